This is an optimization exercise on Yosys and OpenROAD, whose aim is small area, not a production implementation.
RTL that was checked went through simulation tests only; none was proved equivalent to the original.
The runs stand in the order in which they began. Some may have run side by side, so a run need not build on the results above it, and the first need not be the original design.
Not every run is shown, and edits may drop behaviour that the tests do not exercise.
For runs 10 to 13, only the layout was checked, not whether the RTL still works.
Power and IR drop assume default switching activity.

[flow/config.mk]
export PLATFORM = sky130hd
export DESIGN_NAME = uart_spi_seq
export DESIGN_NICKNAME = uart_spi_seq
export VERILOG_FILES = /design/flow/design.v
export SDC_FILE = /design/flow/constraint.sdc
export NUM_CORES = 4
export LEC_CHECK = 0
export CAP_MARGIN = 20
export CORE_MARGIN = 2
export CORE_UTILIZATION = 40
export SLEW_MARGIN = 20
[flow/constraint.sdc]
create_clock -name core_clock -period 10.0 [get_ports {clk}]
set_input_delay 2.0000 -clock core_clock [delete_from_list [all_inputs] [get_ports {clk}]]
set_output_delay 2.0000 -clock core_clock [all_outputs]
set_load 0.01 [all_outputs]
[flow/design.v]
module uart_spi_seq (
    input  wire        clk,
    input  wire        rst,           
    input  wire        crystal,       
    input  wire [39:0] now_ns,        
    input  wire        open_req,
    input  wire        close_req,
    input  wire        push_valid,
    input  wire [7:0]  push_data,
    output wire        push_ready,
    input  wire        fmt_valid,
    input  wire [17:0] fmt_baud,
    input  wire [3:0]  fmt_wlen,
    input  wire [1:0]  fmt_par,       
    input  wire [1:0]  fmt_stop,
    input  wire        flush_req,
    input  wire        stop_tx_req,
    input  wire        start_tx_req,
    input  wire        irq,
    output reg         x_valid,
    output reg  [15:0] x_word,
    input  wire        x_done,
    input  wire        x_err,
    input  wire [15:0] x_resp,
    output reg         rx_valid,
    output reg  [7:0]  rx_char,
    output reg         rx_perr,
    output reg  [1:0]  line_state,    
    output reg  [1:0]  de_state,      
    output reg  [1:0]  outcome,       
    output reg         txe,
    output reg         rxa,
    output reg         cts
);
    localparam [2:0] PH_EXITED = 3'd0, PH_PARKED = 3'd1, PH_TOP = 3'd2,
                     PH_DRAIN  = 3'd3, PH_TX     = 3'd4, PH_END = 3'd5,
                     PH_XWAIT  = 3'd6;
    localparam [2:0] K_CFG = 3'd0, K_DEOFF = 3'd1, K_RD = 3'd2,
                     K_TXD = 3'd3, K_STOP  = 3'd4;
    localparam [1:0] LN_SHUTDOWN = 2'd0, LN_STARTING = 2'd1, LN_ACTIVE = 2'd2;
    localparam [1:0] DE_OFF = 2'd0, DE_ON = 2'd1, DE_UNKNOWN = 2'd2;
    localparam [1:0] OC_NONE = 2'd0, OC_APPLIED = 2'd1, OC_SUPERSEDED = 2'd2;
    localparam [1:0] PAR_NONE = 2'd0, PAR_EVEN = 2'd1, PAR_ODD = 2'd2;
    localparam [15:0] W_RD    = 16'h0000;
    localparam [15:0] W_DEOFF = 16'h8400;
    localparam [2:0] RX_DRAIN_LAST = 3'd7;     
    localparam FW = 26;
    function [17:0] f_baud (input [FW-1:0] f); f_baud = f[25:8]; endfunction
    function [3:0]  f_code (input [FW-1:0] f); f_code = f[7:4];  endfunction
    function        f_w7   (input [FW-1:0] f); f_w7   = f[3];    endfunction
    function [1:0]  f_par  (input [FW-1:0] f); f_par  = f[2:1];  endfunction
    function        f_st2  (input [FW-1:0] f); f_st2  = f[0];    endfunction
    function [4:0] baud_lookup (input xtal, input [17:0] b);
        reg [4:0] c0;
        begin
            case (b)
                18'd300:    c0 = {1'b1, 4'd15};
                18'd600:    c0 = {1'b1, 4'd14};
                18'd1200:   c0 = {1'b1, 4'd13};
                18'd2400:   c0 = {1'b1, 4'd12};
                18'd4800:   c0 = {1'b1, 4'd11};
                18'd9600:   c0 = {1'b1, 4'd10};
                18'd19200:  c0 = {1'b1, 4'd9};
                18'd38400:  c0 = {1'b1, 4'd8};
                18'd57600:  c0 = {1'b1, 4'd1};
                18'd115200: c0 = {1'b1, 4'd0};
                18'd230400: c0 = {1'b1, 4'd15};    
                default:    c0 = {1'b0, 4'd0};
            endcase
            if (!xtal) begin
                baud_lookup = (b == 18'd230400) ? 5'd0 : c0;
            end else begin
                if (b == 18'd300)
                    baud_lookup = 5'd0;
                else if (b == 18'd230400)
                    baud_lookup = {1'b1, 4'd0};
                else
                    baud_lookup = {c0[4], c0[3:0] + 4'd1};
            end
        end
    endfunction
    function [21:0] bit_time (input [17:0] b);
        case (b)
            18'd300:    bit_time = 22'd3333333;
            18'd600:    bit_time = 22'd1666666;
            18'd1200:   bit_time = 22'd833333;
            18'd2400:   bit_time = 22'd416666;
            18'd4800:   bit_time = 22'd208333;
            18'd9600:   bit_time = 22'd104166;
            18'd19200:  bit_time = 22'd52083;
            18'd38400:  bit_time = 22'd26041;
            18'd57600:  bit_time = 22'd17361;
            18'd115200: bit_time = 22'd8680;
            18'd230400: bit_time = 22'd4340;
            default:    bit_time = 22'd0;
        endcase
    endfunction
    function [3:0] bits_per_char (input [FW-1:0] f);
        bits_per_char = 4'd1 + (f_w7(f) ? 4'd7 : 4'd8)
                      + ((f_par(f) != PAR_NONE) ? 4'd1 : 4'd0)
                      + (f_st2(f) ? 4'd2 : 4'd1);
    endfunction
    function [25:0] hold_ns (input [FW-1:0] f);
        hold_ns = bit_time(f_baud(f)) * bits_per_char(f);
    endfunction
    function [7:0] char_mask (input w7);
        char_mask = w7 ? 8'h7F : 8'hFF;
    endfunction
    function parity_bit (input [7:0] c, input w7, input odd);
        parity_bit = odd ^ (^(c & char_mask(w7)));
    endfunction
    function [15:0] cfg_word (input [FW-1:0] f, input shdn);
        cfg_word = {2'b11, 1'b0, shdn, 1'b0, 1'b1, 1'b0, 1'b0, 1'b0,
                    f_st2(f), (f_par(f) != PAR_NONE), f_w7(f), f_code(f)};
    endfunction
    function [15:0] txd_word (input [FW-1:0] f, input [7:0] c);
        reg [7:0] d;
        reg       pt;
        begin
            d  = c & char_mask(f_w7(f));
            pt = (f_par(f) == PAR_NONE) ? 1'b0 : parity_bit(d, f_w7(f), f_par(f) == PAR_ODD);
            txd_word = {2'b10, 3'b000, 1'b0, 1'b1, pt, d};
        end
    endfunction
    function [FW-1:0] resolve (input xtal, input [17:0] b, input [3:0] wl,
                               input [1:0] par, input [1:0] st, input [FW-1:0] g);
        reg [4:0]  lk;
        reg [17:0] rb;
        reg [3:0]  rc;
        reg        rw7;
        reg [1:0]  rp;
        reg        rst2;
        begin
            lk = baud_lookup(xtal, b);
            if (lk[4]) begin rb = b;         rc = lk[3:0];   end
            else       begin rb = f_baud(g); rc = f_code(g); end
            if (wl == 4'd7)      rw7 = 1'b1;
            else if (wl == 4'd8) rw7 = 1'b0;
            else                 rw7 = f_w7(g);
            rp   = (par == 2'd3) ? f_par(g) : par;
            if (st == 2'd1)      rst2 = 1'b0;
            else if (st == 2'd2) rst2 = 1'b1;
            else                 rst2 = f_st2(g);
            resolve = {rb, rc, rw7, rp, rst2};
        end
    endfunction
    reg [2:0]    phase;
    reg [2:0]    kind;            
    reg [2:0]    drain_k;
    reg [FW-1:0] stg;             
    reg [FW-1:0] fmt;             
    reg [FW-1:0] pfmt;            
    reg [25:0]   hold;
    reg [39:0]   dl;              
    reg          os_v;            
    reg [39:0]   os_d;            
    reg          f_cfg, f_dis, f_txn, f_txs, f_rxp, f_stop, f_fls;
    reg          wake, armed, fail, txstop;
    reg [7:0]    q [0:15];
    reg [3:0]    head, tail;
    wire [3:0] q_count = head - tail;
    wire       q_empty = (head == tail);
    wire       accept  = (line_state != LN_SHUTDOWN) && !f_stop;
    assign push_ready = accept && (q_count != 4'd15);
    wire [FW-1:0] default_fmt = {18'd9600, (crystal ? 4'd11 : 4'd10), 1'b0, PAR_NONE, 1'b0};
    reg [2:0]    phase_n, kind_n, drain_k_n;
    reg [FW-1:0] stg_n, fmt_n, pfmt_n;
    reg [25:0]   hold_n;
    reg [39:0]   dl_n, os_d_n;
    reg          os_v_n;
    reg          f_cfg_n, f_dis_n, f_txn_n, f_txs_n, f_rxp_n, f_stop_n, f_fls_n;
    reg          wake_n, armed_n, fail_n, txstop_n;
    reg [3:0]    head_n, tail_n;
    reg          q_we;
    reg          x_valid_n;
    reg [15:0]   x_word_n;
    reg          rx_valid_n, rx_perr_n;
    reg [7:0]    rx_char_n;
    reg [1:0]    line_n, de_n, outcome_n;
    reg          txe_n, rxa_n, cts_n;
    reg [7:0]    rch;
    always @* begin
        phase_n    = phase;
        kind_n     = kind;
        drain_k_n  = drain_k;
        stg_n      = stg;
        fmt_n      = fmt;
        pfmt_n     = pfmt;
        hold_n     = hold;
        dl_n       = dl;
        os_v_n     = os_v;
        os_d_n     = os_d;
        f_cfg_n    = f_cfg;
        f_dis_n    = f_dis;
        f_txn_n    = f_txn;
        f_txs_n    = f_txs;
        f_rxp_n    = f_rxp;
        f_stop_n   = f_stop;
        f_fls_n    = f_fls;
        wake_n     = wake;
        armed_n    = armed;
        fail_n     = fail;
        txstop_n   = txstop;
        head_n     = head;
        tail_n     = tail;
        q_we       = 1'b0;
        x_valid_n  = x_valid;
        x_word_n   = x_word;
        rx_valid_n = 1'b0;
        rx_char_n  = rx_char;
        rx_perr_n  = rx_perr;
        line_n     = line_state;
        de_n       = de_state;
        outcome_n  = outcome;
        txe_n      = txe;
        rxa_n      = rxa;
        cts_n      = cts;
        rch        = x_resp[7:0] & char_mask(f_w7(fmt));
        case (phase)
            PH_PARKED: begin
                if (wake) begin
                    wake_n  = 1'b0;
                    fail_n  = 1'b0;
                    phase_n = PH_TOP;
                end
            end
            PH_TOP: begin
                if (f_stop) begin
                    x_valid_n = 1'b1;
                    x_word_n  = cfg_word(fmt, 1'b1);
                    kind_n    = K_STOP;
                    phase_n   = PH_XWAIT;
                end else if (f_dis) begin
                    f_dis_n = 1'b0;
                    if (f_txs || !q_empty) begin
                        os_v_n    = 1'b0;
                        outcome_n = OC_SUPERSEDED;
                    end else if (de_state == DE_OFF) begin
                        outcome_n = OC_SUPERSEDED;
                    end else if (now_ns < dl) begin
                        os_v_n = 1'b1;
                        os_d_n = dl;
                    end else begin
                        x_valid_n = 1'b1;
                        x_word_n  = W_DEOFF;
                        kind_n    = K_DEOFF;
                        phase_n   = PH_XWAIT;
                    end
                end else if (f_cfg) begin
                    f_cfg_n   = 1'b0;
                    pfmt_n    = stg;
                    x_valid_n = 1'b1;
                    x_word_n  = cfg_word(stg, 1'b0);
                    kind_n    = K_CFG;
                    phase_n   = PH_XWAIT;
                end else if (line_state == LN_ACTIVE) begin
                    f_txs_n = 1'b0;
                    f_txn_n = 1'b0;
                    f_rxp_n = 1'b0;
                    if (f_fls) begin
                        tail_n  = head;
                        f_fls_n = 1'b0;
                    end
                    drain_k_n = 3'd0;
                    phase_n   = PH_DRAIN;
                end else begin
                    phase_n = PH_END;
                end
            end
            PH_DRAIN: begin
                if (f_stop) begin
                    phase_n = PH_TOP;
                end else begin
                    x_valid_n = 1'b1;
                    x_word_n  = W_RD;
                    kind_n    = K_RD;
                    phase_n   = PH_XWAIT;
                end
            end
            PH_TX: begin
                if (f_stop) begin
                    phase_n = PH_TOP;
                end else if (q_empty || txstop || !txe) begin
                    phase_n = PH_END;
                end else begin
                    x_valid_n = 1'b1;
                    x_word_n  = txd_word(fmt, q[tail]);
                    kind_n    = K_TXD;
                    phase_n   = PH_XWAIT;
                end
            end
            PH_END: begin
                if (q_empty && de_state != DE_OFF && !os_v && !f_dis &&
                    line_state == LN_ACTIVE) begin
                    os_v_n = 1'b1;
                    os_d_n = dl;
                end
                if (fail)
                    phase_n = PH_PARKED;
                else if (f_stop || f_dis || f_cfg || f_txn || f_txs || f_rxp || f_fls ||
                         (!q_empty && !txstop))
                    phase_n = PH_TOP;
                else
                    phase_n = PH_PARKED;
            end
            PH_XWAIT: begin
                if (x_done) begin
                    x_valid_n = 1'b0;
                    if (kind == K_STOP) begin
                        if (!x_err) begin
                            txe_n = x_resp[14];
                            rxa_n = x_resp[15];
                        end
                        os_v_n   = 1'b0;
                        armed_n  = 1'b0;
                        f_cfg_n  = 1'b0;
                        f_dis_n  = 1'b0;
                        f_txn_n  = 1'b0;
                        f_txs_n  = 1'b0;
                        f_rxp_n  = 1'b0;
                        f_stop_n = 1'b0;
                        f_fls_n  = 1'b0;
                        wake_n   = 1'b0;
                        tail_n   = head;
                        de_n     = DE_UNKNOWN;
                        line_n   = LN_SHUTDOWN;
                        phase_n  = PH_EXITED;
                    end else if (x_err) begin
                        fail_n = 1'b1;
                        case (kind)
                            K_CFG:   f_cfg_n = 1'b1;
                            K_DEOFF: f_dis_n = 1'b1;
                            default: f_txn_n = 1'b1;
                        endcase
                        phase_n = PH_END;
                    end else begin
                        txe_n = x_resp[14];
                        rxa_n = x_resp[15];
                        if (kind != K_CFG) begin
                            cts_n = x_resp[9];
                            if (x_resp[15]) begin
                                rx_valid_n = 1'b1;
                                rx_char_n  = rch;
                                rx_perr_n  = (f_par(fmt) != PAR_NONE) &&
                                             (x_resp[8] != parity_bit(rch, f_w7(fmt),
                                                                      f_par(fmt) == PAR_ODD));
                                if (kind != K_RD)
                                    f_rxp_n = 1'b1;
                            end
                        end
                        case (kind)
                            K_CFG: begin
                                fmt_n  = pfmt;
                                hold_n = hold_ns(pfmt);
                                if (x_resp[15])
                                    f_rxp_n = 1'b1;
                                if (line_state == LN_STARTING)
                                    line_n = LN_ACTIVE;
                                phase_n = PH_TOP;
                            end
                            K_DEOFF: begin
                                de_n      = DE_OFF;
                                outcome_n = OC_APPLIED;
                                phase_n   = PH_TOP;
                            end
                            K_RD: begin
                                if (!x_resp[15]) begin
                                    phase_n = PH_TX;
                                end else if (drain_k == RX_DRAIN_LAST) begin
                                    f_rxp_n = 1'b1;
                                    phase_n = PH_TX;
                                end else begin
                                    drain_k_n = drain_k + 3'd1;
                                    phase_n   = PH_DRAIN;
                                end
                            end
                            default: begin   
                                tail_n = tail + 4'd1;
                                de_n   = DE_ON;
                                if (os_v || f_dis)
                                    outcome_n = OC_SUPERSEDED;
                                os_v_n  = 1'b0;
                                f_dis_n = 1'b0;
                                dl_n    = ((now_ns < dl) ? dl : now_ns) + {14'd0, hold};
                                phase_n = PH_TX;
                            end
                        endcase
                    end
                end
            end
            default: ;   
        endcase
        if (open_req && line_state == LN_SHUTDOWN) begin
            line_n   = LN_STARTING;
            txstop_n = 1'b0;
            f_cfg_n  = 1'b1;
            armed_n  = 1'b1;
            phase_n  = PH_PARKED;
            wake_n   = 1'b1;
        end
        if (close_req && accept) begin
            f_stop_n = 1'b1;
            wake_n   = 1'b1;
        end
        if (push_valid && push_ready) begin
            q_we    = 1'b1;
            head_n  = head + 4'd1;
            f_txs_n = 1'b1;
            wake_n  = 1'b1;
        end
        if (fmt_valid && line_state == LN_ACTIVE && !f_stop) begin
            stg_n   = resolve(crystal, fmt_baud, fmt_wlen, fmt_par, fmt_stop, stg);
            f_cfg_n = 1'b1;
            wake_n  = 1'b1;
        end
        if (flush_req && accept) begin
            f_fls_n = 1'b1;
            f_txn_n = 1'b1;
            wake_n  = 1'b1;
        end
        if (stop_tx_req && accept)
            txstop_n = 1'b1;
        if (start_tx_req && accept) begin
            txstop_n = 1'b0;
            f_txs_n  = 1'b1;
            wake_n   = 1'b1;
        end
        if (irq && armed && !f_stop) begin
            f_txn_n = 1'b1;
            f_rxp_n = 1'b1;
            wake_n  = 1'b1;
        end
        if (os_v_n && now_ns >= os_d_n) begin
            os_v_n  = 1'b0;
            f_dis_n = 1'b1;
            wake_n  = 1'b1;
        end
    end
    always @(posedge clk) begin
        if (q_we)
            q[head] <= push_data;
    end
    always @(posedge clk) begin
        if (rst) begin
            phase      <= PH_EXITED;
            kind       <= K_CFG;
            drain_k    <= 3'd0;
            stg        <= default_fmt;
            fmt        <= default_fmt;
            pfmt       <= default_fmt;
            hold       <= 26'd1041660;
            dl         <= 40'd0;
            os_v       <= 1'b0;
            os_d       <= 40'd0;
            f_cfg      <= 1'b0;
            f_dis      <= 1'b0;
            f_txn      <= 1'b0;
            f_txs      <= 1'b0;
            f_rxp      <= 1'b0;
            f_stop     <= 1'b0;
            f_fls      <= 1'b0;
            wake       <= 1'b0;
            armed      <= 1'b0;
            fail       <= 1'b0;
            txstop     <= 1'b0;
            head       <= 4'd0;
            tail       <= 4'd0;
            x_valid    <= 1'b0;
            x_word     <= 16'd0;
            rx_valid   <= 1'b0;
            rx_char    <= 8'd0;
            rx_perr    <= 1'b0;
            line_state <= LN_SHUTDOWN;
            de_state   <= DE_OFF;
            outcome    <= OC_NONE;
            txe        <= 1'b0;
            rxa        <= 1'b0;
            cts        <= 1'b0;
        end else begin
            phase      <= phase_n;
            kind       <= kind_n;
            drain_k    <= drain_k_n;
            stg        <= stg_n;
            fmt        <= fmt_n;
            pfmt       <= pfmt_n;
            hold       <= hold_n;
            dl         <= dl_n;
            os_v       <= os_v_n;
            os_d       <= os_d_n;
            f_cfg      <= f_cfg_n;
            f_dis      <= f_dis_n;
            f_txn      <= f_txn_n;
            f_txs      <= f_txs_n;
            f_rxp      <= f_rxp_n;
            f_stop     <= f_stop_n;
            f_fls      <= f_fls_n;
            wake       <= wake_n;
            armed      <= armed_n;
            fail       <= fail_n;
            txstop     <= txstop_n;
            head       <= head_n;
            tail       <= tail_n;
            x_valid    <= x_valid_n;
            x_word     <= x_word_n;
            rx_valid   <= rx_valid_n;
            rx_char    <= rx_char_n;
            rx_perr    <= rx_perr_n;
            line_state <= line_n;
            de_state   <= de_n;
            outcome    <= outcome_n;
            txe        <= txe_n;
            rxa        <= rxa_n;
            cts        <= cts_n;
        end
    end
endmodule
[flow/run.sh]
#!/bin/bash
# synth_recipe.tcl (not shown) runs the flow's synth.tcl, then flattens the netlist and writes it again
# the make line also repeats each setting of config.mk as NAME=value (left out here)
make -C /OpenROAD-flow-scripts/flow DESIGN_CONFIG=/design/flow/config.mk WORK_HOME=/design/flow/orfs CLKGATE_MAP_FILE= SYNTH_SCRIPT=/design/flow/synth_recipe.tcl finish
==> results of run 1 <==
## per-stage QoR
step / instance area, sq um / setup slack, ns / instances
after global placement: 24190 / 1.726 / 3194
after floorplan: 22160 / 3.593 / 2398
after global routing: 25530 / 1.693 / 3269
final: 25530 / 2.156 / 3269
after CTS: 25520 / 2.291 / 3268
after detailed placement: 24190 / 1.691 / 3194
## report_power, final
group | internal (W) | switching [W]
Sequential | 0.00156 | 0.0000400
Combinational | 0.000374 | 0.000563
Clock | 0.000846 | 0.000633
Total | 0.00278 | 0.00124
## per-layer routing
metal | GRT usage [%] | vias up
met3 | 4.103 | 92
met5 | 0 | -
met2 | 33.77 | 561
met1 | 29.08 | 8723
li1 | - | 8892
met4 | 5.189 | 2
## Yosys cell counts (7+ instances only)
| cell | count |
|---|---|
| a2111oi_0 | 7 |
| a211oi_1 | 26 |
| a21o_1 | 51 |
| a21oi_1 | 174 |
| a22oi_1 | 14 |
| a31oi_1 | 22 |
| and2_1 | 40 |
| and3_1 | 19 |
| buf_2 | 8 |
| clkbuf_1 | 91 |
| dfxtp_1 | 220 |
| edfxtp_1 | 140 |
| fa_1 | 43 |
| ha_1 | 156 |
| inv_1 | 114 |
| mux2i_1 | 74 |
| mux4_1 | 16 |
| mux4_2 | 16 |
| nand2_1 | 330 |
| nand2b_1 | 19 |
| nand3_1 | 72 |
| nand3b_1 | 11 |
| nand4_1 | 32 |
| nand4b_1 | 8 |
| nor2_1 | 213 |
| nor2b_1 | 22 |
| nor3_1 | 47 |
| nor4_1 | 13 |
| o2111ai_1 | 12 |
| o211ai_1 | 21 |
| o21a_1 | 12 |
| o21ai_0 | 83 |
| o21ai_1 | 32 |
| o221ai_1 | 10 |
| o31ai_1 | 13 |
| or3_1 | 14 |
| or4_1 | 11 |
| xnor2_1 | 40 |
| xor2_1 | 19 |
## worst max-delay path, stage by stage
cell	delay, ns
clkdlybuf4s50_1	0.68
ha_1	0.31
a21o_1	0.18
a21o_1	0.16
a21oi_1	0.17
or3_1	0.14
nand3_1	0.44
nor2_1	0.85
nand2_1	0.10
o21ai_0	0.11
ha_1	0.22
inv_1	0.06
fa_1	0.42
nor2b_1	0.17
o31ai_1	0.10
buf_4	0.16
a211oi_1	0.32
o31ai_1	0.25
o21a_1	0.45
a221oi_1	0.56
mux2i_1	0.16
a221o_1	0.27
## area by class of cell
class                           count  area, sq um
Clock buffer                       56         1154
Inverter                          119        446.7
Clock inverter                     18        172.7
Multi-Input combinational cell   1806        12660
Sequential cell                   360         8611
Tap cell                          748        935.9
Fill cell                        5236        29450
Timing Repair Buffer              162         1558
## state kept, by name, summed over array words and instances, names as in the netlist, 3 cells and up, named ones only
name     cells
hold        26
x_word      14
drain_k      3
fmt          8
q          128
dl          40
stg         26
head         4
rx_char      8
phase        3
tail         4
pfmt        26
os_d        40
## cell families (layout without fill, tap and decap cells)
family / Yosys count / count (layout)
mux: 110 / 110
simple gates: 882 / 882
flops: 360 / 360
fa+ha+maj: 199 / 199
compound gates: 553 / 553
xor+xnor: 60 / 60
other cells: 1 / 2
buf+inv: 232 / 355
## worst max path at each step
stage / from / endpoint / slack [ns] / cells after the start
final: now_ns[29] / dl[38]$_SDFFE_PP0P_ / 2.16 / 22
after global routing: now_ns[29] / dl[38]$_SDFFE_PP0P_ / 1.69 / 22
after CTS: now_ns[29] / dl[38]$_SDFFE_PP0P_ / 2.29 / 22
after detailed placement: now_ns[29] / dl[38]$_SDFFE_PP0P_ / 1.69 / 22
after global placement: now_ns[29] / dl[38]$_SDFFE_PP0P_ / 1.73 / 22
after floorplan: now_ns[25] / dl[24]$_SDFFE_PP0P_ / 3.59 / 20
==> impl_metrics.toml, run 1 <==
[synthesis]
synth_area_leader_cell = "dfxtp_1"
ys_seq_area_share_pct = 38.85
syn_area_sq_mm = 0.02216
synthAdderAreaFrac_pct = 12.69
synth-edff-count = 140
synth_comb_area_leader = "simple AND/OR/NAND/NOR gates"
syn_area_per_cell_sq_um = 9.244
synth_xor_area_share_pct = 2.405
ys.flop_type = "dfxtp_1"
yosys-mux-area-fraction_pct = 7.069
synth_simple_gate_area_share_pct = 18.59
yosysUniqueCellTypes = 89
synth_compound_area_share_pct = 16.12
ys_warn_count = 1
netlist_instances = 2397
synth-seq-cells = 360
synthDominantCellAreaShare_pct = 19.88
async_flop_share_pct = 0
synth.area.top_cells = "dfxtp_1 20%, edfxtp_1 19%, ha_1 8.8%"

[routing]
maxUsedRoutingLayer = "met5"
viasPerCell = 5.589
dr.pass1.iters = 7
ant_nets = 0
met3WireLength_um = 4014
wl_met1_um = 27980
drt_wl_total_um = 60430
wl_met2_um = 27280
route.vias.total = 18270
wl_per_cell_um = 18.49
drc = 0
drt_first_iter_violations = 1520

[finish]
drive_gt1_share_pct = 5.395
final_cell_mix = "329 x nand2_1, 218 x dfxtp_1, 213 x nor2_1"
syn_to_final_growth_pct = 15.23
fin_nets = 2793
final_util_pct = 46.44
layout_commonest_cell = "nand2_1"
n_antenna_cell = 0

[timing]
hold_violations = 0
tns_ns = 0
clock_skew_ns = 0.05636
period_share_pct = 78.44
setup_viol = 0
tightest_slew_ns = 1.147
maxSlewViolCount = 0
slew_headroom_pct = 23.55
rsz0062_at_grt = "false"
fin_crit_ns = 7.844
finalHoldWorstSlack_ns = 0.4376
fmax_mhz = 127.5

[clock_network]
cts_hold_buf = 0
root_buffer = "clkbuf_16"
clkTransAtPathRegs_ns = 0.06
clk_latency_ns = 0.59
cts_max_level = 2
numCtsBuffers = 42
clkSinkCount = 360
cts_resized = 0
cts_tree = "built"
cts_setup_buffers = 0
cts.path.max_buffers = 3

[critical_path]
critPathKind = "in2reg"
critical_path_arrival_ns = 8.31
r2r_slack_ns = 3.77
required_ns = 10.47
rr_worst_depth = 22
r2r-end = "dl[38]$_SDFFE_PP0P_"
crit_path_start_kind = "input port"
setup.worst_path.end_class = "register"
cp_max_fo = 15
timing.rr.start = "dl[29]$_SDFFE_PP0P_"

[placed_design]
dp_hpwl_um = 43820
gp_congestion = 0.9077
io_buffers = 133

[global_routing]
grt_pass1_vias = 17850
grt_use_total_pct = 21.02
grt_start_max_net_pins = 74
grt_pass1_wl_um = 96670
grt_overflow_total = 0
antenna_found_initial = 1

[min_path]
holdPathStages = 2
min_from = "pfmt[0]$_SDFFE_PP0P_"
min_path_type = "reg2reg"
hold_path_end = "fmt[0]$_SDFFE_PP0P_"

[power_and_ir_drop]
power_w = 0.004013
p_leak_nw = 9.615
irDropWorstVdd_mv = 0.1327
powerDensity_mw_per_mm2 = 157.1

[floorplanning]
dieArea_sq_mm = 0.05730
die_h_um = 239.4
core_sq_mm = 0.05499
rows = 86
ios = 140
start_util_pct = 40.30
die_x_um = 239.4

[job]
drv_cap = 0

[outcome]
status = "no timing/DRC/antenna violations"
==> inputs of run 2 (changes only) <==
==> flow/design.v (replaced) <==
module uart_spi_seq (
    input  wire        clk,
    input  wire        rst,           
    input  wire        crystal,       
    input  wire [39:0] now_ns,        
    input  wire        open_req,
    input  wire        close_req,
    input  wire        push_valid,
    input  wire [7:0]  push_data,
    output wire        push_ready,
    input  wire        fmt_valid,
    input  wire [17:0] fmt_baud,
    input  wire [3:0]  fmt_wlen,
    input  wire [1:0]  fmt_par,       
    input  wire [1:0]  fmt_stop,
    input  wire        flush_req,
    input  wire        stop_tx_req,
    input  wire        start_tx_req,
    input  wire        irq,
    output wire        x_valid,
    output reg  [15:0] x_word,
    input  wire        x_done,
    input  wire        x_err,
    input  wire [15:0] x_resp,
    output reg         rx_valid,
    output reg  [7:0]  rx_char,
    output reg         rx_perr,
    output wire [1:0]  line_state,    
    output reg  [1:0]  de_state,      
    output reg  [1:0]  outcome,       
    output reg         txe,
    output reg         rxa,
    output reg         cts
);
    localparam [3:0] S_EXITED = 4'd0, S_PARKED = 4'd1, S_TOP = 4'd2,
                     S_DRAIN  = 4'd3, S_TX     = 4'd4, S_END = 4'd5,
                     W_CFG    = 4'd8, W_DEOFF  = 4'd9, W_RD  = 4'd10,
                     W_TXD    = 4'd11, W_STOP  = 4'd12;
    localparam [1:0] DE_OFF = 2'd0, DE_ON = 2'd1, DE_UNKNOWN = 2'd2;
    localparam [1:0] OC_NONE = 2'd0, OC_APPLIED = 2'd1, OC_SUPERSEDED = 2'd2;
    function [3:0] f_code (input [7:0] f); f_code = f[3:0]; endfunction
    function       f_w7   (input [7:0] f); f_w7   = f[4];   endfunction
    function       f_pe   (input [7:0] f); f_pe   = f[5];   endfunction
    function       f_st2  (input [7:0] f); f_st2  = f[6];   endfunction
    function       f_odd  (input [7:0] f); f_odd  = f[7];   endfunction
    function [4:0] baud_lookup (input xtal, input [17:0] b);
        reg [4:0] c0;
        begin
            case (b)
                18'd300:    c0 = {1'b1, 4'd15};
                18'd600:    c0 = {1'b1, 4'd14};
                18'd1200:   c0 = {1'b1, 4'd13};
                18'd2400:   c0 = {1'b1, 4'd12};
                18'd4800:   c0 = {1'b1, 4'd11};
                18'd9600:   c0 = {1'b1, 4'd10};
                18'd19200:  c0 = {1'b1, 4'd9};
                18'd38400:  c0 = {1'b1, 4'd8};
                18'd57600:  c0 = {1'b1, 4'd1};
                18'd115200: c0 = {1'b1, 4'd0};
                18'd230400: c0 = {1'b1, 4'd15};
                default:    c0 = {1'b0, 4'd0};
            endcase
            if (!xtal) begin
                baud_lookup = (b == 18'd230400) ? 5'd0 : c0;
            end else begin
                if (b == 18'd300)
                    baud_lookup = 5'd0;
                else if (b == 18'd230400)
                    baud_lookup = {1'b1, 4'd0};
                else
                    baud_lookup = {c0[4], c0[3:0] + 4'd1};
            end
        end
    endfunction
    function [21:0] bit_time (input xtal, input [3:0] code);
        case ({xtal, code})
            5'h0F: bit_time = 22'd3333333;
            5'h0E: bit_time = 22'd1666666;
            5'h0D: bit_time = 22'd833333;
            5'h0C: bit_time = 22'd416666;
            5'h0B: bit_time = 22'd208333;
            5'h0A: bit_time = 22'd104166;
            5'h09: bit_time = 22'd52083;
            5'h08: bit_time = 22'd26041;
            5'h01: bit_time = 22'd17361;
            5'h00: bit_time = 22'd8680;
            5'h1F: bit_time = 22'd1666666;
            5'h1E: bit_time = 22'd833333;
            5'h1D: bit_time = 22'd416666;
            5'h1C: bit_time = 22'd208333;
            5'h1B: bit_time = 22'd104166;
            5'h1A: bit_time = 22'd52083;
            5'h19: bit_time = 22'd26041;
            5'h12: bit_time = 22'd17361;
            5'h11: bit_time = 22'd8680;
            5'h10: bit_time = 22'd4340;
            default: bit_time = 22'd0;
        endcase
    endfunction
    function [3:0] bits_per_char (input [7:0] f);
        bits_per_char = 4'd1 + (f_w7(f) ? 4'd7 : 4'd8) + {3'd0, f_pe(f)}
                      + (f_st2(f) ? 4'd2 : 4'd1);
    endfunction
    function [25:0] hold_ns (input xtal, input [7:0] f);
        hold_ns = bit_time(xtal, f_code(f)) * bits_per_char(f);
    endfunction
    function [7:0] resolve (input xtal, input [17:0] b, input [3:0] wl,
                            input [1:0] par, input [1:0] st, input [7:0] g);
        reg [4:0] lk;
        reg [3:0] rc;
        reg       rw7, rpe, rodd, rst2;
        begin
            lk = baud_lookup(xtal, b);
            rc = lk[4] ? lk[3:0] : f_code(g);
            if (wl == 4'd7)      rw7 = 1'b1;
            else if (wl == 4'd8) rw7 = 1'b0;
            else                 rw7 = f_w7(g);
            if (par == 2'd3) begin rpe = f_pe(g); rodd = f_odd(g); end
            else             begin rpe = (par != 2'd0); rodd = (par == 2'd2); end
            if (st == 2'd1)      rst2 = 1'b0;
            else if (st == 2'd2) rst2 = 1'b1;
            else                 rst2 = f_st2(g);
            resolve = {rodd, rst2, rpe, rw7, rc};
        end
    endfunction
    reg [3:0]  st;
    reg [2:0]  drain_k;
    reg [7:0]  stg;             
    reg [7:0]  fmt;             
    reg [7:0]  pfmt;            
    reg [39:0] dl;              
    reg        dv;              
    reg        os_v;            
    reg        active;          
    reg        f_cfg, f_dis, f_tr, f_txs, f_stop, f_fls;
    reg        wake, fail, txstop;
    reg [7:0]  q [0:15];
    reg [3:0]  head, tail;
    wire       exited  = (st == S_EXITED);
    wire [3:0] q_count = head - tail;
    wire       q_empty = (head == tail);
    wire       accept  = !exited && !f_stop;
    wire       lt      = dv && (now_ns < dl);
    assign push_ready = accept && (q_count != 4'd15);
    assign x_valid    = st[3];
    assign line_state = {active, !active && !exited};
    wire [7:0] default_fmt = {1'b0, 1'b0, 1'b0, 1'b0, (crystal ? 4'd11 : 4'd10)};
    wire [7:0] txd  = q[tail] & {!f_w7(fmt), 7'h7F};
    wire       txpt = f_pe(fmt) & (f_odd(fmt) ^ (^txd));
    always @* begin
        case (st[2:0])
            3'd0:    x_word = {8'hC4, 1'b0, pfmt[6:0]};
            3'd1:    x_word = 16'h8400;
            3'd3:    x_word = {7'b1000001, txpt, txd};
            3'd4:    x_word = {8'hD4, 1'b0, fmt[6:0]};
            default: x_word = 16'h0000;
        endcase
    end
    wire [7:0] rch = x_resp[7:0] & {!f_w7(fmt), 7'h7F};
    reg [3:0]  st_n;
    reg [2:0]  drain_k_n;
    reg [7:0]  stg_n, fmt_n, pfmt_n;
    reg [39:0] dl_n;
    reg        dv_n, os_v_n, active_n;
    reg        f_cfg_n, f_dis_n, f_tr_n, f_txs_n, f_stop_n, f_fls_n;
    reg        wake_n, fail_n, txstop_n;
    reg [3:0]  head_n, tail_n;
    reg        q_we;
    reg        rx_valid_n;
    reg [1:0]  de_n, outcome_n;
    reg        txe_n, rxa_n, cts_n;
    always @* begin
        st_n       = st;
        drain_k_n  = drain_k;
        stg_n      = stg;
        fmt_n      = fmt;
        pfmt_n     = pfmt;
        dl_n       = dl;
        dv_n       = dv;
        os_v_n     = os_v;
        active_n   = active;
        f_cfg_n    = f_cfg;
        f_dis_n    = f_dis;
        f_tr_n     = f_tr;
        f_txs_n    = f_txs;
        f_stop_n   = f_stop;
        f_fls_n    = f_fls;
        wake_n     = wake;
        fail_n     = fail;
        txstop_n   = txstop;
        head_n     = head;
        tail_n     = tail;
        q_we       = 1'b0;
        rx_valid_n = 1'b0;
        de_n       = de_state;
        outcome_n  = outcome;
        txe_n      = txe;
        rxa_n      = rxa;
        cts_n      = cts;
        case (st)
            S_PARKED: begin
                if (wake) begin
                    wake_n = 1'b0;
                    fail_n = 1'b0;
                    st_n   = S_TOP;
                end
            end
            S_TOP: begin
                if (f_stop) begin
                    st_n = W_STOP;
                end else if (f_dis) begin
                    f_dis_n = 1'b0;
                    if (f_txs || !q_empty) begin
                        os_v_n    = 1'b0;
                        outcome_n = OC_SUPERSEDED;
                    end else if (de_state == DE_OFF) begin
                        outcome_n = OC_SUPERSEDED;
                    end else if (lt) begin
                        os_v_n = 1'b1;
                    end else begin
                        st_n = W_DEOFF;
                    end
                end else if (f_cfg) begin
                    f_cfg_n = 1'b0;
                    pfmt_n  = stg;
                    st_n    = W_CFG;
                end else if (active) begin
                    f_txs_n = 1'b0;
                    f_tr_n  = 1'b0;
                    if (f_fls) begin
                        tail_n  = head;
                        f_fls_n = 1'b0;
                    end
                    drain_k_n = 3'd0;
                    st_n      = S_DRAIN;
                end else begin
                    st_n = S_END;
                end
            end
            S_DRAIN: begin
                st_n = f_stop ? S_TOP : W_RD;
            end
            S_TX: begin
                if (f_stop)
                    st_n = S_TOP;
                else if (q_empty || txstop || !txe)
                    st_n = S_END;
                else
                    st_n = W_TXD;
            end
            S_END: begin
                if (q_empty && de_state != DE_OFF && !os_v && !f_dis && active)
                    os_v_n = 1'b1;
                if (fail)
                    st_n = S_PARKED;
                else if (f_stop || f_dis || f_cfg || f_tr || f_txs || (!q_empty && !txstop))
                    st_n = S_TOP;
                else
                    st_n = S_PARKED;
            end
            W_CFG, W_DEOFF, W_RD, W_TXD, W_STOP: begin
                if (x_done) begin
                    if (st == W_STOP) begin
                        if (!x_err) begin
                            txe_n = x_resp[14];
                            rxa_n = x_resp[15];
                        end
                        os_v_n   = 1'b0;
                        active_n = 1'b0;
                        f_cfg_n  = 1'b0;
                        f_dis_n  = 1'b0;
                        f_tr_n   = 1'b0;
                        f_txs_n  = 1'b0;
                        f_stop_n = 1'b0;
                        f_fls_n  = 1'b0;
                        wake_n   = 1'b0;
                        tail_n   = head;
                        de_n     = DE_UNKNOWN;
                        st_n     = S_EXITED;
                    end else if (x_err) begin
                        fail_n = 1'b1;
                        case (st)
                            W_CFG:   f_cfg_n = 1'b1;
                            W_DEOFF: f_dis_n = 1'b1;
                            default: f_tr_n  = 1'b1;
                        endcase
                        st_n = S_END;
                    end else begin
                        txe_n = x_resp[14];
                        rxa_n = x_resp[15];
                        if (st != W_CFG) begin
                            cts_n = x_resp[9];
                            if (x_resp[15]) begin
                                rx_valid_n = 1'b1;
                                if (st != W_RD)
                                    f_tr_n = 1'b1;
                            end
                        end
                        case (st)
                            W_CFG: begin
                                fmt_n    = pfmt;
                                if (x_resp[15])
                                    f_tr_n = 1'b1;
                                active_n = 1'b1;
                                st_n     = S_TOP;
                            end
                            W_DEOFF: begin
                                de_n      = DE_OFF;
                                outcome_n = OC_APPLIED;
                                st_n      = S_TOP;
                            end
                            W_RD: begin
                                if (!x_resp[15]) begin
                                    st_n = S_TX;
                                end else if (drain_k == 3'd7) begin
                                    f_tr_n = 1'b1;
                                    st_n   = S_TX;
                                end else begin
                                    drain_k_n = drain_k + 3'd1;
                                    st_n      = S_DRAIN;
                                end
                            end
                            default: begin   
                                tail_n = tail + 4'd1;
                                de_n   = DE_ON;
                                if (os_v || f_dis)
                                    outcome_n = OC_SUPERSEDED;
                                os_v_n  = 1'b0;
                                f_dis_n = 1'b0;
                                dl_n    = (lt ? dl : now_ns) + {14'd0, hold_ns(crystal, fmt)};
                                dv_n    = 1'b1;
                                st_n    = S_TX;
                            end
                        endcase
                    end
                end
            end
            default: ;   
        endcase
        if (open_req && exited) begin
            txstop_n = 1'b0;
            f_cfg_n  = 1'b1;
            st_n     = S_PARKED;
            wake_n   = 1'b1;
        end
        if (close_req && accept) begin
            f_stop_n = 1'b1;
            wake_n   = 1'b1;
        end
        if (push_valid && push_ready) begin
            q_we    = 1'b1;
            head_n  = head + 4'd1;
            f_txs_n = 1'b1;
            wake_n  = 1'b1;
        end
        if (fmt_valid && active && !f_stop) begin
            stg_n   = resolve(crystal, fmt_baud, fmt_wlen, fmt_par, fmt_stop, stg);
            f_cfg_n = 1'b1;
            wake_n  = 1'b1;
        end
        if (flush_req && accept) begin
            f_fls_n = 1'b1;
            f_tr_n  = 1'b1;
            wake_n  = 1'b1;
        end
        if (stop_tx_req && accept)
            txstop_n = 1'b1;
        if (start_tx_req && accept) begin
            txstop_n = 1'b0;
            f_txs_n  = 1'b1;
            wake_n   = 1'b1;
        end
        if (irq && !exited && !f_stop) begin
            f_tr_n = 1'b1;
            wake_n = 1'b1;
        end
        if (os_v_n && !lt) begin
            os_v_n  = 1'b0;
            f_dis_n = 1'b1;
            wake_n  = 1'b1;
        end
    end
    always @(posedge clk) begin
        if (q_we)
            q[head] <= push_data;
    end
    always @(posedge clk) begin
        drain_k <= drain_k_n;
        pfmt    <= pfmt_n;
        dl      <= dl_n;
        fail    <= fail_n;
        txstop  <= txstop_n;
        wake    <= wake_n;
        f_cfg   <= f_cfg_n;
        rx_char <= rch;
        rx_perr <= f_pe(fmt) & (x_resp[8] ^ f_odd(fmt) ^ (^rch));
    end
    always @(posedge clk) begin
        if (rst) begin
            st       <= S_EXITED;
            stg      <= default_fmt;
            fmt      <= default_fmt;
            dv       <= 1'b0;
            os_v     <= 1'b0;
            active   <= 1'b0;
            f_dis    <= 1'b0;
            f_tr     <= 1'b0;
            f_txs    <= 1'b0;
            f_stop   <= 1'b0;
            f_fls    <= 1'b0;
            head     <= 4'd0;
            tail     <= 4'd0;
            rx_valid <= 1'b0;
            de_state <= DE_OFF;
            outcome  <= OC_NONE;
            txe      <= 1'b0;
            rxa      <= 1'b0;
            cts      <= 1'b0;
        end else begin
            st       <= st_n;
            stg      <= stg_n;
            fmt      <= fmt_n;
            dv       <= dv_n;
            os_v     <= os_v_n;
            active   <= active_n;
            f_dis    <= f_dis_n;
            f_tr     <= f_tr_n;
            f_txs    <= f_txs_n;
            f_stop   <= f_stop_n;
            f_fls    <= f_fls_n;
            head     <= head_n;
            tail     <= tail_n;
            rx_valid <= rx_valid_n;
            de_state <= de_n;
            outcome  <= outcome_n;
            txe      <= txe_n;
            rxa      <= rxa_n;
            cts      <= cts_n;
        end
    end
endmodule
==> impl_metrics.toml, run 2 <==
[synthesis]
ys.flop_type = "edfxtp_1"
syn_area_sq_mm = 0.01616
ys_warn_count = 1
synthDominantCellAreaShare_pct = 34.93
synth-seq-cells = 240
netlist_instances = 1521
ys_seq_area_share_pct = 41.38
synth.area.top_cells = "edfxtp_1 35%, fa_1 7.9%, ha_1 7.7%"
yosysMostFrequentCell = "edfxtp_1"
syn_area_per_cell_sq_um = 10.62
synth-edff-count = 188
synth_area_leader_cell = "edfxtp_1"
synthTopCellsByCount = "188 x edfxtp_1, 164 x nor2_1, 140 x inv_1"
async_flop_share_pct = 0
yosysUniqueCellTypes = 81

[critical_path]
crit_start = "now_ns[1]"
r2r-end = "dl[37]$_DFFE_PP_"
cp_cell_sequence = "clkdlybuf4s50_1 > ha_1 > a2111o_1 > a311oi_1 > a21oi_1 > o31ai_4 > buf_4 > mux2_1 > fa_1 > ha_1 > and3_1 > and4_1 > nand4_1 > o21ai_1 > o221ai_1 > buf_4 > nor3_1 > xnor2_1 > mux2i_1"
cp_max_fo = 14
critPathKind = "in2reg"
setup.worst_path.end_class = "register"
r2r_slack_ns = 3.46
worst_path_max_delay_cell = "o31ai_4"
required_ns = 10.29
crit_path_start_kind = "input port"
crit_cells = 19
crit_family = "compound AO/OA/AOI/OAI gates"
critical_path_arrival_ns = 7.96
timing.rr.start = "fmt[4]$_SDFFE_PP0P_"
critPathCapture = "dl[34]$_DFFE_PP_"
max_stage_delay_ns = 0.86
rr_worst_depth = 22
critical_path_buf_inv_count = 3

[clock_network]
root_buffer = "clkbuf_16"
cts_max_level = 1
cts_resized = 0
cts_tree = "built"
numCtsBuffers = 28
clkTransAtPathRegs_ns = 0.06
cts_hold_buf = 0
clkSinkCount = 240
cts.path.max_buffers = 3
cts_setup_buffers = 0
clk_latency_ns = 0.58

[routing]
wl_met1_um = 17650
maxUsedRoutingLayer = "met4"
dr.pass1.iters = 5
drt_first_iter_violations = 692
drc = 0
met3WireLength_um = 2018
wl_per_cell_um = 17.76
ant_nets = 0
wl_met2_um = 18400
drt_wl_total_um = 38930
route.vias.total = 11650
viasPerCell = 5.313

[timing]
tightest_slew_ns = 0.9662
slew_headroom_pct = 35.59
finalHoldWorstSlack_ns = 0.4249
hold_violations = 0
fin_crit_ns = 7.673
setup_viol = 0
rsz0062_at_grt = "false"
fmax_mhz = 130.3
maxSlewViolCount = 0
period_share_pct = 76.73
tns_ns = 0
clock_skew_ns = 0.03347

[finish]
regMostFlops = "q"
largest_reg_flops = 128
n_antenna_cell = 0
layout_commonest_cell = "edfxtp_1"
fin_nets = 1911
layout.cells.non_filler = 2192
nFillCells = 3752
design_area_sq_mm = 0.01897
multiInputGateArea_sq_mm = 0.008682
largestRegisters = "q x128, dl x40"
regArea_sq_mm = 0.006689
syn_to_final_growth_pct = 17.40
final_cell_mix = "188 x edfxtp_1, 164 x nor2_1, 140 x inv_1"
drive_gt1_share_pct = 6.899

[power_and_ir_drop]
irDropWorstVdd_mv = 0.1244
powerDensity_mw_per_mm2 = 210.4
p_leak_nw = 7.229

[floorplanning]
die_h_um = 205
core_sq_mm = 0.03982
dieArea_sq_mm = 0.04203
start_util_pct = 40.58
ios = 140
rows = 73
die_x_um = 205

[global_routing]
grt_use_total_pct = 18.67
grt_overflow_total = 0
grt_pass1_wl_um = 62200
grt_pass1_vias = 11610
grt_start_max_net_pins = 43
antenna_found_initial = 0

[min_path]
min_from = "stg[7]$_SDFFE_PP0P_"
min_path_type = "reg2reg"
holdPathStages = 0

[placed_design]
dp_hpwl_um = 29230
gp_congestion = 0.8774
placed_area_sq_mm = 0.01803
io_buffers = 133
dp_cells = 2140

[outcome]
status = "no timing/DRC/antenna violations"

[job]
drv_cap = 0
-- run 2: cell count changes in the layout (fill, tap and decap cells not counted), sizes merged, moves of 48 or more --
cell,delta
nand2,-221
dfxtp,-168
a21oi,-105
ha,-57
nor2,-49
edfxtp,+48
-- run 2: final cells by class --
cell class              instances  share of cell area [%]
clock buffers                  34                   4.030
clock inverters                18                  0.9167
inverters                     145                   2.869
multi-input cells            1079                   45.76
flip-flops and latches        240                   35.26
well taps                     525                   3.462
repair buffers                151                   7.703
-- run 2: how the worst min path moves through the flow --
stage,endpoint,slack [ns]
final,pfmt[7]$_DFFE_PP_,0.42
after global routing,pfmt[7]$_DFFE_PP_,0.42
after CTS,pfmt[7]$_DFFE_PP_,0.42
after detailed placement,pfmt[0]$_DFFE_PP_,0.42
after global placement,pfmt[1]$_DFFE_PP_,0.41
after floorplan,pfmt[0]$_DFFE_PP_,0.40
-- run 2: cells by family (layout without fill, tap and decap cells) --
group | after synthesis | after routing | share of synthesized area, %
compound gates | 249 | 249 | 9.709
xor+xnor | 69 | 69 | 3.832
fa+ha+maj | 163 | 163 | 15.59
buf+inv | 203 | 348 | 5.071
flops | 240 | 240 | 41.38
mux | 99 | 99 | 9.453
other cells | 1 | 2 | 0.02320
simple gates | 497 | 497 | 14.94
-- run 2: stage by stage --
stage | worst slack [ns] | utilization, % | power [W]
detailed placement | 1.756 | 45.28 | 0.002983
global placement | 1.807 | 45.28 | 0.002956
finish | 2.327 | 47.64 | 0.003991
CTS | 2.324 | 47.64 | 0.004025
floorplan | 2.941 | - | 0.002526
global route | 2.062 | 47.64 | 0.004273
-- run 2: worst register-to-register path, cell delays in order (launching register included) --
cell and delay, ns:
dfxtp_1 0.63, ha_1 0.22, inv_1 0.04, ha_1 0.17, ha_1 0.41, clkinv_1 0.49, nor2_1 0.27, fa_1 0.47
fa_1 0.54, inv_1 0.06, fa_1 0.53, inv_1 0.04, ha_1 0.36, nand2_1 0.09, o211ai_1 0.32, or4b_1 0.54
a21oi_1 0.17, nor2_1 0.10, o21ai_1 0.15, buf_4 0.21, nand4_1 0.16, xnor2_1 0.18, mux2i_1 0.09
-- run 2: layer usage --
metal  GRT usage, %  vias to the layer above
li1               -                     5688
met1          25.67                     5612
met2          31.23                      293
met3          2.800                       52
met4          4.137                        0
met5              0                        -
-- run 2: power by group --
part / total, W / switching, W / internal (W)
combinational: 0.00168 / 0.000923 / 0.000758
sequential: 0.00128 / 0.0000824 / 0.00120
clock: 0.00103 / 0.000431 / 0.000600
==> inputs of run 3 (changes only) <==
--- a/flow/design.v
+++ b/flow/design.v
@@ -36,2 +36,3 @@
                      S_DRAIN  = 4'd3, S_TX     = 4'd4, S_END = 4'd5,
+                     S_TXA    = 4'd6,    
                      W_CFG    = 4'd8, W_DEOFF  = 4'd9, W_RD  = 4'd10,
@@ -40,3 +41,3 @@
     localparam [1:0] OC_NONE = 2'd0, OC_APPLIED = 2'd1, OC_SUPERSEDED = 2'd2;
-    function [3:0] f_code (input [7:0] f); f_code = f[3:0]; endfunction
+    function [3:0] f_rate (input [7:0] f); f_rate = f[3:0]; endfunction
     function       f_w7   (input [7:0] f); f_w7   = f[4];   endfunction
@@ -45,62 +46,83 @@
     function       f_odd  (input [7:0] f); f_odd  = f[7];   endfunction
-    function [4:0] baud_lookup (input xtal, input [17:0] b);
-        reg [4:0] c0;
-        begin
-            case (b)
-                18'd300:    c0 = {1'b1, 4'd15};
-                18'd600:    c0 = {1'b1, 4'd14};
-                18'd1200:   c0 = {1'b1, 4'd13};
-                18'd2400:   c0 = {1'b1, 4'd12};
-                18'd4800:   c0 = {1'b1, 4'd11};
-                18'd9600:   c0 = {1'b1, 4'd10};
-                18'd19200:  c0 = {1'b1, 4'd9};
-                18'd38400:  c0 = {1'b1, 4'd8};
-                18'd57600:  c0 = {1'b1, 4'd1};
-                18'd115200: c0 = {1'b1, 4'd0};
-                18'd230400: c0 = {1'b1, 4'd15};
-                default:    c0 = {1'b0, 4'd0};
-            endcase
-            if (!xtal) begin
-                baud_lookup = (b == 18'd230400) ? 5'd0 : c0;
-            end else begin
-                if (b == 18'd300)
-                    baud_lookup = 5'd0;
-                else if (b == 18'd230400)
-                    baud_lookup = {1'b1, 4'd0};
-                else
-                    baud_lookup = {c0[4], c0[3:0] + 4'd1};
-            end
-        end
+    function [4:0] rate_lookup (input [17:0] b);
+        case (b)
+            18'd300:    rate_lookup = {1'b1, 4'd0};
+            18'd600:    rate_lookup = {1'b1, 4'd1};
+            18'd1200:   rate_lookup = {1'b1, 4'd2};
+            18'd2400:   rate_lookup = {1'b1, 4'd3};
+            18'd4800:   rate_lookup = {1'b1, 4'd4};
+            18'd9600:   rate_lookup = {1'b1, 4'd5};
+            18'd19200:  rate_lookup = {1'b1, 4'd6};
+            18'd38400:  rate_lookup = {1'b1, 4'd7};
+            18'd57600:  rate_lookup = {1'b1, 4'd8};
+            18'd115200: rate_lookup = {1'b1, 4'd9};
+            18'd230400: rate_lookup = {1'b1, 4'd10};
+            default:    rate_lookup = 5'd0;
+        endcase
+    endfunction
+    function [3:0] rate_code (input xtal, input [3:0] r);
+        if (r[3])
+            rate_code = (xtal ? 4'd2 : 4'd1) - {2'd0, r[1:0]};
+        else
+            rate_code = (xtal ? 4'd0 : 4'd15) - {1'b0, r[2:0]};
     endfunction
-    function [21:0] bit_time (input xtal, input [3:0] code);
-        case ({xtal, code})
-            5'h0F: bit_time = 22'd3333333;
-            5'h0E: bit_time = 22'd1666666;
-            5'h0D: bit_time = 22'd833333;
-            5'h0C: bit_time = 22'd416666;
-            5'h0B: bit_time = 22'd208333;
-            5'h0A: bit_time = 22'd104166;
-            5'h09: bit_time = 22'd52083;
-            5'h08: bit_time = 22'd26041;
-            5'h01: bit_time = 22'd17361;
-            5'h00: bit_time = 22'd8680;
-            5'h1F: bit_time = 22'd1666666;
-            5'h1E: bit_time = 22'd833333;
-            5'h1D: bit_time = 22'd416666;
-            5'h1C: bit_time = 22'd208333;
-            5'h1B: bit_time = 22'd104166;
-            5'h1A: bit_time = 22'd52083;
-            5'h19: bit_time = 22'd26041;
-            5'h12: bit_time = 22'd17361;
-            5'h11: bit_time = 22'd8680;
-            5'h10: bit_time = 22'd4340;
-            default: bit_time = 22'd0;
+    function [25:0] hold_rom (input [5:0] i);
+        case (i)
+            6'd0: hold_rom = 26'd29999997;
+            6'd1: hold_rom = 26'd33333330;
+            6'd2: hold_rom = 26'd36666663;
+            6'd3: hold_rom = 26'd39999996;
+            6'd4: hold_rom = 26'd14999994;
+            6'd5: hold_rom = 26'd16666660;
+            6'd6: hold_rom = 26'd18333326;
+            6'd7: hold_rom = 26'd19999992;
+            6'd8: hold_rom = 26'd7499997;
+            6'd9: hold_rom = 26'd8333330;
+            6'd10: hold_rom = 26'd9166663;
+            6'd11: hold_rom = 26'd9999996;
+            6'd12: hold_rom = 26'd3749994;
+            6'd13: hold_rom = 26'd4166660;
+            6'd14: hold_rom = 26'd4583326;
+            6'd15: hold_rom = 26'd4999992;
+            6'd16: hold_rom = 26'd1874997;
+            6'd17: hold_rom = 26'd2083330;
+            6'd18: hold_rom = 26'd2291663;
+            6'd19: hold_rom = 26'd2499996;
+            6'd20: hold_rom = 26'd937494;
+            6'd21: hold_rom = 26'd1041660;
+            6'd22: hold_rom = 26'd1145826;
+            6'd23: hold_rom = 26'd1249992;
+            6'd24: hold_rom = 26'd468747;
+            6'd25: hold_rom = 26'd520830;
+            6'd26: hold_rom = 26'd572913;
+            6'd27: hold_rom = 26'd624996;
+            6'd28: hold_rom = 26'd234369;
+            6'd29: hold_rom = 26'd260410;
+            6'd30: hold_rom = 26'd286451;
+            6'd31: hold_rom = 26'd312492;
+            6'd32: hold_rom = 26'd156249;
+            6'd33: hold_rom = 26'd173610;
+            6'd34: hold_rom = 26'd190971;
+            6'd35: hold_rom = 26'd208332;
+            6'd36: hold_rom = 26'd78120;
+            6'd37: hold_rom = 26'd86800;
+            6'd38: hold_rom = 26'd95480;
+            6'd39: hold_rom = 26'd104160;
+            6'd40: hold_rom = 26'd39060;
+            6'd41: hold_rom = 26'd43400;
+            6'd42: hold_rom = 26'd47740;
+            6'd43: hold_rom = 26'd52080;
+            default: hold_rom = 26'd0;
         endcase
     endfunction
-    function [3:0] bits_per_char (input [7:0] f);
-        bits_per_char = 4'd1 + (f_w7(f) ? 4'd7 : 4'd8) + {3'd0, f_pe(f)}
-                      + (f_st2(f) ? 4'd2 : 4'd1);
+    function [1:0] extra_bits (input [7:0] f);    
+        extra_bits = {1'b0, !f_w7(f)} + {1'b0, f_pe(f)} + {1'b0, f_st2(f)};
     endfunction
-    function [25:0] hold_ns (input xtal, input [7:0] f);
-        hold_ns = bit_time(xtal, f_code(f)) * bits_per_char(f);
+    function less (input [39:0] a, input [39:0] b);
+        integer i;
+        begin
+            less = 1'b0;
+            for (i = 0; i < 40; i = i + 1)
+                less = (!a[i] & b[i]) | (!(a[i] ^ b[i]) & less);
+        end
     endfunction
@@ -112,4 +134,7 @@
         begin
-            lk = baud_lookup(xtal, b);
-            rc = lk[4] ? lk[3:0] : f_code(g);
+            lk = rate_lookup(b);
+            if (lk[4] && !(xtal ? (lk[3:0] == 4'd0) : (lk[3:0] == 4'd10)))
+                rc = lk[3:0];
+            else
+                rc = f_rate(g);
             if (wl == 4'd7)      rw7 = 1'b1;
@@ -142,3 +167,3 @@
     wire       accept  = !exited && !f_stop;
-    wire       lt      = dv && (now_ns < dl);
+    wire       lt      = dv && less(now_ns, dl);
     assign push_ready = accept && (q_count != 4'd15);
@@ -146,3 +171,3 @@
     assign line_state = {active, !active && !exited};
-    wire [7:0] default_fmt = {1'b0, 1'b0, 1'b0, 1'b0, (crystal ? 4'd11 : 4'd10)};
+    localparam [7:0] DEFAULT_FMT = {1'b0, 1'b0, 1'b0, 1'b0, 4'd5};    
     wire [7:0] txd  = q[tail] & {!f_w7(fmt), 7'h7F};
@@ -151,6 +176,6 @@
         case (st[2:0])
-            3'd0:    x_word = {8'hC4, 1'b0, pfmt[6:0]};
+            3'd0:    x_word = {8'hC4, 1'b0, pfmt[6:4], rate_code(crystal, f_rate(pfmt))};
             3'd1:    x_word = 16'h8400;
             3'd3:    x_word = {7'b1000001, txpt, txd};
-            3'd4:    x_word = {8'hD4, 1'b0, fmt[6:0]};
+            3'd4:    x_word = {8'hD4, 1'b0, fmt[6:4], rate_code(crystal, f_rate(fmt))};
             default: x_word = 16'h0000;
@@ -199,2 +224,4 @@
         cts_n      = cts;
+        if (st == S_TXA)
+            dl_n = dl + {14'd0, hold_rom({f_rate(fmt), extra_bits(fmt)})};
         case (st)
@@ -242,3 +269,3 @@
             end
-            S_TX: begin
+            S_TX, S_TXA: begin
                 if (f_stop)
@@ -329,5 +356,6 @@
                                 f_dis_n = 1'b0;
-                                dl_n    = (lt ? dl : now_ns) + {14'd0, hold_ns(crystal, fmt)};
+                                if (!lt)
+                                    dl_n = now_ns;
                                 dv_n    = 1'b1;
-                                st_n    = S_TX;
+                                st_n    = S_TXA;
                             end
@@ -400,4 +428,4 @@
             st       <= S_EXITED;
-            stg      <= default_fmt;
-            fmt      <= default_fmt;
+            stg      <= DEFAULT_FMT;
+            fmt      <= DEFAULT_FMT;
             dv       <= 1'b0;
==> impl_metrics.toml, run 3 <==
[clock_network]
cts_setup_buffers = 0
numCtsBuffers = 27
cts_resized = 0
clkTransAtPathRegs_ns = 0.06
cts_tree = "built"
clk_latency_ns = 0.57
cts.path.max_buffers = 3
cts_hold_buf = 0
cts_max_level = 1
clkSinkCount = 240
root_buffer = "clkbuf_16"

[finish]
design_area_sq_mm = 0.01720
n_antenna_cell = 0
largest_reg_flops = 128
largestRegisters = "q x128, dl x40"
final_cell_mix = "144 x nor2_1, 140 x edfxtp_1, 133 x clkdlybuf4s50_1"
layout_commonest_cell = "nor2_1"
syn_to_final_growth_pct = 17.55
regMostFlops = "q"
nFillCells = 3357
fin_nets = 1806
drive_gt1_share_pct = 7.451

[critical_path]
required_ns = 8.00
cp_max_fo = 8
worst_path_max_delay_cell = "clkdlybuf4s50_1"
critPathKind = "in2out"
crit_path_start_kind = "input port"
crit_path_frequent_cell = "clkdlybuf4s50_1"
critical_path_buf_inv_count = 3
rr_worst_depth = 19
max_stage_delay_ns = 0.73
crit_family = "buffers and inverters"
critical_path_arrival_ns = 4.90
crit_cells = 10
setup.worst_path.end_class = "primary output"
cp_cell_sequence = "clkdlybuf4s50_1 > inv_1 > ha_1 > a21o_1 > a21oi_1 > xnor2_1 > o211ai_1 > o311ai_0 > nand2_1 > clkdlybuf4s50_1"

[global_routing]
grt_pass1_vias = 11290
antenna_found_initial = 0
grt_overflow_total = 0
grt_pass1_wl_um = 60980
grt_start_max_net_pins = 79
grt_use_total_pct = 19.78

[timing]
tightest_slew_ns = 0.9847
slew_headroom_pct = 34.11
setup_viol = 0
rsz0062_at_grt = "false"
fin_crit_ns = 6.896
maxSlewViolCount = 0
hold_violations = 0
tns_ns = 0
clock_skew_ns = 0.02766
fmax_mhz = 145.0
period_share_pct = 68.96
worst_slack_ns = 3.104

[power_and_ir_drop]
p_leak_nw = 6.410
irDropWorstVdd_mv = 0.1377
powerDensity_mw_per_mm2 = 222.9

[placed_design]
placed_area_sq_mm = 0.01631
gp_congestion = 0.8846
post-place-ws_ns = 3.090
io_buffers = 133
dp_hpwl_um = 27290

[synthesis]
async_flop_share_pct = 0
synth.area.top_cells = "edfxtp_1 29%, dfxtp_1 14%, ha_1 7.9%"
syn_area_per_cell_sq_um = 9.746
synth-edff-count = 140
synthDominantCellAreaShare_pct = 28.74
ys_seq_area_share_pct = 42.42
synth_area_leader_cell = "edfxtp_1"
synthTopCellsByCount = "144 x nor2_1, 140 x edfxtp_1, 130 x nand2_1"
synth-seq-cells = 240
ys.flop_type = "edfxtp_1"
yosysMostFrequentCell = "nor2_1"
netlist_instances = 1501
ys_warn_count = 1
syn_area_sq_mm = 0.01463
yosysUniqueCellTypes = 83

[floorplanning]
die_h_um = 195.2
die_x_um = 195.2
start_util_pct = 40.25
dieArea_sq_mm = 0.03812
ios = 140
rows = 70
core_sq_mm = 0.03635

[outcome]
status = "no timing/DRC/antenna violations"

[routing]
drc = 0
drt_wl_total_um = 38200
wl_per_cell_um = 18.26
route.vias.total = 11630
drt_first_iter_violations = 856
viasPerCell = 5.558
ant_nets = 0
dr.pass1.iters = 6

[min_path]
holdPathStages = 0
min_path_type = "reg2reg"

[job]
drv_cap = 0
## run 3: cell count changes after synthesis, sizes merged, moves of 14 or more
cell / previous run / this run
dfxtp: 52 / 100
nand2b: 28 / 14
o21ai: 74 / 106
nand2: 109 / 130
inv: 142 / 87
mux2i: 48 / 14
a21oi: 70 / 106
a31oi: 8 / 28
a211oi: 5 / 26
edfxtp: 188 / 140
nor2: 164 / 144
fa: 64 / 7
## run 3: metrics by stage
step	utilization (%)	hold slack, ns	power [W]	cells
3_5_place_dp	44.88	0.4419	0.002861	2043
3_3_place_gp	44.88	0.4272	0.002833	2043
6_report	47.31	0.4349	0.003833	2092
4_1_cts	47.29	0.4456	0.003853	2092
2_1_floorplan	-	0.4076	0.002422	1502
5_1_grt	47.31	0.4561	0.004099	2092
## run 3: layout make-up
| cell class | instances | area (sq um) | share of cell area [%] |
|---|---|---|---|
| Tap cell | 468 | 585.6 | 3.405 |
| Clock inverter | 14 | 107.6 | 0.6257 |
| Clock buffer | 35 | 767.0 | 4.460 |
| Inverter | 87 | 326.6 | 1.899 |
| Sequential cell | 240 | 6207 | 36.10 |
| Multi-Input combinational cell | 1098 | 7744 | 45.03 |
| Timing Repair Buffer | 150 | 1459 | 8.484 |
## run 3: layer usage
| metal | part of all wire (%) | global-route usage [%] | vias up |
|---|---|---|---|
| met5 | 0 | 0 | - |
| met4 | 2.6 | 5.824 | 0 |
| met3 | 5.4 | 2.504 | 64 |
| met2 | 46 | 32.41 | 331 |
| met1 | 46 | 27.49 | 5461 |
| li1 | - | - | 5771 |
## run 3: final timing paths
check                           end  slack [ns]                start
hold / removal    pfmt[3]$_DFFE_PP_        0.43  stg[3]$_SDFFE_PP0P_
setup / recovery          x_word[3]        3.10              crystal
hold reg to reg   pfmt[3]$_DFFE_PP_        0.43  stg[3]$_SDFFE_PP0P_
setup reg to reg     dl[28]$_DFF_P_        4.10  fmt[5]$_SDFFE_PP0P_
## run 3: kinds of logic (layout without fill, tap and decap cells)
kind of cell | Yosys count | after routing | synth area share [%]
multiplexers | 55 | 55 | 6.988
flip-flops | 240 | 240 | 42.42
AND/OR/NAND/NOR | 475 | 475 | 15.48
buffers and inverters | 164 | 286 | 4.730
AO/OA/AOI/OAI | 410 | 410 | 18.00
XOR/XNOR | 56 | 56 | 3.455
adder cells (fa/ha/maj) | 100 | 100 | 8.895
other | 1 | 2 | 0.02563
## run 3: where the power goes
group / total (W) / internal, W / switching (W)
clock: 0.000977 / 0.000566 / 0.000411
combinational: 0.00154 / 0.000689 / 0.000850
sequential: 0.00132 / 0.00118 / 0.000136
==> inputs of run 4 (changes only) <==
--- a/flow/design.v
+++ b/flow/design.v
@@ -161,10 +161,9 @@
     reg        wake, fail, txstop;
-    reg [7:0]  q [0:15];
-    reg [3:0]  head, tail;
+    reg [119:0] qv;             
+    reg [3:0]  cnt;             
     wire       exited  = (st == S_EXITED);
-    wire [3:0] q_count = head - tail;
-    wire       q_empty = (head == tail);
+    wire       q_empty = (cnt == 4'd0);
     wire       accept  = !exited && !f_stop;
     wire       lt      = dv && less(now_ns, dl);
-    assign push_ready = accept && (q_count != 4'd15);
+    assign push_ready = accept && (cnt != 4'd15);
     assign x_valid    = st[3];
@@ -172,3 +171,24 @@
     localparam [7:0] DEFAULT_FMT = {1'b0, 1'b0, 1'b0, 1'b0, 4'd5};    
-    wire [7:0] txd  = q[tail] & {!f_w7(fmt), 7'h7F};
+    reg  [7:0] q_old;           
+    always @* begin
+        case (cnt)
+            4'd1: q_old = qv[7:0];
+            4'd2: q_old = qv[15:8];
+            4'd3: q_old = qv[23:16];
+            4'd4: q_old = qv[31:24];
+            4'd5: q_old = qv[39:32];
+            4'd6: q_old = qv[47:40];
+            4'd7: q_old = qv[55:48];
+            4'd8: q_old = qv[63:56];
+            4'd9: q_old = qv[71:64];
+            4'd10: q_old = qv[79:72];
+            4'd11: q_old = qv[87:80];
+            4'd12: q_old = qv[95:88];
+            4'd13: q_old = qv[103:96];
+            4'd14: q_old = qv[111:104];
+            4'd15: q_old = qv[119:112];
+            default: q_old = 8'd0;
+        endcase
+    end
+    wire [7:0] txd  = q_old & {!f_w7(fmt), 7'h7F};
     wire       txpt = f_pe(fmt) & (f_odd(fmt) ^ (^txd));
@@ -191,3 +211,3 @@
     reg        wake_n, fail_n, txstop_n;
-    reg [3:0]  head_n, tail_n;
+    reg        q_pop, q_clr;
     reg        q_we;
@@ -215,4 +235,4 @@
         txstop_n   = txstop;
-        head_n     = head;
-        tail_n     = tail;
+        q_pop      = 1'b0;
+        q_clr      = 1'b0;
         q_we       = 1'b0;
@@ -257,3 +277,3 @@
                     if (f_fls) begin
-                        tail_n  = head;
+                        q_clr   = 1'b1;
                         f_fls_n = 1'b0;
@@ -303,3 +323,3 @@
                         wake_n   = 1'b0;
-                        tail_n   = head;
+                        q_clr    = 1'b1;
                         de_n     = DE_UNKNOWN;
@@ -350,3 +370,3 @@
                             default: begin   
-                                tail_n = tail + 4'd1;
+                                q_pop  = 1'b1;
                                 de_n   = DE_ON;
@@ -379,3 +399,2 @@
             q_we    = 1'b1;
-            head_n  = head + 4'd1;
             f_txs_n = 1'b1;
@@ -410,5 +429,6 @@
     end
+    wire [3:0] cnt_n = (q_clr ? 4'd0 : cnt - {3'd0, q_pop}) + {3'd0, q_we};
     always @(posedge clk) begin
         if (q_we)
-            q[head] <= push_data;
+            qv <= {qv[111:0], push_data};
     end
@@ -438,4 +458,3 @@
             f_fls    <= 1'b0;
-            head     <= 4'd0;
-            tail     <= 4'd0;
+            cnt      <= 4'd0;
             rx_valid <= 1'b0;
@@ -458,4 +477,3 @@
             f_fls    <= f_fls_n;
-            head     <= head_n;
-            tail     <= tail_n;
+            cnt      <= cnt_n;
             rx_valid <= rx_valid_n;
==> impl_metrics.toml, run 4 <==
[placed_design]
placed_area_sq_mm = 0.01554
dp_hpwl_um = 27280
io_buffers = 133
gp_congestion = 0.9154

[synthesis]
ys_seq_area_share_pct = 41.96
ys_warn_count = 1
synthDominantCellAreaShare_pct = 28.65
ys.flop_type = "edfxtp_1"
yosysMostFrequentCell = "nand2_1"
syn_area_sq_mm = 0.01384
netlist_instances = 1530
async_flop_share_pct = 0
synth-seq-cells = 224
synth.area.top_cells = "edfxtp_1 29%, dfxtp_1 13%, ha_1 8.0%"
yosysUniqueCellTypes = 89
syn_area_per_cell_sq_um = 9.043
synth_area_leader_cell = "edfxtp_1"
synthTopCellsByCount = "166 x nand2_1, 148 x nor2_1, 132 x edfxtp_1"
synth-edff-count = 132

[finish]
design_area_sq_mm = 0.01646
drive_gt1_share_pct = 5.279
layout_commonest_cell = "nand2_1"
largestRegisters = "qv x120, dl x40"
regArea_sq_mm = 0.005806
final_cell_mix = "165 x nand2_1, 148 x nor2_1, 133 x clkdlybuf4s50_1"
syn_to_final_growth_pct = 18.97
multiInputGateArea_sq_mm = 0.007435
fin_nets = 1824
n_antenna_cell = 0
regMostFlops = "qv"
nFillCells = 3291
final_util_pct = 48.01
largest_reg_flops = 120

[timing]
hold_violations = 0
period_share_pct = 70.08
tns_ns = 0
finalHoldWorstSlack_ns = 0.4332
slew_headroom_pct = 28.15
tightest_slew_ns = 1.076
setup_viol = 0
fin_crit_ns = 7.008
fmax_mhz = 142.7
clock_skew_ns = 0.01246
rsz0062_at_grt = "false"
maxSlewViolCount = 0

[clock_network]
cts_tree = "built"
clkSinkCount = 224
cts_resized = 0
cts.path.max_buffers = 3
cts_max_level = 1
cts_hold_buf = 0
clk_latency_ns = 0.56
numCtsBuffers = 27
cts_setup_buffers = 0
root_buffer = "clkbuf_16"
clkTransAtPathRegs_ns = 0.06

[floorplanning]
dieArea_sq_mm = 0.03609
die_x_um = 190.0
rows = 68
ios = 140
core_sq_mm = 0.03429
die_h_um = 190.0
start_util_pct = 40.35

[job]
drv_cap = 0

[routing]
drc = 0
wl_per_cell_um = 18.27
route.vias.total = 11890
ant_nets = 0
drt_first_iter_violations = 1107
viasPerCell = 5.653
dr.pass1.iters = 5
drt_wl_total_um = 38420

[critical_path]
critical_path_arrival_ns = 5.01
crit_path_start_kind = "register"
cp_max_fo = 17
setup.worst_path.end_class = "primary output"
r2r_slack_ns = 3.49
critPathKind = "reg2out"
required_ns = 8.00

[global_routing]
busiest_layer = "met2"
grt_util_met1_pct = 30.34
gr-usage-met2_pct = 32.69
grt_pass1_vias = 11070
grt_start_max_net_pins = 81
grt_use_total_pct = 20.83
antenna_found_initial = 0
met3_usage_pct = 2.693
grt_overflow_total = 0
grt_pass1_wl_um = 60440

[power_and_ir_drop]
p_leak_nw = 6.089
irDropWorstVdd_mv = 0.3107
powerDensity_mw_per_mm2 = 255.2
power_w = 0.004200

[min_path]
min_path_type = "reg2reg"

[outcome]
status = "no timing/DRC/antenna violations"
==> run 4: layout make-up <==
| type | instances | area share, % |
|---|---|---|
| tap | 455 | 3.458 |
| inverter | 74 | 1.687 |
| multi-input combinational | 1150 | 45.17 |
| timing repair buffer | 150 | 8.863 |
| clock buffer | 39 | 4.629 |
| sequential | 224 | 35.27 |
| clock inverter | 11 | 0.9273 |
==> run 4: stage by stage <==
| stage | instances | worst slack, ns |
|---|---|---|
| 2_1_floorplan | 1531 | 3.864 |
| 3_3_place_gp | 2053 | 3.092 |
| 3_5_place_dp | 2053 | 3.042 |
| 4_1_cts | 2103 | 2.867 |
| 5_1_grt | 2103 | 2.831 |
| 6_report | 2103 | 2.992 |
==> run 4: worst paths after layout <==
| check | startpoint | cells after the start | end |
|---|---|---|---|
| setup / recovery | cnt[2]$_SDFF_PP0_ | 10 | x_word[8] |
| hold reg to reg | stg[1]$_SDFFE_PP0P_ | 0 | pfmt[1]$_DFFE_PP_ |
| hold / removal | stg[1]$_SDFFE_PP0P_ | 0 | pfmt[1]$_DFFE_PP_ |
| setup reg to reg | fmt[5]$_SDFFE_PP0P_ | 18 | dl[39]$_DFF_P_ |
==> run 4: critical path: stages, from the launching register on <==
cell	delay (ns)
dfxtp_1	0.83
nor2b_1	0.88
a22o_1	0.28
a221oi_1	0.06
o211a_1	0.27
o221ai_1	0.43
xor2_1	0.22
xnor2_1	0.17
nor2_1	0.06
nor4b_1	0.59
clkdlybuf4s50_1	0.66
==> run 4: kinds of logic after synthesis <==
logic type                 count (synthesis)  synth area share, %
buffers and inverters                    157                4.440
AOI/OAI and AO/OA                        445                20.58
xor gates and xnor gates                  57                3.608
DFF                                      224                41.96
and+or+nand+nor                          521                17.90
other                                      1              0.02710
muxes                                     30                2.586
adders and majority gates                 95                8.899
==> run 4: report_power, final <==
part / total, W / leakage, nW / switching (W) / internal [W]
sequential: 0.00152 / 1.98 / 0.000197 / 0.00133
combinational: 0.00166 / 3.67 / 0.000967 / 0.000697
clock: 0.00101 / 0.440 / 0.000404 / 0.000610
total: 0.00420 / 6.09 / 0.00157 / 0.00263
==> run 4: layer usage <==
layer  routed length, um  vias up
li1                    -     5833
met1               18150     5578
met2               16810      418
met3                2582       59
met4                 889        0
met5                   0        -
==> inputs of run 5 (changes only) <==
==> flow/flow/run.sh (new file) <==
#!/bin/bash
# Layout flow: the standard flow (standard.sh) with three changes:
#  - synthesis maps the logic with an area-oriented ABC script (abc_area.script
#    here, used in place of ORFS's abc_speed.script); everything else in
#    synthesis (synth_recipe.tcl, registers, flattening, renaming) is unchanged;
#  - each port gets its buffer from the smallest buffer cell;
#  - the clock tree uses no dummy loads.
# Each tool's output goes to a log file in this folder.
set -euo pipefail
here=$(pwd)
rm -rf scripts_local
cp -r "$FLOW_HOME/scripts" scripts_local
cp flow/abc_area.script scripts_local/abc_speed.script
cat >> config.mk <<'EOC'
export BUFFER_PORTS_ARGS = -buffer_cell sky130_fd_sc_hd__buf_1
export CTS_ARGS = -sink_clustering_enable -repair_clock_nets -dont_use_dummy_load
EOC
SCRIPTS_DIR="$here/scripts_local" bash standard.sh synth > synth.log 2>&1
bash standard.sh > layout.log 2>&1
rm -rf scripts_local
==> flow/flow/abc_area.script (new file) <==
&get -n
&st
&deepsyn -T 60
&put
dch -f
map -a
topo
stime -c
buffer -c
upsize -c
dnsize -c
==> flow/standard.sh (new file) <==
#!/bin/bash
# synth_recipe.tcl (not shown) runs the flow's synth.tcl, then flattens the netlist and writes it again
# the make line also repeats each setting of config.mk as NAME=value (left out here)
make -C /OpenROAD-flow-scripts/flow DESIGN_CONFIG=/design/flow/config.mk WORK_HOME=/design/flow/orfs CLKGATE_MAP_FILE= SYNTH_SCRIPT=/design/flow/synth_recipe.tcl "${@:-finish}"
--- a/flow/config.mk
+++ b/flow/config.mk
@@ -11 +11,3 @@
 export SLEW_MARGIN = 20
+export BUFFER_PORTS_ARGS = -buffer_cell sky130_fd_sc_hd__buf_1
+export CTS_ARGS = -sink_clustering_enable -repair_clock_nets -dont_use_dummy_load
removed: flow/run.sh
==> impl_metrics.toml, run 5 <==
[synthesis]
synth_simple_gate_area_share_pct = 15.23
yosys-mux-area-fraction_pct = 0
ys.flop_type = "edfxtp_1"
synth-seq-cells = 224
synth_compound_area_share_pct = 18.93
synthDominantCellAreaShare_pct = 31.74
synth_area_leader_cell = "edfxtp_1"
yosysUniqueCellTypes = 52
ys_warn_count = 1
yosysMostFrequentCell = "nor2_1"
synth_xor_area_share_pct = 2.104
synth.area.top_cells = "edfxtp_1 32%, dfxtp_1 15%, ha_1 8.8%"
ys_seq_area_share_pct = 46.49
syn_area_per_cell_sq_um = 8.926
synth_comb_area_leader = "compound AO/OA/AOI/OAI gates"
synth-edff-count = 132
async_flop_share_pct = 0
synthTopCellsByCount = "226 x nor2_1, 212 x inv_1, 137 x nand2_1"
netlist_instances = 1399
synthAdderAreaFrac_pct = 9.780
syn_area_sq_mm = 0.01249

[clock_network]
cts_max_level = 1
clkTransAtPathRegs_ns = 0.05
cts.path.max_buffers = 3
cts_tree = "built"
cts_hold_buf = 0
clk_latency_ns = 0.55
root_buffer = "clkbuf_16"
numCtsBuffers = 26
clkSinkCount = 224

[power_and_ir_drop]
p_int_w = 0.002146
p_comb_share_pct = 32.7
p_sw_w = 0.001223
clockPowerShare_pct = 23.5
power_w = 0.003369
irDropWorstVdd_mv = 0.1995
seq_power_share_pct = 43.8
p_leak_nw = 5.762
swShare_pct = 36.29
powerDensity_mw_per_mm2 = 236.5

[floorplanning]
dieArea_sq_mm = 0.03265
start_util_pct = 40.71
rows = 64
core_sq_mm = 0.03067
die_h_um = 180.7
ios = 140
die_x_um = 180.7

[timing]
period_share_pct = 92.97
slew_headroom_pct = 31.15
maxSlewViolCount = 0
setup_viol = 0
tightest_slew_ns = 1.029
rsz0062_at_grt = "false"
finalHoldWorstSlack_ns = 0.4156
tns_ns = 0
fmax_mhz = 107.6
hold_violations = 0
fin_crit_ns = 9.297
clock_skew_ns = 0.07628

[finish]
final_cell_mix = "225 x nor2_1, 211 x inv_1, 137 x nand2_1"
syn_to_final_growth_pct = 14.09
layout.cells.non_filler = 1952
fin_nets = 1755
largestRegisters = "qv x120, dl x40"
largest_reg_flops = 120
drive_gt1_share_pct = 4.563
layout_commonest_cell = "nor2_1"
regMostFlops = "qv"
design_area_sq_mm = 0.01425
n_antenna_cell = 0

[min_path]
min_path_type = "reg2reg"
hold_path_end = "qv[99]$_DFFE_PP_"
min_from = "qv[91]$_DFFE_PP_"
holdPathStages = 0

[placed_design]
gp_congestion = 0.9361
dp_hpwl_um = 25770
io_buffers = 133
dp_cells = 1924
placed_area_sq_mm = 0.01356

[critical_path]
r2r-end = "dl[39]$_DFF_P_"
critical_path_arrival_ns = 9.72
cp_max_fo = 5
rr_worst_depth = 65
critPathKind = "in2reg"
max_stage_delay_ns = 0.27
critical_path_buf_inv_count = 2
crit_path_start_kind = "input port"
timing.rr.start = "fmt[4]$_SDFFE_PP0P_"
required_ns = 10.42
r2r_slack_ns = 1.42
setup.worst_path.end_class = "register"
crit_path_frequent_cell = "o21a_1"
crit_family = "compound AO/OA/AOI/OAI gates"
worst_path_max_delay_cell = "ha_1"

[routing]
drt_first_iter_violations = 898
dr.pass1.iters = 5
drc = 0
viasPerCell = 5.483
ant_nets = 0
drt_wl_total_um = 34610
route.vias.total = 10700
wl_per_cell_um = 17.73

[outcome]
status = "no timing/DRC/antenna violations"

[global_routing]
grt_pass1_wl_um = 55060
grt_start_max_net_pins = 84
grt_overflow_total = 0
grt_pass1_vias = 10350
antenna_found_initial = 0
grt_use_total_pct = 20.85

[job]
drv_cap = 0
## run 5: cell count changes in the layout (fill, tap and decap cells not counted), sizes merged, moves of 34 or more
| cell | delta |
|---|---|
| nor2 | +79 |
| clkdlybuf4s50 | -133 |
| buf | +138 |
| a21oi | -74 |
| a22oi | +34 |
| inv | +137 |
## run 5: area by class of cell
cell class	count	area [sq um]
timing repair buffer	155	676.9
sequential	224	5806
fill	2974	16420
tap	396	495.5
timing repair inverter	1	5.005
multi-input combinational	932	5791
inverter	218	822.0
clock buffer	26	650.6
## run 5: worst max-delay path by stage
stage                                    from            endpoint  slack, ns  cells after the start
final                               now_ns[1]  st[2]$_SDFFE_PP0P_       0.70                     49
after global routing      fmt[5]$_SDFFE_PP0P_      dl[38]$_DFF_P_       0.04                     66
after CTS                 fmt[5]$_SDFFE_PP0P_      dl[38]$_DFF_P_       0.64                     65
after detailed placement            now_ns[1]  st[2]$_SDFFE_PP0P_       0.14                     49
after global placement              now_ns[1]  st[2]$_SDFFE_PP0P_       0.15                     49
after floorplan                     now_ns[1]  st[2]$_SDFFE_PP0P_       0.86                     48
## run 5: kinds of logic (layout without fill, tap and decap cells)
kind of cell | Yosys count | count (layout)
AND/OR/NAND/NOR | 457 | 457
flip-flops | 224 | 224
adder cells (fa/ha/maj) | 94 | 94
AO/OA/AOI/OAI | 349 | 349
other | 1 | 2
XOR/XNOR | 30 | 30
buffers and inverters | 244 | 400
## run 5: timing repair
item | 4_1_cts | 5_1_grt
gates resized for setup | 0 | 13
setup endpoints to repair | 0 | 5
setup buffers | 0 | 1
## run 5: worst register-to-register path: cells and delay by family (launching register included)
family / cells / cell delay (ns)
adder cells (fa/ha/maj): 3 / 1.16
flip-flops: 1 / 0.52
XOR/XNOR: 1 / 0.16
AO/OA/AOI/OAI: 8 / 1.23
AND/OR/NAND/NOR: 49 / 5.00
buffers and inverters: 4 / 0.41
## run 5: power by group through the flow
stage	Sequential, W	Combinational [W]	Clock, W
CTS	0.00147	0.00110	0.000811
detailed placement	0.00149	0.00110	0
finish	0.00147	0.00110	0.000791
global route	0.00151	0.00127	0.000846
floorplan	0.00145	0.000804	0
global placement	0.00148	0.00108	0
## run 5: metal layers
layer / share of wire (%) / up-vias / global-route usage (%) / wire length, um
met4: 3.0 / 0 / 6.581 / 1032
li1: - / 5218 / - / -
met5: 0 / - / 0 / 0
met3: 7.2 / 62 / 3.658 / 2496
met2: 46 / 438 / 33.78 / 15900
met1: 44 / 4985 / 28.38 / 15190
## run 5: stage by stage
| stage | utilization [%] | setup slack [ns] |
|---|---|---|
| finish | 46.45 | 0.7029 |
| floorplan | - | 0.8622 |
| global route | 46.45 | 0.04463 |
| global placement | 44.20 | 0.1451 |
| CTS | 46.32 | 0.6390 |
| detailed placement | 44.20 | 0.1424 |
==> inputs of run 6 (changes only) <==
--- a/flow/design.v
+++ b/flow/design.v
@@ -125,3 +125,3 @@
             for (i = 0; i < 40; i = i + 1)
-                less = (!a[i] & b[i]) | (!(a[i] ^ b[i]) & less);
+                less = (!a[i] & b[i]) | (!a[i] & less) | (b[i] & less);
         end
--- a/flow/flow/run.sh
+++ b/flow/flow/run.sh
@@ -1,6 +1,8 @@
 #!/bin/bash
-# Layout flow: the standard flow (standard.sh) with three changes:
+# Layout flow: the standard flow (standard.sh) with these changes:
 #  - synthesis maps the logic with an area-oriented ABC script (abc_area.script
-#    here, used in place of ORFS's abc_speed.script); everything else in
-#    synthesis (synth_recipe.tcl, registers, flattening, renaming) is unchanged;
+#    here, used in place of ORFS's abc_speed.script) and maps carry chains
+#    ($lcu) as ripple carries (lcu_ripple.v) instead of Kogge-Stone trees;
+#    everything else in synthesis (synth_recipe.tcl: registers, flattening,
+#    renaming) is unchanged;
 #  - each port gets its buffer from the smallest buffer cell;
@@ -13,3 +15,4 @@
 cp flow/abc_area.script scripts_local/abc_speed.script
-cat >> config.mk <<'EOC'
+cat >> config.mk <<EOC
+export SYNTH_OPERATIONS_ARGS = -extra-map $here/flow/lcu_ripple.v
 export BUFFER_PORTS_ARGS = -buffer_cell sky130_fd_sc_hd__buf_1
==> flow/flow/lcu_ripple.v (new file) <==
(* techmap_celltype = "$lcu" *)
module _80_lcu_ripple (P, G, CI, CO);
	parameter WIDTH = 2;
	(* force_downto *)
	input [WIDTH-1:0] P, G;
	input CI;
	(* force_downto *)
	output reg [WIDTH-1:0] CO;
	integer i;
	reg c;
	wire [1023:0] _TECHMAP_DO_ = "proc; opt -fast";
	always @* begin
		c = CI;
		for (i = 0; i < WIDTH; i = i + 1) begin
			c = G[i] | (P[i] & c);
			CO[i] = c;
		end
	end
endmodule
--- a/flow/config.mk
+++ b/flow/config.mk
@@ -11,2 +11,3 @@
 export SLEW_MARGIN = 20
+export SYNTH_OPERATIONS_ARGS = -extra-map /design/flow/flow/lcu_ripple.v
 export BUFFER_PORTS_ARGS = -buffer_cell sky130_fd_sc_hd__buf_1
==> impl_metrics.toml, run 6 <==
[global_routing]
grt_overflow_total = 0
grt_pass1_wl_um = 51460
grt_pass1_vias = 9568
grt_use_total_pct = 21.05
grt_start_max_net_pins = 72
antenna_found_initial = 0

[floorplanning]
ios = 140
core_sq_mm = 0.02878
start_util_pct = 40.79
rows = 62
die_x_um = 175.3
dieArea_sq_mm = 0.03074
die_h_um = 175.3

[synthesis]
syn_area_sq_mm = 0.01174
ys_seq_area_share_pct = 49.45
synthDominantCellAreaShare_pct = 33.76
syn_area_per_cell_sq_um = 9.671
synth-edff-count = 132
synth_area_leader_cell = "edfxtp_1"
ys.flop_type = "edfxtp_1"
yosysMostFrequentCell = "nor2_1"
async_flop_share_pct = 0
netlist_instances = 1214
synth-seq-cells = 224
synthTopCellsByCount = "181 x nor2_1, 166 x inv_1, 132 x edfxtp_1"
ys_warn_count = 1
yosysUniqueCellTypes = 59
synth.area.top_cells = "edfxtp_1 34%, dfxtp_1 16%, nor2_1 5.8%"

[min_path]
min_from = "qv[81]$_DFFE_PP_"
min_path_type = "reg2reg"
holdPathStages = 0

[critical_path]
setup.worst_path.end_class = "register"
r2r_slack_ns = -1.17
max_stage_delay_ns = 0.60
cp_max_fo = 3
crit_path_frequent_cell = "fa_2"
required_ns = 10.36
worst_path_max_delay_cell = "fa_2"
crit_start = "fmt[4]$_SDFFE_PP0P_"
critPathKind = "reg2reg"
crit_path_start_kind = "register"
timing.rr.start = "fmt[4]$_SDFFE_PP0P_"
critical_path_arrival_ns = 11.53
rr_worst_depth = 52

[clock_network]
root_buffer = "clkbuf_16"
cts_max_level = 1
cts.path.max_buffers = 3
clk_latency_ns = 0.54
cts_tree = "built"
clkTransAtPathRegs_ns = 0.06
cts_hold_buf = 0
clkSinkCount = 224
numCtsBuffers = 26

[timing]
period_share_pct = 111.7
fmax_mhz = 89.54
slew_headroom_pct = 30.46
maxSlewViolCount = 0
worst_slack_ns = -1.168
finalHoldWorstSlack_ns = 0.4313
tightest_slew_ns = 1.039
tns_ns = -7.007
hold_violations = 0
fin_crit_ns = 11.17
rsz0062_at_grt = "true"
clock_skew_ns = 0.06618
setup_viol = 10

[finish]
syn_to_final_growth_pct = 20.98
largestRegisters = "qv x120, dl x40"
largest_reg_flops = 120
layout_commonest_cell = "nor2_1"
fin_nets = 1606
n_antenna_cell = 0
drive_gt1_share_pct = 14.16
final_cell_mix = "180 x nor2_1, 160 x inv_1, 133 x buf_1"
regMostFlops = "qv"
final_util_pct = 49.35

[routing]
wl_met1_um = 15080
viasPerCell = 5.459
maxUsedRoutingLayer = "met4"
route.vias.total = 9924
wl_met2_um = 14690
drt_wl_total_um = 32750
ant_nets = 0
wl_per_cell_um = 18.02
drc = 0
met3WireLength_um = 2298
dr.pass1.iters = 5
drt_first_iter_violations = 1111

[outcome]
status = "finished with violations"
so.violations = "setup timing"

[power_and_ir_drop]
p_leak_nw = 5.562
powerDensity_mw_per_mm2 = 220.4
irDropWorstVdd_mv = 0.1384

[placed_design]
dp_hpwl_um = 24200
gp_congestion = 0.9419
io_buffers = 133

[job]
drv_cap = 0
==> run 6: cell types whose count changed after synthesis, sizes merged, moves of 19 or more <==
cell,before,now
ha,88,35
a221oi,15,34
o21a,37,5
inv,212,168
a22oi,48,67
o22ai,11,30
nor2,227,182
fa,6,32
==> run 6: kinds of logic after synthesis <==
logic type	after synthesis	synth area share, %
AOI/OAI and AO/OA	334	20.24
xor gates and xnor gates	17	1.268
adders and majority gates	67	9.187
buffers and inverters	198	6.661
DFF	224	49.45
other	1	0.03194
and+or+nand+nor	373	13.16
==> run 6: cell type report <==
class                           count  area (sq um)
Fill cell                        2692         14580
Timing Repair Buffer              222          1187
Clock buffer                       26         650.6
Sequential cell                   224          5809
Multi-Input combinational cell    793          5434
Inverter                          169         641.9
Tap cell                          384         480.5
==> run 6: metrics by stage <==
stage | worst slack, ns | total power, W | area (sq um) | cells
global placement | -1.144 | 0.002339 | 13510 | 1790
finish | -1.168 | 0.003131 | 14200 | 1818
detailed placement | -1.195 | 0.002357 | 13510 | 1790
floorplan | -0.9116 | 0.002075 | 12010 | 1215
global route | -1.553 | 0.003339 | 14200 | 1818
CTS | -1.214 | 0.003154 | 14180 | 1817
==> run 6: final timing paths <==
check | endpoint
worst max-delay path | dl[39]$_DFF_P_
worst min-delay path | qv[89]$_DFFE_PP_
worst max register to register | dl[39]$_DFF_P_
worst min register to register | qv[89]$_DFFE_PP_
==> run 6: repair_timing <==
action | CTS | global route
setup endpoints to repair | 11 | 15
gates resized for setup | 4 | 0
setup buffers | 1 | 0
pin swaps | 0 | 1
==> run 6: worst max-delay path: cells and delay by family (launching register included) <==
kind | cells | cell delay, ns
buffers and inverters | 5 | 0.33
XOR/XNOR | 1 | 0.14
AND/OR/NAND/NOR | 3 | 0.16
AO/OA/AOI/OAI | 3 | 0.25
adder cells (fa/ha/maj) | 40 | 9.83
flip-flops | 1 | 0.33
==> run 6: layer usage <==
| metal | track usage, % | up-vias |
|---|---|---|
| met4 | 5.694 | 0 |
| met1 | 30.16 | 4691 |
| met3 | 3.312 | 56 |
| li1 | - | 4779 |
| met2 | 33.25 | 398 |
| met5 | 0 | - |
==> run 6: power breakdown <==
part	total [W]	leakage (nW)	internal [W]	switching, W
clock	0.000786	0.320	0.000452	0.000334
sequential	0.00150	1.97	0.00132	0.000176
combinational	0.000849	3.27	0.000313	0.000536
total	0.00313	5.56	0.00209	0.00105
==> inputs of run 7 (changes only) <==
--- a/flow/flow/run.sh
+++ b/flow/flow/run.sh
@@ -4,3 +4,3 @@
 #    here, used in place of ORFS's abc_speed.script) and maps carry chains
-#    ($lcu) as ripple carries (lcu_ripple.v) instead of Kogge-Stone trees;
+#    ($lcu) as Brent-Kung trees (lcu_bk.v) instead of Kogge-Stone trees;
 #    everything else in synthesis (synth_recipe.tcl: registers, flattening,
@@ -16,3 +16,3 @@
 cat >> config.mk <<EOC
-export SYNTH_OPERATIONS_ARGS = -extra-map $here/flow/lcu_ripple.v
+export SYNTH_OPERATIONS_ARGS = -extra-map $here/flow/lcu_bk.v
 export BUFFER_PORTS_ARGS = -buffer_cell sky130_fd_sc_hd__buf_1
==> flow/flow/lcu_bk.v (new file) <==
(* techmap_celltype = "$lcu" *)
module _80_lcu_bk (P, G, CI, CO);
	parameter WIDTH = 2;

	(* force_downto *)
	input [WIDTH-1:0] P, G;
	input CI;

	(* force_downto *)
	output [WIDTH-1:0] CO;

	integer i, j;
	(* force_downto *)
	reg [WIDTH-1:0] p, g;

	wire [1023:0] _TECHMAP_DO_ = "proc; opt -fast";

	always @* begin
		p = P;
		g = G;

		// in almost all cases CI will be constant zero
		g[0] = g[0] | (p[0] & CI);

		// [[CITE]] Brent Kung Adder
		// R. P. Brent and H. T. Kung, "A Regular Layout for Parallel Adders",
		// IEEE Transaction on Computers, Vol. C-31, No. 3, p. 260-264, March, 1982

		// Main tree
		for (i = 1; i <= $clog2(WIDTH); i = i+1) begin
			for (j = 2**i - 1; j < WIDTH; j = j + 2**i) begin
				g[j] = g[j] | p[j] & g[j - 2**(i-1)];
				p[j] = p[j] & p[j - 2**(i-1)];
			end
		end

		// Inverse tree
		for (i = $clog2(WIDTH); i > 0; i = i-1) begin
			for (j = 2**i + 2**(i-1) - 1; j < WIDTH; j = j + 2**i) begin
				g[j] = g[j] | p[j] & g[j - 2**(i-1)];
				p[j] = p[j] & p[j - 2**(i-1)];
			end
		end
	end

	assign CO = g;
endmodule
--- a/flow/config.mk
+++ b/flow/config.mk
@@ -11,3 +11,3 @@
 export SLEW_MARGIN = 20
-export SYNTH_OPERATIONS_ARGS = -extra-map /design/flow/flow/lcu_ripple.v
+export SYNTH_OPERATIONS_ARGS = -extra-map /design/flow/flow/lcu_bk.v
 export BUFFER_PORTS_ARGS = -buffer_cell sky130_fd_sc_hd__buf_1
removed: flow/flow/lcu_ripple.v
==> impl_metrics.toml, run 7 <==
[floorplanning]
die_x_um = 177.9
ios = 140
start_util_pct = 40.70
rows = 63
core_sq_mm = 0.02972
dieArea_sq_mm = 0.03164
die_h_um = 177.9

[critical_path]
crit_path_start_kind = "register"
setup.worst_path.end_class = "register"
critPathKind = "reg2reg"
required_ns = 10.42
crit_family = "compound AO/OA/AOI/OAI gates"
critical_path_arrival_ns = 8.62
max_stage_delay_ns = 0.74
worst_path_max_delay_cell = "a2111oi_0"
critical_path_buf_inv_count = 5
cp_max_fo = 12

[clock_network]
cts_setup_buffers = 0
cts_resized = 0
cts_hold_buf = 0
root_buffer = "clkbuf_16"
cts_max_level = 1
clkSinkCount = 224
clkTransAtPathRegs_ns = 0.07
cts_tree = "built"
numCtsBuffers = 25
clk_latency_ns = 0.54
cts.path.max_buffers = 3

[timing]
setup_viol = 0
hold_violations = 0
finalHoldWorstSlack_ns = 0.4141
maxSlewViolCount = 0
slew_headroom_pct = 32.99
tns_ns = 0
rsz0062_at_grt = "false"
tightest_slew_ns = 1.001
period_share_pct = 81.97
clock_skew_ns = 0.05396
fmax_mhz = 122.0
fin_crit_ns = 8.197

[synthesis]
synthTopCellsByCount = "201 x inv_1, 156 x nor2_1, 145 x nand2_1"
yosysMostFrequentCell = "inv_1"
synthDominantCellAreaShare_pct = 32.77
syn_area_sq_mm = 0.01210
netlist_instances = 1309
async_flop_share_pct = 0
ys_seq_area_share_pct = 48.00
synth_area_leader_cell = "edfxtp_1"
ys_warn_count = 1
syn_area_per_cell_sq_um = 9.240
ys.flop_type = "edfxtp_1"
yosysUniqueCellTypes = 60
synth-seq-cells = 224
synth.area.top_cells = "edfxtp_1 33%, dfxtp_1 15%, inv_1 6.2%"
synth-edff-count = 132

[power_and_ir_drop]
p_leak_nw = 5.415
powerDensity_mw_per_mm2 = 244.4
irDropWorstVdd_mv = 0.1782

[global_routing]
antenna_found_initial = 0
grt_pass1_vias = 9831
grt_overflow_total = 0
grt_pass1_wl_um = 53460
grt_start_max_net_pins = 91
grt_use_total_pct = 21.56

[placed_design]
gp_congestion = 0.9198
io_buffers = 133
dp_hpwl_um = 25240

[min_path]
min_path_type = "reg2reg"

[routing]
drc = 0
ant_nets = 0
dr.pass1.iters = 9
wl_per_cell_um = 18.68
viasPerCell = 5.524
drt_wl_total_um = 34370
route.vias.total = 10160
drt_first_iter_violations = 908

[outcome]
status = "no timing/DRC/antenna violations"

[finish]
drive_gt1_share_pct = 3.724
final_cell_mix = "201 x inv_1, 156 x nor2_1, 145 x nand2_1"
regMostFlops = "qv"
fin_nets = 1628
largestRegisters = "qv x120, dl x40"
largest_reg_flops = 120
n_antenna_cell = 0
syn_to_final_growth_pct = 12.94
layout_commonest_cell = "inv_1"

[job]
drv_cap = 0
run 7: cell types whose count changed in the layout (fill, tap and decap cells not counted), moves of 19 or more:
cell / delta
ha_1: +32
buf_4: -81
nand2_1: +26
nor2_1: -24
fa_2: -26
inv_1: +41
a221oi_2: -19
run 7: cell type report:
type,count,area [sq um]
timing repair buffer,141,563.0
multi-input combinational,855,5404
sequential,224,5806
inverter,205,774.5
tap,390,488.0
clock buffer,25,625.6
fill,2893,16060
run 7: path summary, 6_finish.rpt:
kind                        from  slack, ns               end  cells after the start
max          fmt[5]$_SDFFE_PP0P_       1.80    dl[38]$_DFF_P_                     45
min             qv[42]$_DFFE_PP_       0.41  qv[50]$_DFFE_PP_                      0
max reg2reg  fmt[5]$_SDFFE_PP0P_       1.80    dl[38]$_DFF_P_                     45
min reg2reg     qv[42]$_DFFE_PP_       0.41  qv[50]$_DFFE_PP_                      0
run 7: worst register-to-register path: cells and delay by family (launching register included):
family / cells / cell delay, ns
AO/OA/AOI/OAI: 26 / 4.35
adder cells (fa/ha/maj): 4 / 1.56
buffers and inverters: 5 / 0.84
flip-flops: 1 / 0.39
AND/OR/NAND/NOR: 10 / 0.97
run 7: per-stage QoR:
| step | cell area (sq um) | util [%] | std cells | setup WS (ns) | total power (W) |
|---|---|---|---|---|---|
| after global placement | 13030 | 43.85 | 1815 | 1.848 | 0.002548 |
| after global routing | 13660 | 45.97 | 1840 | 0.8754 | 0.003568 |
| after CTS | 13660 | 45.96 | 1840 | 1.725 | 0.003362 |
| after floorplan | 12100 | - | 1310 | 2.876 | 0.002237 |
| final | 13660 | 45.97 | 1840 | 1.803 | 0.003339 |
| after detailed placement | 13030 | 43.85 | 1815 | 1.755 | 0.002574 |
run 7: kinds of logic after synthesis:
group / Yosys count / share of synthesized area (%)
other: 1 / 0.03100
DFF: 224 / 48.00
and+or+nand+nor: 398 / 14.02
AOI/OAI and AO/OA: 348 / 19.25
buffers and inverters: 231 / 7.448
adders and majority gates: 73 / 8.793
xor gates and xnor gates: 34 / 2.462
run 7: where the power goes:
part           switching [W]  leakage, nW  internal [W]  total (W)
sequential          0.000182         1.98       0.00132    0.00150
clock               0.000340        0.308      0.000435   0.000775
combinational       0.000683         3.13      0.000379    0.00106
total                0.00120         5.41       0.00213    0.00334
run 7: metal layers:
metal	global-route usage, %	part of all wire, %
met1	30.71	46
met5	0	0
met3	3.235	6.4
met4	6.216	2.7
met2	34.00	45
==> inputs of run 8 (changes only) <==
--- a/flow/flow/run.sh
+++ b/flow/flow/run.sh
@@ -3,4 +3,3 @@
 #  - synthesis maps the logic with an area-oriented ABC script (abc_area.script
-#    here, used in place of ORFS's abc_speed.script) and maps carry chains
-#    ($lcu) as Brent-Kung trees (lcu_bk.v) instead of Kogge-Stone trees;
+#    here, used in place of ORFS's abc_speed.script);
 #    everything else in synthesis (synth_recipe.tcl: registers, flattening,
@@ -16,3 +15,2 @@
 cat >> config.mk <<EOC
-export SYNTH_OPERATIONS_ARGS = -extra-map $here/flow/lcu_bk.v
 export BUFFER_PORTS_ARGS = -buffer_cell sky130_fd_sc_hd__buf_1
--- a/flow/config.mk
+++ b/flow/config.mk
@@ -11,3 +11,2 @@
 export SLEW_MARGIN = 20
-export SYNTH_OPERATIONS_ARGS = -extra-map /design/flow/flow/lcu_bk.v
 export BUFFER_PORTS_ARGS = -buffer_cell sky130_fd_sc_hd__buf_1
removed: flow/flow/lcu_bk.v
==> impl_metrics.toml, run 8 <==
[synthesis]
synth_xor_area_share_pct = 1.525
ys_seq_area_share_pct = 48.15
netlist_instances = 1362
async_flop_share_pct = 0
synthTopCellsByCount = "199 x nor2_1, 195 x inv_1, 138 x nand2_1"
synth-edff-count = 132
synth_area_leader_cell = "edfxtp_1"
ys_warn_count = 1
yosysMostFrequentCell = "nor2_1"
synth_simple_gate_area_share_pct = 15.49
synth-seq-cells = 224
synth.area.top_cells = "edfxtp_1 33%, dfxtp_1 15%, nor2_1 6.2%"
synthAdderAreaFrac_pct = 6.081
syn_area_sq_mm = 0.01206
syn_area_per_cell_sq_um = 8.853
synthDominantCellAreaShare_pct = 32.87
synth_comb_area_leader = "compound AO/OA/AOI/OAI gates"
yosys-mux-area-fraction_pct = 0
ys.flop_type = "edfxtp_1"
synth_compound_area_share_pct = 21.52
yosysUniqueCellTypes = 61

[finish]
layout.cells.non_filler = 1895
multiInputGateArea_sq_mm = 0.005393
syn_to_final_growth_pct = 13.21
largestRegisters = "qv x120, dl x40"
final_cell_mix = "199 x nor2_1, 195 x inv_1, 138 x nand2_1"
largest_reg_flops = 120
n_antenna_cell = 0
drive_gt1_share_pct = 4.917
design_area_sq_mm = 0.01365
regArea_sq_mm = 0.005806
fin_nets = 1665
layout_commonest_cell = "nor2_1"
nFillCells = 2917
regMostFlops = "qv"

[timing]
setup_viol = 0
clock_skew_ns = 0.06050
finalHoldWorstSlack_ns = 0.4283
fin_crit_ns = 8.347
tns_ns = 0
tightest_slew_ns = 1.084
rsz0062_at_grt = "false"
fmax_mhz = 119.8
hold_violations = 0
maxSlewViolCount = 0
period_share_pct = 83.47
slew_headroom_pct = 27.50

[critical_path]
crit_path_frequent_cell = "nor2_1"
crit_path_start_kind = "register"
cp_max_fo = 12
max_stage_delay_ns = 0.73
worst_path_max_delay_cell = "fa_1"
critPathKind = "reg2reg"
rr_worst_depth = 61
required_ns = 10.36
critical_path_arrival_ns = 8.71
setup.worst_path.end_class = "register"

[floorplanning]
die_x_um = 177.6
die_h_um = 177.6
rows = 63
dieArea_sq_mm = 0.03155
ios = 140
core_sq_mm = 0.02964
start_util_pct = 40.68

[global_routing]
grt_overflow_total = 0
grt_pass1_wl_um = 52170
gr-usage-met2_pct = 33.75
busiest_layer = "met2"
met3_usage_pct = 2.913
antenna_found_initial = 0
grt_start_max_net_pins = 71
grt_util_met1_pct = 29.19
grt_pass1_vias = 9808
grt_use_total_pct = 20.83

[job]
drv_cap = 0

[outcome]
status = "no timing/DRC/antenna violations"

[clock_network]
clk_latency_ns = 0.55
cts_resized = 0
cts_hold_buf = 0
cts_setup_buffers = 0
cts.path.max_buffers = 3
cts_max_level = 1
clkTransAtPathRegs_ns = 0.05
numCtsBuffers = 26
clkSinkCount = 224
cts_tree = "built"
root_buffer = "clkbuf_16"

[min_path]
min_path_type = "reg2reg"
holdPathStages = 0

[power_and_ir_drop]
p_leak_nw = 5.357
irDropWorstVdd_mv = 0.1055
powerDensity_mw_per_mm2 = 236.7

[routing]
drt_first_iter_violations = 983
drt_wl_total_um = 33570
route.vias.total = 10520
drc = 0
wl_per_cell_um = 17.72
ant_nets = 0
dr.pass1.iters = 6
viasPerCell = 5.550

[placed_design]
io_buffers = 133
placed_area_sq_mm = 0.01300
dp_hpwl_um = 24530
dp_cells = 1869
gp_congestion = 0.9150
## run 8: cell types whose count changed in the layout (fill, tap and decap cells not counted), moves of 8 or more
cell,delta
o21ai_0,+21
nor4_1,-8
nand3_1,+13
nor2_1,+43
xnor2_1,-9
fa_1,-14
a21oi_1,+10
## run 8: cells by family (layout without fill, tap and decap cells)
group | after synthesis | after routing
buf+inv | 227 | 369
fa+ha+maj | 55 | 55
xor+xnor | 21 | 21
simple gates | 444 | 444
other cells | 1 | 2
compound gates | 390 | 390
flops | 224 | 224
## run 8: path summary, 6_finish.rpt
kind	slack, ns	to	start
max reg2reg	1.65	dl[38]$_DFF_P_	fmt[5]$_SDFFE_PP0P_
max	1.65	dl[38]$_DFF_P_	fmt[5]$_SDFFE_PP0P_
min reg2reg	0.43	pfmt[1]$_DFFE_PP_	stg[1]$_SDFFE_PP0P_
min	0.43	pfmt[1]$_DFFE_PP_	stg[1]$_SDFFE_PP0P_
## run 8: layout make-up
| class | instances | area share [%] |
|---|---|---|
| sequential | 224 | 42.53 |
| multi-input combinational | 912 | 39.51 |
| inverter | 203 | 5.582 |
| clock buffer | 26 | 4.766 |
| timing repair buffer | 140 | 4.042 |
| tap | 390 | 3.575 |
## run 8: where the power goes
| group | internal (W) | switching [W] |
|---|---|---|
| clock network | 0.000452 | 0.000342 |
| logic | 0.000336 | 0.000642 |
| registers | 0.00130 | 0.000159 |
| total | 0.00209 | 0.00114 |
## run 8: layer usage
| layer | up-vias | wire length, um |
|---|---|---|
| met3 | 59 | 2262 |
| met1 | 4940 | 15300 |
| met4 | 0 | 733 |
| li1 | 5132 | - |
| met5 | - | 0 |
| met2 | 387 | 15280 |
## run 8: critical path, delay by kind of cell, from the launching register on
kind / cells / cell delay, ns
AOI/OAI and AO/OA: 14 / 2.45
and+or+nand+nor: 30 / 2.28
adders and majority gates: 3 / 1.60
buffers and inverters: 13 / 1.31
DFF: 1 / 0.39
xor gates and xnor gates: 1 / 0.13
## run 8: through the flow
stage / util [%] / total power (W) / setup WS [ns]
after detailed placement: 43.86 / 0.002443 / 1.703
after CTS: 46.06 / 0.003250 / 1.664
after floorplan: - / 0.002165 / 2.961
after global routing: 46.06 / 0.003439 / 0.3650
after global placement: 43.86 / 0.002423 / 1.673
final: 46.06 / 0.003232 / 1.653
==> inputs of run 9 (changes only) <==
--- a/flow/flow/run.sh
+++ b/flow/flow/run.sh
@@ -16,3 +16,3 @@
 export BUFFER_PORTS_ARGS = -buffer_cell sky130_fd_sc_hd__buf_1
-export CTS_ARGS = -sink_clustering_enable -repair_clock_nets -dont_use_dummy_load
+export CTS_ARGS = -sink_clustering_enable -repair_clock_nets -dont_use_dummy_load -buf_list sky130_fd_sc_hd__clkbuf_8 -root_buf sky130_fd_sc_hd__clkbuf_8 -sink_clustering_size 30
 EOC
--- a/flow/config.mk
+++ b/flow/config.mk
@@ -12,2 +12,2 @@
 export BUFFER_PORTS_ARGS = -buffer_cell sky130_fd_sc_hd__buf_1
-export CTS_ARGS = -sink_clustering_enable -repair_clock_nets -dont_use_dummy_load
+export CTS_ARGS = -sink_clustering_enable -repair_clock_nets -dont_use_dummy_load -buf_list sky130_fd_sc_hd__clkbuf_8 -root_buf sky130_fd_sc_hd__clkbuf_8 -sink_clustering_size 30
==> impl_metrics.toml, run 9 <==
[synthesis]
synth.area.top_cells = "edfxtp_1 33%, dfxtp_1 15%, nor2_1 6.2%"
yosysUniqueCellTypes = 61
synth-edff-count = 132
netlist_instances = 1362
syn_area_sq_mm = 0.01206
synthTopCellsByCount = "199 x nor2_1, 195 x inv_1, 138 x nand2_1"
syn_area_per_cell_sq_um = 8.853
synth_area_leader_cell = "edfxtp_1"
synthDominantCellAreaShare_pct = 32.87
yosysMostFrequentCell = "nor2_1"
ys.flop_type = "edfxtp_1"
async_flop_share_pct = 0
synth-seq-cells = 224
ys_seq_area_share_pct = 48.15
ys_warn_count = 1

[finish]
largest_reg_flops = 120
largestRegisters = "qv x120, dl x40"
fin_nets = 1679
syn_to_final_growth_pct = 12.38
final_cell_mix = "199 x nor2_1, 195 x inv_1, 138 x nand2_1"
drive_gt1_share_pct = 5.793
layout_commonest_cell = "nor2_1"
n_antenna_cell = 0
regMostFlops = "qv"
layout.cells.non_filler = 1909

[clock_network]
root_buffer = "clkbuf_8"
clkTransAtPathRegs_ns = 0.06
clk_latency_ns = 0.56
cts_setup_buffers = 0
cts_tree = "built"
cts_hold_buf = 0
cts_max_level = 2
clkSinkCount = 224
cts.path.max_buffers = 3
numCtsBuffers = 40
cts_resized = 0

[power_and_ir_drop]
p_sw_w = 0.001139
p_comb_share_pct = 31.2
p_leak_nw = 5.325
p_int_w = 0.001988
powerDensity_mw_per_mm2 = 230.8
swShare_pct = 36.42
irDropWorstVdd_mv = 0.1113
seq_power_share_pct = 46.7
clockPowerShare_pct = 22.1

[floorplanning]
rows = 63
die_h_um = 177.6
dieArea_sq_mm = 0.03155
die_x_um = 177.6
start_util_pct = 40.68
ios = 140
core_sq_mm = 0.02964

[timing]
fmax_mhz = 119.3
rsz0062_at_grt = "false"
tightest_slew_ns = 1.085
maxSlewViolCount = 0
tns_ns = 0
slew_headroom_pct = 27.38
hold_violations = 0
period_share_pct = 83.79
setup_viol = 0
clock_skew_ns = 0.09274
fin_crit_ns = 8.379

[routing]
drc = 0
drt_wl_total_um = 33620
route.vias.total = 10560
drt_first_iter_violations = 957
dr.pass1.iters = 5
ant_nets = 0
wl_per_cell_um = 17.61
viasPerCell = 5.533

[placed_design]
gp_congestion = 0.9150
dp_cells = 1869
dp_hpwl_um = 24530
io_buffers = 133

[global_routing]
grt_use_total_pct = 21.02
grt_pass1_vias = 9849
grt_start_max_net_pins = 71
antenna_found_initial = 0
grt_pass1_wl_um = 52250
grt_overflow_total = 0

[job]
drv_cap = 0

[critical_path]
worst_path_max_delay_cell = "fa_1"
critPathKind = "reg2reg"
max_stage_delay_ns = 0.74
crit_start = "fmt[5]$_SDFFE_PP0P_"
setup.worst_path.end_class = "register"
crit_path_frequent_cell = "nor2_1"
r2r_slack_ns = 1.62
critPathCapture = "dl[38]$_DFF_P_"
r2r-end = "dl[38]$_DFF_P_"
cp_max_fo = 12
required_ns = 10.36
critical_path_arrival_ns = 8.74
crit_path_start_kind = "register"
timing.rr.start = "fmt[5]$_SDFFE_PP0P_"
rr_worst_depth = 61

[min_path]
min_from = "stg[0]$_SDFFE_PP1P_"
min_path_type = "reg2reg"

[outcome]
status = "no timing/DRC/antenna violations"
## run 9: cell types whose count changed in the layout (fill, tap and decap cells not counted)
cell and change:
clkbuf_16 -26, clkbuf_8 +40
## run 9: metal layers
| layer | global-route usage [%] | wire length (um) | vias up |
|---|---|---|---|
| met1 | 29.38 | 15350 | 4945 |
| met2 | 33.27 | 15190 | 401 |
| li1 | - | - | 5155 |
| met4 | 6.489 | 804 | 0 |
| met3 | 3.599 | 2278 | 62 |
| met5 | 0 | 0 | - |
## run 9: critical path: cells and delay by family (launching register included)
family | cells | cell delay, ns
AND/OR/NAND/NOR | 30 | 2.28
adder cells (fa/ha/maj) | 3 | 1.61
flip-flops | 1 | 0.41
AO/OA/AOI/OAI | 14 | 2.43
buffers and inverters | 13 | 1.34
XOR/XNOR | 1 | 0.13
## run 9: how the worst min path moves through the flow
stage | to | slack [ns] | depth (start not counted)
5_1_grt | pfmt[0]$_DFFE_PP_ | 0.42 | 0
4_1_cts | pfmt[0]$_DFFE_PP_ | 0.41 | 0
2_1_floorplan | pfmt[6]$_DFFE_PP_ | 0.40 | 0
6_report | pfmt[0]$_DFFE_PP_ | 0.41 | 0
3_3_place_gp | pfmt[3]$_DFFE_PP_ | 0.42 | 0
3_5_place_dp | pfmt[1]$_DFFE_PP_ | 0.42 | 0
## run 9: through the flow
step	total power, W	hold slack, ns	utilization, %	cell area, sq um	setup WS [ns]
final	0.003127	0.4107	45.72	13550	1.621
after global routing	0.003344	0.4181	45.72	13550	0.4094
after CTS	0.003152	0.4129	45.72	13550	1.657
after detailed placement	0.002443	0.4166	43.86	13000	1.703
after global placement	0.002423	0.4187	43.86	13000	1.673
after floorplan	0.002165	0.4030	-	12060	2.961
## run 9: cell families (layout without fill, tap and decap cells)
logic type / count (synthesis) / in the layout / share of synthesized area, %
other: 1 / 2 / 0.03110
buffers and inverters: 227 / 383 / 7.201
DFF: 224 / 224 / 48.15
AOI/OAI and AO/OA: 390 / 390 / 21.52
xor gates and xnor gates: 21 / 21 / 1.525
adders and majority gates: 55 / 55 / 6.081
and+or+nand+nor: 444 / 444 / 15.49
## run 9: power by group through the flow
stage,clock [W],combinational [W],sequential (W)
global route,0.000752,0.00110,0.00149
CTS,0.000720,0.000978,0.00146
global placement,0,0.000958,0.00146
finish,0.000691,0.000977,0.00146
detailed placement,0,0.000972,0.00147
floorplan,0,0.000734,0.00143
## run 9: area by class of cell
cell class	count	area (sq um)
Timing Repair Buffer	140	551.8
Clock buffer	40	550.5
Multi-Input combinational cell	912	5393
Sequential cell	224	5806
Inverter	203	762.0
Tap cell	390	488.0
Fill cell	2919	16090
==> inputs of run 10 (changes only) <==
--- a/flow/design.v
+++ b/flow/design.v
@@ -37,2 +37,3 @@
                      S_TXA    = 4'd6,    
+                     S_ENDF   = 4'd7,    
                      W_CFG    = 4'd8, W_DEOFF  = 4'd9, W_RD  = 4'd10,
@@ -160,3 +161,3 @@
     reg        f_cfg, f_dis, f_tr, f_txs, f_stop, f_fls;
-    reg        wake, fail, txstop;
+    reg        wake, txstop;
     reg [119:0] qv;             
@@ -210,3 +211,3 @@
     reg        f_cfg_n, f_dis_n, f_tr_n, f_txs_n, f_stop_n, f_fls_n;
-    reg        wake_n, fail_n, txstop_n;
+    reg        wake_n, txstop_n;
     reg        q_pop, q_clr;
@@ -233,3 +234,2 @@
         wake_n     = wake;
-        fail_n     = fail;
         txstop_n   = txstop;
@@ -250,3 +250,2 @@
                     wake_n = 1'b0;
-                    fail_n = 1'b0;
                     st_n   = S_TOP;
@@ -297,6 +296,6 @@
             end
-            S_END: begin
+            S_END, S_ENDF: begin
                 if (q_empty && de_state != DE_OFF && !os_v && !f_dis && active)
                     os_v_n = 1'b1;
-                if (fail)
+                if (st == S_ENDF)
                     st_n = S_PARKED;
@@ -327,3 +326,2 @@
                     end else if (x_err) begin
-                        fail_n = 1'b1;
                         case (st)
@@ -333,3 +331,3 @@
                         endcase
-                        st_n = S_END;
+                        st_n = S_ENDF;
                     end else begin
@@ -438,3 +436,2 @@
         dl      <= dl_n;
-        fail    <= fail_n;
         txstop  <= txstop_n;
--- a/flow/flow/run.sh
+++ b/flow/flow/run.sh
@@ -16,3 +16,3 @@
 export BUFFER_PORTS_ARGS = -buffer_cell sky130_fd_sc_hd__buf_1
-export CTS_ARGS = -sink_clustering_enable -repair_clock_nets -dont_use_dummy_load -buf_list sky130_fd_sc_hd__clkbuf_8 -root_buf sky130_fd_sc_hd__clkbuf_8 -sink_clustering_size 30
+export CTS_ARGS = -sink_clustering_enable -repair_clock_nets -dont_use_dummy_load -buf_list sky130_fd_sc_hd__clkbuf_16 -root_buf sky130_fd_sc_hd__clkbuf_16 -sink_clustering_size 30 -sink_clustering_max_diameter 120
 EOC
--- a/flow/config.mk
+++ b/flow/config.mk
@@ -12,2 +12,2 @@
 export BUFFER_PORTS_ARGS = -buffer_cell sky130_fd_sc_hd__buf_1
-export CTS_ARGS = -sink_clustering_enable -repair_clock_nets -dont_use_dummy_load -buf_list sky130_fd_sc_hd__clkbuf_8 -root_buf sky130_fd_sc_hd__clkbuf_8 -sink_clustering_size 30
+export CTS_ARGS = -sink_clustering_enable -repair_clock_nets -dont_use_dummy_load -buf_list sky130_fd_sc_hd__clkbuf_16 -root_buf sky130_fd_sc_hd__clkbuf_16 -sink_clustering_size 30 -sink_clustering_max_diameter 120
==> impl_metrics.toml, run 10 <==
[outcome]
status = "no timing/DRC/antenna violations"

[global_routing]
grt_pass1_vias = 9764
grt_start_max_net_pins = 68
grt_overflow_total = 0
antenna_found_initial = 0
grt_pass1_wl_um = 52460
grt_use_total_pct = 21.11

[synthesis]
synthDominantCellAreaShare_pct = 32.72
synth.area.top_cells = "edfxtp_1 33%, dfxtp_1 15%, inv_1 6.0%"
async_flop_share_pct = 0
ys.flop_type = "edfxtp_1"
yosysUniqueCellTypes = 52
synth-seq-cells = 223
ys_seq_area_share_pct = 48.03
ys_warn_count = 1
syn_area_sq_mm = 0.01202
syn_area_per_cell_sq_um = 8.841
synthTopCellsByCount = "192 x inv_1, 172 x nor2_1, 146 x nand2_1"
netlist_instances = 1360
synth_area_leader_cell = "edfxtp_1"
yosysMostFrequentCell = "inv_1"
synth-edff-count = 131

[critical_path]
worst_path_max_delay_cell = "fa_1"
critical_path_arrival_ns = 8.79
cp_max_fo = 12
crit_path_start_kind = "register"
setup.worst_path.end_class = "register"
required_ns = 10.32
critPathKind = "reg2reg"
crit_path_frequent_cell = "a21oi_1"
max_stage_delay_ns = 0.77

[floorplanning]
rows = 63
die_x_um = 177.4
core_sq_mm = 0.02964
start_util_pct = 40.57
ios = 140
die_h_um = 177.4
dieArea_sq_mm = 0.03146

[min_path]
min_path_type = "reg2reg"

[routing]
drt_wl_total_um = 33550
route.vias.total = 10360
dr.pass1.iters = 6
viasPerCell = 5.506
drc = 0
wl_per_cell_um = 17.83
ant_nets = 0
drt_first_iter_violations = 1000

[power_and_ir_drop]
p_leak_nw = 5.125
irDropWorstVdd_mv = 0.2604
powerDensity_mw_per_mm2 = 229.5

[timing]
maxSlewViolCount = 0
period_share_pct = 84.69
tns_ns = 0
tightest_slew_ns = 0.9460
clock_skew_ns = 0.05074
worst_slack_ns = 1.531
hold_violations = 0
setup_viol = 0
slew_headroom_pct = 36.70
fin_crit_ns = 8.469
rsz0062_at_grt = "false"
fmax_mhz = 118.1
finalHoldWorstSlack_ns = 0.4115

[clock_network]
clk_latency_ns = 0.49
clkTransAtPathRegs_ns = 0.11
cts.path.max_buffers = 3
cts_resized = 0
cts_setup_buffers = 0
cts_hold_buf = 0
cts_tree = "built"
root_buffer = "clkbuf_16"
numCtsBuffers = 12
cts_max_level = 1
clkSinkCount = 223

[finish]
regMostFlops = "qv"
nFillCells = 3030
drive_gt1_share_pct = 4.359
fin_nets = 1651
syn_to_final_growth_pct = 10.50
n_antenna_cell = 0
final_util_pct = 44.83
largestRegisters = "qv x120, dl x40"
largest_reg_flops = 120
final_cell_mix = "191 x inv_1, 171 x nor2_1, 146 x nand2_1"
layout_commonest_cell = "inv_1"

[placed_design]
post-place-ws_ns = 1.601
io_buffers = 133
dp_hpwl_um = 25050
gp_congestion = 0.9083

[job]
drv_cap = 0
[run 10: cell types whose count changed after synthesis, moves of 8 or more]
| cell | delta |
|---|---|
| o21bai_2 | -9 |
| nand3_1 | -9 |
| a22oi_1 | +9 |
| a221oi_1 | -10 |
| o21ai_1 | +16 |
| nand2_1 | +8 |
| nor3_1 | +11 |
| o21ai_0 | -24 |
| nor2_1 | -27 |
[run 10: layer usage]
layer  part of all wire (%)  GRT usage (%)  wire, um
met5                      0              0         0
met2                     45          33.27     15050
met4                    2.0          4.645       675
met1                     46          30.49     15410
met3                    7.2          3.470      2407
[run 10: stage by stage]
| stage | instance area (sq um) | power, W | instances |
|---|---|---|---|
| after floorplan | 12030 | 0.002238 | 1361 |
| after global placement | 12990 | 0.002530 | 1869 |
| after detailed placement | 12990 | 0.002556 | 1869 |
| after CTS | 13290 | 0.003066 | 1881 |
| after global routing | 13290 | 0.003271 | 1881 |
| final | 13290 | 0.003049 | 1881 |
[run 10: path summary, 6_finish.rpt]
kind	from	to	slack [ns]	depth (start not counted)
max	fmt[5]$_SDFFE_PP0P_	dl[38]$_DFF_P_	1.53	45
max reg2reg	fmt[5]$_SDFFE_PP0P_	dl[38]$_DFF_P_	1.53	45
min reg2reg	stg[3]$_SDFFE_PP0P_	pfmt[3]$_DFFE_PP_	0.41	0
min	stg[3]$_SDFFE_PP0P_	pfmt[3]$_DFFE_PP_	0.41	0
[run 10: cell families after synthesis]
| kind of cell | count (synthesis) | share of synthesized area (%) |
|---|---|---|
| AOI/OAI and AO/OA | 392 | 21.47 |
| xor gates and xnor gates | 25 | 1.821 |
| adders and majority gates | 55 | 6.098 |
| buffers and inverters | 230 | 7.274 |
| DFF | 223 | 48.03 |
| other | 1 | 0.03119 |
| and+or+nand+nor | 434 | 15.28 |
[run 10: area by class of cell]
type                    instances  area (sq um)  area share (%)
clock buffers                  12         300.3           2.260
multi-input cells             908          5380           40.49
flip-flops and latches        223          5776           43.47
well taps                     390         488.0           3.673
repair buffers                142         566.8           4.266
inverters                     206         775.7           5.839
[run 10: worst max-delay path: cells and delay by family (launching register included)]
| family | cells | cell delay (ns) |
|---|---|---|
| adders and majority gates | 3 | 1.60 |
| and+or+nand+nor | 12 | 1.77 |
| DFF | 1 | 0.37 |
| buffers and inverters | 4 | 0.89 |
| xor gates and xnor gates | 1 | 0.14 |
| AOI/OAI and AO/OA | 25 | 3.56 |
[run 10: report_power, final]
group | switching (W) | internal, W
combinational | 0.000681 | 0.000344
clock | 0.000287 | 0.000217
sequential | 0.000185 | 0.00134
==> inputs of run 11 (changes only) <==
--- a/flow/flow/run.sh
+++ b/flow/flow/run.sh
@@ -16,3 +16,3 @@
 export BUFFER_PORTS_ARGS = -buffer_cell sky130_fd_sc_hd__buf_1
-export CTS_ARGS = -sink_clustering_enable -repair_clock_nets -dont_use_dummy_load -buf_list sky130_fd_sc_hd__clkbuf_16 -root_buf sky130_fd_sc_hd__clkbuf_16 -sink_clustering_size 30 -sink_clustering_max_diameter 120
+export CTS_ARGS = -sink_clustering_enable -repair_clock_nets -dont_use_dummy_load -buf_list sky130_fd_sc_hd__clkbuf_8 -root_buf sky130_fd_sc_hd__clkbuf_8 -sink_clustering_size 18 -sink_clustering_max_diameter 100
 EOC
--- a/flow/config.mk
+++ b/flow/config.mk
@@ -12,2 +12,2 @@
 export BUFFER_PORTS_ARGS = -buffer_cell sky130_fd_sc_hd__buf_1
-export CTS_ARGS = -sink_clustering_enable -repair_clock_nets -dont_use_dummy_load -buf_list sky130_fd_sc_hd__clkbuf_16 -root_buf sky130_fd_sc_hd__clkbuf_16 -sink_clustering_size 30 -sink_clustering_max_diameter 120
+export CTS_ARGS = -sink_clustering_enable -repair_clock_nets -dont_use_dummy_load -buf_list sky130_fd_sc_hd__clkbuf_8 -root_buf sky130_fd_sc_hd__clkbuf_8 -sink_clustering_size 18 -sink_clustering_max_diameter 100
==> impl_metrics.toml, run 11 <==
[routing]
drt_wl_total_um = 33520
wl_per_cell_um = 17.78
ant_nets = 0
drt_first_iter_violations = 961
dr.pass1.iters = 5
viasPerCell = 5.501
drc = 0
route.vias.total = 10370

[critical_path]
setup.worst_path.end_class = "register"
max_stage_delay_ns = 0.77
worst_path_max_delay_cell = "fa_1"
timing.rr.start = "fmt[5]$_SDFFE_PP0P_"
rr_worst_depth = 45
critical_path_arrival_ns = 8.85
crit_path_start_kind = "register"
crit_path_frequent_cell = "a21oi_1"
critPathKind = "reg2reg"
required_ns = 10.38
cp_max_fo = 12
crit_start = "fmt[5]$_SDFFE_PP0P_"

[finish]
syn_to_final_growth_pct = 9.833
final_cell_mix = "191 x inv_1, 171 x nor2_1, 146 x nand2_1"
largestRegisters = "qv x120, dl x40"
drive_gt1_share_pct = 4.615
largest_reg_flops = 120
n_antenna_cell = 0
design_area_sq_mm = 0.01321
final_util_pct = 44.56
nFillCells = 3034
regMostFlops = "qv"
fin_nets = 1655
layout_commonest_cell = "inv_1"

[clock_network]
root_buffer = "clkbuf_8"
cts_hold_buf = 0
clk_latency_ns = 0.55
clkSinkCount = 223
cts_resized = 0
cts_setup_buffers = 0
numCtsBuffers = 16
clkTransAtPathRegs_ns = 0.12
cts.path.max_buffers = 3
cts_max_level = 1
cts_tree = "built"

[synthesis]
synthDominantCellAreaShare_pct = 32.72
ys_warn_count = 1
ys.flop_type = "edfxtp_1"
ys_seq_area_share_pct = 48.03
yosysMostFrequentCell = "inv_1"
synth_area_leader_cell = "edfxtp_1"
yosysUniqueCellTypes = 52
syn_area_sq_mm = 0.01202
synth-seq-cells = 223
synthTopCellsByCount = "192 x inv_1, 172 x nor2_1, 146 x nand2_1"
async_flop_share_pct = 0
synth.area.top_cells = "edfxtp_1 33%, dfxtp_1 15%, inv_1 6.0%"
syn_area_per_cell_sq_um = 8.841
synth-edff-count = 131
netlist_instances = 1360

[timing]
fmax_mhz = 118.1
period_share_pct = 84.70
rsz0062_at_grt = "false"
hold_violations = 0
maxSlewViolCount = 0
setup_viol = 0
tightest_slew_ns = 0.9507
tns_ns = 0
clock_skew_ns = 0.08545
fin_crit_ns = 8.470
finalHoldWorstSlack_ns = 0.4203
slew_headroom_pct = 36.38

[placed_design]
gp_congestion = 0.9083
io_buffers = 133
placed_area_sq_mm = 0.01299
dp_hpwl_um = 25050

[global_routing]
busiest_layer = "met2"
met3_usage_pct = 3.513
grt_pass1_vias = 9804
grt_overflow_total = 0
grt_use_total_pct = 21.13
gr-usage-met2_pct = 33.45
grt_util_met1_pct = 30.48
grt_pass1_wl_um = 52530
antenna_found_initial = 0
grt_start_max_net_pins = 68

[floorplanning]
die_x_um = 177.4
dieArea_sq_mm = 0.03146
core_sq_mm = 0.02964
start_util_pct = 40.57
ios = 140
rows = 63
die_h_um = 177.4

[power_and_ir_drop]
irDropWorstVdd_mv = 0.2003
p_leak_nw = 5.092
power_w = 0.002970
powerDensity_mw_per_mm2 = 224.9

[min_path]
holdPathStages = 0
min_from = "qv[66]$_DFFE_PP_"
min_path_type = "reg2reg"

[job]
drv_cap = 0

[outcome]
status = "no timing/DRC/antenna violations"
## run 11: worst max-delay path: cells and delay by family (launching register included)
kind,cells,cell delay [ns]
and+or+nand+nor,12,1.75
DFF,1,0.37
AOI/OAI and AO/OA,25,3.57
adders and majority gates,3,1.60
buffers and inverters,4,0.88
xor gates and xnor gates,1,0.14
## run 11: power breakdown
part / internal, W / switching (W) / total [W]
registers: 0.00134 / 0.000184 / 0.00152
logic: 0.000344 / 0.000678 / 0.00102
clock network: 0.000145 / 0.000284 / 0.000429
total: 0.00182 / 0.00115 / 0.00297
## run 11: through the flow
stage	cells	setup slack, ns
5_1_grt	1885	0.5479
6_report	1885	1.530
3_5_place_dp	1869	1.601
3_3_place_gp	1869	1.753
2_1_floorplan	1361	3.068
4_1_cts	1885	1.532
## run 11: routing by layer
metal | wire [um] | up-vias
met2 | 14970 | 389
met3 | 2492 | 48
met5 | 0 | -
li1 | - | 5104
met4 | 632 | 0
met1 | 15420 | 4829
## run 11: path summary, 6_finish.rpt
path                                          to  slack, ns
worst min-delay path            qv[74]$_DFFE_PP_       0.42
worst max-delay path              dl[38]$_DFF_P_       1.53
worst max register to register    dl[38]$_DFF_P_       1.53
worst min register to register  qv[74]$_DFFE_PP_       0.42
## run 11: cells by family (layout without fill, tap and decap cells)
kind of cell             count (synthesis)  count (layout)  synth area share [%]
AO/OA/AOI/OAI                          392             392                 21.47
XOR/XNOR                                25              25                 1.821
adder cells (fa/ha/maj)                 55              55                 6.098
buffers and inverters                  230             364                 7.274
flip-flops                             223             223                 48.03
other                                    1               2               0.03119
AND/OR/NAND/NOR                        434             434                 15.28
## run 11: cell type report
class | count | area, sq um | area share [%]
Clock buffer | 16 | 220.2 | 1.667
Inverter | 206 | 775.7 | 5.874
Tap cell | 390 | 488.0 | 3.695
Multi-Input combinational cell | 908 | 5380 | 40.74
Timing Repair Buffer | 142 | 566.8 | 4.292
Sequential cell | 223 | 5776 | 43.73
==> inputs of run 12 (changes only) <==
--- a/flow/flow/run.sh
+++ b/flow/flow/run.sh
@@ -16,3 +16,3 @@
 export BUFFER_PORTS_ARGS = -buffer_cell sky130_fd_sc_hd__buf_1
-export CTS_ARGS = -sink_clustering_enable -repair_clock_nets -dont_use_dummy_load -buf_list sky130_fd_sc_hd__clkbuf_8 -root_buf sky130_fd_sc_hd__clkbuf_8 -sink_clustering_size 18 -sink_clustering_max_diameter 100
+export CTS_ARGS = -sink_clustering_enable -repair_clock_nets -dont_use_dummy_load -buf_list sky130_fd_sc_hd__clkbuf_16 -root_buf sky130_fd_sc_hd__clkbuf_16 -sink_clustering_size 24 -sink_clustering_max_diameter 100
 EOC
==> flow/flow/abc_area.script (replaced) <==
&get -n
&st
&deepsyn -T 60
&nf -R 1000
&put
topo
stime -c
buffer -c
upsize -c
dnsize -c
--- a/flow/config.mk
+++ b/flow/config.mk
@@ -12,2 +12,2 @@
 export BUFFER_PORTS_ARGS = -buffer_cell sky130_fd_sc_hd__buf_1
-export CTS_ARGS = -sink_clustering_enable -repair_clock_nets -dont_use_dummy_load -buf_list sky130_fd_sc_hd__clkbuf_8 -root_buf sky130_fd_sc_hd__clkbuf_8 -sink_clustering_size 18 -sink_clustering_max_diameter 100
+export CTS_ARGS = -sink_clustering_enable -repair_clock_nets -dont_use_dummy_load -buf_list sky130_fd_sc_hd__clkbuf_16 -root_buf sky130_fd_sc_hd__clkbuf_16 -sink_clustering_size 24 -sink_clustering_max_diameter 100
==> impl_metrics.toml, run 12 <==
[placed_design]
io_buffers = 133
dp_cells = 1710
placed_area_sq_mm = 0.01292
gp_congestion = 0.9110
dp_hpwl_um = 22160
post-place-ws_ns = 1.242

[routing]
route.vias.total = 9890
viasPerCell = 5.737
drc = 0
drt_first_iter_violations = 1023
wl_per_cell_um = 17.75
dr.pass1.iters = 6
drt_wl_total_um = 30610
ant_nets = 0

[finish]
largestRegisters = "qv x120, dl x40"
fin_nets = 1494
layout_commonest_cell = "buf_1"
n_antenna_cell = 0
drive_gt1_share_pct = 5.622
design_area_sq_mm = 0.01327
largest_reg_flops = 120
layout.cells.non_filler = 1724
final_cell_mix = "133 x buf_1, 131 x edfxtp_1, 119 x nor2_1"
syn_to_final_growth_pct = 10.69
regMostFlops = "qv"

[synthesis]
yosysMostFrequentCell = "edfxtp_1"
synthTopCellsByCount = "131 x edfxtp_1, 119 x nor2_1, 92 x dfxtp_1"
ys_seq_area_share_pct = 48.17
syn_area_sq_mm = 0.01199
synth.area.top_cells = "edfxtp_1 33%, dfxtp_1 15%, ha_1 5.1%"
synth-seq-cells = 223
synth-edff-count = 131
synth_area_leader_cell = "edfxtp_1"
yosysUniqueCellTypes = 78
netlist_instances = 1216
async_flop_share_pct = 0
synthDominantCellAreaShare_pct = 32.81
ys.flop_type = "edfxtp_1"
syn_area_per_cell_sq_um = 9.859
ys_warn_count = 1

[power_and_ir_drop]
p_sw_w = 0.001081
power_w = 0.003038
p_leak_nw = 4.848
swShare_pct = 35.58
p_comb_share_pct = 32.8
seq_power_share_pct = 49.4
powerDensity_mw_per_mm2 = 229.0
irDropWorstVdd_mv = 0.1903
p_int_w = 0.001957
clockPowerShare_pct = 17.8

[timing]
rsz0062_at_grt = "false"
worst_slack_ns = 1.226
period_share_pct = 87.74
maxSlewViolCount = 0
setup_viol = 0
clock_skew_ns = 0.04109
fin_crit_ns = 8.774
fmax_mhz = 114.0
hold_violations = 0
tightest_slew_ns = 1.017
tns_ns = 0
slew_headroom_pct = 31.96

[clock_network]
numCtsBuffers = 14
root_buffer = "clkbuf_16"
clkTransAtPathRegs_ns = 0.10
cts.path.max_buffers = 3
cts_tree = "built"
cts_max_level = 1
clkSinkCount = 223
cts_setup_buffers = 0
cts_resized = 0
cts_hold_buf = 0
clk_latency_ns = 0.50

[floorplanning]
dieArea_sq_mm = 0.03137
core_sq_mm = 0.02956
rows = 63
ios = 140
die_x_um = 177.1
die_h_um = 177.1
start_util_pct = 40.56

[outcome]
status = "no timing/DRC/antenna violations"

[critical_path]
r2r-end = "dl[38]$_DFF_P_"
critPathCapture = "dl[38]$_DFF_P_"
r2r_slack_ns = 1.23
critPathKind = "reg2reg"
crit_cells = 53
crit_path_frequent_cell = "nand2b_1"
crit_family = "simple AND/OR/NAND/NOR gates"
worst_path_max_delay_cell = "fa_1"
critical_path_buf_inv_count = 3
cp_max_fo = 19
timing.rr.start = "fmt[5]$_SDFFE_PP0P_"
rr_worst_depth = 53
required_ns = 10.36
critical_path_arrival_ns = 9.14
max_stage_delay_ns = 0.51
crit_start = "fmt[5]$_SDFFE_PP0P_"
setup.worst_path.end_class = "register"
crit_path_start_kind = "register"

[global_routing]
busiest_layer = "met2"
grt_start_max_net_pins = 92
grt_pass1_wl_um = 48640
grt_util_met1_pct = 26.71
grt_pass1_vias = 9350
antenna_found_initial = 0
gr-usage-met2_pct = 31.39
grt_use_total_pct = 19.16
grt_overflow_total = 0
met3_usage_pct = 3.243

[job]
drv_cap = 0

[min_path]
holdPathStages = 0
min_path_type = "reg2reg"
-- run 12: cell types whose count changed after synthesis, moves of 14 or more --
cell      change
a21oi_1      -23
a221o_1      +20
a22o_1       +16
a22oi_1      -23
and2_1       +16
clkbuf_1     +14
inv_1       -120
nand2_1      -57
nand2b_1     +29
nor2_1       -53
nor2b_1      +16
xnor2_1      +14
-- run 12: kinds of logic after synthesis --
logic type / after synthesis / synth area share [%]
and+or+nand+nor: 423 / 17.63
adders and majority gates: 60 / 6.585
other: 1 / 0.03128
AOI/OAI and AO/OA: 358 / 21.13
DFF: 223 / 48.17
xor gates and xnor gates: 28 / 2.045
muxes: 6 / 0.5635
buffers and inverters: 117 / 3.841
-- run 12: per-stage QoR --
stage / hold WS (ns) / util (%)
finish: 0.4190 / 44.89
global route: 0.4261 / 44.89
CTS: 0.4216 / 44.88
detailed placement: 0.4204 / 43.70
global placement: 0.4194 / 43.70
floorplan: 0.4005 / -
-- run 12: metal layers --
metal	up-vias	share of wire, %
met2	342	46
met5	-	0
met4	0	1.4
met1	4714	46
met3	32	7.0
li1	4802	-
-- run 12: worst min-delay path by stage --
stage | startpoint | slack, ns | endpoint
3_3_place_gp | stg[1]$_SDFFE_PP0P_ | 0.42 | pfmt[1]$_DFFE_PP_
4_1_cts | qv[88]$_DFFE_PP_ | 0.42 | qv[96]$_DFFE_PP_
5_1_grt | qv[56]$_DFFE_PP_ | 0.43 | qv[64]$_DFFE_PP_
3_5_place_dp | stg[1]$_SDFFE_PP0P_ | 0.42 | pfmt[1]$_DFFE_PP_
2_1_floorplan | stg[7]$_SDFFE_PP0P_ | 0.40 | pfmt[7]$_DFFE_PP_
6_report | qv[88]$_DFFE_PP_ | 0.42 | qv[96]$_DFFE_PP_
-- run 12: worst register-to-register path, delay by kind of cell (launching register included) --
family                   cells  cell delay [ns]
buffers and inverters        3             0.48
flip-flops                   1             0.48
AO/OA/AOI/OAI               16             2.34
multiplexers                 1             0.29
XOR/XNOR                     1             0.12
adder cells (fa/ha/maj)      3             1.30
AND/OR/NAND/NOR             29             3.63
-- run 12: power groups by stage --
stage	logic, W	clock network, W	registers, W
floorplan	0.000770	0	0.00145
global placement	0.000982	0	0.00151
detailed placement	0.00100	0	0.00152
CTS	0.00100	0.000565	0.00150
global route	0.00112	0.000593	0.00153
finish	0.000997	0.000540	0.00150
-- run 12: layout make-up --
cell class | instances | area [sq um]
multi-input cells | 877 | 5774
well taps | 390 | 488.0
clock buffers | 14 | 350.3
repair buffers | 147 | 608.1
fillers | 2875 | 16290
inverters | 73 | 274.0
flip-flops and latches | 223 | 5776
==> inputs of run 13 (changes only) <==
--- a/flow/flow/run.sh
+++ b/flow/flow/run.sh
@@ -16,3 +16,3 @@
 export BUFFER_PORTS_ARGS = -buffer_cell sky130_fd_sc_hd__buf_1
-export CTS_ARGS = -sink_clustering_enable -repair_clock_nets -dont_use_dummy_load -buf_list sky130_fd_sc_hd__clkbuf_16 -root_buf sky130_fd_sc_hd__clkbuf_16 -sink_clustering_size 24 -sink_clustering_max_diameter 100
+export CTS_ARGS = -sink_clustering_enable -repair_clock_nets -dont_use_dummy_load -buf_list sky130_fd_sc_hd__clkbuf_8 -root_buf sky130_fd_sc_hd__clkbuf_8 -sink_clustering_size 16 -sink_clustering_max_diameter 80
 EOC
--- a/flow/config.mk
+++ b/flow/config.mk
@@ -12,2 +12,2 @@
 export BUFFER_PORTS_ARGS = -buffer_cell sky130_fd_sc_hd__buf_1
-export CTS_ARGS = -sink_clustering_enable -repair_clock_nets -dont_use_dummy_load -buf_list sky130_fd_sc_hd__clkbuf_16 -root_buf sky130_fd_sc_hd__clkbuf_16 -sink_clustering_size 24 -sink_clustering_max_diameter 100
+export CTS_ARGS = -sink_clustering_enable -repair_clock_nets -dont_use_dummy_load -buf_list sky130_fd_sc_hd__clkbuf_8 -root_buf sky130_fd_sc_hd__clkbuf_8 -sink_clustering_size 16 -sink_clustering_max_diameter 80
==> impl_metrics.toml, run 13 <==
[timing]
clock_skew_ns = 0.08854
hold_violations = 0
period_share_pct = 88.81
rsz0062_at_grt = "false"
fmax_mhz = 112.6
slew_headroom_pct = 33.93
fin_crit_ns = 8.881
tightest_slew_ns = 0.9874
tns_ns = 0
maxSlewViolCount = 0
setup_viol = 0

[finish]
final_cell_mix = "133 x buf_1, 131 x edfxtp_1, 119 x nor2_1"
largest_reg_flops = 120
syn_to_final_growth_pct = 9.852
fin_nets = 1498
nFillCells = 2897
regMostFlops = "qv"
regArea_sq_mm = 0.005776
largestRegisters = "qv x120, dl x40"
drive_gt1_share_pct = 5.904
multiInputGateArea_sq_mm = 0.005774
layout_commonest_cell = "buf_1"
layout.cells.non_filler = 1729

[outcome]
status = "no timing/DRC/antenna violations"

[global_routing]
antenna_found_initial = 0
grt_use_total_pct = 19.21
grt_start_max_net_pins = 92
grt_pass1_vias = 9376
grt_pass1_wl_um = 48660
grt_overflow_total = 0

[routing]
ant_nets = 0
viasPerCell = 5.715
route.vias.total = 9881
drt_first_iter_violations = 1099
drc = 0
drt_wl_total_um = 30650
wl_per_cell_um = 17.73
dr.pass1.iters = 5

[critical_path]
critPathKind = "reg2reg"
setup.worst_path.end_class = "register"
required_ns = 10.39
crit_family = "simple AND/OR/NAND/NOR gates"
crit_path_start_kind = "register"
critical_path_arrival_ns = 9.27
cp_max_fo = 19
worst_path_max_delay_cell = "fa_1"
critical_path_buf_inv_count = 3
max_stage_delay_ns = 0.51
crit_path_frequent_cell = "nand2b_1"

[synthesis]
ys_seq_area_share_pct = 48.17
ys.flop_type = "edfxtp_1"
syn_area_per_cell_sq_um = 9.859
netlist_instances = 1216
synth_area_leader_cell = "edfxtp_1"
synth.area.top_cells = "edfxtp_1 33%, dfxtp_1 15%, ha_1 5.1%"
synth-seq-cells = 223
yosysUniqueCellTypes = 78
yosysMostFrequentCell = "edfxtp_1"
syn_area_sq_mm = 0.01199
async_flop_share_pct = 0
synth-edff-count = 131
synthDominantCellAreaShare_pct = 32.81
synthTopCellsByCount = "131 x edfxtp_1, 119 x nor2_1, 92 x dfxtp_1"
ys_warn_count = 1

[placed_design]
io_buffers = 133
dp_hpwl_um = 22160
gp_congestion = 0.9110
dp_cells = 1710

[floorplanning]
core_sq_mm = 0.02956
die_x_um = 177.1
die_h_um = 177.1
ios = 140
rows = 63
dieArea_sq_mm = 0.03137
start_util_pct = 40.56

[clock_network]
clk_latency_ns = 0.56
clkTransAtPathRegs_ns = 0.10
cts_tree = "built"
cts_resized = 0
cts_max_level = 1
cts_hold_buf = 0
clkSinkCount = 223
root_buffer = "clkbuf_8"
numCtsBuffers = 18
cts_setup_buffers = 0
cts.path.max_buffers = 3

[power_and_ir_drop]
p_leak_nw = 4.805
irDropWorstVdd_mv = 0.1916
powerDensity_mw_per_mm2 = 223.6

[job]
drv_cap = 0

[min_path]
min_path_type = "reg2reg"
## run 13: power breakdown
group,switching (W),internal [W]
Combinational,0.000601,0.000396
Clock,0.000286,0.000162
Sequential,0.000189,0.00131
Total,0.00108,0.00187
## run 13: worst register-to-register path: cells and delay by family (launching register included)
kind | cells | cell delay (ns)
xor gates and xnor gates | 1 | 0.12
buffers and inverters | 3 | 0.48
DFF | 1 | 0.49
AOI/OAI and AO/OA | 16 | 2.38
muxes | 1 | 0.29
and+or+nand+nor | 29 | 3.64
adders and majority gates | 3 | 1.30
## run 13: logic make-up (layout without fill, tap and decap cells)
| kind of cell | Yosys count | after routing | share of synthesized area (%) |
|---|---|---|---|
| AND/OR/NAND/NOR | 423 | 423 | 17.63 |
| AO/OA/AOI/OAI | 358 | 358 | 21.13 |
| flip-flops | 223 | 223 | 48.17 |
| buffers and inverters | 117 | 238 | 3.841 |
| adder cells (fa/ha/maj) | 60 | 60 | 6.585 |
| XOR/XNOR | 28 | 28 | 2.045 |
| multiplexers | 6 | 6 | 0.5635 |
| other | 1 | 3 | 0.03128 |
## run 13: area by class of cell
type / count / area share [%]
antenna: 1 / 0.01900
clock buffer: 18 / 1.881
inverter: 73 / 2.081
multi-input combinational: 877 / 43.84
sequential: 223 / 43.85
tap: 390 / 3.705
timing repair buffer: 147 / 4.617
## run 13: worst paths after layout
kind	startpoint	to	slack (ns)	cells after the start
setup / recovery	fmt[5]$_SDFFE_PP0P_	dl[38]$_DFF_P_	1.12	53
hold / removal	qv[102]$_DFFE_PP_	qv[110]$_DFFE_PP_	0.44	0
setup reg to reg	fmt[5]$_SDFFE_PP0P_	dl[38]$_DFF_P_	1.12	53
hold reg to reg	qv[102]$_DFFE_PP_	qv[110]$_DFFE_PP_	0.44	0
## run 13: through the flow
step           hold WS (ns)  total power [W]  cell area (sq um)  utilization [%]  worst slack, ns
2_1_floorplan        0.4005         0.002225              11990                -            2.247
3_3_place_gp         0.4194         0.002493              12920            43.70            1.351
3_5_place_dp         0.4204         0.002517              12920            43.70            1.242
4_1_cts              0.4418         0.002969              13160            44.53            1.132
5_1_grt              0.4582         0.003151              13170            44.55           0.2853
6_report             0.4399         0.002945              13170            44.55            1.119
## run 13: metal layers
metal  global-route usage [%]  share of wire [%]  vias up
li1                         -                  -     4810
met4                    4.304                1.7        0
met3                    3.136                7.2       38
met1                    26.84                 46     4654
met5                        0                  0        -
met2                    31.24                 45      379
==> inputs of run 14 (changes only) <==
--- a/flow/design.v
+++ b/flow/design.v
@@ -200,3 +200,3 @@
             3'd3:    x_word = {7'b1000001, txpt, txd};
-            3'd4:    x_word = {8'hD4, 1'b0, fmt[6:4], rate_code(crystal, f_rate(fmt))};
+            3'd4:    x_word = {8'hD4, 1'b0, pfmt[6:4], rate_code(crystal, f_rate(pfmt))};
             default: x_word = 16'h0000;
@@ -255,3 +255,4 @@
                 if (f_stop) begin
-                    st_n = W_STOP;
+                    pfmt_n = fmt;    
+                    st_n   = W_STOP;
                 end else if (f_dis) begin
--- a/flow/config.mk
+++ b/flow/config.mk
@@ -9,3 +9,3 @@
 export CORE_MARGIN = 2
-export CORE_UTILIZATION = 40
+export CORE_UTILIZATION = 60
 export SLEW_MARGIN = 20
==> impl_metrics.toml, run 14 <==
[outcome]
status = "no timing/DRC/antenna violations"

[min_path]
min_path_type = "reg2reg"
holdPathStages = 0
min_from = "qv[19]$_DFFE_PP_"

[floorplanning]
dieArea_sq_mm = 0.02096
die_h_um = 144.8
rows = 51
core_sq_mm = 0.01946
start_util_pct = 61.10
ios = 140
die_x_um = 144.8

[finish]
syn_to_final_growth_pct = 8.365
fin_nets = 1487
largest_reg_flops = 120
largestRegisters = "qv x120, dl x40"
n_antenna_cell = 0
layout_commonest_cell = "buf_1"
regMostFlops = "qv"
drive_gt1_share_pct = 6.081
regArea_sq_mm = 0.005776
final_cell_mix = "133 x buf_1, 131 x edfxtp_1, 124 x nor2_1"
multiInputGateArea_sq_mm = 0.005634
nFillCells = 1631

[timing]
tns_ns = 0
maxSlewViolCount = 0
setup_viol = 0
fmax_mhz = 112.7
fin_crit_ns = 8.876
clock_skew_ns = 0.06464
rsz0062_at_grt = "false"
tightest_slew_ns = 1.184
hold_violations = 0
finalHoldWorstSlack_ns = 0.4158
period_share_pct = 88.76
slew_headroom_pct = 19.06

[clock_network]
cts_max_level = 1
clkSinkCount = 223
cts_setup_buffers = 0
cts_resized = 0
clkTransAtPathRegs_ns = 0.10
clk_latency_ns = 0.54
root_buffer = "clkbuf_8"
numCtsBuffers = 18
cts_tree = "built"
cts_hold_buf = 0
cts.path.max_buffers = 3

[routing]
ant_nets = 0
viasPerCell = 6.252
route.vias.total = 9985
wl_met1_um = 12730
maxUsedRoutingLayer = "met4"
wl_per_cell_um = 18.41
wl_met2_um = 13640
drc = 0
dr.pass1.iters = 6
drt_wl_total_um = 29410
met3WireLength_um = 2101
drt_first_iter_violations = 921

[critical_path]
critical_path_arrival_ns = 9.30
crit_path_start_kind = "register"
worst_path_max_delay_cell = "fa_1"
cp_max_fo = 14
crit_path_frequent_cell = "nand2b_1"
timing.rr.start = "fmt[5]$_SDFFE_PP0P_"
max_stage_delay_ns = 0.88
setup.worst_path.end_class = "register"
required_ns = 10.42
rr_worst_depth = 52
crit_start = "fmt[5]$_SDFFE_PP0P_"
critPathKind = "reg2reg"

[placed_design]
gp_congestion = 0.9702
io_buffers = 133
dp_hpwl_um = 21220

[global_routing]
grt_use_total_pct = 27.78
grt_overflow_total = 0
grt_pass1_vias = 9027
antenna_found_initial = 0
grt_pass1_wl_um = 46030
grt_start_max_net_pins = 73

[power_and_ir_drop]
p_leak_nw = 4.724
irDropWorstVdd_mv = 0.2349
powerDensity_mw_per_mm2 = 217.0

[synthesis]
synth.area.top_cells = "edfxtp_1 33%, dfxtp_1 15%, ha_1 4.8%"
synthTopCellsByCount = "131 x edfxtp_1, 124 x nor2_1, 93 x nand2_1"
synth-seq-cells = 223
ys_seq_area_share_pct = 48.57
syn_area_per_cell_sq_um = 9.819
async_flop_share_pct = 0
netlist_instances = 1211
yosysMostFrequentCell = "edfxtp_1"
synth-edff-count = 131
ys.flop_type = "edfxtp_1"
ys_warn_count = 1
synthDominantCellAreaShare_pct = 33.08
syn_area_sq_mm = 0.01189
yosysUniqueCellTypes = 82
synth_area_leader_cell = "edfxtp_1"

[job]
drv_cap = 0
run 14: cell count changes after synthesis, moves of 4 or more:
cell,previous run,this run
a22oi_1,42,36
a31oi_1,5,12
a32o_1,0,4
a41oi_1,4,0
mux2_2,0,4
nand2_1,89,93
nand2b_1,29,34
nor2_1,119,124
nor3b_1,7,3
nor4b_1,6,0
o21ai_0,50,40
or3_1,9,1
run 14: layout make-up:
cell class	count	area share [%]
multi-input cells	867	43.72
inverters	76	2.214
clock buffers	18	1.923
repair buffers	148	4.748
flip-flops and latches	223	44.82
well taps	265	2.573
run 14: final timing paths:
| kind | to | slack (ns) |
|---|---|---|
| setup / recovery | dl[38]$_DFF_P_ | 1.12 |
| setup reg to reg | dl[38]$_DFF_P_ | 1.12 |
| hold reg to reg | qv[27]$_DFFE_PP_ | 0.42 |
| hold / removal | qv[27]$_DFFE_PP_ | 0.42 |
run 14: where the power goes:
part	switching, W	internal (W)	leakage [nW]	total [W]
sequential	0.000174	0.00129	1.96	0.00146
clock	0.000271	0.000162	0.129	0.000433
combinational	0.000544	0.000358	2.64	0.000902
run 14: through the flow:
step	cell area [sq um]	total power, W	std cells	setup WS [ns]	util [%]
final	12890	0.002796	1597	1.124	66.21
after global routing	12890	0.002985	1597	0.1907	66.21
after CTS	12890	0.002804	1597	1.106	66.21
after detailed placement	12640	0.002372	1579	1.224	64.94
after global placement	12640	0.002348	1579	1.365	64.94
after floorplan	11900	0.002124	1212	2.360	-
run 14: cells by family after synthesis:
kind of cell             synth area share, %
AO/OA/AOI/OAI                          21.73
other                                0.03154
multiplexers                          0.6313
adder cells (fa/ha/maj)                5.798
flip-flops                             48.57
XOR/XNOR                               1.915
AND/OR/NAND/NOR                        17.13
buffers and inverters                  4.198
run 14: worst max-delay path: cells and delay by family (launching register included):
family          cells  cell delay, ns
compound gates     15            2.25
flops               1            0.40
buf+inv             3            0.52
simple gates       30            3.60
xor+xnor            1            0.16
fa+ha+maj           3            1.82
run 14: per-layer routing:
metal,global-route usage [%],up-vias
met5,0,-
li1,-,4780
met2,44.99,402
met1,39.16,4736
met4,8.891,0
met3,3.422,67
==> inputs of run 15 (changes only) <==
--- a/flow/config.mk
+++ b/flow/config.mk
@@ -9,3 +9,3 @@
 export CORE_MARGIN = 2
-export CORE_UTILIZATION = 60
+export CORE_UTILIZATION = 40
 export SLEW_MARGIN = 20
==> impl_metrics.toml, run 15 <==
[outcome]
status = "no timing/DRC/antenna violations"

[placed_design]
post-place-ws_ns = 1.270
dp_hpwl_um = 22870
dp_cells = 1706
gp_congestion = 0.9297
io_buffers = 133
placed_area_sq_mm = 0.01280

[power_and_ir_drop]
p_leak_nw = 4.729
powerDensity_mw_per_mm2 = 217.0
irDropWorstVdd_mv = 0.1719

[clock_network]
clkSinkCount = 223
cts_resized = 0
cts_max_level = 1
cts.path.max_buffers = 3
clkTransAtPathRegs_ns = 0.10
clk_latency_ns = 0.56
cts_hold_buf = 0
root_buffer = "clkbuf_8"
numCtsBuffers = 18
cts_tree = "built"
cts_setup_buffers = 0

[min_path]
holdPathStages = 0
min_from = "qv[46]$_DFFE_PP_"
hold_path_end = "qv[54]$_DFFE_PP_"
min_path_type = "reg2reg"

[global_routing]
grt_pass1_wl_um = 49550
grt_overflow_total = 0
grt_start_max_net_pins = 84
grt_pass1_vias = 9279
antenna_found_initial = 0
grt_use_total_pct = 19.95

[finish]
layout_commonest_cell = "buf_1"
largestRegisters = "qv x120, dl x40"
design_area_sq_mm = 0.01305
largest_reg_flops = 120
n_antenna_cell = 0
fin_nets = 1489
nFillCells = 2920
regMostFlops = "qv"
layout.cells.non_filler = 1724
drive_gt1_share_pct = 6.147
final_util_pct = 44.27
syn_to_final_growth_pct = 9.764
final_cell_mix = "133 x buf_1, 131 x edfxtp_1, 124 x nor2_1"

[critical_path]
worst_path_max_delay_cell = "ha_1"
r2r-end = "dl[38]$_DFF_P_"
critPathKind = "reg2reg"
critical_path_buf_inv_count = 4
cp_max_fo = 14
crit_path_frequent_cell = "nand2b_1"
crit_start = "fmt[5]$_SDFFE_PP0P_"
required_ns = 10.44
timing.rr.start = "fmt[5]$_SDFFE_PP0P_"
rr_worst_depth = 53
max_stage_delay_ns = 0.56
setup.worst_path.end_class = "register"
r2r_slack_ns = 1.22
critical_path_arrival_ns = 9.23
crit_path_start_kind = "register"
crit_family = "simple AND/OR/NAND/NOR gates"

[floorplanning]
dieArea_sq_mm = 0.03112
die_x_um = 176.4
core_sq_mm = 0.02948
rows = 63
ios = 140
die_h_um = 176.4
start_util_pct = 40.34

[synthesis]
synthDominantCellAreaShare_pct = 33.08
synth.area.top_cells = "edfxtp_1 33%, dfxtp_1 15%, ha_1 4.8%"
ys.flop_type = "edfxtp_1"
synth_area_leader_cell = "edfxtp_1"
yosysUniqueCellTypes = 82
ys_warn_count = 1
synthTopCellsByCount = "131 x edfxtp_1, 124 x nor2_1, 93 x nand2_1"
syn_area_per_cell_sq_um = 9.819
netlist_instances = 1211
synth-edff-count = 131
ys_seq_area_share_pct = 48.57
syn_area_sq_mm = 0.01189
yosysMostFrequentCell = "edfxtp_1"
async_flop_share_pct = 0
synth-seq-cells = 223

[timing]
setup_viol = 0
slew_headroom_pct = 31.60
maxSlewViolCount = 0
hold_violations = 0
tns_ns = 0
fin_crit_ns = 8.784
period_share_pct = 87.84
clock_skew_ns = 0.08437
fmax_mhz = 113.8
worst_slack_ns = 1.216
rsz0062_at_grt = "false"
tightest_slew_ns = 1.026

[routing]
viasPerCell = 5.760
wl_per_cell_um = 18.47
drt_first_iter_violations = 912
route.vias.total = 9930
drt_wl_total_um = 31850
drc = 0
ant_nets = 0
dr.pass1.iters = 7

[job]
drv_cap = 0
[run 15: cells by family (layout without fill, tap and decap cells)]
logic type | after synthesis | after routing | synth area share (%)
adders and majority gates | 53 | 53 | 5.798
and+or+nand+nor | 418 | 418 | 17.13
muxes | 7 | 7 | 0.6313
buffers and inverters | 122 | 244 | 4.198
AOI/OAI and AO/OA | 361 | 361 | 21.73
xor gates and xnor gates | 26 | 26 | 1.915
DFF | 223 | 223 | 48.57
other | 1 | 2 | 0.03154
[run 15: how the worst max path moves through the flow]
stage | cells past startpoint | slack, ns | endpoint
floorplan | 54 | 2.36 | dl[38]$_DFF_P_
global placement | 53 | 1.41 | dl[38]$_DFF_P_
detailed placement | 53 | 1.27 | dl[38]$_DFF_P_
CTS | 53 | 1.17 | dl[38]$_DFF_P_
global route | 53 | 0.45 | dl[38]$_DFF_P_
finish | 53 | 1.22 | dl[38]$_DFF_P_
[run 15: worst reg2reg max path: cells and delay by family, from the launching register on]
family	cells	cell delay, ns
buffers and inverters	4	0.60
DFF	1	0.45
adders and majority gates	3	1.42
and+or+nand+nor	30	3.65
xor gates and xnor gates	1	0.13
AOI/OAI and AO/OA	15	2.41
[run 15: power by group]
part	switching [W]	internal (W)	total, W
registers	0.000177	0.00129	0.00146
logic	0.000558	0.000359	0.000917
clock network	0.000289	0.000162	0.000451
[run 15: area by class of cell]
class | instances | area (sq um) | area share, %
repair buffers | 150 | 626.9 | 4.803
clock buffers | 18 | 247.7 | 1.898
well taps | 390 | 488.0 | 3.739
flip-flops and latches | 223 | 5776 | 44.25
multi-input cells | 867 | 5629 | 43.13
inverters | 76 | 285.3 | 2.186
[run 15: metrics by stage]
step	hold slack (ns)	power, W
floorplan	0.4212	0.002124
CTS	0.4519	0.002859
global placement	0.4294	0.002382
detailed placement	0.4331	0.002401
finish	0.4389	0.002833
global route	0.4545	0.003018
[run 15: metal layers]
metal	wire length, um	global-route usage, %
met3	2452	2.972
met2	14430	32.19
met4	595	4.924
met5	0	0
met1	14370	28.19
==> inputs of run 16 (changes only) <==
--- a/flow/flow/run.sh
+++ b/flow/flow/run.sh
@@ -7,3 +7,5 @@
 #  - each port gets its buffer from the smallest buffer cell;
-#  - the clock tree uses no dummy loads.
+#  - the clock tree is built from clkbuf_8 cells over sink clusters of at most
+#    16 flip-flops (flip-flop clock-pin slew stays near 110 ps), with no
+#    dummy loads.
 # Each tool's output goes to a log file in this folder.
==> impl_metrics.toml, run 16 <==
[outcome]
status = "no timing/DRC/antenna violations"

[finish]
largest_reg_flops = 120
syn_to_final_growth_pct = 9.764
largestRegisters = "qv x120, dl x40"
n_antenna_cell = 0
layout_commonest_cell = "buf_1"
final_util_pct = 44.27
final_cell_mix = "133 x buf_1, 131 x edfxtp_1, 124 x nor2_1"
fin_nets = 1489
drive_gt1_share_pct = 6.147
regMostFlops = "qv"
regArea_sq_mm = 0.005776
nFillCells = 2920
multiInputGateArea_sq_mm = 0.005629

[synthesis]
async_flop_share_pct = 0
syn_area_sq_mm = 0.01189
synth-edff-count = 131
synthAdderAreaFrac_pct = 5.798
synth_comb_area_leader = "compound AO/OA/AOI/OAI gates"
synth_simple_gate_area_share_pct = 17.13
synth_xor_area_share_pct = 1.915
yosys-mux-area-fraction_pct = 0.6313
yosysMostFrequentCell = "edfxtp_1"
ys_warn_count = 1
ys_seq_area_share_pct = 48.57
synth_compound_area_share_pct = 21.73
synthTopCellsByCount = "131 x edfxtp_1, 124 x nor2_1, 93 x nand2_1"
ys.flop_type = "edfxtp_1"
netlist_instances = 1211
synthDominantCellAreaShare_pct = 33.08
yosysUniqueCellTypes = 82
synth_area_leader_cell = "edfxtp_1"
synth.area.top_cells = "edfxtp_1 33%, dfxtp_1 15%, ha_1 4.8%"
syn_area_per_cell_sq_um = 9.819
synth-seq-cells = 223

[timing]
maxSlewViolCount = 0
tightest_slew_ns = 1.026
clock_skew_ns = 0.08437
period_share_pct = 87.84
slew_headroom_pct = 31.60
rsz0062_at_grt = "false"
finalHoldWorstSlack_ns = 0.4389
setup_viol = 0
fin_crit_ns = 8.784
hold_violations = 0
worst_slack_ns = 1.216
tns_ns = 0
fmax_mhz = 113.8

[routing]
drc = 0
route.vias.total = 9930
ant_nets = 0
drt_wl_total_um = 31850
wl_per_cell_um = 18.47
drt_first_iter_violations = 912
dr.pass1.iters = 7
viasPerCell = 5.760

[clock_network]
cts_tree = "built"
root_buffer = "clkbuf_8"
cts_hold_buf = 0
numCtsBuffers = 18
cts_max_level = 1
cts_resized = 0
clk_latency_ns = 0.56
clkSinkCount = 223
clkTransAtPathRegs_ns = 0.10
cts.path.max_buffers = 3
cts_setup_buffers = 0

[critical_path]
required_ns = 10.44
worst_path_max_delay_cell = "ha_1"
cp_max_fo = 14
critical_path_arrival_ns = 9.23
crit_path_start_kind = "register"
critPathKind = "reg2reg"
crit_path_frequent_cell = "nand2b_1"
setup.worst_path.end_class = "register"
max_stage_delay_ns = 0.56

[power_and_ir_drop]
p_leak_nw = 4.729
irDropWorstVdd_mv = 0.1719
powerDensity_mw_per_mm2 = 217.0

[floorplanning]
core_sq_mm = 0.02948
ios = 140
rows = 63
dieArea_sq_mm = 0.03112
die_x_um = 176.4
die_h_um = 176.4
start_util_pct = 40.34

[placed_design]
dp_hpwl_um = 22870
post-place-ws_ns = 1.270
io_buffers = 133
gp_congestion = 0.9297

[global_routing]
grt_start_max_net_pins = 84
grt_overflow_total = 0
grt_pass1_vias = 9279
grt_pass1_wl_um = 49550
antenna_found_initial = 0
grt_use_total_pct = 19.95

[min_path]
min_path_type = "reg2reg"

[job]
drv_cap = 0
-- run 16: cell counts after synthesis --
No cell type changed its count.
-- run 16: worst max-delay path, delay by kind of cell (launching register included) --
| kind | cells | cell delay (ns) |
|---|---|---|
| simple gates | 30 | 3.65 |
| buf+inv | 4 | 0.59 |
| compound gates | 15 | 2.41 |
| xor+xnor | 1 | 0.13 |
| fa+ha+maj | 3 | 1.42 |
| flops | 1 | 0.45 |
-- run 16: where the power goes --
group	total [W]	internal, W	switching, W
combinational	0.000917	0.000359	0.000558
clock	0.000451	0.000162	0.000289
sequential	0.00146	0.00129	0.000177
-- run 16: area by class of cell --
cell class / instances / area share, %
flip-flops and latches: 223 / 44.25
multi-input cells: 867 / 43.13
repair buffers: 150 / 4.803
well taps: 390 / 3.739
inverters: 76 / 2.186
clock buffers: 18 / 1.898
-- run 16: logic make-up after synthesis --
kind of cell    after synthesis
simple gates                418
other cells                   1
flops                       223
fa+ha+maj                    53
buf+inv                     122
mux                           7
xor+xnor                     26
compound gates              361
-- run 16: per-stage QoR --
stage	cells	cell area (sq um)	power, W
3_5_place_dp	1706	12800	0.002401
5_1_grt	1724	13050	0.003018
6_report	1724	13050	0.002833
3_3_place_gp	1706	12800	0.002382
4_1_cts	1724	13050	0.002859
2_1_floorplan	1212	11900	0.002124
-- run 16: worst paths after layout --
path,start,endpoint,slack (ns),cells after the start
worst max-delay path,fmt[5]$_SDFFE_PP0P_,dl[38]$_DFF_P_,1.22,53
worst min-delay path,qv[46]$_DFFE_PP_,qv[54]$_DFFE_PP_,0.44,0
worst max register to register,fmt[5]$_SDFFE_PP0P_,dl[38]$_DFF_P_,1.22,53
worst min register to register,qv[46]$_DFFE_PP_,qv[54]$_DFFE_PP_,0.44,0
-- run 16: per-layer routing --
layer	global-route usage [%]	routed length (um)	vias up
li1	-	-	4774
met1	28.19	14370	4678
met2	32.19	14430	431
met3	2.972	2452	47
met4	4.924	595	0
met5	0	0	-
==> inputs of run 17 (changes only) <==
--- a/flow/config.mk
+++ b/flow/config.mk
@@ -10,2 +10,3 @@
 export CORE_UTILIZATION = 40
+export GPL_TIMING_DRIVEN = 0
 export SLEW_MARGIN = 20
==> impl_metrics.toml, run 17 <==
[outcome]
status = "no timing/DRC/antenna violations"

[critical_path]
crit_path_start_kind = "register"
r2r_slack_ns = 1.03
crit_path_frequent_cell = "nand2b_1"
worst_path_max_delay_cell = "ha_1"
critPathKind = "reg2reg"
setup.worst_path.end_class = "register"
rr_worst_depth = 53
max_stage_delay_ns = 0.61
critical_path_arrival_ns = 9.42
crit_start = "fmt[5]$_SDFFE_PP0P_"
timing.rr.start = "fmt[5]$_SDFFE_PP0P_"
cp_max_fo = 12
critPathCapture = "dl[38]$_DFF_P_"
r2r-end = "dl[38]$_DFF_P_"
required_ns = 10.45

[global_routing]
grt_overflow_total = 0
grt_pass1_vias = 9673
grt_pass1_wl_um = 52250
grt_start_max_net_pins = 47
grt_use_total_pct = 21.13
antenna_found_initial = 1

[synthesis]
syn_area_per_cell_sq_um = 9.819
ys_seq_area_share_pct = 48.57
synth_area_leader_cell = "edfxtp_1"
synth.area.top_cells = "edfxtp_1 33%, dfxtp_1 15%, ha_1 4.8%"
yosysUniqueCellTypes = 82
synthTopCellsByCount = "131 x edfxtp_1, 124 x nor2_1, 93 x nand2_1"
ys.flop_type = "edfxtp_1"
synth-seq-cells = 223
yosysMostFrequentCell = "edfxtp_1"
syn_area_sq_mm = 0.01189
netlist_instances = 1211
synthDominantCellAreaShare_pct = 33.08
synth-edff-count = 131
ys_warn_count = 1
async_flop_share_pct = 0

[finish]
design_area_sq_mm = 0.01324
syn_to_final_growth_pct = 11.32
largest_reg_flops = 120
layout_commonest_cell = "buf_1"
multiInputGateArea_sq_mm = 0.005659
regArea_sq_mm = 0.005776
largestRegisters = "qv x120, dl x40"
nFillCells = 2936
n_antenna_cell = 0
fin_nets = 1523
regMostFlops = "qv"
drive_gt1_share_pct = 6.433
final_cell_mix = "137 x buf_1, 131 x edfxtp_1, 124 x nor2_1"

[clock_network]
clkTransAtPathRegs_ns = 0.10
cts.path.max_buffers = 3
numCtsBuffers = 18
clk_latency_ns = 0.57
cts_tree = "built"
clkSinkCount = 223
cts_max_level = 1
root_buffer = "clkbuf_8"
cts_setup_buffers = 0

[routing]
ant_nets = 0
drt_wl_total_um = 33370
drc = 0
viasPerCell = 5.723
route.vias.total = 10060
drt_first_iter_violations = 942
wl_per_cell_um = 18.98
dr.pass1.iters = 6

[job]
drv_cap = 0

[floorplanning]
dieArea_sq_mm = 0.03112
rows = 63
ios = 140
start_util_pct = 40.34
die_h_um = 176.4
core_sq_mm = 0.02948
die_x_um = 176.4

[power_and_ir_drop]
irDropWorstVdd_mv = 0.3124
powerDensity_mw_per_mm2 = 216.8
p_leak_nw = 4.809

[min_path]
min_path_type = "reg2reg"

[timing]
tightest_slew_ns = 1.019
setup_viol = 0
clock_skew_ns = 0.08776
fin_crit_ns = 8.969
fmax_mhz = 111.5
slew_headroom_pct = 30.31
hold_violations = 0
rsz0062_at_grt = "false"
period_share_pct = 89.69
tns_ns = 0
maxSlewViolCount = 0

[placed_design]
io_buffers = 132
gp_congestion = 0.9387
placed_area_sq_mm = 0.01299
dp_hpwl_um = 24970
## run 17: cell count changes in the layout (fill, tap and decap cells not counted), sizes merged
cell,change
clkbuf,+30
buf,+4
## run 17: through the flow
step	hold WS [ns]	total power, W	setup slack, ns	instances	utilization, %
final	0.4474	0.002870	1.031	1758	44.90
after global routing	0.4618	0.003062	0.05736	1758	44.90
after CTS	0.4526	0.002893	0.6274	1759	44.91
after detailed placement	0.4375	0.002435	0.7597	1741	44.07
after global placement	0.4297	0.002425	0.7295	1734	43.68
after floorplan	0.4212	0.002124	2.360	1212	-
## run 17: where the power goes
part           total [W]  internal, W  switching, W
Sequential       0.00143      0.00128      0.000149
Combinational   0.000982     0.000376      0.000606
Clock           0.000455     0.000162      0.000293
Total            0.00287      0.00182       0.00105
## run 17: repair_timing
| action | 4_1_cts | 5_1_grt |
|---|---|---|
| endpoints found under the setup margin | 0 | 4 |
| hold buffers | 0 | 0 |
| hold endpoints to repair | 0 | 0 |
| resized for setup | 0 | 2 |
## run 17: worst min path at each step
stage	slack, ns	from	cells after the start	to
4_1_cts	0.45	rxa$_SDFFE_PP0P_	2	rxa$_SDFFE_PP0P_
3_5_place_dp	0.44	qv[91]$_DFFE_PP_	0	qv[99]$_DFFE_PP_
5_1_grt	0.46	qv[55]$_DFFE_PP_	0	qv[63]$_DFFE_PP_
3_3_place_gp	0.43	qv[106]$_DFFE_PP_	0	qv[114]$_DFFE_PP_
6_report	0.45	rxa$_SDFFE_PP0P_	2	rxa$_SDFFE_PP0P_
2_1_floorplan	0.42	stg[3]$_SDFFE_PP0P_	2	stg[3]$_SDFFE_PP0P_
## run 17: cell families (layout without fill, tap and decap cells)
kind of cell	after synthesis	after routing	share of synthesized area (%)
compound gates	361	361	21.73
xor+xnor	26	26	1.915
fa+ha+maj	53	53	5.798
buf+inv	122	278	4.198
flops	223	223	48.57
mux	7	7	0.6313
other cells	1	2	0.03154
simple gates	418	418	17.13
## run 17: layer usage
layer	vias to the layer above	global-route usage, %	routed length, um
li1	4845	-	-
met3	55	4.177	2745
met4	2	6.439	875
met2	399	33.48	14940
met1	4760	29.24	14800
met5	-	0	13
## run 17: layout make-up
type | instances | share of cell area, %
Buffer | 45 | 1.597
Clock buffer | 18 | 1.871
Inverter | 76 | 2.155
Multi-Input combinational cell | 867 | 42.75
Sequential cell | 223 | 43.63
Tap cell | 390 | 3.686
Timing Repair Buffer | 139 | 4.310
## run 17: critical path: cells and delay by family (launching register included)
kind | cells | cell delay, ns
compound gates | 15 | 2.22
xor+xnor | 1 | 0.13
fa+ha+maj | 3 | 1.35
buf+inv | 4 | 1.01
flops | 1 | 0.39
simple gates | 30 | 3.74
==> inputs of run 18 (changes only) <==
==> flow/flow/abc_area.script (replaced) <==
&get -n
&st
&deepsyn -T 60
&nf -R 1000
&put
topo
stime -c
==> impl_metrics.toml, run 18 <==
[finish]
regMostFlops = "qv"
largestRegisters = "qv x120, dl x40"
syn_to_final_growth_pct = 12.87
drive_gt1_share_pct = 4.416
design_area_sq_mm = 0.01308
layout_commonest_cell = "buf_1"
fin_nets = 1491
n_antenna_cell = 0
final_cell_mix = "132 x buf_1, 131 x edfxtp_1, 126 x nor2_1"
largest_reg_flops = 120

[synthesis]
synthTopCellsByCount = "131 x edfxtp_1, 127 x nor2_1, 94 x nand2_1"
synth-seq-cells = 223
ys_seq_area_share_pct = 49.83
synth.area.top_cells = "edfxtp_1 34%, dfxtp_1 16%, ha_1 5.0%"
netlist_instances = 1168
async_flop_share_pct = 0
yosysMostFrequentCell = "edfxtp_1"
synth-edff-count = 131
ys_warn_count = 1
yosysUniqueCellTypes = 64
ys.flop_type = "edfxtp_1"
syn_area_sq_mm = 0.01159
synth_area_leader_cell = "edfxtp_1"
synthDominantCellAreaShare_pct = 33.94
syn_area_per_cell_sq_um = 9.923

[floorplanning]
start_util_pct = 40.49
dieArea_sq_mm = 0.03035
core_sq_mm = 0.02863
die_h_um = 174.2
ios = 140
rows = 62
die_x_um = 174.2

[min_path]
min_path_type = "reg2reg"

[clock_network]
cts_hold_buf = 0
cts_max_level = 1
clk_latency_ns = 0.55
cts.path.max_buffers = 3
cts_tree = "built"
numCtsBuffers = 19
clkSinkCount = 223
clkTransAtPathRegs_ns = 0.11
root_buffer = "clkbuf_8"

[global_routing]
grt_overflow_total = 0
grt_pass1_wl_um = 50000
antenna_found_initial = 0
gr-usage-met2_pct = 32.36
met3_usage_pct = 3.018
grt_util_met1_pct = 29.32
busiest_layer = "met2"
grt_pass1_vias = 9259
grt_start_max_net_pins = 55
grt_use_total_pct = 20.35

[critical_path]
crit_path_frequent_cell = "nand2b_1"
setup.worst_path.end_class = "register"
r2r-end = "dl[39]$_DFF_P_"
max_stage_delay_ns = 0.69
crit_path_start_kind = "register"
required_ns = 10.47
cp_max_fo = 8
critPathKind = "reg2reg"
critPathCapture = "dl[39]$_DFF_P_"
crit_start = "fmt[6]$_SDFFE_PP0P_"
crit_family = "simple AND/OR/NAND/NOR gates"
r2r_slack_ns = 1.06
critical_path_arrival_ns = 9.41
timing.rr.start = "fmt[6]$_SDFFE_PP0P_"
critical_path_buf_inv_count = 2
crit_cells = 56
worst_path_max_delay_cell = "fa_2"
rr_worst_depth = 56

[routing]
route.vias.total = 9859
viasPerCell = 5.732
drt_first_iter_violations = 1019
wl_per_cell_um = 18.38
drc = 0
dr.pass1.iters = 6
drt_wl_total_um = 31610
ant_nets = 0

[placed_design]
dp_hpwl_um = 22700
post-place-ws_ns = 0.1998
placed_area_sq_mm = 0.01270
gp_congestion = 0.9378
io_buffers = 133

[timing]
clock_skew_ns = 0.05768
maxSlewViolCount = 0
tightest_slew_ns = 1.130
finalHoldWorstSlack_ns = 0.3962
worst_slack_ns = 1.060
setup_viol = 0
hold_violations = 0
fin_crit_ns = 8.940
fmax_mhz = 111.9
period_share_pct = 89.40
rsz0062_at_grt = "false"
slew_headroom_pct = 24.38

[power_and_ir_drop]
p_leak_nw = 4.485
powerDensity_mw_per_mm2 = 217.1
power_w = 0.002839
irDropWorstVdd_mv = 0.1896

[outcome]
status = "no timing/DRC/antenna violations"

[job]
drv_cap = 0
## run 18: cell types whose count changed after synthesis, sizes merged
| cell | previous run | this run |
|---|---|---|
| clkinv | 1 | 76 |
| inv | 75 | 0 |
| clkbuf | 31 | 0 |
| buf | 15 | 3 |
## run 18: what timing repair did
action	in CTS	in global routing
endpoints found under the setup margin	0	11
setup buffers	0	10
resized for setup	0	13
## run 18: per-stage QoR
stage               util [%]  instances  TNS (ns)
finish                 45.70       1720         0
global route           45.70       1720         0
CTS                    45.30       1710         0
detailed placement     44.38       1691         0
global placement       43.92       1686    -42.21
floorplan                  -       1169         0
## run 18: worst min path at each step
| stage | startpoint | to | slack (ns) | cells after the start |
|---|---|---|---|---|
| after floorplan | stg[2]$_SDFFE_PP1P_ | stg[2]$_SDFFE_PP1P_ | 0.41 | 2 |
| after global placement | qv[108]$_DFFE_PP_ | qv[116]$_DFFE_PP_ | 0.43 | 0 |
| after detailed placement | qv[104]$_DFFE_PP_ | qv[112]$_DFFE_PP_ | 0.43 | 0 |
| after CTS | qv[88]$_DFFE_PP_ | qv[96]$_DFFE_PP_ | 0.40 | 0 |
| after global routing | qv[88]$_DFFE_PP_ | qv[96]$_DFFE_PP_ | 0.40 | 0 |
| final | qv[88]$_DFFE_PP_ | qv[96]$_DFFE_PP_ | 0.40 | 0 |
## run 18: cell families (layout without fill, tap and decap cells)
logic type,count (synthesis),after routing,share of synthesized area [%]
muxes,7,7,0.6477
and+or+nand+nor,418,418,17.10
xor gates and xnor gates,26,26,1.965
adders and majority gates,53,53,5.916
DFF,223,223,49.83
buffers and inverters,79,246,2.656
other,1,2,0.03236
AOI/OAI and AO/OA,361,361,21.85
## run 18: metal layers
layer  share of wire, %  vias up
li1                   -     4805
met1                 46     4675
met2                 45      330
met3                6.1       49
met4                2.2        0
met5                  0        -
## run 18: cell type report
class	instances	area, sq um
Buffer	3	22.52
Clock buffer	19	261.5
Fill cell	2776	15540
Inverter	76	296.5
Multi-Input combinational cell	867	5580
Sequential cell	223	5782
Tap cell	384	480.5
Timing Repair Buffer	148	658.1
## run 18: worst reg2reg max path: cells and delay by family, from the launching register on
family	cells	cell delay, ns
AND/OR/NAND/NOR	32	3.89
XOR/XNOR	1	0.12
adder cells (fa/ha/maj)	3	1.24
AO/OA/AOI/OAI	18	2.85
buffers and inverters	2	0.36
flip-flops	1	0.36
## run 18: power breakdown
| group | internal (W) | leakage, nW | total (W) | switching (W) |
|---|---|---|---|---|
| registers | 0.00128 | 1.96 | 0.00146 | 0.000180 |
| logic | 0.000357 | 2.39 | 0.000911 | 0.000554 |
| clock network | 0.000171 | 0.137 | 0.000465 | 0.000294 |
| total | 0.00181 | 4.49 | 0.00284 | 0.00103 |
==> inputs of run 19 (changes only) <==
--- a/flow/config.mk
+++ b/flow/config.mk
@@ -10,3 +10,2 @@
 export CORE_UTILIZATION = 40
-export GPL_TIMING_DRIVEN = 0
 export SLEW_MARGIN = 20
==> impl_metrics.toml, run 19 <==
[outcome]
status = "no timing/DRC/antenna violations"

[finish]
largest_reg_flops = 120
layout.cells.non_filler = 1726
largestRegisters = "qv x120, dl x40"
layout_commonest_cell = "buf_1"
final_cell_mix = "133 x buf_1, 131 x edfxtp_1, 127 x nor2_1"
fin_nets = 1497
syn_to_final_growth_pct = 12.33
final_util_pct = 45.48
regMostFlops = "qv"
drive_gt1_share_pct = 3.577
n_antenna_cell = 0

[power_and_ir_drop]
powerDensity_mw_per_mm2 = 216.8
irDropWorstVdd_mv = 0.2330
p_leak_nw = 4.481
power_w = 0.002822

[placed_design]
post-place-ws_ns = 1.012
gp_congestion = 0.9317
dp_cells = 1706
io_buffers = 133
dp_hpwl_um = 22920

[timing]
rsz0062_at_grt = "false"
period_share_pct = 90.82
setup_viol = 0
worst_slack_ns = 0.9180
hold_violations = 0
tightest_slew_ns = 1.075
tns_ns = 0
maxSlewViolCount = 0
clock_skew_ns = 0.09638
slew_headroom_pct = 28.06
fmax_mhz = 110.1
fin_crit_ns = 9.082

[synthesis]
ys_warn_count = 1
synthDominantCellAreaShare_pct = 33.94
synthTopCellsByCount = "131 x edfxtp_1, 127 x nor2_1, 94 x nand2_1"
ys.flop_type = "edfxtp_1"
synth-seq-cells = 223
syn_area_per_cell_sq_um = 9.923
syn_area_sq_mm = 0.01159
synth-edff-count = 131
synth_area_leader_cell = "edfxtp_1"
yosysMostFrequentCell = "edfxtp_1"
ys_seq_area_share_pct = 49.83
yosysUniqueCellTypes = 64
async_flop_share_pct = 0
synth.area.top_cells = "edfxtp_1 34%, dfxtp_1 16%, ha_1 5.0%"
netlist_instances = 1168

[routing]
maxUsedRoutingLayer = "met4"
ant_nets = 0
viasPerCell = 5.756
met3WireLength_um = 1751
wl_per_cell_um = 18.39
drc = 0
wl_met1_um = 14760
drt_wl_total_um = 31740
route.vias.total = 9934
drt_first_iter_violations = 919
wl_met2_um = 14470
dr.pass1.iters = 6

[clock_network]
numCtsBuffers = 20
cts_setup_buffers = 0
clkTransAtPathRegs_ns = 0.10
cts.path.max_buffers = 3
cts_max_level = 1
clk_latency_ns = 0.56
clkSinkCount = 223
root_buffer = "clkbuf_8"
cts_tree = "built"

[min_path]
min_path_type = "reg2reg"
hold_path_end = "qv[59]$_DFFE_PP_"
min_from = "qv[51]$_DFFE_PP_"
holdPathStages = 0

[critical_path]
worst_path_max_delay_cell = "fa_1"
r2r-end = "dl[39]$_DFF_P_"
crit_start = "fmt[5]$_SDFFE_PP0P_"
required_ns = 10.46
r2r_slack_ns = 0.92
crit_path_frequent_cell = "nand2b_1"
timing.rr.start = "fmt[5]$_SDFFE_PP0P_"
max_stage_delay_ns = 0.57
critical_path_arrival_ns = 9.54
rr_worst_depth = 55
critPathKind = "reg2reg"
setup.worst_path.end_class = "register"
crit_path_start_kind = "register"
cp_max_fo = 12

[floorplanning]
die_x_um = 174.2
die_h_um = 174.2
core_sq_mm = 0.02863
rows = 62
start_util_pct = 40.49
ios = 140
dieArea_sq_mm = 0.03035

[global_routing]
antenna_found_initial = 0
grt_use_total_pct = 20.34
grt_overflow_total = 0
grt_pass1_wl_um = 50200
grt_start_max_net_pins = 63
grt_pass1_vias = 9337

[job]
drv_cap = 0
-- run 19: cell counts after synthesis --
No cell type changed its count.
-- run 19: cells by family after synthesis --
family / count (synthesis) / share of synthesized area (%)
buffers and inverters: 79 / 2.656
adders and majority gates: 53 / 5.916
other: 1 / 0.03236
DFF: 223 / 49.83
AOI/OAI and AO/OA: 361 / 21.85
and+or+nand+nor: 418 / 17.10
muxes: 7 / 0.6477
xor gates and xnor gates: 26 / 1.965
-- run 19: critical path: cells and delay by family, from the launching register on --
kind | cells | cell delay, ns
simple gates | 31 | 3.86
compound gates | 17 | 2.81
fa+ha+maj | 3 | 1.44
flops | 1 | 0.40
buf+inv | 3 | 0.33
xor+xnor | 1 | 0.11
-- run 19: worst max path at each step --
stage,to
detailed placement,dl[39]$_DFF_P_
global placement,dl[7]$_DFF_P_
global route,dl[39]$_DFF_P_
finish,dl[39]$_DFF_P_
floorplan,dl[10]$_DFF_P_
CTS,dl[39]$_DFF_P_
-- run 19: area by class of cell --
type                       instances  area (sq um)
fill                            2774         15610
sequential                       223          5776
multi-input combinational        867          5530
timing repair buffer             156         671.9
tap                              384         480.5
inverter                          76         285.3
clock buffer                      20         275.3
-- run 19: power breakdown --
part | switching [W] | leakage, nW | internal (W) | total [W]
sequential | 0.000171 | 1.96 | 0.00129 | 0.00146
clock | 0.000292 | 0.144 | 0.000179 | 0.000471
combinational | 0.000554 | 2.38 | 0.000338 | 0.000893
total | 0.00102 | 4.48 | 0.00180 | 0.00282
-- run 19: routing by layer --
metal | global-route usage, % | up-vias
met1 | 29.21 | 4703
li1 | - | 4832
met5 | 0 | -
met3 | 2.340 | 51
met2 | 32.82 | 348
met4 | 5.007 | 0
-- run 19: through the flow --
step,hold slack (ns),area (sq um)
final,0.4274,13020
after global routing,0.4099,13020
after CTS,0.4234,13010
after detailed placement,0.4312,12740
after global placement,0.4291,12740
after floorplan,0.4147,11590
-- run 19: what timing repair did --
item                                    4_1_cts  5_1_grt
endpoints found under the setup margin        0        1
hold buffers                                  0        0
gates resized for setup                       0        1
==> inputs of run 20 (changes only) <==
--- a/flow/flow/run.sh
+++ b/flow/flow/run.sh
@@ -3,3 +3,4 @@
 #  - synthesis maps the logic with an area-oriented ABC script (abc_area.script
-#    here, used in place of ORFS's abc_speed.script);
+#    here, used in place of ORFS's abc_speed.script; it leaves gate sizing and
+#    buffering to the layout's repair steps);
 #    everything else in synthesis (synth_recipe.tcl: registers, flattening,
==> impl_metrics.toml, run 20 <==
[routing]
viasPerCell = 5.756
drt_first_iter_violations = 919
dr.pass1.iters = 6
ant_nets = 0
wl_per_cell_um = 18.39
drc = 0
drt_wl_total_um = 31740
route.vias.total = 9934

[min_path]
min_from = "qv[51]$_DFFE_PP_"
min_path_type = "reg2reg"
holdPathStages = 0
hold_path_end = "qv[59]$_DFFE_PP_"

[timing]
setup_viol = 0
fin_crit_ns = 9.082
rsz0062_at_grt = "false"
tightest_slew_ns = 1.075
tns_ns = 0
hold_violations = 0
finalHoldWorstSlack_ns = 0.4274
period_share_pct = 90.82
maxSlewViolCount = 0
fmax_mhz = 110.1
slew_headroom_pct = 28.06
clock_skew_ns = 0.09638

[synthesis]
synthTopCellsByCount = "131 x edfxtp_1, 127 x nor2_1, 94 x nand2_1"
synthDominantCellAreaShare_pct = 33.94
synth-seq-cells = 223
async_flop_share_pct = 0
ys.flop_type = "edfxtp_1"
synth.area.top_cells = "edfxtp_1 34%, dfxtp_1 16%, ha_1 5.0%"
ys_seq_area_share_pct = 49.83
yosysUniqueCellTypes = 64
yosysMostFrequentCell = "edfxtp_1"
netlist_instances = 1168
synth_area_leader_cell = "edfxtp_1"
synth-edff-count = 131
syn_area_sq_mm = 0.01159
syn_area_per_cell_sq_um = 9.923
ys_warn_count = 1

[global_routing]
grt_use_total_pct = 20.34
grt_start_max_net_pins = 63
antenna_found_initial = 0
grt_pass1_wl_um = 50200
grt_overflow_total = 0
grt_pass1_vias = 9337

[critical_path]
r2r-end = "dl[39]$_DFF_P_"
max_stage_delay_ns = 0.57
critical_path_arrival_ns = 9.54
crit_family = "simple AND/OR/NAND/NOR gates"
critical_path_buf_inv_count = 3
worst_path_max_delay_cell = "fa_1"
timing.rr.start = "fmt[5]$_SDFFE_PP0P_"
cp_max_fo = 12
crit_cells = 55
crit_path_start_kind = "register"
rr_worst_depth = 55
critPathKind = "reg2reg"
required_ns = 10.46
r2r_slack_ns = 0.92
crit_path_frequent_cell = "nand2b_1"
setup.worst_path.end_class = "register"

[job]
drv_cap = 0

[floorplanning]
core_sq_mm = 0.02863
dieArea_sq_mm = 0.03035
die_h_um = 174.2
start_util_pct = 40.49
rows = 62
ios = 140
die_x_um = 174.2

[placed_design]
gp_congestion = 0.9317
dp_hpwl_um = 22920
io_buffers = 133

[finish]
fin_nets = 1497
n_antenna_cell = 0
final_cell_mix = "133 x buf_1, 131 x edfxtp_1, 127 x nor2_1"
regMostFlops = "qv"
drive_gt1_share_pct = 3.577
multiInputGateArea_sq_mm = 0.005530
layout_commonest_cell = "buf_1"
syn_to_final_growth_pct = 12.33
largestRegisters = "qv x120, dl x40"
largest_reg_flops = 120
regArea_sq_mm = 0.005776
nFillCells = 2774

[power_and_ir_drop]
irDropWorstVdd_mv = 0.2330
p_leak_nw = 4.481
powerDensity_mw_per_mm2 = 216.8

[clock_network]
clk_latency_ns = 0.56
cts.path.max_buffers = 3
numCtsBuffers = 20
root_buffer = "clkbuf_8"
cts_setup_buffers = 0
clkSinkCount = 223
cts_max_level = 1
cts_tree = "built"
clkTransAtPathRegs_ns = 0.10

[outcome]
status = "no timing/DRC/antenna violations"
==> run 20: cell counts after synthesis <==
No cell type changed its count.
==> run 20: metrics by stage <==
step | cell area, sq um | total power [W] | setup WS [ns] | util, % | std cells
after detailed placement | 12740 | 0.002370 | 1.012 | 44.50 | 1706
after floorplan | 11590 | 0.002090 | 1.345 | - | 1169
after CTS | 13010 | 0.002843 | 0.9204 | 45.46 | 1726
after global placement | 12740 | 0.002348 | 1.070 | 44.50 | 1706
final | 13020 | 0.002822 | 0.9180 | 45.48 | 1726
after global routing | 13020 | 0.003023 | 0.004836 | 45.48 | 1726
==> run 20: cell families (layout without fill, tap and decap cells) <==
logic type                 Yosys count  in the layout  share of synthesized area [%]
DFF                                223            223                          49.83
AOI/OAI and AO/OA                  361            361                          21.85
buffers and inverters               79            252                          2.656
other                                1              2                        0.03236
muxes                                7              7                         0.6477
xor gates and xnor gates            26             26                          1.965
adders and majority gates           53             53                          5.916
and+or+nand+nor                    418            418                          17.10
==> run 20: worst max path at each step <==
stage | slack [ns] | from | to
global route | 0.005 | fmt[5]$_SDFFE_PP0P_ | dl[39]$_DFF_P_
floorplan | 1.34 | now_ns[2] | dl[10]$_DFF_P_
global placement | 1.07 | now_ns[1] | dl[7]$_DFF_P_
finish | 0.92 | fmt[5]$_SDFFE_PP0P_ | dl[39]$_DFF_P_
CTS | 0.92 | fmt[5]$_SDFFE_PP0P_ | dl[39]$_DFF_P_
detailed placement | 1.01 | fmt[5]$_SDFFE_PP0P_ | dl[39]$_DFF_P_
==> run 20: area by class of cell <==
cell class | count | area share [%]
Clock buffer | 20 | 2.114
Inverter | 76 | 2.191
Multi-Input combinational cell | 867 | 42.48
Sequential cell | 223 | 44.36
Tap cell | 384 | 3.691
Timing Repair Buffer | 156 | 5.161
==> run 20: timing repair <==
item | in CTS | in global routing
resized for setup | 0 | 1
hold buffers | 0 | 0
endpoints found under the setup margin | 0 | 1
==> run 20: worst reg2reg max path: cells and delay by family, from the launching register on <==
kind | cells | cell delay [ns]
fa+ha+maj | 3 | 1.44
flops | 1 | 0.40
buf+inv | 3 | 0.33
xor+xnor | 1 | 0.11
simple gates | 31 | 3.88
compound gates | 17 | 2.81
==> run 20: per-layer routing <==
metal,GRT usage (%),wire [um],vias to the layer above
met3,2.340,1751,51
li1,-,-,4832
met5,0,0,-
met1,29.21,14760,4703
met4,5.007,760,0
met2,32.82,14470,348
==> run 20: where the power goes <==
part / switching, W / internal [W] / total [W] / leakage, nW
registers: 0.000171 / 0.00129 / 0.00146 / 1.96
clock network: 0.000292 / 0.000179 / 0.000471 / 0.144
logic: 0.000554 / 0.000338 / 0.000893 / 2.38
total: 0.00102 / 0.00180 / 0.00282 / 4.48
==> inputs of run 21 (changes only) <==
--- a/flow/design.v
+++ b/flow/design.v
@@ -121,8 +121,10 @@
     endfunction
-    function less (input [39:0] a, input [39:0] b);
+    function less_n (input [39:0] a, input [39:0] nb);
         integer i;
+        reg     c;
         begin
-            less = 1'b0;
+            c = 1'b1;
             for (i = 0; i < 40; i = i + 1)
-                less = (!a[i] & b[i]) | (!a[i] & less) | (b[i] & less);
+                c = (a[i] & nb[i]) | (a[i] & c) | (nb[i] & c);
+            less_n = !c;
         end
@@ -156,3 +158,3 @@
     reg [7:0]  pfmt;            
-    reg [39:0] dl;              
+    reg [39:0] ndl;             
     reg        dv;              
@@ -167,3 +169,3 @@
     wire       accept  = !exited && !f_stop;
-    wire       lt      = dv && less(now_ns, dl);
+    wire       lt      = dv && less_n(now_ns, ndl);
     assign push_ready = accept && (cnt != 4'd15);
@@ -208,3 +210,3 @@
     reg [7:0]  stg_n, fmt_n, pfmt_n;
-    reg [39:0] dl_n;
+    reg [39:0] ndl_n;
     reg        dv_n, os_v_n, active_n;
@@ -223,3 +225,3 @@
         pfmt_n     = pfmt;
-        dl_n       = dl;
+        ndl_n      = ndl;
         dv_n       = dv;
@@ -245,3 +247,3 @@
         if (st == S_TXA)
-            dl_n = dl + {14'd0, hold_rom({f_rate(fmt), extra_bits(fmt)})};
+            ndl_n = ndl - {14'd0, hold_rom({f_rate(fmt), extra_bits(fmt)})};    
         case (st)
@@ -376,3 +378,3 @@
                                 if (!lt)
-                                    dl_n = now_ns;
+                                    ndl_n = ~now_ns;
                                 dv_n    = 1'b1;
@@ -436,3 +438,3 @@
         pfmt    <= pfmt_n;
-        dl      <= dl_n;
+        ndl     <= ndl_n;
         txstop  <= txstop_n;
==> impl_metrics.toml, run 21 <==
[outcome]
status = "no timing/DRC/antenna violations"

[critical_path]
r2r_slack_ns = 0.72
crit_start = "fmt[5]$_SDFFE_PP0P_"
critPathCapture = "ndl[39]$_DFF_P_"
cp_max_fo = 10
crit_path_start_kind = "register"
critical_path_arrival_ns = 9.75
timing.rr.start = "fmt[5]$_SDFFE_PP0P_"
setup.worst_path.end_class = "register"
required_ns = 10.46
max_stage_delay_ns = 0.53
r2r-end = "ndl[39]$_DFF_P_"
crit_path_frequent_cell = "a21o_1"
critPathKind = "reg2reg"
worst_path_max_delay_cell = "fa_1"
rr_worst_depth = 42

[finish]
syn_to_final_growth_pct = 13.47
fin_nets = 1478
regMostFlops = "qv"
layout_commonest_cell = "buf_1"
n_antenna_cell = 0
drive_gt1_share_pct = 5.215
largest_reg_flops = 120
design_area_sq_mm = 0.01302
largestRegisters = "qv x120, ndl x40"
final_cell_mix = "133 x buf_1, 131 x edfxtp_1, 125 x nor2_1"

[synthesis]
syn_area_sq_mm = 0.01148
synth_compound_area_share_pct = 23.46
ys_warn_count = 1
synth_comb_area_leader = "compound AO/OA/AOI/OAI gates"
yosysMostFrequentCell = "edfxtp_1"
synth_simple_gate_area_share_pct = 16.92
yosys-mux-area-fraction_pct = 0.5669
async_flop_share_pct = 0
synth_xor_area_share_pct = 1.908
synth_area_leader_cell = "edfxtp_1"
yosysUniqueCellTypes = 59
syn_area_per_cell_sq_um = 10.09
synth-seq-cells = 223
synthAdderAreaFrac_pct = 5.712
ys_seq_area_share_pct = 50.32
synthDominantCellAreaShare_pct = 34.27
netlist_instances = 1138
synth-edff-count = 131
synth.area.top_cells = "edfxtp_1 34%, dfxtp_1 16%, ha_1 5.0%"
ys.flop_type = "edfxtp_1"
synthTopCellsByCount = "131 x edfxtp_1, 126 x nor2_1, 92 x dfxtp_1"

[power_and_ir_drop]
powerDensity_mw_per_mm2 = 211.8
p_leak_nw = 4.490
irDropWorstVdd_mv = 0.1713

[clock_network]
cts_tree = "built"
cts_resized = 0
cts.path.max_buffers = 3
cts_hold_buf = 0
cts_max_level = 1
clkSinkCount = 223
numCtsBuffers = 19
cts_setup_buffers = 0
root_buffer = "clkbuf_8"
clkTransAtPathRegs_ns = 0.11
clk_latency_ns = 0.54

[routing]
drc = 0
wl_per_cell_um = 18.78
viasPerCell = 5.824
route.vias.total = 9941
drt_first_iter_violations = 792
ant_nets = 0
met3WireLength_um = 2079
dr.pass1.iters = 5
drt_wl_total_um = 32050
maxUsedRoutingLayer = "met4"
wl_met2_um = 14910
wl_met1_um = 14240

[floorplanning]
die_x_um = 173.4
start_util_pct = 40.31
core_sq_mm = 0.02847
dieArea_sq_mm = 0.03006
rows = 62
ios = 140
die_h_um = 173.4

[timing]
fmax_mhz = 107.7
setup_viol = 0
tightest_slew_ns = 1.020
fin_crit_ns = 9.281
hold_violations = 0
clock_skew_ns = 0.05464
slew_headroom_pct = 32.00
tns_ns = 0
maxSlewViolCount = 0
finalHoldWorstSlack_ns = 0.4346
period_share_pct = 92.81
worst_slack_ns = 0.7190

[global_routing]
grt_use_total_pct = 20.98
grt_pass1_wl_um = 51410
grt_overflow_total = 0
grt_start_max_net_pins = 84
antenna_found_initial = 0
grt_pass1_vias = 9576

[placed_design]
dp_hpwl_um = 22890
io_buffers = 133
placed_area_sq_mm = 0.01272
gp_congestion = 0.9508
post-place-ws_ns = 0.6301

[min_path]
min_from = "qv[110]$_DFFE_PP_"
min_path_type = "reg2reg"

[job]
drv_cap = 0
==> run 21: worst min-delay path by stage <==
| stage | cells after the start | slack (ns) | end |
|---|---|---|---|
| after CTS | 0 | 0.43 | qv[118]$_DFFE_PP_ |
| after detailed placement | 0 | 0.43 | qv[36]$_DFFE_PP_ |
| final | 0 | 0.43 | qv[118]$_DFFE_PP_ |
| after global placement | 0 | 0.43 | qv[98]$_DFFE_PP_ |
| after floorplan | 2 | 0.42 | stg[0]$_SDFFE_PP1P_ |
| after global routing | 0 | 0.43 | qv[118]$_DFFE_PP_ |
==> run 21: critical path, delay by kind of cell, from the launching register on <==
kind / cells / cell delay, ns
buf+inv: 2 / 0.30
simple gates: 11 / 2.43
xor+xnor: 1 / 0.18
fa+ha+maj: 3 / 1.16
flops: 1 / 0.40
compound gates: 25 / 4.75
==> run 21: cells by family (layout without fill, tap and decap cells) <==
kind of cell,count (synthesis),in the layout
compound gates,401,401
xor+xnor,25,25
fa+ha+maj,50,50
buf+inv,30,214
flops,223,223
mux,6,6
other cells,1,2
simple gates,402,402
==> run 21: metal layers <==
| metal | GRT usage [%] | up-vias |
|---|---|---|
| li1 | - | 4790 |
| met1 | 29.13 | 4722 |
| met2 | 34.35 | 373 |
| met3 | 2.873 | 56 |
| met4 | 6.003 | 0 |
| met5 | 0 | - |
==> run 21: where the power goes <==
| group | internal [W] | switching, W | total [W] |
|---|---|---|---|
| Sequential | 0.00128 | 0.000155 | 0.00144 |
| Clock | 0.000171 | 0.000292 | 0.000463 |
| Combinational | 0.000322 | 0.000536 | 0.000857 |
==> run 21: metrics by stage <==
step	total power, W	instances	utilization [%]
after floorplan	0.002037	1139	-
after global placement	0.002291	1688	44.70
after detailed placement	0.002303	1688	44.70
after CTS	0.002770	1707	45.61
after global routing	0.002952	1707	45.75
final	0.002758	1707	45.75
==> run 21: layout make-up <==
| class | instances | area (sq um) |
|---|---|---|
| Clock buffer | 19 | 261.5 |
| Fill cell | 2807 | 15450 |
| Inverter | 27 | 101.3 |
| Multi-Input combinational cell | 886 | 5638 |
| Sequential cell | 223 | 5777 |
| Tap cell | 384 | 480.5 |
| Timing Repair Buffer | 168 | 765.7 |

==> static timing again, ports no longer ideal <==
How much do the figures lean on ideal ports? The routed layouts below were timed once more, with nothing changed but the port constraints.
Step 1, drivers: a clkbuf_16 drives clk and a buf_2 each remaining input, both assumed.
Step 2 times the ports against the registers' clock, not the clock port: input delays grow and output delays shrink by t, the midpoint of the rising clock arrivals with the driver on.
Three values: ideal ports, drivers, drivers and shift; two values: the first two.
| run | t, ns | setup slack, ns | worst hold slack (ns) |
|---|---|---|---|
| run 1 | 0.621 | 2.156 / 2.186 / 1.565 | 0.438 / 0.438 / 0.438 |
| run 2 | 0.614 | 2.327 / 2.357 / 1.743 | 0.425 / 0.425 / 0.425 |
| run 3 | 0.608 | 3.104 / 3.040 / 3.040 | 0.435 / 0.435 / 0.435 |
| run 4 | 0.599 | 2.992 / 2.942 / 3.005 | 0.433 / 0.433 / 0.433 |
| run 5 | 0.561 | 0.703 / 0.729 / 0.168 | 0.416 / 0.416 / 0.416 |
| run 6 | 0.558 | -1.168 / -1.168 / -1.168 | 0.431 / 0.431 / 0.431 |
| run 7 | 0.564 | 1.803 / 1.803 / 1.803 | 0.414 / 0.414 / 0.414 |
| run 8 | 0.565 | 1.653 / 1.653 / 1.625 | 0.428 / 0.428 / 0.428 |
| run 9 | 0.561 | 1.621 / 1.621 / 1.621 | 0.411 / 0.411 / 0.411 |
| run 10 | 0.514 | 1.531 / 1.531 / 1.531 | 0.412 / 0.412 / 0.412 |
| run 11 | 0.553 | 1.530 / 1.530 / 1.530 | 0.420 / 0.420 / 0.420 |
| run 12 | 0.525 | 1.226 / 1.226 / 1.226 | 0.419 / 0.419 / 0.419 |
| run 13 | 0.566 | 1.119 / 1.119 / 1.119 | 0.440 / 0.440 / 0.440 |
| run 14 | 0.554 | 1.124 / 1.124 / 1.124 | 0.416 / 0.416 / 0.416 |
| run 15 | 0.564 | 1.216 / 1.216 / 1.216 | 0.439 / 0.439 / 0.439 |
| run 16 | 0.564 | 1.216 / 1.216 / 1.216 | 0.439 / 0.439 / 0.439 |
| run 17 | 0.579 | 1.031 / 1.031 / 1.031 | 0.447 / 0.447 / 0.447 |
| run 18 | 0.566 | 1.060 / 1.060 / 1.057 | 0.396 / 0.396 / 0.396 |
| run 19 | 0.562 | 0.918 / 0.918 / 0.918 | 0.427 / 0.427 / 0.427 |
| run 20 | 0.562 | 0.918 / 0.918 / 0.918 | 0.427 / 0.427 / 0.427 |
| run 21 | 0.557 | 0.719 / 0.719 / 0.719 | 0.435 / 0.435 / 0.435 |
For run 1, which loses most, drivers alone change the setup slack by +0.030 ns; drivers and shift together by -0.591 ns.
